What follows belongs to an exercise in optimizing a design on an open flow for small area; a production flow would make more cautious choices. Where RTL was checked, it was by simulation tests only, not by an equivalence proof against the original. Runs are listed by start time; runs that overlapped did not see each other's results, and the first one shown may already differ from the original design. Not every run is shown, and edits may drop behaviour that the tests do not exercise. No functional check of the RTL was part of run 3.

## flow/config.mk

```make
export PLATFORM = sky130hd
export DESIGN_NAME = modbus_led
export DESIGN_NICKNAME = modbus_led
export VERILOG_FILES = /design/flow/design.v
export SDC_FILE = /design/flow/constraint.sdc
export NUM_CORES = 4
export LEC_CHECK = 0
export CAP_MARGIN = 20
export CORE_MARGIN = 2
export CORE_UTILIZATION = 40
export SLEW_MARGIN = 20
```

## flow/constraint.sdc

```tcl
create_clock -name core_clock -period 10.0 [get_ports {clk}]
set_input_delay 2.0000 -clock core_clock [delete_from_list [all_inputs] [get_ports {clk}]]
set_output_delay 2.0000 -clock core_clock [all_outputs]
set_load 0.01 [all_outputs]
```

## flow/design.v

```verilog
module mb_proto (
    input  wire        clk,
    input  wire        rst,
    input  wire        rx_valid,
    input  wire [7:0]  rx_data,
    output wire        rx_ready,
    output reg         tx_valid,
    output reg  [7:0]  tx_data,
    input  wire        tx_ready,
    output reg         note_valid,
    output reg  [15:0] note_min,
    output reg  [15:0] note_sec
);
    localparam [2:0] S_RX      = 3'd0,
                     S_EXEC    = 3'd1,
                     S_LATCH   = 3'd2,
                     S_CONSUME = 3'd3,
                     S_TX      = 3'd4;
    localparam [1:0] R_EXC  = 2'd0,
                     R_READ = 2'd1,
                     R_ECHO = 2'd2;
    reg [2:0]  state;
    reg [15:0] regs [0:31];
    reg        tl_dirty;
    reg [15:0] tl_last_min;
    reg [15:0] tl_last_sec;
    reg [8:0]  cnt;           
    reg [15:0] tid;
    reg [15:0] pid;
    reg [15:0] len;
    reg [7:0]  uid;
    reg [7:0]  fc;
    reg [15:0] f_addr;        
    reg [15:0] f_qv;          
    reg [7:0]  f_bc;          
    reg        wm_ok;         
    reg [7:0]  wm_hi;         
    reg [4:0]  wm_ptr;        
    reg [6:0]  wm_left;       
    reg [1:0]  rkind;
    reg [7:0]  rfc;
    reg [7:0]  rcode;
    reg [8:0]  rlen;          
    reg [8:0]  tcnt;          
    reg        wrote;         
    wire       rx_fire = rx_valid && rx_ready;
    assign rx_ready = (state == S_RX);
    wire        hdr_bad  = (pid != 16'd0) || (len < 16'd2) || (len > 16'd253);
    wire [8:0]  last_idx = len[8:0] + 9'd5;
    wire [15:0] n_pdu    = len - 16'd1;
    wire [16:0] wm_end   = {1'b0, f_addr} + {1'b0, f_qv};
    wire        wm_qty_ok = (f_qv >= 16'd1) && (f_qv <= 16'd123) &&
                            ({8'd0, rx_data} == {f_qv[14:0], 1'b0}) &&
                            (n_pdu >= 16'd6 + {8'd0, rx_data});
    wire        wm_bnd_ok = (wm_end <= 17'd32);
    wire [16:0] rd_end   = {1'b0, f_addr} + {1'b0, f_qv};
    integer i;
    wire [8:0]  tdi      = tcnt - 9'd9;
    wire [4:0]  rd_idx   = f_addr[4:0] + tdi[5:1];
    wire [15:0] rd_word  = regs[rd_idx];
    wire [15:0] rl       = {7'd0, rlen} - 16'd6;
    reg  [7:0]  tbyte;
    always @(*) begin
        case (tcnt)
            9'd0: tbyte = tid[15:8];
            9'd1: tbyte = tid[7:0];
            9'd2: tbyte = 8'h00;
            9'd3: tbyte = 8'h00;
            9'd4: tbyte = rl[15:8];
            9'd5: tbyte = rl[7:0];
            9'd6: tbyte = uid;
            9'd7: tbyte = rfc;
            default: begin
                if (rkind == R_EXC)
                    tbyte = rcode;
                else if (rkind == R_ECHO) begin
                    case (tcnt)
                        9'd8:    tbyte = f_addr[15:8];
                        9'd9:    tbyte = f_addr[7:0];
                        9'd10:   tbyte = f_qv[15:8];
                        default: tbyte = f_qv[7:0];
                    endcase
                end else begin
                    if (tcnt == 9'd8)
                        tbyte = {f_qv[6:0], 1'b0};
                    else
                        tbyte = tdi[0] ? rd_word[7:0] : rd_word[15:8];
                end
            end
        endcase
    end
    always @(posedge clk) begin
        if (rst) begin
            state       <= S_RX;
            regs[0]     <= 16'd0;
            regs[1]     <= 16'd0;
            regs[2]     <= 16'd1970;
            regs[3]     <= 16'd1;
            regs[4]     <= 16'd1;
            regs[5]     <= 16'd1;
            for (i = 6; i < 32; i = i + 1)
                regs[i] <= 16'd0;
            tl_dirty    <= 1'b0;
            tl_last_min <= 16'd0;
            tl_last_sec <= 16'd0;
            cnt         <= 9'd0;
            tid         <= 16'd0;
            pid         <= 16'd0;
            len         <= 16'd0;
            uid         <= 8'd0;
            fc          <= 8'd0;
            f_addr      <= 16'd0;
            f_qv        <= 16'd0;
            f_bc        <= 8'd0;
            wm_ok       <= 1'b0;
            wm_hi       <= 8'd0;
            wm_ptr      <= 5'd0;
            wm_left     <= 7'd0;
            rkind       <= R_EXC;
            rfc         <= 8'd0;
            rcode       <= 8'd0;
            rlen        <= 9'd0;
            tcnt        <= 9'd0;
            wrote       <= 1'b0;
            tx_valid    <= 1'b0;
            tx_data     <= 8'd0;
            note_valid  <= 1'b0;
            note_min    <= 16'd0;
            note_sec    <= 16'd0;
        end else begin
            note_valid <= 1'b0;
            case (state)
                S_RX: if (rx_fire) begin
                    cnt <= cnt + 9'd1;
                    case (cnt)
                        9'd0:  tid[15:8]    <= rx_data;
                        9'd1:  tid[7:0]     <= rx_data;
                        9'd2:  pid[15:8]    <= rx_data;
                        9'd3:  pid[7:0]     <= rx_data;
                        9'd4:  len[15:8]    <= rx_data;
                        9'd5:  len[7:0]     <= rx_data;
                        9'd6:  uid          <= rx_data;
                        9'd7:  fc           <= rx_data;
                        9'd8:  f_addr[15:8] <= rx_data;
                        9'd9:  f_addr[7:0]  <= rx_data;
                        9'd10: f_qv[15:8]   <= rx_data;
                        9'd11: f_qv[7:0]    <= rx_data;
                        9'd12: begin
                            f_bc    <= rx_data;
                            wm_ok   <= (fc == 8'h10) && wm_qty_ok && wm_bnd_ok;
                            wm_ptr  <= f_addr[4:0];
                            wm_left <= f_qv[6:0];
                        end
                        default: begin
                            if (wm_ok && wm_left != 7'd0) begin
                                if (cnt[0]) begin
                                    wm_hi <= rx_data;
                                end else begin
                                    regs[wm_ptr] <= {wm_hi, rx_data};
                                    wm_ptr  <= wm_ptr + 5'd1;
                                    wm_left <= wm_left - 7'd1;
                                end
                            end
                        end
                    endcase
                    if (cnt == 9'd6) begin
                        if (hdr_bad)
                            cnt <= 9'd0;         
                    end else if (cnt > 9'd6 && cnt == last_idx) begin
                        cnt   <= 9'd0;
                        state <= S_EXEC;
                    end
                end
                S_EXEC: begin
                    state <= S_TX;
                    tcnt  <= 9'd0;
                    wrote <= 1'b0;
                    rfc   <= fc;
                    rkind <= R_EXC;
                    rlen  <= 9'd9;
                    wm_ok <= 1'b0;
                    if (fc == 8'h03) begin
                        if (n_pdu < 16'd5) begin
                            state <= S_RX;           
                        end else if (f_qv < 16'd1 || f_qv > 16'd125) begin
                            rfc   <= 8'h83;
                            rcode <= 8'h03;
                        end else if (rd_end > 17'd32) begin
                            rfc   <= 8'h83;
                            rcode <= 8'h02;
                        end else begin
                            rkind <= R_READ;
                            rlen  <= 9'd9 + {f_qv[7:0], 1'b0};
                        end
                    end else if (fc == 8'h06) begin
                        if (n_pdu < 16'd5) begin
                            state <= S_RX;
                        end else if (f_addr >= 16'd32) begin
                            rfc   <= 8'h86;
                            rcode <= 8'h02;
                        end else begin
                            regs[f_addr[4:0]] <= f_qv;
                            rkind <= R_ECHO;
                            rlen  <= 9'd12;
                            wrote <= (f_addr <= 16'd1);
                            state <= S_LATCH;
                        end
                    end else if (fc == 8'h10) begin
                        if (n_pdu < 16'd6) begin
                            state <= S_RX;
                        end else if (f_qv < 16'd1 || f_qv > 16'd123 ||
                                     {8'd0, f_bc} != {f_qv[14:0], 1'b0} ||
                                     n_pdu < 16'd6 + {8'd0, f_bc}) begin
                            rfc   <= 8'h90;
                            rcode <= 8'h03;
                        end else if (wm_end > 17'd32) begin
                            rfc   <= 8'h90;
                            rcode <= 8'h02;
                        end else begin
                            rkind <= R_ECHO;
                            rlen  <= 9'd12;
                            wrote <= (f_addr <= 16'd1);
                            state <= S_LATCH;
                        end
                    end else begin
                        rfc   <= fc | 8'h80;
                        rcode <= 8'h01;
                    end
                end
                S_LATCH: begin
                    if (wrote && (regs[0] != tl_last_min || regs[1] != tl_last_sec)) begin
                        tl_dirty    <= 1'b1;
                        tl_last_min <= regs[0];
                        tl_last_sec <= regs[1];
                    end
                    state <= S_CONSUME;
                end
                S_CONSUME: begin
                    if (tl_dirty) begin
                        tl_dirty   <= 1'b0;
                        note_valid <= 1'b1;
                        note_min   <= tl_last_min;
                        note_sec   <= tl_last_sec;
                    end
                    state <= S_TX;
                end
                S_TX: begin
                    if (!tx_valid) begin
                        tx_valid <= 1'b1;
                        tx_data  <= tbyte;
                    end else if (tx_ready) begin
                        if (tcnt == rlen - 9'd1) begin
                            tx_valid <= 1'b0;
                            state    <= S_RX;
                        end else begin
                            tx_valid <= 1'b0;
                        end
                        tcnt <= tcnt + 9'd1;
                    end
                end
                default: state <= S_RX;
            endcase
        end
    end
endmodule
module disp_render (
    input  wire         clk,
    input  wire         rst,
    input  wire         note_valid,
    input  wire [15:0]  note_min,
    input  wire [15:0]  note_sec,
    output reg  [511:0] pb
);
    localparam [3:0] Y_OFF = 4'd4;
    localparam [1:0] D_IDLE  = 2'd0,
                     D_DRAW  = 2'd1,
                     D_PUB   = 2'd2;
    function [4:0] glyph;
        input [3:0] d;
        input [2:0] r;
        reg [34:0] g;
        begin
            case (d)
                4'd0: g = {5'h0E, 5'h11, 5'h13, 5'h15, 5'h19, 5'h11, 5'h0E};
                4'd1: g = {5'h04, 5'h0C, 5'h04, 5'h04, 5'h04, 5'h04, 5'h0E};
                4'd2: g = {5'h0E, 5'h11, 5'h01, 5'h02, 5'h04, 5'h08, 5'h1F};
                4'd3: g = {5'h1F, 5'h02, 5'h04, 5'h02, 5'h01, 5'h11, 5'h0E};
                4'd4: g = {5'h02, 5'h06, 5'h0A, 5'h12, 5'h1F, 5'h02, 5'h02};
                4'd5: g = {5'h1F, 5'h10, 5'h1E, 5'h01, 5'h01, 5'h11, 5'h0E};
                4'd6: g = {5'h06, 5'h08, 5'h10, 5'h1E, 5'h11, 5'h11, 5'h0E};
                4'd7: g = {5'h1F, 5'h01, 5'h02, 5'h04, 5'h08, 5'h08, 5'h08};
                4'd8: g = {5'h0E, 5'h11, 5'h11, 5'h0E, 5'h11, 5'h11, 5'h0E};
                4'd9: g = {5'h0E, 5'h11, 5'h11, 5'h0F, 5'h01, 5'h02, 5'h0C};
                default: g = 35'd0;
            endcase
            glyph = g[34 - 5*r -: 5];
        end
    endfunction
    function [4:0] slot_x;
        input [2:0] k;
        begin
            case (k)
                3'd0:    slot_x = 5'd0;
                3'd1:    slot_x = 5'd6;
                3'd2:    slot_x = 5'd12;
                3'd3:    slot_x = 5'd21;
                default: slot_x = 5'd27;
            endcase
        end
    endfunction
    reg        nq_valid;
    reg [15:0] nq_min;
    reg [15:0] nq_sec;
    wire [9:0]  m_cl = (nq_min > 16'd999) ? 10'd999 : nq_min[9:0];
    wire [5:0]  s_cl = (nq_sec > 16'd59)  ? 6'd59   : nq_sec[5:0];
    wire [3:0]  dm2  = m_cl / 10'd100;
    wire [3:0]  dm1  = (m_cl / 10'd10) % 10'd10;
    wire [3:0]  dm0  = m_cl % 10'd10;
    wire [3:0]  ds1  = s_cl / 6'd10;
    wire [3:0]  ds0  = s_cl % 6'd10;
    reg [1:0]   state;
    reg [3:0]   digit [0:4];
    reg [2:0]   gk;           
    reg [2:0]   gr;           
    reg [511:0] rb;           
    wire [3:0]  row_y   = Y_OFF + {1'b0, gr};
    wire [4:0]  gbits   = glyph(digit[gk], gr);
    wire [31:0] gline   = {gbits, 27'd0} >> slot_x(gk);
    always @(posedge clk) begin
        if (rst) begin
            nq_valid <= 1'b0;
            nq_min   <= 16'd0;
            nq_sec   <= 16'd0;
            state    <= D_IDLE;
            gk       <= 3'd0;
            gr       <= 3'd0;
            digit[0] <= 4'd0;
            digit[1] <= 4'd0;
            digit[2] <= 4'd0;
            digit[3] <= 4'd0;
            digit[4] <= 4'd0;
            rb       <= 512'd0;
            pb       <= 512'd0;
        end else begin
            case (state)
                D_IDLE: begin
                    if (nq_valid) begin
                        nq_valid <= 1'b0;
                        digit[0] <= dm2;
                        digit[1] <= dm1;
                        digit[2] <= dm0;
                        digit[3] <= ds1;
                        digit[4] <= ds0;
                        rb       <= 512'd0;
                        gk       <= 3'd0;
                        gr       <= 3'd0;
                        state    <= D_DRAW;
                    end
                end
                D_DRAW: begin
                    rb[32*row_y +: 32] <= rb[32*row_y +: 32] | gline;
                    if (gr == 3'd6) begin
                        gr <= 3'd0;
                        if (gk == 3'd4)
                            state <= D_PUB;
                        else
                            gk <= gk + 3'd1;
                    end else begin
                        gr <= gr + 3'd1;
                    end
                end
                D_PUB: begin
                    pb    <= rb;
                    state <= D_IDLE;
                end
                default: state <= D_IDLE;
            endcase
            if (note_valid) begin
                nq_valid <= 1'b1;
                nq_min   <= note_min;
                nq_sec   <= note_sec;
            end
        end
    end
endmodule
module scan_engine (
    input  wire         clk,
    input  wire         rst,
    input  wire         scan_tick,
    input  wire [511:0] pb,
    output reg          panel_oe,
    output reg  [1:0]   panel_addr,
    output reg          panel_data,
    output reg          panel_clk,
    output reg          panel_lat
);
    localparam [2:0] C_IDLE = 3'd0,
                     C_ADDR = 3'd1,
                     C_DATA = 3'd2,
                     C_CLK  = 3'd3,
                     C_LAT1 = 3'd4,
                     C_LAT0 = 3'd5,
                     C_EN   = 3'd6;
    reg [2:0]  state;
    reg [1:0]  srow;
    reg [31:0] shreg;
    reg [4:0]  bitn;
    reg [31:0] fold;
    integer g;
    always @(*) begin
        fold = 32'd0;
        for (g = 0; g < 4; g = g + 1)
            fold = fold | pb[32*(4*g + srow) +: 32];
    end
    always @(posedge clk) begin
        if (rst) begin
            state      <= C_IDLE;
            srow       <= 2'd0;
            shreg      <= 32'd0;
            bitn       <= 5'd0;
            panel_oe   <= 1'b0;
            panel_addr <= 2'd0;
            panel_data <= 1'b0;
            panel_clk  <= 1'b0;
            panel_lat  <= 1'b0;
        end else begin
            case (state)
                C_IDLE: if (scan_tick) begin
                    panel_oe <= 1'b0;            
                    state    <= C_ADDR;
                end
                C_ADDR: begin
                    panel_addr <= srow;
                    shreg      <= fold;          
                    bitn       <= 5'd0;
                    state      <= C_DATA;
                end
                C_DATA: begin
                    panel_data <= shreg[31];
                    panel_clk  <= 1'b0;
                    state      <= C_CLK;
                end
                C_CLK: begin
                    panel_clk <= 1'b1;           
                    shreg     <= {shreg[30:0], 1'b0};
                    bitn      <= bitn + 5'd1;
                    state     <= (bitn == 5'd31) ? C_LAT1 : C_DATA;
                end
                C_LAT1: begin
                    panel_clk <= 1'b0;
                    panel_lat <= 1'b1;
                    state     <= C_LAT0;
                end
                C_LAT0: begin
                    panel_lat <= 1'b0;
                    state     <= C_EN;
                end
                C_EN: begin
                    panel_oe <= 1'b1;            
                    srow     <= srow + 2'd1;
                    state    <= C_IDLE;
                end
                default: state <= C_IDLE;
            endcase
        end
    end
endmodule
module modbus_led (
    input  wire        clk,
    input  wire        rst,
    input  wire        rx_valid,
    input  wire [7:0]  rx_data,
    output wire        rx_ready,
    output wire        tx_valid,
    output wire [7:0]  tx_data,
    input  wire        tx_ready,
    output wire        log_valid,
    output wire [15:0] log_min,
    output wire [15:0] log_sec,
    input  wire        scan_tick,
    output wire        panel_oe,
    output wire [1:0]  panel_addr,
    output wire        panel_data,
    output wire        panel_clk,
    output wire        panel_lat
);
    wire [511:0] pb;
    mb_proto u_proto (
        .clk        (clk),
        .rst        (rst),
        .rx_valid   (rx_valid),
        .rx_data    (rx_data),
        .rx_ready   (rx_ready),
        .tx_valid   (tx_valid),
        .tx_data    (tx_data),
        .tx_ready   (tx_ready),
        .note_valid (log_valid),
        .note_min   (log_min),
        .note_sec   (log_sec)
    );
    disp_render u_disp (
        .clk        (clk),
        .rst        (rst),
        .note_valid (log_valid),
        .note_min   (log_min),
        .note_sec   (log_sec),
        .pb         (pb)
    );
    scan_engine u_scan (
        .clk        (clk),
        .rst        (rst),
        .scan_tick  (scan_tick),
        .pb         (pb),
        .panel_oe   (panel_oe),
        .panel_addr (panel_addr),
        .panel_data (panel_data),
        .panel_clk  (panel_clk),
        .panel_lat  (panel_lat)
    );
endmodule
```

## flow/run.sh

```bash
#!/bin/bash
# synth_recipe.tcl (not shown) runs the flow's synth.tcl, then flattens the netlist and writes it again
# the make line also repeats each setting of config.mk as NAME=value (left out here)
make -C /OpenROAD-flow-scripts/flow DESIGN_CONFIG=/design/flow/config.mk WORK_HOME=/design/flow/orfs CLKGATE_MAP_FILE= SYNTH_SCRIPT=/design/flow/synth_recipe.tcl finish
```

==> results of run 1 <==
==> kinds of logic (layout without fill, tap and decap cells) <==
group	after synthesis	in the layout	synth area share, %
flops	1829	1829	51.9
simple gates	3531	3531	18.7
compound gates	1762	1762	13.7
mux	401	401	8.83
fa+ha+maj	105	105	1.65
xor+xnor	146	146	1.59
buf+inv	780	638	3.71
other cells	0	2	0
==> cell usage after synthesis, types with 105 or more instances <==
master and count:
mux2i_1 144, a22oi_1 399, a21oi_1 755, nor2_1 1279, nand2_1 1519, nand3_1 222, edfxtp_1 512, dfxtp_1 1317
clkbuf_1 635, mux4_2 246, o21ai_0 239, nor4_1 105
==> state kept, by name, indices dropped and copies added (netlist names), 9 cells and up <==
register,count
u_proto.regs,512
u_disp.pb,480
u_disp.rb,480
u_scan.shreg,32
u_disp.digit,19
u_disp.nq_min,16
u_disp.nq_sec,16
u_proto.f_addr,16
u_proto.f_qv,16
u_proto.len,16
u_proto.note_min,16
u_proto.note_sec,16
u_proto.pid,16
u_proto.tid,16
u_proto.tl_last_min,16
u_proto.tl_last_sec,16
u_proto.cnt,9
u_proto.rlen,9
u_proto.tcnt,9
==> stage by stage <==
| stage | worst slack, ps | hold WS (ps) | util, % | std cells | cell area [sq um] |
|---|---|---|---|---|---|
| after floorplan | 3270 | 424 | - | 8554 | 80400 |
| after global placement | 2190 | 436 | 41.8 | 10700 | 83500 |
| after detailed placement | 2200 | 442 | 41.8 | 10700 | 83500 |
| after CTS | 2120 | 376 | 44.9 | 11100 | 89800 |
| after global routing | 1410 | 446 | 45.0 | 11100 | 89900 |
| final | 2070 | 380 | 45.0 | 11100 | 89900 |
==> tightest hold or removal path, stage by stage, from the launching register on <==
cell     delay, ps
dfxtp_1        310
nand2_1         50
a21oi_1         50
==> layer usage <==
metal  global-route usage [%]  part of all wire [%]  vias to the layer above  wire length, um
met5                        0                     0                        -                0
met4                     8.67                   3.5                        0             8800
met3                     3.45                   6.9                      467            17100
met2                     38.5                    47                     2373           117000
met1                     32.3                    43                    31800           106000
li1                         -                     -                    29600                -
==> final cells by class <==
class | count | area (sq um) | area share [%]
antenna | 2 | 5.00 | 0.00557
multi-input combinational | 5945 | 36400 | 40.5
sequential | 1829 | 41800 | 46.5
inverter | 78 | 300 | 0.334
clock buffer | 268 | 5360 | 5.96
clock inverter | 77 | 906 | 1.01
tap | 2656 | 3320 | 3.70
timing repair buffer | 215 | 1850 | 2.06
==> worst max path at each step <==
stage	startpoint	to	slack, ps	depth (start not counted)
6_report	u_disp.nq_min[10]$_SDFFE_PP0P_	u_disp.digit[1][2]$_SDFFE_PP0P_	2070	30
5_1_grt	u_disp.nq_min[10]$_SDFFE_PP0P_	u_disp.digit[1][2]$_SDFFE_PP0P_	1410	30
4_1_cts	u_disp.nq_min[10]$_SDFFE_PP0P_	u_disp.digit[1][2]$_SDFFE_PP0P_	2120	30
3_5_place_dp	u_disp.nq_min[10]$_SDFFE_PP0P_	u_disp.digit[1][2]$_SDFFE_PP0P_	2200	30
3_3_place_gp	u_disp.nq_min[10]$_SDFFE_PP0P_	u_disp.digit[1][2]$_SDFFE_PP0P_	2190	30
2_1_floorplan	u_disp.nq_min[10]$_SDFFE_PP0P_	u_disp.digit[1][2]$_SDFFE_PP0P_	3270	33
==> flow_summary.ini, run 1 <==
[final_layout]
final_cell_mix = nand2_1 (1519), dfxtp_1 (1311), nor2_1 (1263), a21oi_1 (754), edfxtp_1 (512)
drive_gt1_share_pct = 10.2
fillers = 18900
fin_nets = 8371
final_common_cell = nand2_1
synthToLayoutAreaGrowth_pct = 11.7

[clocking]
ctsHtreeMaxLevel = 4
clock_path_buffers = 3
postCtsSetupBuffers = 0
cts_resized = 0
ctsRootBufferMaster = clkbuf_16
cts_tree = built
cts.clk_slew.worst_paths_ps = 70
clock-sinks = 1829
cts_buffers = 186
cts.hold.buffers_added = 0
clkLatencyLatePin_ps = 850

[logic_synthesis]
syn_avg_cell_area_sq_um = 9.40
syn_area_sq_mm = 0.0804
synth_cells = 8554
synth_top_area_share_pct = 32.8
ys_types = 108
yosys_warnings = 4
synthTopCellsByArea = dfxtp_1 (33%), edfxtp_1 (19%), nand2_1 (7.1%)
synth_flop_cell = dfxtp_1
ys_ff_latch = 1829
async_flop_share_pct = 0
syn_nets = 8670
yosysSeqAreaShare_pct = 51.9
synth_edf_count = 512
yosys.area.top_type = dfxtp_1

[sta]
max_freq_mhz = 126
fin_crit_sh_pct = 79.3
tns_ps = 0
setup_viol = 0
slew_headroom_pct = 19.9
rsz0062_at_grt = false
hold_violations = 0
slew_viol_final = 0
fin_worst_skew_ps = 76.2
tightest_slew_ps = 1190
min_period_ps = 7930

[worst_setup_path]
cp.buffers_inverters = 3
critPathTopFamily = simple AND/OR/NAND/NOR gates
crit-reg2reg-capture = u_disp.digit[1][2]$_SDFFE_PP0P_
cp_data_required_time_ps = 10760
rrSetupSlack_ps = 2070
rr_startpoint = u_disp.nq_min[10]$_SDFFE_PP0P_
max_stage_delay_ps = 590
cp-start-kind = flip-flop
r2r_cells = 30
slowest_stage = or4_4
crit_arrival_ps = 8680
endpoint_kind = flip-flop
critPathMaxFanout = 12
worstSetupPathType = reg -> reg

[floorplanning]
core_sq_mm = 0.200
boundaryPins = 62
rows = 164
die_h_um = 452
start_util_pct = 40.2
die_w_um = 452
fp.dieArea_sq_mm = 0.205

[global_routing]
grt_pass1_wl_um = 379000
antenna_found_initial = 3
grt_max_degree = 221
first_global_vias = 61300
grt.total_usage_pct = 23.8
overflow = 0

[route]
vias = 64300
firstDrtPassIters = 7
post_drt_wl_per_cell_um = 22.5
drt-vias-per-instance = 5.81
drtIter0Drc = 7004
antenna_left = 0
drc = 0
drt_wl_total_um = 250000

[hold_path]
whs_path_depth = 2
holdCritStartpoint = u_disp.rb[498]$_SDFFE_PP0P_
hold_path.class = reg -> reg
holdPathEnd = u_disp.pb[498]$_SDFFE_PP0N_

[job]
max_cap_viol_count = 0

[outcome]
status = no timing/DRC/antenna violations

[placed_design]
dp_hpwl_um = 148000
port-buffer-count = 61
gp_congestion = 0.857
Power of run 1 is not shown: the default activity estimate is doubtful for this run.
==> run 2: changes to the inputs <==
==> flow/design.v (replaced) <==
module mb_proto (
    input  wire        clk,
    input  wire        rst,
    input  wire        rx_valid,
    input  wire [7:0]  rx_data,
    output wire        rx_ready,
    output reg         tx_valid,
    output reg  [7:0]  tx_data,
    input  wire        tx_ready,
    input  wire        scan_busy,    
    output wire        cap_busy,     
    output reg         note_valid,
    output reg  [15:0] note_min,
    output reg  [15:0] note_sec,
    output reg         disp_valid
);
    localparam [1:0] S_RX = 2'd0, S_EXEC = 2'd1, S_TX = 2'd2;
    reg [511:0] ring;
    reg [5:0]   pos;            
    reg         clr;            
    wire [7:0]  tail = ring[7:0];
    reg  [7:0]  rv;             
    always @(*) begin
        case (pos)
            6'd4:  rv = 8'h07;           
            6'd5:  rv = 8'hB2;
            6'd7, 6'd9, 6'd11: rv = 8'h01;   
            default: rv = 8'h00;
        endcase
    end
    wire [7:0]  base = clr ? rv : tail;   
    wire        we;
    wire [7:0]  din  = we ? rx_data : base;
    reg [1:0]  st;
    reg [3:0]  idx;             
    reg [7:0]  rem;             
    reg        bad;             
    reg [31:0] ch;              
    reg        a_big;           
    reg [4:0]  a;
    reg        q_big;           
    reg [6:0]  q;
    reg        bc_ok;           
    reg [6:0]  j;               
    reg        chg;             
    reg        cap;             
    reg        cgo;             
    wire [7:0] fc   = ch[31:24];
    wire       fc03 = (fc == 8'h03);
    wire       fc06 = (fc == 8'h06);
    wire       fc10 = (fc == 8'h10);
    wire [5:0] aq    = {1'b0, a} + {1'b0, j[6:1]};
    wire [5:0] slot  = {aq[4:0], j[0]};
    wire       at_slot = (pos == slot);
    wire [7:0] sum_aq  = {3'b0, a} + {1'b0, q};
    wire       q_zero  = ~q_big & (q == 7'd0);
    wire       rng_bad = a_big | q_big | (sum_aq > 8'd32);
    wire       e03_rd  = fc03 & (q_zero | q_big | (q > 7'd125));
    wire       e02_rd  = fc03 & ~e03_rd & rng_bad;
    wire       e02_ws  = fc06 & a_big;
    wire       e03_wm  = fc10 & (q_zero | q_big | (q > 7'd123) | ~bc_ok);
    wire       e02_wm  = fc10 & ~e03_wm & rng_bad;
    wire       e01     = ~(fc03 | fc06 | fc10);
    wire       e02     = e02_rd | e02_ws | e02_wm;
    wire       exc     = e01 | e02 | e03_rd | e03_wm;
    wire       ok03    = fc03 & ~exc;
    wire       ok06    = fc06 & ~exc;
    wire       ok10    = fc10 & ~exc;
    wire       last_rx = (idx >= 4'd6) && (rem == 8'd1);
    wire       wr_byte = (fc06 & ~a_big & ((idx == 4'd10 & ~last_rx) | idx == 4'd11)) |
                         (ok10 & (idx == 4'd13) & (j != {q[5:0], 1'b0}));
    assign rx_ready = (st == S_RX) & ~cap & (~wr_byte | at_slot);
    wire   rx_fire  = rx_valid & rx_ready;
    assign we       = rx_fire & wr_byte;
    assign cap_busy = cap;
    wire       ring_ph = (ok03 & idx >= 4'd9) | (ok06 & idx >= 4'd10);
    wire       last_tx = ring_ph ? (ok03 ? (j == {q[5:0], 1'b0} - 7'd1) : j[0])
                                 : (exc ? (idx == 4'd8) : (idx == 4'd11));
    reg  [7:0] tbyte;
    always @(*) begin
        case (idx)
            4'd0: tbyte = ch[7:0];
            4'd1: tbyte = ch[15:8];
            4'd5: tbyte = exc ? 8'd3 : ok03 ? {q[5:0], 1'b0} + 8'd3 : 8'd6;
            4'd6: tbyte = ch[23:16];
            4'd7: tbyte = exc ? (fc | 8'h80) : fc;
            4'd8: tbyte = e01 ? 8'd1 : e02 ? 8'd2 : (exc ? 8'd3 : (ok03 ? {q[6:0], 1'b0} : 8'd0));
            4'd9: tbyte = {3'd0, a};
            4'd11: tbyte = {1'b0, q};
            default: tbyte = 8'd0;
        endcase
        if (ring_ph) tbyte = din;
    end
    wire tx_free = ~tx_valid | tx_ready;
    wire tx_load = (st == S_TX) & tx_free & (~cap | (pos[4:0] == 5'd0)) & (~ring_ph | at_slot);
    always @(posedge clk) begin
        ring <= {din, ring[511:8]};
        pos  <= pos + 6'd1;
        if (pos == 6'd63) clr <= 1'b0;
        note_valid <= 1'b0;
        if (cap & ~scan_busy & (pos == 6'd0)) cgo <= 1'b1;
        if (cgo | (cap & ~scan_busy & (pos == 6'd0))) begin
            case (pos[1:0])
                2'd0: note_min[15:8] <= din;
                2'd1: note_min[7:0]  <= din;
                2'd2: note_sec[15:8] <= din;
                2'd3: begin
                    note_sec[7:0] <= din;
                    cgo        <= 1'b0;
                    cap        <= 1'b0;
                    note_valid <= 1'b1;
                    disp_valid <= 1'b1;
                end
            endcase
        end
        if (tx_valid & tx_ready) tx_valid <= 1'b0;
        case (st)
            S_RX: if (rx_fire) begin
                if (idx != 4'd13) idx <= idx + 4'd1;
                if (idx >= 4'd6) rem <= rem - 8'd1;
                if (idx < 4'd10) j <= 7'd0;
                if (idx == 4'd0 || idx == 4'd1 || idx == 4'd6 || idx == 4'd7)
                    ch <= {rx_data, ch[31:8]};
                case (idx)
                    4'd0: chg <= 1'b0;
                    4'd2: bad <= (rx_data != 8'd0);
                    4'd3, 4'd4: bad <= bad | (rx_data != 8'd0);
                    4'd5: begin
                        bad <= bad | (rx_data < 8'd2) | (rx_data > 8'd253);
                        rem <= rx_data;
                    end
                    4'd8: a_big <= (rx_data != 8'd0);
                    4'd9: begin
                        a_big <= a_big | (rx_data[7:5] != 3'd0);
                        a     <= rx_data[4:0];
                    end
                    4'd10: q_big <= (rx_data != 8'd0);
                    4'd11: begin
                        q_big <= q_big | rx_data[7];
                        q     <= rx_data[6:0];
                    end
                    4'd12: bc_ok <= (rx_data == {q, 1'b0}) & (rem > rx_data);
                    default: ;
                endcase
                if (we) begin
                    j <= j + 7'd1;
                    if (pos[5:2] == 4'd0 && rx_data != base) chg <= 1'b1;
                end
                if (idx == 4'd6 && bad) begin
                    idx <= 4'd0;
                end else if (last_rx) begin
                    idx <= idx;
                    st  <= S_EXEC;
                end
            end
            S_EXEC: begin
                idx <= 4'd0;
                j   <= 7'd0;
                if (((fc03 | fc06) & idx <= 4'd10) | (fc10 & idx <= 4'd11)) begin
                    st <= S_RX;
                end else begin
                    st  <= S_TX;
                    cap <= chg;
                end
            end
            default: if (tx_load) begin
                tx_valid <= 1'b1;
                tx_data  <= tbyte;
                if (ring_ph) j <= j + 7'd1;
                else         idx <= idx + 4'd1;
                if (last_tx) begin
                    st  <= S_RX;
                    idx <= 4'd0;
                end
            end
        endcase
        if (rst) begin
            pos        <= 6'd0;
            clr        <= 1'b1;
            st         <= S_RX;
            idx        <= 4'd0;
            cap        <= 1'b0;
            cgo        <= 1'b0;
            tx_valid   <= 1'b0;
            note_valid <= 1'b0;
            disp_valid <= 1'b0;
        end
    end
endmodule
module disp_render (
    input  wire        disp_valid,
    input  wire [15:0] t_min,
    input  wire [15:0] t_sec,
    input  wire [1:0]  srow,
    input  wire [4:0]  col,
    output wire        pix
);
    function [4:0] glyph;
        input [3:0] d;
        input [2:0] r;
        reg [34:0] g;
        begin
            case (d)
                4'd0: g = {5'h0E, 5'h11, 5'h13, 5'h15, 5'h19, 5'h11, 5'h0E};
                4'd1: g = {5'h04, 5'h0C, 5'h04, 5'h04, 5'h04, 5'h04, 5'h0E};
                4'd2: g = {5'h0E, 5'h11, 5'h01, 5'h02, 5'h04, 5'h08, 5'h1F};
                4'd3: g = {5'h1F, 5'h02, 5'h04, 5'h02, 5'h01, 5'h11, 5'h0E};
                4'd4: g = {5'h02, 5'h06, 5'h0A, 5'h12, 5'h1F, 5'h02, 5'h02};
                4'd5: g = {5'h1F, 5'h10, 5'h1E, 5'h01, 5'h01, 5'h11, 5'h0E};
                4'd6: g = {5'h06, 5'h08, 5'h10, 5'h1E, 5'h11, 5'h11, 5'h0E};
                4'd7: g = {5'h1F, 5'h01, 5'h02, 5'h04, 5'h08, 5'h08, 5'h08};
                4'd8: g = {5'h0E, 5'h11, 5'h11, 5'h0E, 5'h11, 5'h11, 5'h0E};
                4'd9: g = {5'h0E, 5'h11, 5'h11, 5'h0F, 5'h01, 5'h02, 5'h0C};
                default: g = 35'd0;
            endcase
            glyph = g[34 - 5*r -: 5];
        end
    endfunction
    wire [9:0] m  = (t_min > 16'd999) ? 10'd999 : t_min[9:0];
    wire [5:0] s  = (t_sec > 16'd59)  ? 6'd59   : t_sec[5:0];
    reg [3:0] d;
    reg [2:0] gc;
    reg       on;
    always @(*) begin
        on = 1'b1;
        d  = 4'd0;
        gc = 3'd0;
        if (col <= 5'd4) begin
            d = m / 10'd100; gc = col[2:0];
        end else if (col >= 5'd6 && col <= 5'd10) begin
            d = (m / 10'd10) % 10'd10; gc = col - 5'd6;
        end else if (col >= 5'd12 && col <= 5'd16) begin
            d = m % 10'd10; gc = col - 5'd12;
        end else if (col >= 5'd21 && col <= 5'd25) begin
            d = s / 6'd10; gc = col - 5'd21;
        end else if (col >= 5'd27) begin
            d = s % 6'd10; gc = col - 5'd27;
        end else
            on = 1'b0;
    end
    wire [4:0] g0 = glyph(d, {1'b0, srow});
    wire [4:0] g1 = (srow == 2'd3) ? 5'd0 : glyph(d, {1'b1, srow});
    wire [4:0] gf = g0 | g1;
    assign pix = disp_valid & on & gf[3'd4 - gc];
endmodule
module scan_engine (
    input  wire       clk,
    input  wire       rst,
    input  wire       scan_tick,
    input  wire       hold,         
    output reg        busy,         
    output wire [4:0] col,
    input  wire       pix,
    output reg        panel_oe,
    output reg  [1:0] panel_addr,
    output wire       panel_data,
    output wire       panel_clk,
    output wire       panel_lat
);
    reg       pend;                 
    reg [6:0] k;                    
    assign col        = k[5:1];
    assign panel_data = pix;
    assign panel_clk  = busy & k[0] & ~k[6];
    assign panel_lat  = busy & k[6] & ~k[0];
    always @(posedge clk) begin
        if (rst) begin
            pend       <= 1'b0;
            busy       <= 1'b0;
            panel_oe   <= 1'b0;
            panel_addr <= 2'd3;
        end else begin
            if (scan_tick) begin
                panel_oe <= 1'b0;
                pend     <= 1'b1;
            end
            if (busy) begin
                k <= k + 7'd1;
                if (k[6] & k[0]) begin
                    busy     <= 1'b0;
                    panel_oe <= 1'b1;
                end
            end else if (pend & ~hold) begin
                pend       <= 1'b0;
                busy       <= 1'b1;
                k          <= 7'd0;
                panel_addr <= panel_addr + 2'd1;
            end
        end
    end
endmodule
module modbus_led (
    input  wire        clk,
    input  wire        rst,
    input  wire        rx_valid,
    input  wire [7:0]  rx_data,
    output wire        rx_ready,
    output wire        tx_valid,
    output wire [7:0]  tx_data,
    input  wire        tx_ready,
    output wire        log_valid,
    output wire [15:0] log_min,
    output wire [15:0] log_sec,
    input  wire        scan_tick,
    output wire        panel_oe,
    output wire [1:0]  panel_addr,
    output wire        panel_data,
    output wire        panel_clk,
    output wire        panel_lat
);
    wire       disp_valid;
    wire       scan_busy;
    wire       cap_busy;
    wire [4:0] col;
    wire       pix;
    mb_proto u_proto (
        .clk        (clk),
        .rst        (rst),
        .rx_valid   (rx_valid),
        .rx_data    (rx_data),
        .rx_ready   (rx_ready),
        .tx_valid   (tx_valid),
        .tx_data    (tx_data),
        .tx_ready   (tx_ready),
        .scan_busy  (scan_busy),
        .cap_busy   (cap_busy),
        .note_valid (log_valid),
        .note_min   (log_min),
        .note_sec   (log_sec),
        .disp_valid (disp_valid)
    );
    disp_render u_disp (
        .disp_valid (disp_valid),
        .t_min      (log_min),
        .t_sec      (log_sec),
        .srow       (panel_addr),
        .col        (col),
        .pix        (pix)
    );
    scan_engine u_scan (
        .clk        (clk),
        .rst        (rst),
        .scan_tick  (scan_tick),
        .hold       (cap_busy),
        .busy       (scan_busy),
        .col        (col),
        .pix        (pix),
        .panel_oe   (panel_oe),
        .panel_addr (panel_addr),
        .panel_data (panel_data),
        .panel_clk  (panel_clk),
        .panel_lat  (panel_lat)
    );
endmodule
==> run 2 against run 1 <==
Compared with the run above: now fails the layout checks on negative setup slack; core utilization increased by 5.0 points; cell area decreased by 68%; critical endpoint is now panel_data; critical path type is now reg -> out; global-route usage decreased by 4.8 points; clock-buffer cell count decreased by 195; clock skew decreased by 43 ps; die area decreased by 71%.
==> flow_summary.ini, run 2 <==
[outcome]
status = failed layout checks
so.violations = negative setup slack

[sta]
fin_worst_skew_ps = 32.7
rsz0062_at_grt = true
fin_ws_ps = -657
slew_viol_final = 0
max_freq_mhz = 93.8
setup_viol = 1
min_period_ps = 10660
tightest_slew_ps = 1290
slew_headroom_pct = 13.9
fin_crit_sh_pct = 107
hold_violations = 0

[floorplanning]
core_sq_mm = 0.0575
die_w_um = 245
rows = 88
start_util_pct = 40.3
fp.dieArea_sq_mm = 0.0598
die_h_um = 245
boundaryPins = 62

[clocking]
cts.clk_slew.worst_paths_ps = 70
clock-sinks = 646
cts.hold.buffers_added = 0
cts_tree = built
clock_path_buffers = 3
clkLatencyLatePin_ps = 610
ctsHtreeMaxLevel = 2
ctsRootBufferMaster = clkbuf_16
cts_buffers = 56

[placed_design]
gp_congestion = 0.916
port-buffer-count = 61
dp_hpwl_um = 40800

[route]
drt-vias-per-instance = 5.37
firstDrtPassIters = 5
vias = 17000
drt_wl_total_um = 57600
drc = 0
drtIter0Drc = 1114
post_drt_wl_per_cell_um = 18.2
antenna_left = 0

[logic_synthesis]
synth_top_area_share_pct = 46.3
synth.top_cells.by_count = dfxtp_1 (535), nor2_1 (152), nand2_1 (116)
synth.most_common_cell = dfxtp_1
synthTopCellsByArea = dfxtp_1 (46%), edfxtp_1 (14%), ha_1 (3.7%)
yosys_warnings = 3
async_flop_share_pct = 0
synth_cells = 2061
synth_edf_count = 111
synth_flop_cell = dfxtp_1
yosys.area.top_type = dfxtp_1
ys_types = 115
ys_ff_latch = 646
syn_nets = 2145
syn_area_sq_mm = 0.0231
yosysSeqAreaShare_pct = 60.7
syn_avg_cell_area_sq_um = 11.2

[hold_path]
whs_path_depth = 0
holdPathEnd = u_proto.ring[2]$_DFF_P_
hold_path.class = reg -> reg
holdCritStartpoint = u_proto.ring[10]$_DFF_P_

[final_layout]
multiInputGateArea_sq_mm = 0.00891
final_common_cell = dfxtp_1
seq_area_sq_mm = 0.0140
largest_register_ffs = 512
fin_nets = 2432
utilization_pct = 50.0
synthToLayoutAreaGrowth_pct = 24.1
largest-register = u_proto.ring
drive_gt1_share_pct = 20.6
fillers = 5134
top_regs = u_proto.ring: 512 flops, u_proto.ch: 32 flops
final_cell_mix = dfxtp_1 (535), buf_4 (253), nor2_1 (147), nand2_1 (114), edfxtp_1 (111)
antennaDiodeCount = 0

[worst_setup_path]
critPathMaxFanout = 6
slowest_stage = or4_4
rr_startpoint = u_proto.q[2]$_DFFE_PP_
cp-start-kind = flip-flop
max_stage_delay_ps = 540
rrSetupSlack_ps = 3610
cp_data_required_time_ps = 8000
worstSetupPathType = reg -> out
endpoint_kind = output pin
crit_arrival_ps = 8660
crit-reg2reg-capture = u_proto.idx[0]$_SDFFE_PP0P_
r2r_cells = 20

[global_routing]
overflow = 0
grt_pass1_wl_um = 90300
grt.total_usage_pct = 19.0
antenna_found_initial = 0
first_global_vias = 16400
grt_max_degree = 47

[job]
max_cap_viol_count = 0
## run 2: changes by cell type in the layout (fill, tap and decap cells not counted), sizes merged, moves of 125 or more
cell / previous run / this run
clkbuf: 268 / 74
nand3: 222 / 59
dfxtp: 1317 / 535
a22oi: 399 / 18
o21ai: 264 / 99
mux4: 246 / 1
nor2: 1281 / 154
mux2i: 144 / 19
edfxtp: 512 / 111
a21oi: 755 / 97
nand2: 1521 / 116
## run 2: worst max-delay path by stage
stage                                   startpoint         end  slack (ps)
CTS                 u_proto.note_min[14]$_DFFE_PP_  panel_data        -670
floorplan           u_proto.note_min[12]$_DFFE_PP_  panel_data        -120
detailed placement  u_proto.note_min[14]$_DFFE_PP_  panel_data        -780
finish              u_proto.note_min[15]$_DFFE_PP_  panel_data        -660
global placement    u_proto.note_min[12]$_DFFE_PP_  panel_data        -740
global route        u_proto.note_min[12]$_DFFE_PP_  panel_data       -1080
## run 2: through the flow
stage / instance area (sq um) / hold WS, ps / setup slack (ps) / TNS (ps) / std cells
CTS: 28500 / 307 / -674 / -674 / 3150
detailed placement: 26200 / 312 / -779 / -779 / 3024
global placement: 26200 / 310 / -739 / -739 / 3024
global route: 28700 / 318 / -1080 / -1080 / 3159
finish: 28700 / 311 / -657 / -657 / 3159
floorplan: 23300 / 310 / -119 / -119 / 2061
## run 2: kinds of logic (layout without fill, tap and decap cells)
| kind of cell | after synthesis | count (layout) | synth area share (%) |
|---|---|---|---|
| fa+ha+maj | 74 | 74 | 4.04 |
| simple gates | 561 | 561 | 12.2 |
| flops | 646 | 646 | 60.7 |
| xor+xnor | 77 | 77 | 2.98 |
| compound gates | 498 | 499 | 15.5 |
| mux | 33 | 33 | 1.57 |
| buf+inv | 172 | 504 | 3.06 |
## run 2: final cells by class
class                      instances  area share [%]
clock buffer                      73            5.46
clock inverter                    31            1.07
inverter                          76            1.03
multi-input combinational       1244            31.0
sequential                       646            48.9
tap                              765            3.33
timing repair buffer             324            9.18
## run 2: metal layers
metal	global-route usage, %	vias to the layer above	wire length (um)
li1	-	8081	-
met1	25.6	8148	25800
met2	29.8	600	25700
met3	3.49	139	3810
met4	8.14	0	2320
met5	0	-	0
## run 2: worst max-delay path: cells and delay by family (launching register included)
kind	cells	cell delay, ps
buf+inv	7	860
compound gates	20	4320
simple gates	9	1980
flops	1	390
fa+ha+maj	3	500
## run 2: what timing repair did
item	in CTS	in global routing
resized for setup	54	29
cloned	1	0
pin swaps	45	31
setup endpoints to repair	1	1
setup buffers	22	8
Power of run 2 is not shown: the default activity estimate is doubtful for this run.
==> run 3: changes to the inputs <==
==> flow/design.v (replaced) <==
module mb_proto (
    input  wire        clk,
    input  wire        rst,
    input  wire        rx_valid,
    input  wire [7:0]  rx_data,
    output wire        rx_ready,
    output reg         tx_valid,
    output wire [7:0]  tx_data,
    input  wire        tx_ready,
    input  wire        scan_busy,    
    output wire        cap_busy,     
    output wire        note_valid,
    output wire [15:0] note_min,
    output wire [15:0] note_sec
);
    localparam [1:0] S_RX = 2'd0, S_EXEC = 2'd1, S_TX = 2'd2;
    reg [511:0] ring;
    reg [5:0]   pos;            
    reg         clr;            
    reg  [7:0]  rv;             
    always @(*) begin
        case (pos)
            6'd4:  rv = 8'h07;                   
            6'd5:  rv = 8'hB2;
            6'd7, 6'd9, 6'd11: rv = 8'h01;       
            default: rv = 8'h00;
        endcase
    end
    wire [7:0]  base = clr ? rv : ring[7:0];    
    wire        we;
    wire [7:0]  din  = we ? rx_data : base;
    reg [1:0]  st;
    reg [3:0]  idx;             
    reg [7:0]  rem;             
    reg        bad;             
    reg [31:0] ch;              
    reg        a_big;           
    reg [4:0]  a;
    reg        q_big;           
    reg [6:0]  q;
    reg        bc_ok;           
    reg [6:0]  j;               
    reg        chg;             
    reg        cap;             
    wire [7:0] fc   = ch[31:24];
    wire       fc03 = (fc == 8'h03);
    wire       fc06 = (fc == 8'h06);
    wire       fc10 = (fc == 8'h10);
    wire [5:0] aq      = {1'b0, a} + {1'b0, j[6:1]};
    wire       at_slot = (pos == {aq[4:0], j[0]});
    wire [7:0] sum_aq  = {3'b0, a} + {1'b0, q};
    wire       q_zero  = ~q_big & (q == 7'd0);
    wire       rng_bad = a_big | q_big | (sum_aq > 8'd32);
    wire       e03_rd  = fc03 & (q_zero | q_big | (q > 7'd125));
    wire       e02_rd  = fc03 & ~e03_rd & rng_bad;
    wire       e02_ws  = fc06 & a_big;
    wire       e03_wm  = fc10 & (q_zero | q_big | (q > 7'd123) | ~bc_ok);
    wire       e02_wm  = fc10 & ~e03_wm & rng_bad;
    wire       e01     = ~(fc03 | fc06 | fc10);
    wire       e02     = e02_rd | e02_ws | e02_wm;
    wire       exc     = e01 | e02 | e03_rd | e03_wm;
    wire       ok03    = fc03 & ~exc;
    wire       ok06    = fc06 & ~exc;
    wire       last_rx = (idx >= 4'd6) && (rem == 8'd1);
    wire       wr_byte = (fc06 & ~a_big & ((idx == 4'd10 & ~last_rx) | idx == 4'd11)) |
                         (fc10 & ~exc & (idx == 4'd13) & (j != {q[5:0], 1'b0}));
    assign rx_ready = (st == S_RX) & ~cap & (~wr_byte | at_slot);
    wire   rx_fire  = rx_valid & rx_ready;
    assign we       = rx_fire & wr_byte;
    assign cap_busy   = cap;
    assign note_valid = cap & ~scan_busy & (pos == 6'd0);
    assign note_min   = {ring[7:0], ring[15:8]};
    assign note_sec   = {ring[23:16], ring[31:24]};
    wire       ring_ph = (ok03 & idx >= 4'd9) | (ok06 & idx >= 4'd10);
    wire       ring_nx = (ok03 & idx >= 4'd8) | (ok06 & idx >= 4'd9);
    wire       last_tx = ring_ph ? (j == (ok03 ? {q[5:0], 1'b0} : 7'd2))
                                 : (idx == (exc ? 4'd8 : 4'd11));
    wire       pace    = ~cap | (pos[4:0] == 5'd0);
    reg  [7:0] tbyte;
    always @(*) begin
        case (idx)
            4'd0: tbyte = ch[7:0];
            4'd1: tbyte = ch[15:8];
            4'd5: tbyte = exc ? 8'd3 : ok03 ? {q[5:0], 1'b0} + 8'd3 : 8'd6;
            4'd6: tbyte = ch[23:16];
            4'd7: tbyte = {exc | fc[7], fc[6:0]};
            4'd8: tbyte = e01 ? 8'd1 : e02 ? 8'd2 : exc ? 8'd3 : ok03 ? {q[6:0], 1'b0} : 8'd0;
            4'd9: tbyte = {3'd0, a};
            4'd11: tbyte = {1'b0, q};
            default: tbyte = 8'd0;
        endcase
    end
    assign tx_data = ring_ph ? rem : tbyte;
    always @(posedge clk) begin
        ring <= {din, ring[511:8]};
        pos  <= pos + 6'd1;
        if (pos == 6'd63) clr <= 1'b0;
        if (note_valid) cap <= 1'b0;
        case (st)
            S_RX: if (rx_fire) begin
                if (idx != 4'd13) idx <= idx + 4'd1;
                if (idx >= 4'd6) rem <= rem - 8'd1;
                if (idx < 4'd10) j <= 7'd0;
                if (idx == 4'd0 || idx == 4'd1 || idx == 4'd6 || idx == 4'd7)
                    ch <= {rx_data, ch[31:8]};
                case (idx)
                    4'd0: chg <= 1'b0;
                    4'd2: bad <= (rx_data != 8'd0);
                    4'd3, 4'd4: bad <= bad | (rx_data != 8'd0);
                    4'd5: begin
                        bad <= bad | (rx_data < 8'd2) | (rx_data > 8'd253);
                        rem <= rx_data;
                    end
                    4'd8: a_big <= (rx_data != 8'd0);
                    4'd9: begin
                        a_big <= a_big | (rx_data[7:5] != 3'd0);
                        a     <= rx_data[4:0];
                    end
                    4'd10: q_big <= (rx_data != 8'd0);
                    4'd11: begin
                        q_big <= q_big | rx_data[7];
                        q     <= rx_data[6:0];
                    end
                    4'd12: bc_ok <= (rx_data == {q, 1'b0}) & (rem > rx_data);
                    default: ;
                endcase
                if (we) begin
                    j <= j + 7'd1;
                    if (pos[5:2] == 4'd0 && rx_data != base) chg <= 1'b1;
                end
                if (idx == 4'd6 && bad) begin
                    idx <= 4'd0;
                end else if (last_rx) begin
                    idx <= idx;
                    st  <= S_EXEC;
                end
            end
            S_EXEC: begin
                idx <= 4'd0;
                j   <= 7'd0;
                if (((fc03 | fc06) & idx <= 4'd10) | (fc10 & idx <= 4'd11)) begin
                    st <= S_RX;
                end else begin
                    st  <= S_TX;
                    cap <= chg;
                end
            end
            default: begin
                if (~tx_valid) begin
                    if (pace & (~ring_ph | at_slot)) begin
                        tx_valid <= 1'b1;
                        if (ring_ph) begin
                            rem <= din;
                            j   <= j + 7'd1;
                        end
                    end
                end else if (tx_ready) begin
                    if (last_tx) begin
                        tx_valid <= 1'b0;
                        st       <= S_RX;
                        idx      <= 4'd0;
                    end else begin
                        if (~ring_ph) idx <= idx + 4'd1;
                        if (pace & (~ring_nx | at_slot)) begin
                            if (ring_nx) begin
                                rem <= din;
                                j   <= j + 7'd1;
                            end
                        end else
                            tx_valid <= 1'b0;
                    end
                end
            end
        endcase
        if (rst) begin
            pos      <= 6'd0;
            clr      <= 1'b1;
            st       <= S_RX;
            idx      <= 4'd0;
            cap      <= 1'b0;
            tx_valid <= 1'b0;
        end
    end
endmodule
module disp_render (
    input  wire        clk,
    input  wire        rst,
    input  wire        load,
    input  wire [15:0] t_min,
    input  wire [15:0] t_sec,
    input  wire [1:0]  srow,
    input  wire [4:0]  col,
    output wire        pix
);
    reg       dv;               
    reg       m_sat;
    reg [9:0] m;
    reg       s_sat;
    reg [5:0] s;
    always @(posedge clk) begin
        if (rst)
            dv <= 1'b0;
        else if (load)
            dv <= 1'b1;
        if (load) begin
            m_sat <= (t_min[15:10] != 6'd0) | (t_min[9:0] > 10'd999);
            m     <= t_min[9:0];
            s_sat <= (t_sec[15:6] != 10'd0) | (t_sec[5:0] > 6'd59);
            s     <= t_sec[5:0];
        end
    end
    function [3:0] add3;
        input [3:0] x;
        add3 = (x >= 4'd5) ? x + 4'd3 : x;
    endfunction
    reg [21:0] z;
    reg [13:0] y;
    integer i;
    always @(*) begin
        z = {12'd0, m};
        for (i = 0; i < 10; i = i + 1) begin
            z[13:10] = add3(z[13:10]);
            z[17:14] = add3(z[17:14]);
            z = z << 1;
        end
        y = {8'd0, s};
        for (i = 0; i < 6; i = i + 1) begin
            y[9:6] = add3(y[9:6]);
            y = y << 1;
        end
    end
    wire [3:0] dm2 = m_sat ? 4'd9 : z[21:18];
    wire [3:0] dm1 = m_sat ? 4'd9 : z[17:14];
    wire [3:0] dm0 = m_sat ? 4'd9 : z[13:10];
    wire [3:0] ds1 = s_sat ? 4'd5 : y[13:10];
    wire [3:0] ds0 = s_sat ? 4'd9 : y[9:6];
    reg [3:0] d;
    reg [2:0] gc;
    reg       on;
    always @(*) begin
        on = 1'b1; d = 4'd0; gc = 3'd0;
        case (col)
            5'd0, 5'd1, 5'd2, 5'd3, 5'd4:      begin d = dm2; gc = col[2:0];        end
            5'd6, 5'd7, 5'd8, 5'd9, 5'd10:     begin d = dm1; gc = col[2:0] - 3'd6; end
            5'd12, 5'd13, 5'd14, 5'd15, 5'd16: begin d = dm0; gc = col[2:0] - 3'd4; end
            5'd21, 5'd22, 5'd23, 5'd24, 5'd25: begin d = ds1; gc = col[2:0] - 3'd5; end
            5'd27, 5'd28, 5'd29, 5'd30, 5'd31: begin d = ds0; gc = col[2:0] - 3'd3; end
            default: on = 1'b0;
        endcase
    end
    reg [19:0] f;               
    always @(*) begin
        case (d)
            4'd0: f = {5'h0E | 5'h19, 5'h11 | 5'h11, 5'h13 | 5'h0E, 5'h15};
            4'd1: f = {5'h04 | 5'h04, 5'h0C | 5'h04, 5'h04 | 5'h0E, 5'h04};
            4'd2: f = {5'h0E | 5'h04, 5'h11 | 5'h08, 5'h01 | 5'h1F, 5'h02};
            4'd3: f = {5'h1F | 5'h01, 5'h02 | 5'h11, 5'h04 | 5'h0E, 5'h02};
            4'd4: f = {5'h02 | 5'h1F, 5'h06 | 5'h02, 5'h0A | 5'h02, 5'h12};
            4'd5: f = {5'h1F | 5'h01, 5'h10 | 5'h11, 5'h1E | 5'h0E, 5'h01};
            4'd6: f = {5'h06 | 5'h11, 5'h08 | 5'h11, 5'h10 | 5'h0E, 5'h1E};
            4'd7: f = {5'h1F | 5'h08, 5'h01 | 5'h08, 5'h02 | 5'h08, 5'h04};
            4'd8: f = {5'h0E | 5'h11, 5'h11 | 5'h11, 5'h11 | 5'h0E, 5'h0E};
            default: f = {5'h0E | 5'h01, 5'h11 | 5'h02, 5'h11 | 5'h0C, 5'h0F};
        endcase
    end
    wire [4:0] fr = f[19 - 5*srow -: 5];
    assign pix = dv & on & fr[3'd4 - gc];
endmodule
module scan_engine (
    input  wire       clk,
    input  wire       rst,
    input  wire       scan_tick,
    input  wire       hold,         
    output reg        busy,         
    output wire [4:0] col,
    input  wire       pix,
    output reg        panel_oe,
    output reg  [1:0] panel_addr,
    output reg        panel_data,
    output wire       panel_clk,
    output wire       panel_lat
);
    reg       pend;                 
    reg [6:0] k;                    
    assign col        = k[5:1];
    assign panel_clk  = busy & k[0] & ~k[6];
    assign panel_lat  = busy & k[6] & ~k[0];
    always @(posedge clk)
        panel_data <= pix;
    always @(posedge clk) begin
        if (rst) begin
            pend       <= 1'b0;
            busy       <= 1'b0;
            panel_oe   <= 1'b0;
            panel_addr <= 2'd3;
        end else begin
            if (scan_tick) begin
                panel_oe <= 1'b0;
                pend     <= 1'b1;
            end
            if (busy) begin
                k <= k + 7'd1;
                if (k[6] & k[0]) begin
                    busy     <= 1'b0;
                    panel_oe <= 1'b1;
                end
            end else if (pend & ~hold) begin
                pend       <= 1'b0;
                busy       <= 1'b1;
                k          <= 7'd0;
                panel_addr <= panel_addr + 2'd1;
            end
        end
    end
endmodule
module modbus_led (
    input  wire        clk,
    input  wire        rst,
    input  wire        rx_valid,
    input  wire [7:0]  rx_data,
    output wire        rx_ready,
    output wire        tx_valid,
    output wire [7:0]  tx_data,
    input  wire        tx_ready,
    output wire        log_valid,
    output wire [15:0] log_min,
    output wire [15:0] log_sec,
    input  wire        scan_tick,
    output wire        panel_oe,
    output wire [1:0]  panel_addr,
    output wire        panel_data,
    output wire        panel_clk,
    output wire        panel_lat
);
    wire       scan_busy;
    wire       cap_busy;
    wire [4:0] col;
    wire       pix;
    mb_proto u_proto (
        .clk        (clk),
        .rst        (rst),
        .rx_valid   (rx_valid),
        .rx_data    (rx_data),
        .rx_ready   (rx_ready),
        .tx_valid   (tx_valid),
        .tx_data    (tx_data),
        .tx_ready   (tx_ready),
        .scan_busy  (scan_busy),
        .cap_busy   (cap_busy),
        .note_valid (log_valid),
        .note_min   (log_min),
        .note_sec   (log_sec)
    );
    disp_render u_disp (
        .clk        (clk),
        .rst        (rst),
        .load       (log_valid),
        .t_min      (log_min),
        .t_sec      (log_sec),
        .srow       (panel_addr),
        .col        (col),
        .pix        (pix)
    );
    scan_engine u_scan (
        .clk        (clk),
        .rst        (rst),
        .scan_tick  (scan_tick),
        .hold       (cap_busy),
        .busy       (scan_busy),
        .col        (col),
        .pix        (pix),
        .panel_oe   (panel_oe),
        .panel_addr (panel_addr),
        .panel_data (panel_data),
        .panel_clk  (panel_clk),
        .panel_lat  (panel_lat)
    );
endmodule
--- a/flow/config.mk
+++ b/flow/config.mk
@@ -5,7 +5,10 @@
 export SDC_FILE = /design/flow/constraint.sdc
 export NUM_CORES = 4
 export LEC_CHECK = 0
+export ABC_AREA = 1
 export CAP_MARGIN = 20
 export CORE_MARGIN = 2
 export CORE_UTILIZATION = 40
+export CTS_BUF_LIST = sky130_fd_sc_hd__clkbuf_4 sky130_fd_sc_hd__clkbuf_8
+export GPL_TIMING_DRIVEN = 0
 export SLEW_MARGIN = 20
==> run 3 against run 2 <==
Compared with the run above: now clean on timing, DRC and antenna; final cell count decreased by 15%; wire length fell by 30%; non-clock buffer count down 208; sequential share of layout area rose by 8.6 points; first-iteration DRC count is 25% lower; clock skew is 7.5 ps lower; highest routed layer unchanged; cell area shrank 19%; largest cell class unchanged; via count is 26% lower; sequential cell count is 23 lower.
==> flow_summary.ini, run 3 <==
[outcome]
status = no timing/DRC/antenna violations

[final_layout]
multiInputGateArea_sq_mm = 0.00529
largest_register_ffs = 512
fillers = 4497
antennaDiodeCount = 0
largest-register = u_proto.ring
fin_nets = 2036
final_common_cell = dfxtp_1
seq_area_sq_mm = 0.0134
synthToLayoutAreaGrowth_pct = 18.0
top_regs = u_proto.ring: 512 flops, u_proto.ch: 32 flops, u_disp.m: 10 flops
final_cell_mix = dfxtp_1 (534), nand2_1 (252), inv_1 (188), nor2_1 (136), clkbuf_8 (104)
drive_gt1_share_pct = 14.2

[logic_synthesis]
yosysSeqAreaShare_pct = 67.8
synthSimpleGateAreaFrac_pct = 14.0
yosys.area.top_type = dfxtp_1
synth_cells = 1805
synthAdderAreaFrac_pct = 3.99
synth.most_common_cell = dfxtp_1
synth.area.mux_share_pct = 0.0508
ys_types = 59
synth_top_area_share_pct = 54.2
synth.top_cells.by_count = dfxtp_1 (534), nand2_1 (252), inv_1 (188)
synth_edf_count = 89
ys_ff_latch = 623
synth-compound-area-share_pct = 7.26
yosys_warnings = 3
syn_avg_cell_area_sq_um = 10.9
syn_nets = 1879
synth_comb_area_leader = simple AND/OR/NAND/NOR gates
async_flop_share_pct = 0
synthTopCellsByArea = dfxtp_1 (54%), edfxtp_1 (14%), nand2_1 (4.8%)
synth-xor-area-share_pct = 1.42
synth_flop_cell = dfxtp_1
syn_area_sq_mm = 0.0197

[clocking]
cts.hold.buffers_added = 0
postCtsSetupBuffers = 0
cts.clk_slew.worst_paths_ps = 60
ctsRootBufferMaster = clkbuf_8
clock-sinks = 623
cts_resized = 0
cts_buffers = 90
cts_tree = built
ctsHtreeMaxLevel = 3
clock_path_buffers = 3
clkLatencyLatePin_ps = 680

[worst_setup_path]
cp_data_required_time_ps = 8000
critPathMaxFanout = 10
cp-start-kind = flip-flop
worstSetupPathType = reg -> out
cp-startpoint = u_proto.q[0]$_DFFE_PP_
crit_arrival_ps = 6160
rrSetupSlack_ps = 2780
endpoint_kind = output pin
rr_startpoint = u_disp.m[7]$_DFFE_PP_

[sta]
tns_ps = 0
slew_headroom_pct = 36.1
setup_viol = 0
tightest_slew_ps = 956
hold_violations = 0
rsz0062_at_grt = false
min_period_ps = 8160
fin_worst_skew_ps = 25.2
fin_crit_sh_pct = 81.6
slew_viol_final = 0
max_freq_mhz = 123

[global_routing]
grt_max_degree = 21
grt_pass1_wl_um = 64300
grt.total_usage_pct = 16.2
antenna_found_initial = 1
first_global_vias = 12400
overflow = 0

[floorplanning]
start_util_pct = 40.4
die_h_um = 226
fp.dieArea_sq_mm = 0.0511
core_sq_mm = 0.0487
die_w_um = 226
boundaryPins = 62
rows = 81

[route]
post_drt_wl_per_cell_um = 14.9
firstDrtPassIters = 5
drc = 0
antenna_left = 0
drt_wl_total_um = 40300
vias = 12600
drt-vias-per-instance = 4.65
drtIter0Drc = 837

[placed_design]
dp_hpwl_um = 28200
port-buffer-count = 61
gp_congestion = 0.874

[job]
max_cap_viol_count = 0

[hold_path]
holdCritStartpoint = u_proto.ring[226]$_DFF_P_
hold_path.class = reg -> reg
[run 3: cell types whose count changed after synthesis, sizes merged, moves of 26 or more]
cell | before | now
a21oi | 97 | 64
clkbuf | 77 | 15
inv | 74 | 201
nand2 | 116 | 289
nand3 | 59 | 91
nor3 | 43 | 17
xnor2 | 50 | 15
[run 3: path summary, 6_finish.rpt]
kind                                                   to  cells past startpoint
worst min register to register  u_proto.ring[218]$_DFF_P_                      0
worst max register to register  u_scan.panel_data$_DFF_P_                     63
worst max-delay path                           tx_data[2]                     18
worst min-delay path            u_proto.ring[218]$_DFF_P_                      0
[run 3: per-stage QoR]
step	hold WS [ps]	utilization (%)	setup slack, ps	instances	cell area [sq um]
after floorplan	310	-	3850	1805	19700
after global placement	311	43.4	2640	2530	21200
after detailed placement	312	43.5	2690	2534	21200
after CTS	303	47.7	1900	2699	23200
after global routing	322	47.7	1480	2699	23200
final	308	47.7	1840	2699	23200
[run 3: cells by family (layout without fill, tap and decap cells)]
kind of cell / after synthesis / count (layout)
AOI/OAI and AO/OA: 239 / 239
muxes: 1 / 1
DFF: 623 / 623
xor gates and xnor gates: 32 / 32
buffers and inverters: 252 / 482
adders and majority gates: 61 / 61
and+or+nand+nor: 597 / 597
[run 3: critical path: stages (launching register included)]
cell and delay, ps:
edfxtp_1 540, ha_1 240, inv_1 60, fa_1 440
o21ai_0 320, nand2_1 100, a21oi_1 170, nand3_1 90
o21ai_0 80, o211ai_1 150, a21boi_1 250, nand2_1 150
nor2_2 470, inv_1 300, o22ai_1 640, inv_1 280
clkbuf_1 280, o21ai_0 340, clkdlybuf4s50_1 600
[run 3: per-layer routing]
metal | part of all wire, % | global-route usage [%] | up-vias
met4 | 3.0 | 6.34 | 0
li1 | - | - | 6256
met1 | 47 | 21.4 | 5874
met5 | 0 | 0 | -
met2 | 44 | 25.3 | 330
met3 | 5.9 | 4.19 | 91
[run 3: cell type report]
cell class	count	share of cell area [%]
tap	664	3.57
sequential	623	57.5
buffer	51	1.39
clock buffer	134	7.13
timing repair buffer	65	2.81
inverter	201	3.25
multi-input combinational	930	22.8
clock inverter	31	1.61
Power of run 3 is not shown: the default activity estimate is doubtful for this run.
==> run 4: changes to the inputs <==
--- a/flow/design.v
+++ b/flow/design.v
@@ -11,7 +11,11 @@
     output wire        cap_busy,     
     output wire        note_valid,
     output wire [15:0] note_min,
-    output wire [15:0] note_sec
+    output wire [15:0] note_sec,
+    output wire        conv,         
+    output wire [3:0]  conv_step,
+    output wire [9:0]  conv_mbit,    
+    output wire [5:0]  conv_sbit     
 );
     localparam [1:0] S_RX = 2'd0, S_EXEC = 2'd1, S_TX = 2'd2;
     reg [511:0] ring;
@@ -42,6 +46,7 @@
     reg [6:0]  j;               
     reg        chg;             
     reg        cap;             
+    reg        cgo;             
     wire [7:0] fc   = ch[31:24];
     wire       fc03 = (fc == 8'h03);
     wire       fc06 = (fc == 8'h06);
@@ -68,7 +73,12 @@
     wire   rx_fire  = rx_valid & rx_ready;
     assign we       = rx_fire & wr_byte;
     assign cap_busy   = cap;
-    assign note_valid = cap & ~scan_busy & (pos == 6'd0);
+    assign note_valid = cap & ~cgo & ~scan_busy & (pos == 6'd0);
+    assign conv      = note_valid | cgo;
+    assign conv_step = pos[3:0];
+    assign conv_mbit = {ring[448], ring[457], ring[466], ring[475], ring[484],
+                        ring[493], ring[502], ring[511], ring[504], ring[1]};
+    assign conv_sbit = {ring[496], ring[505], ring[2], ring[11], ring[20], ring[29]};
     assign note_min   = {ring[7:0], ring[15:8]};
     assign note_sec   = {ring[23:16], ring[31:24]};
     wire       ring_ph = (ok03 & idx >= 4'd9) | (ok06 & idx >= 4'd10);
@@ -95,7 +105,11 @@
         ring <= {din, ring[511:8]};
         pos  <= pos + 6'd1;
         if (pos == 6'd63) clr <= 1'b0;
-        if (note_valid) cap <= 1'b0;
+        if (note_valid) cgo <= 1'b1;
+        if (cgo & (pos == 6'd9)) begin
+            cgo <= 1'b0;
+            cap <= 1'b0;
+        end
         case (st)
             S_RX: if (rx_fire) begin
                 if (idx != 4'd13) idx <= idx + 4'd1;
@@ -178,6 +192,7 @@
             st       <= S_RX;
             idx      <= 4'd0;
             cap      <= 1'b0;
+            cgo      <= 1'b0;
             tx_valid <= 1'b0;
         end
     end
@@ -188,63 +203,56 @@
     input  wire        load,
     input  wire [15:0] t_min,
     input  wire [15:0] t_sec,
+    input  wire        conv,
+    input  wire [3:0]  conv_step,
+    input  wire [9:0]  conv_mbit,
+    input  wire [5:0]  conv_sbit,
     input  wire [1:0]  srow,
     input  wire [4:0]  col,
     output wire        pix
 );
     reg       dv;               
-    reg       m_sat;
-    reg [9:0] m;
-    reg       s_sat;
-    reg [5:0] s;
+    reg       m_sat, s_sat;     
+    reg [3:0] dm2, dm1, dm0;    
+    reg [2:0] ds1;
+    reg [3:0] ds0;
+    function [3:0] add3;
+        input [3:0] x;
+        add3 = (x >= 4'd5) ? x + 4'd3 : x;
+    endfunction
+    wire       first = (conv_step == 4'd0);
+    wire       ms    = first ? ((t_min[15:10] != 6'd0) | (t_min[9:0] > 10'd999)) : m_sat;
+    wire       ss    = first ? ((t_sec[15:6] != 10'd0) | (t_sec[5:0] > 6'd59)) : s_sat;
+    wire [9:0] m999  = 10'b1110011111;    
+    wire [5:0] s59   = 6'b110111;         
+    wire       mb    = ms ? m999[conv_step] : conv_mbit[conv_step];
+    wire       sb    = ss ? s59[conv_step[2:0]] : conv_sbit[conv_step[2:0]];
+    wire [11:0] mcur = first ? 12'd0 : {dm2, add3(dm1), add3(dm0)};
+    wire [6:0]  scur = first ? 7'd0  : {ds1, add3(ds0)};
     always @(posedge clk) begin
         if (rst)
             dv <= 1'b0;
         else if (load)
             dv <= 1'b1;
-        if (load) begin
-            m_sat <= (t_min[15:10] != 6'd0) | (t_min[9:0] > 10'd999);
-            m     <= t_min[9:0];
-            s_sat <= (t_sec[15:6] != 10'd0) | (t_sec[5:0] > 6'd59);
-            s     <= t_sec[5:0];
-        end
-    end
-    function [3:0] add3;
-        input [3:0] x;
-        add3 = (x >= 4'd5) ? x + 4'd3 : x;
-    endfunction
-    reg [21:0] z;
-    reg [13:0] y;
-    integer i;
-    always @(*) begin
-        z = {12'd0, m};
-        for (i = 0; i < 10; i = i + 1) begin
-            z[13:10] = add3(z[13:10]);
-            z[17:14] = add3(z[17:14]);
-            z = z << 1;
-        end
-        y = {8'd0, s};
-        for (i = 0; i < 6; i = i + 1) begin
-            y[9:6] = add3(y[9:6]);
-            y = y << 1;
+        if (conv) begin
+            m_sat <= ms;
+            s_sat <= ss;
+            {dm2, dm1, dm0} <= {mcur[10:0], mb};
+            if (conv_step < 4'd6)
+                {ds1, ds0} <= {scur[5:0], sb};
         end
     end
-    wire [3:0] dm2 = m_sat ? 4'd9 : z[21:18];
-    wire [3:0] dm1 = m_sat ? 4'd9 : z[17:14];
-    wire [3:0] dm0 = m_sat ? 4'd9 : z[13:10];
-    wire [3:0] ds1 = s_sat ? 4'd5 : y[13:10];
-    wire [3:0] ds0 = s_sat ? 4'd9 : y[9:6];
     reg [3:0] d;
     reg [2:0] gc;
     reg       on;
     always @(*) begin
         on = 1'b1; d = 4'd0; gc = 3'd0;
         case (col)
-            5'd0, 5'd1, 5'd2, 5'd3, 5'd4:      begin d = dm2; gc = col[2:0];        end
-            5'd6, 5'd7, 5'd8, 5'd9, 5'd10:     begin d = dm1; gc = col[2:0] - 3'd6; end
-            5'd12, 5'd13, 5'd14, 5'd15, 5'd16: begin d = dm0; gc = col[2:0] - 3'd4; end
-            5'd21, 5'd22, 5'd23, 5'd24, 5'd25: begin d = ds1; gc = col[2:0] - 3'd5; end
-            5'd27, 5'd28, 5'd29, 5'd30, 5'd31: begin d = ds0; gc = col[2:0] - 3'd3; end
+            5'd0, 5'd1, 5'd2, 5'd3, 5'd4:      begin d = dm2;          gc = col[2:0];        end
+            5'd6, 5'd7, 5'd8, 5'd9, 5'd10:     begin d = dm1;          gc = col[2:0] - 3'd6; end
+            5'd12, 5'd13, 5'd14, 5'd15, 5'd16: begin d = dm0;          gc = col[2:0] - 3'd4; end
+            5'd21, 5'd22, 5'd23, 5'd24, 5'd25: begin d = {1'b0, ds1};  gc = col[2:0] - 3'd5; end
+            5'd27, 5'd28, 5'd29, 5'd30, 5'd31: begin d = ds0;          gc = col[2:0] - 3'd3; end
             default: on = 1'b0;
         endcase
     end
@@ -336,6 +344,10 @@
     wire       cap_busy;
     wire [4:0] col;
     wire       pix;
+    wire       conv;
+    wire [3:0] conv_step;
+    wire [9:0] conv_mbit;
+    wire [5:0] conv_sbit;
     mb_proto u_proto (
         .clk        (clk),
         .rst        (rst),
@@ -349,7 +361,11 @@
         .cap_busy   (cap_busy),
         .note_valid (log_valid),
         .note_min   (log_min),
-        .note_sec   (log_sec)
+        .note_sec   (log_sec),
+        .conv       (conv),
+        .conv_step  (conv_step),
+        .conv_mbit  (conv_mbit),
+        .conv_sbit  (conv_sbit)
     );
     disp_render u_disp (
         .clk        (clk),
@@ -357,6 +373,10 @@
         .load       (log_valid),
         .t_min      (log_min),
         .t_sec      (log_sec),
+        .conv       (conv),
+        .conv_step  (conv_step),
+        .conv_mbit  (conv_mbit),
+        .conv_sbit  (conv_sbit),
         .srow       (panel_addr),
         .col        (col),
         .pix        (pix)
==> run 4 against run 3 <==
Compared with the run above: still clean; wire length down 6.2%; sequential cell count up 4; cell area decreased by 2.4%; clock-buffer cell count is 10 higher; critical path depth did not move.
==> flow_summary.ini, run 4 <==
[logic_synthesis]
ys_ff_latch = 627
synth_top_area_share_pct = 56.2
syn_area_sq_mm = 0.0191
syn_avg_cell_area_sq_um = 11.5
async_flop_share_pct = 0
syn_nets = 1717
yosysSeqAreaShare_pct = 70.6
synth.most_common_cell = dfxtp_1
yosys_warnings = 3
ys_types = 68
synth.top_cells.by_count = dfxtp_1 (535), nand2_1 (192), inv_1 (155)
synthTopCellsByArea = dfxtp_1 (56%), edfxtp_1 (14%), nand2_1 (3.8%)
synth_flop_cell = dfxtp_1
synth_edf_count = 92
yosys.area.top_type = dfxtp_1
synth_cells = 1657

[floorplanning]
boundaryPins = 62
core_sq_mm = 0.0474
start_util_pct = 40.2
fp.dieArea_sq_mm = 0.0494
die_h_um = 222
rows = 80
die_w_um = 222

[final_layout]
antennaDiodeCount = 0
synthToLayoutAreaGrowth_pct = 19.0
fillers = 4324
top_regs = u_proto.ring: 512 flops, u_proto.ch: 32 flops, u_proto.rem: 8 flops
seq_area_sq_mm = 0.0135
final_cell_mix = dfxtp_1 (535), nand2_1 (192), inv_1 (155), nor2_1 (137), clkbuf_8 (126)
largest-register = u_proto.ring
multiInputGateArea_sq_mm = 0.00464
largest_register_ffs = 512
final_cell_area_sq_mm = 0.0227
instances_no_fill = 2507
final_common_cell = dfxtp_1
drive_gt1_share_pct = 15.1
fin_nets = 1874

[sta]
hold_violations = 0
whs_ps = 292
min_period_ps = 6740
tightest_slew_ps = 868
max_freq_mhz = 148
fin_worst_skew_ps = 33.9
setup_viol = 0
slew_viol_final = 0
slew_headroom_pct = 42.2
tns_ps = 0
rsz0062_at_grt = false
fin_crit_sh_pct = 67.4

[clocking]
postCtsSetupBuffers = 0
cts_resized = 0
clock-sinks = 627
cts.clk_slew.worst_paths_ps = 60
cts_tree = built
clkLatencyLatePin_ps = 690
ctsHtreeMaxLevel = 3
ctsRootBufferMaster = clkbuf_8
clock_path_buffers = 3
cts_buffers = 93
cts.hold.buffers_added = 0

[hold_path]
holdCritStartpoint = u_proto.ring[193]$_DFF_P_
whs_path_depth = 0
hold_path.class = reg -> reg
holdPathEnd = u_proto.ring[185]$_DFF_P_

[route]
post_drt_wl_per_cell_um = 15.1
drc = 0
drt-vias-per-instance = 4.71
drtIter0Drc = 760
antenna_left = 0
firstDrtPassIters = 5
vias = 11800
drt_wl_total_um = 37800

[worst_setup_path]
critPathMaxFanout = 10
cp_data_required_time_ps = 8000
rrSetupSlack_ps = 5570
crit_arrival_ps = 4740
endpoint_kind = output pin
crit-reg2reg-capture = u_proto.rem[4]$_DFFE_PP_
rr_startpoint = u_proto.q[0]$_DFFE_PP_
r2r_cells = 18
worstSetupPathType = reg -> out
cp-start-kind = flip-flop

[placed_design]
dpl-instance-area_sq_mm = 0.0205
gp_congestion = 0.946
dp_hpwl_um = 25900
port-buffer-count = 60
dp.cells = 2333

[global_routing]
antenna_found_initial = 0
grt.total_usage_pct = 15.4
first_global_vias = 11500
overflow = 0
grt_max_degree = 31
grt_pass1_wl_um = 60400

[outcome]
status = no timing/DRC/antenna violations

[job]
max_cap_viol_count = 0
==> run 4: cell types whose count changed after synthesis, moves of 14 or more <==
cell | previous run | this run
nor3_1 | 17 | 31
nand2_1 | 252 | 192
inv_1 | 188 | 155
nand2_2 | 29 | 15
nand3_1 | 80 | 50
ha_1 | 58 | 44
==> run 4: layer usage <==
layer | share of wire, % | vias to the layer above | global-route usage [%]
met3 | 7.3 | 92 | 4.38
met2 | 42 | 383 | 23.0
met4 | 3.4 | 0 | 6.75
met1 | 47 | 5507 | 20.8
li1 | - | 5829 | -
met5 | 0 | - | 0
==> run 4: worst max-delay path by stage <==
| stage | from | endpoint | slack, ps | cells after the start |
|---|---|---|---|---|
| global placement | u_proto.q[0]$_DFFE_PP_ | tx_data[0] | 4040 | 18 |
| detailed placement | u_proto.q[0]$_DFFE_PP_ | tx_data[6] | 4030 | 18 |
| CTS | u_proto.q[0]$_DFFE_PP_ | tx_data[6] | 3270 | 18 |
| finish | u_proto.q[0]$_DFFE_PP_ | tx_data[6] | 3260 | 18 |
| global route | u_proto.q[0]$_DFFE_PP_ | tx_data[5] | 2990 | 18 |
| floorplan | u_proto.q[0]$_DFFE_PP_ | tx_data[0] | 5410 | 16 |
==> run 4: worst max-delay path, cell delays in order, from the launching register on <==
cell,delay (ps)
edfxtp_1,660
ha_1,250
inv_1,50
fa_1,380
inv_1,110
nand2_1,50
a21oi_1,120
nand2_1,60
nor2_1,80
nand2_1,70
nand2_1,70
nand2_2,90
nand2_4,90
nand4_4,180
o22ai_2,400
inv_1,230
clkbuf_1,240
o21ai_0,320
clkdlybuf4s50_1,610
==> run 4: cells by family after synthesis <==
group	after synthesis	synth area share (%)
flops	627	70.6
simple gates	496	12.2
compound gates	245	7.71
buf+inv	216	5.04
fa+ha+maj	47	3.20
xor+xnor	26	1.19
==> run 4: area by class of cell <==
type,instances,area share [%]
flip-flops and latches,627,59.3
clock buffers,144,8.23
clock inverters,29,1.58
well taps,615,3.39
multi-input cells,814,20.5
repair buffers,62,2.76
inverters,167,2.77
plain buffers,49,1.47
==> run 4: through the flow <==
stage	worst slack, ps	utilization, %
6_report	3260	47.9
5_1_grt	2990	47.9
4_1_cts	3270	47.8
3_5_place_dp	4030	43.1
3_3_place_gp	4040	43.1
2_1_floorplan	5410	-
Power of run 4 is not shown: the default activity estimate is doubtful for this run.
==> run 5: changes to the inputs <==
--- a/flow/design.v
+++ b/flow/design.v
@@ -8,14 +8,14 @@
     output wire [7:0]  tx_data,
     input  wire        tx_ready,
     input  wire        scan_busy,    
-    output wire        cap_busy,     
     output wire        note_valid,
     output wire [15:0] note_min,
     output wire [15:0] note_sec,
     output wire        conv,         
     output wire [3:0]  conv_step,
     output wire [9:0]  conv_mbit,    
-    output wire [5:0]  conv_sbit     
+    output wire [5:0]  conv_sbit,    
+    output wire [5:0]  ring_pos
 );
     localparam [1:0] S_RX = 2'd0, S_EXEC = 2'd1, S_TX = 2'd2;
     reg [511:0] ring;
@@ -33,6 +33,7 @@
     wire [7:0]  base = clr ? rv : ring[7:0];    
     wire        we;
     wire [7:0]  din  = we ? rx_data : base;
+    assign ring_pos = pos;
     reg [1:0]  st;
     reg [3:0]  idx;             
     reg [7:0]  rem;             
@@ -72,7 +73,6 @@
     assign rx_ready = (st == S_RX) & ~cap & (~wr_byte | at_slot);
     wire   rx_fire  = rx_valid & rx_ready;
     assign we       = rx_fire & wr_byte;
-    assign cap_busy   = cap;
     assign note_valid = cap & ~cgo & ~scan_busy & (pos == 6'd0);
     assign conv      = note_valid | cgo;
     assign conv_step = pos[3:0];
@@ -208,7 +208,7 @@
     input  wire [9:0]  conv_mbit,
     input  wire [5:0]  conv_sbit,
     input  wire [1:0]  srow,
-    input  wire [4:0]  col,
+    input  wire [4:0]  pcol,        
     output wire        pix
 );
     reg       dv;               
@@ -247,12 +247,12 @@
     reg       on;
     always @(*) begin
         on = 1'b1; d = 4'd0; gc = 3'd0;
-        case (col)
-            5'd0, 5'd1, 5'd2, 5'd3, 5'd4:      begin d = dm2;          gc = col[2:0];        end
-            5'd6, 5'd7, 5'd8, 5'd9, 5'd10:     begin d = dm1;          gc = col[2:0] - 3'd6; end
-            5'd12, 5'd13, 5'd14, 5'd15, 5'd16: begin d = dm0;          gc = col[2:0] - 3'd4; end
-            5'd21, 5'd22, 5'd23, 5'd24, 5'd25: begin d = {1'b0, ds1};  gc = col[2:0] - 3'd5; end
-            5'd27, 5'd28, 5'd29, 5'd30, 5'd31: begin d = ds0;          gc = col[2:0] - 3'd3; end
+        case (pcol)
+            5'd8, 5'd9, 5'd10, 5'd11, 5'd12:   begin d = dm2;         gc = pcol[2:0];        end
+            5'd14, 5'd15, 5'd16, 5'd17, 5'd18: begin d = dm1;         gc = pcol[2:0] - 3'd6; end
+            5'd20, 5'd21, 5'd22, 5'd23, 5'd24: begin d = dm0;         gc = pcol[2:0] - 3'd4; end
+            5'd29, 5'd30, 5'd31, 5'd0, 5'd1:   begin d = {1'b0, ds1}; gc = pcol[2:0] - 3'd5; end
+            5'd3, 5'd4, 5'd5, 5'd6, 5'd7:      begin d = ds0;         gc = pcol[2:0] - 3'd3; end
             default: on = 1'b0;
         endcase
     end
@@ -278,21 +278,17 @@
     input  wire       clk,
     input  wire       rst,
     input  wire       scan_tick,
-    input  wire       hold,         
+    input  wire [5:0] pos,
     output reg        busy,         
-    output wire [4:0] col,
-    input  wire       pix,
+    input  wire       pix,          
     output reg        panel_oe,
     output reg  [1:0] panel_addr,
     output reg        panel_data,
     output wire       panel_clk,
-    output wire       panel_lat
+    output reg        panel_lat
 );
-    reg       pend;                 
-    reg [6:0] k;                    
-    assign col        = k[5:1];
-    assign panel_clk  = busy & k[0] & ~k[6];
-    assign panel_lat  = busy & k[6] & ~k[0];
+    reg pend;                       
+    assign panel_clk = busy & pos[0];
     always @(posedge clk)
         panel_data <= pix;
     always @(posedge clk) begin
@@ -301,22 +297,24 @@
             busy       <= 1'b0;
             panel_oe   <= 1'b0;
             panel_addr <= 2'd3;
+            panel_lat  <= 1'b0;
         end else begin
+            panel_lat <= 1'b0;
             if (scan_tick) begin
                 panel_oe <= 1'b0;
                 pend     <= 1'b1;
             end
-            if (busy) begin
-                k <= k + 7'd1;
-                if (k[6] & k[0]) begin
-                    busy     <= 1'b0;
-                    panel_oe <= 1'b1;
+            if (panel_lat)
+                panel_oe <= 1'b1;
+            if (pos == 6'd15) begin
+                if (busy) begin
+                    busy      <= 1'b0;
+                    panel_lat <= 1'b1;
+                end else if (pend) begin
+                    pend       <= 1'b0;
+                    busy       <= 1'b1;
+                    panel_addr <= panel_addr + 2'd1;
                 end
-            end else if (pend & ~hold) begin
-                pend       <= 1'b0;
-                busy       <= 1'b1;
-                k          <= 7'd0;
-                panel_addr <= panel_addr + 2'd1;
             end
         end
     end
@@ -341,8 +339,7 @@
     output wire        panel_lat
 );
     wire       scan_busy;
-    wire       cap_busy;
-    wire [4:0] col;
+    wire [5:0] pos;
     wire       pix;
     wire       conv;
     wire [3:0] conv_step;
@@ -358,14 +355,14 @@
         .tx_data    (tx_data),
         .tx_ready   (tx_ready),
         .scan_busy  (scan_busy),
-        .cap_busy   (cap_busy),
         .note_valid (log_valid),
         .note_min   (log_min),
         .note_sec   (log_sec),
         .conv       (conv),
         .conv_step  (conv_step),
         .conv_mbit  (conv_mbit),
-        .conv_sbit  (conv_sbit)
+        .conv_sbit  (conv_sbit),
+        .ring_pos   (pos)
     );
     disp_render u_disp (
         .clk        (clk),
@@ -378,16 +375,15 @@
         .conv_mbit  (conv_mbit),
         .conv_sbit  (conv_sbit),
         .srow       (panel_addr),
-        .col        (col),
+        .pcol       (pos[5:1]),
         .pix        (pix)
     );
     scan_engine u_scan (
         .clk        (clk),
         .rst        (rst),
         .scan_tick  (scan_tick),
-        .hold       (cap_busy),
+        .pos        (pos),
         .busy       (scan_busy),
-        .col        (col),
         .pix        (pix),
         .panel_oe   (panel_oe),
         .panel_addr (panel_addr),
--- a/flow/config.mk
+++ b/flow/config.mk
@@ -9,6 +9,8 @@
 export CAP_MARGIN = 20
 export CORE_MARGIN = 2
 export CORE_UTILIZATION = 40
-export CTS_BUF_LIST = sky130_fd_sc_hd__clkbuf_4 sky130_fd_sc_hd__clkbuf_8
+export CTS_BUF_LIST = sky130_fd_sc_hd__clkbuf_16
+export CTS_CLUSTER_DIAMETER = 100
+export CTS_CLUSTER_SIZE = 30
 export GPL_TIMING_DRIVEN = 0
 export SLEW_MARGIN = 20
==> run 5 against run 4 <==
Compared with the run above: synthesized cell count down 1.6%; wire length down 5.1%; clock skew is 16 ps lower; register-to-register slack gained 230 ps; hold slack improved by 25 ps; sequential share of layout area is 4.0 points higher; first-iteration DRC count rose by 6.6%; highest routed layer unchanged; via count is 6.3% lower.
==> flow_summary.ini, run 5 <==
[floorplanning]
rows = 79
start_util_pct = 40.5
boundaryPins = 62
core_sq_mm = 0.0465
die_h_um = 221
die_w_um = 221
fp.dieArea_sq_mm = 0.0488

[sta]
hold_violations = 0
max_freq_mhz = 145
slew_headroom_pct = 39.5
tns_ps = 0
tightest_slew_ps = 908
fin_worst_skew_ps = 18.1
min_period_ps = 6880
slew_viol_final = 0
setup_viol = 0
fin_crit_sh_pct = 68.8
rsz0062_at_grt = false

[final_layout]
multiInputGateArea_sq_mm = 0.00455
top_regs = u_proto.ring: 512 flops, u_proto.ch: 32 flops, u_proto.rem: 8 flops
seq_area_sq_mm = 0.0133
synthToLayoutAreaGrowth_pct = 11.5
drive_gt1_share_pct = 8.33
largest-register = u_proto.ring
fin_nets = 1786
final_common_cell = dfxtp_1
final_cell_mix = dfxtp_1 (536), nand2_1 (221), inv_1 (146), nor2_1 (117), edfxtp_1 (85)
fillers = 4353
largest_register_ffs = 512
final_cell_area_sq_mm = 0.0210

[logic_synthesis]
synth.most_common_cell = dfxtp_1
yosysSeqAreaShare_pct = 70.6
yosys.area.top_type = dfxtp_1
syn_area_sq_mm = 0.0188
syn_avg_cell_area_sq_um = 11.5
synth.top_cells.by_count = dfxtp_1 (536), nand2_1 (221), inv_1 (143)
synth_cells = 1630
yosys_warnings = 3
syn_nets = 1696
synth_edf_count = 85
async_flop_share_pct = 0
synth_flop_cell = dfxtp_1
ys_ff_latch = 621
synthTopCellsByArea = dfxtp_1 (57%), edfxtp_1 (14%), nand2_1 (4.4%)
ys_types = 55
synth_top_area_share_pct = 57.1

[global_routing]
first_global_vias = 10700
grt_pass1_wl_um = 57700
antenna_found_initial = 0
grt.total_usage_pct = 14.6
grt_max_degree = 32
overflow = 0

[clocking]
clock-sinks = 621
cts_buffers = 26
cts.hold.buffers_added = 0
ctsHtreeMaxLevel = 1
clkLatencyLatePin_ps = 590
clock_path_buffers = 3
cts_resized = 0
cts_tree = built
cts.clk_slew.worst_paths_ps = 110
ctsRootBufferMaster = clkbuf_16
postCtsSetupBuffers = 0

[placed_design]
dpl-instance-area_sq_mm = 0.0202
port-buffer-count = 61
gp_congestion = 0.909
dp_hpwl_um = 25700

[worst_setup_path]
critPathMaxFanout = 10
endpoint_kind = output pin
crit_arrival_ps = 4880
worstSetupPathType = reg -> out
cp_data_required_time_ps = 8000
cp-start-kind = flip-flop
rrSetupSlack_ps = 5800

[route]
firstDrtPassIters = 5
post_drt_wl_per_cell_um = 15.4
vias = 11100
drtIter0Drc = 810
drt_wl_total_um = 35900
drc = 0
drt-vias-per-instance = 4.74
antenna_left = 0

[hold_path]
hold_path.class = reg -> reg

[outcome]
status = no timing/DRC/antenna violations

[job]
max_cap_viol_count = 0
## run 5: cell types whose count changed after synthesis, sizes merged, moves of 4 or more
cell	change
edfxtp	-7
a21oi	-7
a31oi	-5
clkbuf	+5
nand2	+23
nor2	-22
a2111oi	-4
nor3	-9
buf	+4
a211oi	+5
inv	-10
o21ai	-11
ha	+7
## run 5: cell families after synthesis
family / synth area share [%]
flops: 70.6
simple gates: 11.7
compound gates: 7.37
buf+inv: 5.26
fa+ha+maj: 3.61
xor+xnor: 1.44
## run 5: worst paths after layout
| path | from | end | cells past startpoint |
|---|---|---|---|
| min | u_proto.ring[509]$_DFF_P_ | u_proto.ring[501]$_DFF_P_ | 0 |
| min reg2reg | u_proto.ring[509]$_DFF_P_ | u_proto.ring[501]$_DFF_P_ | 0 |
| max reg2reg | u_proto.q[0]$_DFFE_PP_ | u_proto.rem[2]$_DFFE_PP_ | 21 |
| max | u_proto.q[0]$_DFFE_PP_ | tx_data[0] | 16 |
## run 5: per-layer routing
layer	routed length [um]	track usage (%)
met4	1030	4.33
met5	0	0
met3	2050	2.08
met2	15000	21.8
met1	17900	21.9
## run 5: through the flow
step	worst slack, ps	cells	util (%)	hold slack [ps]
6_report	3120	2336	45.1	318
5_1_grt	2920	2335	45.1	312
4_1_cts	3150	2335	45.1	312
3_5_place_dp	3800	2299	43.5	312
3_3_place_gp	3820	2298	43.4	310
2_1_floorplan	5290	1630	-	310
## run 5: critical path, stage by stage (launching register included)
cell,delay (ps)
edfxtp_1,650
ha_1,260
inv_1,60
fa_1,380
inv_1,120
nand2_1,60
a21oi_1,160
nand3_1,110
nand2_1,70
nand2_1,60
nand2_2,120
nand4_2,240
o22ai_2,470
inv_1,270
clkbuf_1,250
o21ai_0,390
clkdlybuf4s50_1,620
## run 5: final cells by class
type	instances	area share (%)
diodes	1	0.0119
plain buffers	58	1.89
clock buffers	26	3.10
clock inverters	10	0.519
inverters	158	2.83
multi-input cells	793	21.7
flip-flops and latches	621	63.3
well taps	607	3.62
repair buffers	62	3.01
Power of run 5 is not shown: the default activity estimate is doubtful for this run.
==> run 6: changes to the inputs <==
==> flow/flow/run.sh (new file) <==
#!/bin/bash
# Own layout flow: the standard ORFS flow (standard.sh), with three changes
# to how the layout is made:
#  - synthesis maps logic with an area-only ABC script (flow/abc_area.script),
#  - the port buffers use the smallest buffer cell,
#  - clock tree synthesis does not add dummy loads.
# Each tool's full output is in the ORFS logs under orfs/logs/; this script's
# own output goes to run_standard.log.
set -euo pipefail
W=$PWD
rm -rf "$W/scripts_own"
cp -r "$FLOW_HOME/scripts" "$W/scripts_own"
cp "$W/flow/abc_area.script" "$W/scripts_own/abc_area.script"
export SCRIPTS_DIR="$W/scripts_own"
export BUFFER_PORTS_ARGS="-buffer_cell sky130_fd_sc_hd__buf_1"
export CTS_ARGS="-sink_clustering_enable -repair_clock_nets -sink_clustering_size 30 -sink_clustering_max_diameter 100 -buf_list sky130_fd_sc_hd__clkbuf_16 -dont_use_dummy_load"
bash "$W/standard.sh" > "$W/run_standard.log" 2>&1
==> flow/flow/abc_area.script (new file) <==
&get -n
&st
&dch
&nf -a
&put
topo
==> flow/standard.sh (new file) <==
#!/bin/bash
# synth_recipe.tcl (not shown) runs the flow's synth.tcl, then flattens the netlist and writes it again
# the make line also repeats each setting of config.mk as NAME=value (left out here)
make -C /OpenROAD-flow-scripts/flow DESIGN_CONFIG=/design/flow/config.mk WORK_HOME=/design/flow/orfs CLKGATE_MAP_FILE= SYNTH_SCRIPT=/design/flow/synth_recipe.tcl "${@:-finish}"
removed: flow/run.sh
==> run 6 against run 5 <==
Compared with the run above: highest routed layer unchanged; final cell count fell by 10%; die area down 2.9%; hold slack worse by 45 ps; via count fell by 5.6%; largest cell class unchanged; setup slack worse by 18 ps; still clean; critical path type unchanged.
==> flow_summary.ini, run 6 <==
[placed_design]
gp_congestion = 0.906
dp_hpwl_um = 23100
port-buffer-count = 61
dpl-instance-area_sq_mm = 0.0193
dp_slack_ps = 3710

[sta]
fin_crit_sh_pct = 68.9
hold_violations = 0
setup_viol = 0
slew_headroom_pct = 18.8
fin_worst_skew_ps = 56.0
fin_ws_ps = 3110
rsz0062_at_grt = false
slew_viol_final = 0
min_period_ps = 6890
max_freq_mhz = 145
tightest_slew_ps = 1220
tns_ps = 0

[logic_synthesis]
syn_avg_cell_area_sq_um = 12.9
syn_area_sq_mm = 0.0182
yosysSeqAreaShare_pct = 72.8
ys_types = 63
synth_edf_count = 85
synth_top_area_share_pct = 58.8
synth.most_common_cell = dfxtp_1
ys_ff_latch = 621
synth.top_cells.by_count = dfxtp_1 (536), edfxtp_1 (85), nor2_1 (85)
async_flop_share_pct = 0
synthTopCellsByArea = dfxtp_1 (59%), edfxtp_1 (14%), ha_1 (3.5%)
yosys.area.top_type = dfxtp_1
synth_cells = 1413
yosys_warnings = 3
syn_nets = 1479
synth_flop_cell = dfxtp_1

[hold_path]
hold_path.class = reg -> reg
holdCritStartpoint = u_proto.ring[194]$_DFF_P_

[clocking]
ctsHtreeMaxLevel = 1
cts_buffers = 26
cts.clk_slew.worst_paths_ps = 100
cts_tree = built
cts.hold.buffers_added = 0
clock_path_buffers = 3
cts_resized = 0
postCtsSetupBuffers = 0
ctsRootBufferMaster = clkbuf_16
clock-sinks = 621
clkLatencyLatePin_ps = 580

[final_layout]
final_common_cell = dfxtp_1
utilization_pct = 44.1
synthToLayoutAreaGrowth_pct = 9.23
top_regs = u_proto.ring: 512 flops, u_proto.ch: 32 flops, u_proto.rem: 8 flops
drive_gt1_share_pct = 4.39
multiInputGateArea_sq_mm = 0.00452
final_cell_mix = dfxtp_1 (536), edfxtp_1 (85), nor2_1 (84), o21ai_0 (83)
final_cell_area_sq_mm = 0.0199
fillers = 4158
fin_nets = 1570
largest_register_ffs = 512
largest-register = u_proto.ring
seq_area_sq_mm = 0.0133

[worst_setup_path]
cp_common_cell = nand3_1
worstSetupPathType = reg -> out
cp-start-kind = flip-flop
slowest_stage = edfxtp_1
max_stage_delay_ps = 610
cp_data_required_time_ps = 8000
crit_arrival_ps = 4890
critPathTopFamily = simple AND/OR/NAND/NOR gates
endpoint_kind = output pin
cp-startpoint = u_proto.q[1]$_DFFE_PP_
crit_chain = clkinv_1 -> fa_1 -> xnor2_1 -> nor3b_1 -> a311oi_1 -> o22ai_1 -> nand3_1 -> or2_0 -> or4_1 -> nand3_1 -> a21oi_1 -> nand2_1 -> buf_1
cp.buffers_inverters = 2
rr_startpoint = u_proto.q[1]$_DFFE_PP_
critPathMaxFanout = 12

[global_routing]
antenna_found_initial = 1
first_global_vias = 9627
grt_pass1_wl_um = 52800
overflow = 0
grt.total_usage_pct = 14.0
grt_max_degree = 31

[job]
max_cap_viol_count = 0

[floorplanning]
core_sq_mm = 0.0452
boundaryPins = 62
die_h_um = 218
rows = 78
die_w_um = 218
start_util_pct = 40.4
fp.dieArea_sq_mm = 0.0473

[outcome]
status = no timing/DRC/antenna violations

[route]
vias = 10400
drt-vias-per-instance = 4.96
antenna_left = 0
post_drt_wl_per_cell_um = 16.1
drt_wl_total_um = 33900
drc = 0
drtIter0Drc = 778
firstDrtPassIters = 5
==> run 6: changes by cell type after synthesis, moves of 11 or more <==
cell,delta
nor2_1,-33
a21oi_1,+21
nand2_2,-12
and3_1,+11
nand4_1,-12
nor2b_1,+14
a21o_1,+14
nand2_1,-147
inv_2,-12
clkbuf_1,-14
clkinv_1,+56
inv_1,-143
xnor2_1,+19
nand3_1,-28
==> run 6: logic make-up after synthesis <==
family	Yosys count	share of synthesized area, %
xor+xnor	48	2.30
mux	7	0.466
flops	621	72.8
buf+inv	91	2.53
fa+ha+maj	53	3.72
simple gates	316	8.54
compound gates	277	9.64
==> run 6: worst paths after layout <==
path	end	slack (ps)	cells past startpoint
worst max-delay path	tx_data[7]	3110	13
worst min register to register	u_proto.ring[186]$_DFF_P_	270	0
worst max register to register	u_proto.j[6]$_DFFE_PP_	4030	12
worst min-delay path	u_proto.ring[186]$_DFF_P_	270	0
==> run 6: layout make-up <==
cell class	instances	area share [%]
Antenna cell	1	0.0126
Buffer	32	1.21
Clock buffer	26	3.26
Inverter	59	1.11
Multi-Input combinational cell	701	22.7
Sequential cell	621	66.7
Tap cell	600	3.77
Timing Repair Buffer	63	1.29
==> run 6: routing by layer <==
metal,vias up,routed length [um],GRT usage (%)
met1,5021,16500,20.1
li1,5100,-,-
met3,54,1950,2.30
met2,265,14700,21.6
met5,-,0,0
met4,0,898,4.34
==> run 6: per-stage QoR <==
step,hold WS (ps),cells
global placement,310,2074
floorplan,310,1413
finish,272,2103
detailed placement,312,2076
CTS,280,2102
global route,274,2102
Power of run 6 is not shown: the default activity estimate is doubtful for this run.
==> run 7: changes to the inputs <==
--- a/flow/design.v
+++ b/flow/design.v
@@ -37,7 +37,6 @@
     reg [1:0]  st;
     reg [3:0]  idx;             
     reg [7:0]  rem;             
-    reg        bad;             
     reg [31:0] ch;              
     reg        a_big;           
     reg [4:0]  a;
@@ -52,8 +51,7 @@
     wire       fc03 = (fc == 8'h03);
     wire       fc06 = (fc == 8'h06);
     wire       fc10 = (fc == 8'h10);
-    wire [5:0] aq      = {1'b0, a} + {1'b0, j[6:1]};
-    wire       at_slot = (pos == {aq[4:0], j[0]});
+    wire       at_slot = (pos == j[5:0]);
     wire [7:0] sum_aq  = {3'b0, a} + {1'b0, q};
     wire       q_zero  = ~q_big & (q == 7'd0);
     wire       rng_bad = a_big | q_big | (sum_aq > 8'd32);
@@ -69,7 +67,7 @@
     wire       ok06    = fc06 & ~exc;
     wire       last_rx = (idx >= 4'd6) && (rem == 8'd1);
     wire       wr_byte = (fc06 & ~a_big & ((idx == 4'd10 & ~last_rx) | idx == 4'd11)) |
-                         (fc10 & ~exc & (idx == 4'd13) & (j != {q[5:0], 1'b0}));
+                         (fc10 & ~exc & (idx == 4'd13) & (j != {sum_aq[5:0], 1'b0}));
     assign rx_ready = (st == S_RX) & ~cap & (~wr_byte | at_slot);
     wire   rx_fire  = rx_valid & rx_ready;
     assign we       = rx_fire & wr_byte;
@@ -83,7 +81,7 @@
     assign note_sec   = {ring[23:16], ring[31:24]};
     wire       ring_ph = (ok03 & idx >= 4'd9) | (ok06 & idx >= 4'd10);
     wire       ring_nx = (ok03 & idx >= 4'd8) | (ok06 & idx >= 4'd9);
-    wire       last_tx = ring_ph ? (j == (ok03 ? {q[5:0], 1'b0} : 7'd2))
+    wire       last_tx = ring_ph ? (ok03 ? (j == {sum_aq[5:0], 1'b0}) : ~j[0])
                                  : (idx == (exc ? 4'd8 : 4'd11));
     wire       pace    = ~cap | (pos[4:0] == 5'd0);
     reg  [7:0] tbyte;
@@ -114,21 +112,21 @@
             S_RX: if (rx_fire) begin
                 if (idx != 4'd13) idx <= idx + 4'd1;
                 if (idx >= 4'd6) rem <= rem - 8'd1;
-                if (idx < 4'd10) j <= 7'd0;
                 if (idx == 4'd0 || idx == 4'd1 || idx == 4'd6 || idx == 4'd7)
                     ch <= {rx_data, ch[31:8]};
                 case (idx)
-                    4'd0: chg <= 1'b0;
-                    4'd2: bad <= (rx_data != 8'd0);
-                    4'd3, 4'd4: bad <= bad | (rx_data != 8'd0);
+                    4'd2: chg <= (rx_data != 8'd0);
+                    4'd3, 4'd4: chg <= chg | (rx_data != 8'd0);
                     4'd5: begin
-                        bad <= bad | (rx_data < 8'd2) | (rx_data > 8'd253);
+                        chg <= chg | (rx_data < 8'd2) | (rx_data > 8'd253);
                         rem <= rx_data;
                     end
+                    4'd6: chg <= 1'b0;
                     4'd8: a_big <= (rx_data != 8'd0);
                     4'd9: begin
                         a_big <= a_big | (rx_data[7:5] != 3'd0);
                         a     <= rx_data[4:0];
+                        j     <= {1'b0, rx_data[4:0], 1'b0};
                     end
                     4'd10: q_big <= (rx_data != 8'd0);
                     4'd11: begin
@@ -142,7 +140,7 @@
                     j <= j + 7'd1;
                     if (pos[5:2] == 4'd0 && rx_data != base) chg <= 1'b1;
                 end
-                if (idx == 4'd6 && bad) begin
+                if (idx == 4'd6 && chg) begin
                     idx <= 4'd0;
                 end else if (last_rx) begin
                     idx <= idx;
@@ -151,7 +149,7 @@
             end
             S_EXEC: begin
                 idx <= 4'd0;
-                j   <= 7'd0;
+                j   <= {1'b0, a, 1'b0};
                 if (((fc03 | fc06) & idx <= 4'd10) | (fc10 & idx <= 4'd11)) begin
                     st <= S_RX;
                 end else begin
==> flow/run.sh (new file) <==
#!/bin/bash
# synth_recipe.tcl (not shown) runs the flow's synth.tcl, then flattens the netlist and writes it again
# the make line also repeats each setting of config.mk as NAME=value (left out here)
make -C /OpenROAD-flow-scripts/flow DESIGN_CONFIG=/design/flow/config.mk WORK_HOME=/design/flow/orfs CLKGATE_MAP_FILE= SYNTH_SCRIPT=/design/flow/synth_recipe.tcl finish
removed: flow/flow/run.sh
removed: flow/flow/abc_area.script
removed: flow/standard.sh
==> run 7 against run 6 <==
Compared with the run above: fmax is 3.3% higher; via count rose by 9.3%; register-to-register slack gained 1800 ps; first-iteration DRC count up 19%; non-clock buffer count rose by 26; core utilization grew 0.88 points; critical path depth grew 3; clock-buffer cell count fell by 1; largest cell class unchanged; clock skew fell by 32 ps.
==> flow_summary.ini, run 7 <==
[logic_synthesis]
synth_top_area_share_pct = 57.1
ys_types = 60
syn_nets = 1723
yosys.area.top_type = dfxtp_1
yosys_warnings = 3
synthTopCellsByArea = dfxtp_1 (57%), edfxtp_1 (13%), nand2_1 (4.7%)
ys_ff_latch = 620
synth_flop_cell = dfxtp_1
syn_avg_cell_area_sq_um = 11.3
synth.top_cells.by_count = dfxtp_1 (536), nand2_1 (233), inv_1 (155)
synth.most_common_cell = dfxtp_1
syn_area_sq_mm = 0.0188
yosysSeqAreaShare_pct = 70.5
synth_cells = 1662
async_flop_share_pct = 0
synth_edf_count = 84

[route]
drt-vias-per-instance = 4.82
drtIter0Drc = 928
firstDrtPassIters = 5
drt_wl_total_um = 36500
antenna_left = 0
post_drt_wl_per_cell_um = 15.4
vias = 11400
drc = 0

[sta]
min_period_ps = 6670
fin_crit_sh_pct = 66.7
tns_ps = 0
tightest_slew_ps = 729
max_freq_mhz = 150
rsz0062_at_grt = false
hold_violations = 0
slew_viol_final = 0
fin_worst_skew_ps = 24.4
setup_viol = 0
slew_headroom_pct = 51.2

[final_layout]
final_cell_mix = dfxtp_1 (536), nand2_1 (233), inv_1 (162), nor2_1 (121), edfxtp_1 (84)
final_common_cell = dfxtp_1
largest-register = u_proto.ring
fillers = 4365
synthToLayoutAreaGrowth_pct = 11.2
antennaDiodeCount = 0
drive_gt1_share_pct = 6.53
largest_register_ffs = 512
fin_nets = 1812
top_regs = u_proto.ring: 512 flops, u_proto.ch: 32 flops, u_proto.rem: 8 flops

[clocking]
ctsHtreeMaxLevel = 1
postCtsSetupBuffers = 0
clkLatencyLatePin_ps = 590
clock_path_buffers = 3
cts.hold.buffers_added = 0
clock-sinks = 620
ctsRootBufferMaster = clkbuf_16
cts_resized = 0
cts_buffers = 25
cts.clk_slew.worst_paths_ps = 120
cts_tree = built

[global_routing]
grt.total_usage_pct = 15.0
grt_max_degree = 32
antenna_found_initial = 0
overflow = 0
grt_pass1_wl_um = 57600
first_global_vias = 10700

[placed_design]
gp_congestion = 0.888
port-buffer-count = 60
dp_hpwl_um = 26300

[floorplanning]
core_sq_mm = 0.0465
die_w_um = 221
die_h_um = 221
start_util_pct = 40.5
fp.dieArea_sq_mm = 0.0487
boundaryPins = 62
rows = 79

[worst_setup_path]
cp-start-kind = flip-flop
max_stage_delay_ps = 630
cp.buffers_inverters = 2
critPathMaxFanout = 10
crit_arrival_ps = 4670
slowest_stage = clkdlybuf4s50_1
critPathTopFamily = simple AND/OR/NAND/NOR gates
cp_data_required_time_ps = 8000
worstSetupPathType = reg -> out
crit_chain = ha_1 -> fa_1 -> nand3_1 -> nand4_1 -> nand2_1 -> nand3_1 -> nand2_1 -> nand3_1 -> nand2_2 -> nand3_4 -> nor2_4 -> nand2_2 -> nand2_4 -> clkinv_1 -> o21ai_0 -> clkdlybuf4s50_1
cp_common_cell = nand3_1
endpoint_kind = output pin

[job]
max_cap_viol_count = 0

[hold_path]
hold_path.class = reg -> reg

[outcome]
status = no timing/DRC/antenna violations
run 7: changes by cell type in the layout (fill, tap and decap cells not counted), moves of 11 or more:
cell | before | now
nor2_1 | 84 | 121
nor2b_1 | 14 | 0
xnor2_1 | 29 | 4
clkinv_1 | 59 | 4
nand2_1 | 74 | 233
clkdlybuf4s50_1 | 0 | 60
clkbuf_1 | 0 | 16
inv_1 | 0 | 162
and3_1 | 11 | 0
a21o_1 | 14 | 0
a21oi_1 | 74 | 60
nand4_1 | 15 | 27
nand3_1 | 22 | 77
buf_1 | 60 | 0
run 7: stage by stage:
step	utilization, %	cells	instance area, sq um	worst slack (ps)	hold WS (ps)
4_1_cts	45.0	2366	20900	3380	331
3_3_place_gp	43.4	2329	20200	4060	310
3_5_place_dp	43.4	2330	20200	4080	312
5_1_grt	45.0	2367	20900	3060	331
6_report	45.0	2367	20900	3330	321
2_1_floorplan	-	1662	18800	5310	310
run 7: worst paths after layout:
kind	from	end	depth (start not counted)	slack, ps
max	u_proto.q[0]$_DFFE_PP_	tx_data[4]	16	3330
min	u_proto.ring[486]$_DFF_P_	u_proto.ring[478]$_DFF_P_	0	320
max reg2reg	u_proto.q[0]$_DFFE_PP_	u_proto.rem[2]$_DFFE_PP_	19	5850
min reg2reg	u_proto.ring[486]$_DFF_P_	u_proto.ring[478]$_DFF_P_	0	320
run 7: cells by family after synthesis:
logic type	Yosys count	synth area share, %
DFF	620	70.5
and+or+nand+nor	518	12.3
AOI/OAI and AO/OA	227	7.45
buffers and inverters	222	5.27
adders and majority gates	48	3.24
xor gates and xnor gates	27	1.26
run 7: layer usage:
| layer | wire, um | share of wire (%) | global-route usage, % |
|---|---|---|---|
| met5 | 0 | 0 | 0 |
| met4 | 792 | 2.2 | 3.31 |
| met3 | 2270 | 6.2 | 2.76 |
| met2 | 15300 | 42 | 22.8 |
| met1 | 18200 | 50 | 22.1 |
run 7: cell type report:
class,instances,area [sq um],share of cell area (%)
flip-flops and latches,620,13300,63.4
clock inverters,11,88.8,0.425
clock buffers,25,626,2.99
plain buffers,59,375,1.80
inverters,163,614,2.94
repair buffers,62,621,2.97
multi-input cells,820,4560,21.8
well taps,607,759,3.63
Power of run 7 is not shown: the default activity estimate is doubtful for this run.
==> run 8: changes to the inputs <==
==> flow/flow/run.sh (new file) <==
#!/bin/bash
# Own layout flow: the standard ORFS flow (standard.sh) with these changes
# to how the layout is made:
#  - synthesis maps logic with an area-only ABC script (flow/abc_area.script)
#    and inserts no extra buffers on nets that also drive output ports,
#  - the port buffers use the smallest buffer cell,
#  - clock tree synthesis clusters up to 30 sinks per clkbuf_16 and adds no
#    dummy loads.
# Every tool's full output is in ORFS's logs under orfs/logs/; this script's
# output (make and the DEF export) is in run_standard.log.
set -euo pipefail
W=$PWD
rm -rf "$W/scripts_own"
cp -r "$FLOW_HOME/scripts" "$W/scripts_own"
cp "$W/flow/abc_area.script" "$W/scripts_own/abc_area.script"
export SCRIPTS_DIR="$W/scripts_own"
export SYNTH_INSBUF=0
export BUFFER_PORTS_ARGS="-buffer_cell sky130_fd_sc_hd__buf_1"
export CTS_ARGS="-sink_clustering_enable -repair_clock_nets -sink_clustering_size 30 -sink_clustering_max_diameter 100 -buf_list sky130_fd_sc_hd__clkbuf_16 -dont_use_dummy_load"
bash "$W/standard.sh" > "$W/run_standard.log" 2>&1
==> flow/flow/abc_area.script (new file) <==
strash
balance
rewrite
refactor
balance
rewrite
rewrite -z
balance
refactor -z
rewrite -z
balance
dch -f
map -a
topo
==> flow/standard.sh (new file) <==
#!/bin/bash
# synth_recipe.tcl (not shown) runs the flow's synth.tcl, then flattens the netlist and writes it again
# the make line also repeats each setting of config.mk as NAME=value (left out here)
make -C /OpenROAD-flow-scripts/flow DESIGN_CONFIG=/design/flow/config.mk WORK_HOME=/design/flow/orfs CLKGATE_MAP_FILE= SYNTH_SCRIPT=/design/flow/synth_recipe.tcl "${@:-finish}"
--- a/flow/config.mk
+++ b/flow/config.mk
@@ -8,9 +8,7 @@
 export ABC_AREA = 1
 export CAP_MARGIN = 20
 export CORE_MARGIN = 2
-export CORE_UTILIZATION = 40
-export CTS_BUF_LIST = sky130_fd_sc_hd__clkbuf_16
-export CTS_CLUSTER_DIAMETER = 100
-export CTS_CLUSTER_SIZE = 30
+export CORE_UTILIZATION = 60
 export GPL_TIMING_DRIVEN = 0
+export PLACE_DENSITY = 0.7
 export SLEW_MARGIN = 20
removed: flow/run.sh
==> run 8 against run 7 <==
Compared with the run above: hold slack worse by 41 ps; first-iteration DRC count shrank 13%; sequential share of layout area grew 5.8 points; register-to-register slack worse by 1400 ps; wire length shrank 8.0%; cell area fell by 8.4%; via count shrank 8.4%; die area down 36%; fmax fell by 5.4%.
==> flow_summary.ini, run 8 <==
[outcome]
status = no timing/DRC/antenna violations

[floorplanning]
die_h_um = 176
fp.dieArea_sq_mm = 0.0310
die_w_um = 176
start_util_pct = 61.4
boundaryPins = 62
rows = 62
core_sq_mm = 0.0289

[route]
antenna_left = 0
drc = 0
post_drt_wl_per_cell_um = 17.3
drtIter0Drc = 807
drt_wl_total_um = 33600
firstDrtPassIters = 5
drt-vias-per-instance = 5.38
vias = 10400

[worst_setup_path]
slowest_stage = nor2_1
max_stage_delay_ps = 660
worstSetupPathType = reg -> out
cp-start-kind = flip-flop
cp_data_required_time_ps = 8000
cp_common_cell = o21ai_0
endpoint_kind = output pin
crit_arrival_ps = 5050
critPathMaxFanout = 9
crit_chain = ha_1 -> fa_1 -> a21oi_1 -> o21ai_0 -> xor2_1 -> clkinv_1 -> a31o_2 -> a41oi_1 -> a21oi_1 -> nand2_1 -> nor2_1 -> clkinv_1 -> o21ai_0 -> o2111ai_1 -> nand2_1 -> o21ai_0 -> buf_1

[sta]
setup_viol = 0
tns_ps = 0
min_period_ps = 7050
fin_crit_sh_pct = 70.5
tightest_slew_ps = 1070
fin_worst_skew_ps = 50.3
slew_viol_final = 0
slew_headroom_pct = 28.1
hold_violations = 0
max_freq_mhz = 142
rsz0062_at_grt = false

[logic_synthesis]
syn_avg_cell_area_sq_um = 12.1
ys_ff_latch = 620
synth_cells = 1467
yosys.area.top_type = dfxtp_1
syn_nets = 1528
ys_types = 40
async_flop_share_pct = 0
yosys_warnings = 3
synth.most_common_cell = dfxtp_1
synth.top_cells.by_count = dfxtp_1 (536), clkinv_1 (166), nor2_1 (128)
synthTopCellsByArea = dfxtp_1 (60%), edfxtp_1 (14%), clkinv_1 (3.5%)
synth_top_area_share_pct = 60.4
synth_flop_cell = dfxtp_1
yosysSeqAreaShare_pct = 74.7
synth_edf_count = 84
syn_area_sq_mm = 0.0178

[clocking]
clock-sinks = 620
cts_tree = built
clkLatencyLatePin_ps = 570
ctsHtreeMaxLevel = 1
ctsRootBufferMaster = clkbuf_16
cts_buffers = 25
cts.clk_slew.worst_paths_ps = 100
cts.hold.buffers_added = 0
clock_path_buffers = 3
postCtsSetupBuffers = 0
cts_resized = 0

[placed_design]
dp.cells = 1913
port-buffer-count = 61
gp_congestion = 0.914
dp_hpwl_um = 23400

[final_layout]
synthToLayoutAreaGrowth_pct = 7.82
largest-register = u_proto.ring
final_cell_mix = dfxtp_1 (536), clkinv_1 (166), nor2_1 (127), nand2_1 (113), edfxtp_1 (84)
utilization_pct = 66.1
fillers = 2186
seq_area_sq_mm = 0.0133
fin_nets = 1617
instances_no_fill = 1941
largest_register_ffs = 512
drive_gt1_share_pct = 2.32
multiInputGateArea_sq_mm = 0.00389
final_common_cell = dfxtp_1
top_regs = u_proto.ring: 512 flops, u_proto.ch: 32 flops, u_proto.rem: 8 flops

[global_routing]
antenna_found_initial = 1
met3_usage_pct = 2.71
grt.total_usage_pct = 21.7
overflow = 0
grt_max_degree = 31
first_global_vias = 9722
grtUsageMet2_pct = 34.7
grt_busiest_layer = met2
grt_pass1_wl_um = 52700
met1_usage_pct = 31.7

[job]
max_cap_viol_count = 0

[hold_path]
hold_path.class = reg -> reg
-- run 8: cell count changes in the layout (fill, tap and decap cells not counted), sizes merged, moves of 13 or more --
cell	change
o22ai	+14
clkinv	+162
nor3	+13
a22oi	+25
buf	+19
clkdlybuf4s50	-60
nand2	-129
inv	-170
clkbuf	-18
nand3	-51
nand4	-16
-- run 8: critical path, delay by kind of cell, from the launching register on --
kind	cells	cell delay, ps
buffers and inverters	3	640
adder cells (fa/ha/maj)	2	730
XOR/XNOR	1	190
flip-flops	1	570
AO/OA/AOI/OAI	8	1400
AND/OR/NAND/NOR	3	990
-- run 8: logic make-up after synthesis --
logic type               share of synthesized area [%]
flip-flops                                        74.7
AND/OR/NAND/NOR                                   8.14
AO/OA/AOI/OAI                                     9.33
buffers and inverters                             3.51
adder cells (fa/ha/maj)                           3.43
XOR/XNOR                                         0.937
-- run 8: layout make-up --
cell class | count | area share (%)
well taps | 384 | 2.51
flip-flops and latches | 620 | 69.2
clock buffers | 25 | 3.27
diodes | 3 | 0.0392
inverters | 166 | 3.26
repair buffers | 62 | 1.34
multi-input cells | 681 | 20.3
-- run 8: layer usage --
layer,vias up,part of all wire (%)
li1,5131,-
met1,4935,47
met2,327,45
met3,54,5.4
met4,0,2.3
met5,-,0
-- run 8: path summary, 6_finish.rpt --
| check | from | to | slack (ps) | cells after the start |
|---|---|---|---|---|
| max | u_proto.q[0]$_DFFE_PP_ | tx_data[1] | 2950 | 17 |
| min | u_proto.ring[371]$_DFF_P_ | u_proto.ring[363]$_DFF_P_ | 280 | 0 |
| max reg2reg | u_proto.q[0]$_DFFE_PP_ | u_proto.j[4]$_DFFE_PP_ | 4440 | 20 |
| min reg2reg | u_proto.ring[371]$_DFF_P_ | u_proto.ring[363]$_DFF_P_ | 280 | 0 |
-- run 8: stage by stage --
step | cell area, sq um | hold slack (ps) | worst slack, ps
2_1_floorplan | 17800 | 310 | 4740
3_3_place_gp | 18500 | 310 | 3560
3_5_place_dp | 18500 | 312 | 3610
4_1_cts | 19100 | 282 | 3010
5_1_grt | 19100 | 280 | 2620
6_report | 19100 | 279 | 2950
Power of run 8 is not shown: the default activity estimate is doubtful for this run.
==> run 9: changes to the inputs <==
==> flow/flow/run.sh (replaced) <==
#!/bin/bash
# Own layout flow: the standard ORFS flow (standard.sh) with these changes
# to how the layout is made:
#  - synthesis leaves adders to ABC instead of mapping them to adder cells,
#    maps logic with an area-only ABC script (flow/abc_area.script), and
#    inserts no extra buffers on nets that also drive output ports,
#  - the port buffers use the smallest buffer cell,
#  - clock tree synthesis clusters up to 12 sinks per clkbuf_4 and adds no
#    dummy loads.
# Every tool's full output is in ORFS's logs under orfs/logs/; this script's
# output (make and the DEF export) is in run_standard.log.
set -euo pipefail
W=$PWD
rm -rf "$W/scripts_own"
cp -r "$FLOW_HOME/scripts" "$W/scripts_own"
cp "$W/flow/abc_area.script" "$W/scripts_own/abc_area.script"
export SCRIPTS_DIR="$W/scripts_own"
export ADDER_MAP_FILE=
export SYNTH_INSBUF=0
export BUFFER_PORTS_ARGS="-buffer_cell sky130_fd_sc_hd__buf_1"
export CTS_ARGS="-sink_clustering_enable -repair_clock_nets -sink_clustering_size 12 -sink_clustering_max_diameter 40 -buf_list sky130_fd_sc_hd__clkbuf_4 -dont_use_dummy_load"
bash "$W/standard.sh" > "$W/run_standard.log" 2>&1
==> flow/flow/abc_area.script (replaced) <==
strash
balance
rewrite
refactor
balance
rewrite
rewrite -z
balance
refactor -z
rewrite -z
balance
&get -n
&st
&dch -f
&nf -a -R 1000
&st
&dch -f
&nf -a -R 1000
&put
topo
==> run 9 against run 8 <==
Compared with the run above: still clean on timing, DRC and antenna; clock-buffer cell count grew 42; cell area shrank 4.9%; final cell count shrank 8.7%; wire length shrank 13%; critical path type unchanged; critical endpoint unchanged.
==> flow_summary.ini, run 9 <==
[outcome]
status = no timing/DRC/antenna violations

[route]
firstDrtPassIters = 7
antenna_left = 0
post_drt_wl_per_cell_um = 16.4
drt-vias-per-instance = 5.54
drc = 0
drt_wl_total_um = 29100
drtIter0Drc = 943
vias = 9812

[logic_synthesis]
ys_ff_latch = 620
yosysSeqAreaShare_pct = 78.2
yosys.area.top_type = dfxtp_1
yosys_warnings = 3
synth_top_area_share_pct = 63.3
async_flop_share_pct = 0
syn_avg_cell_area_sq_um = 13.4
synth.most_common_cell = dfxtp_1
syn_area_sq_mm = 0.0169
synth.top_cells.by_count = dfxtp_1 (536), nor2_1 (90), edfxtp_1 (84)
synthTopCellsByArea = dfxtp_1 (63%), edfxtp_1 (15%), a21oi_1 (2.0%)
synth_cells = 1261
ys_types = 60
synth_edf_count = 84
syn_nets = 1274
synth_flop_cell = dfxtp_1

[clocking]
ctsRootBufferMaster = clkbuf_4
cts_tree = built
cts.hold.buffers_added = 0
cts_resized = 0
clock_path_buffers = 3
clkLatencyLatePin_ps = 720
ctsHtreeMaxLevel = 3
postCtsSetupBuffers = 0
clock-sinks = 620
cts_buffers = 67
cts.clk_slew.worst_paths_ps = 110

[final_layout]
final_common_cell = dfxtp_1
fillers = 2136
final_cell_mix = dfxtp_1 (536), nor2_1 (88), edfxtp_1 (84), nand2_1 (83), a21oi_1 (68)
largest_register_ffs = 512
synthToLayoutAreaGrowth_pct = 7.48
top_regs = u_proto.ring: 512 flops, u_proto.ch: 32 flops, u_proto.rem: 8 flops
drive_gt1_share_pct = 5.67
fin_nets = 1408
largest-register = u_proto.ring

[sta]
tns_ps = 0
fin_ws_ps = 3060
setup_viol = 0
fin_crit_sh_pct = 69.4
min_period_ps = 6940
rsz0062_at_grt = false
max_freq_mhz = 144
slew_viol_final = 0
hold_violations = 0
whs_ps = 281
slew_headroom_pct = 28.9
tightest_slew_ps = 1070
fin_worst_skew_ps = 151

[global_routing]
antenna_found_initial = 1
grtUsageMet2_pct = 29.6
met3_usage_pct = 4.51
grt.total_usage_pct = 20.1
met1_usage_pct = 28.5
grt_max_degree = 24
first_global_vias = 9187
grt_busiest_layer = met2
grt_pass1_wl_um = 46200
overflow = 0

[worst_setup_path]
endpoint_kind = output pin
max_stage_delay_ps = 620
cp_common_cell = nand2_1
critPathTopFamily = compound AO/OA/AOI/OAI gates
crit_arrival_ps = 4940
cp-start-kind = flip-flop
crit_chain = xnor2_1 -> o21ai_0 -> nand2_1 -> nand2_1 -> xnor2_1 -> nand4_1 -> o21ai_0 -> a21oi_1 -> a211oi_2 -> nand2_1 -> o22ai_2 -> nor2_1 -> o21ai_0 -> nand2_1 -> buf_1
worstSetupPathType = reg -> out
cp.buffers_inverters = 1
slowest_stage = o22ai_2
cp_data_required_time_ps = 8000
critPathMaxFanout = 14

[placed_design]
gp_congestion = 0.889
port-buffer-count = 61
dp_slack_ps = 2980
dp_hpwl_um = 19200

[floorplanning]
core_sq_mm = 0.0278
rows = 61
die_w_um = 172
fp.dieArea_sq_mm = 0.0296
boundaryPins = 62
start_util_pct = 61.0
die_h_um = 172

[job]
max_cap_viol_count = 0

[hold_path]
hold_path.class = reg -> reg
-- run 9: changes by cell type after synthesis, sizes merged, moves of 9 or more --
cell / before / now
and2: 0 / 11
and3: 1 / 12
o22ai: 24 / 6
nor2b: 0 / 13
ha: 47 / 0
xnor2: 5 / 22
o21ai: 81 / 50
clkinv: 166 / 24
nand3: 31 / 22
nor2: 128 / 90
nand2b: 0 / 11
nand2: 113 / 83
-- run 9: worst paths after layout --
kind                                          startpoint                  endpoint  slack (ps)  depth (start not counted)
worst min register to register  u_proto.ring[93]$_DFF_P_  u_proto.ring[85]$_DFF_P_         280                          0
worst min-delay path            u_proto.ring[93]$_DFF_P_  u_proto.ring[85]$_DFF_P_         280                          0
worst max register to register    u_proto.q[1]$_DFFE_PP_  u_proto.rem[1]$_DFFE_PP_        4540                         16
worst max-delay path              u_proto.q[1]$_DFFE_PP_                tx_data[1]        3060                         15
-- run 9: worst reg2reg max path, cell delays in order (launching register included) --
cell,delay [ps]
edfxtp_1,600
xnor2_1,240
o21ai_0,270
nand2_1,110
nand2_1,110
xnor2_1,170
nand4_1,110
o21ai_0,220
a21oi_1,120
a211oi_2,560
nand2_1,400
o22ai_2,620
and2_0,260
o21bai_1,150
o211a_1,190
o21ai_0,130
a211oi_2,700
-- run 9: cell families after synthesis --
logic type                after synthesis  synth area share (%)
muxes                                   5                 0.384
xor gates and xnor gates               39                  2.02
and+or+nand+nor                       331                  9.46
DFF                                   620                  78.2
buffers and inverters                  24                 0.532
AOI/OAI and AO/OA                     242                  9.37
-- run 9: routing by layer --
metal  vias to the layer above  share of wire [%]
met4                         0                3.6
met5                         -                  0
met3                        90                7.1
met2                       378                 42
met1                      4610                 47
li1                       4734                  -
-- run 9: cell type report --
cell class	count	area (sq um)	area share [%]
well taps	378	473	2.60
diodes	1	2.50	0.0137
repair buffers	65	256	1.41
flip-flops and latches	620	13300	72.8
clock buffers	67	503	2.76
inverters	24	90.1	0.495
multi-input cells	617	3630	19.9
-- run 9: per-stage QoR --
step | std cells | utilization, % | area (sq um)
floorplan | 1261 | - | 16900
global placement | 1700 | 63.5 | 17600
detailed placement | 1703 | 63.6 | 17700
CTS | 1770 | 65.4 | 18200
global route | 1772 | 65.5 | 18200
finish | 1772 | 65.5 | 18200
Power of run 9 is not shown: the default activity estimate is doubtful for this run.
==> run 10: changes to the inputs <==
--- a/flow/config.mk
+++ b/flow/config.mk
@@ -8,7 +8,7 @@
 export ABC_AREA = 1
 export CAP_MARGIN = 20
 export CORE_MARGIN = 2
-export CORE_UTILIZATION = 60
+export CORE_UTILIZATION = 70
 export GPL_TIMING_DRIVEN = 0
-export PLACE_DENSITY = 0.7
+export PLACE_DENSITY = 0.8
 export SLEW_MARGIN = 20
==> run 10 against run 9 <==
Compared with the run above: critical path type unchanged; still clean; clock-buffer cell count decreased by 6; highest routed layer is now met5; via count rose by 1.2%; cell area down 0.61%.
==> flow_summary.ini, run 10 <==
[outcome]
status = no timing/DRC/antenna violations

[worst_setup_path]
r2r_cells = 17
cp-start-kind = flip-flop
cp_data_required_time_ps = 8000
critPathTopFamily = compound AO/OA/AOI/OAI gates
crit_chain = xnor2_1 -> o21ai_0 -> nand2_1 -> nand2_1 -> xnor2_1 -> nand4_1 -> o21ai_0 -> a21oi_1 -> a211oi_2 -> nand2_1 -> o22ai_2 -> nor2_1 -> o21ai_0 -> nand2_1 -> buf_1
cp.depth = 15
max_stage_delay_ps = 640
critPathMaxFanout = 14
worstSetupPathType = reg -> out
cp.buffers_inverters = 1
crit_arrival_ps = 5050
cp_common_cell = nand2_1
slowest_stage = edfxtp_1
endpoint_kind = output pin

[final_layout]
drive_gt1_share_pct = 5.33
largest_register_ffs = 512
top_regs = u_proto.ring: 512 flops, u_proto.ch: 32 flops, u_proto.rem: 8 flops
largest-register = u_proto.ring
final_common_cell = dfxtp_1
final_cell_area_sq_mm = 0.0181
fillers = 1497
fin_nets = 1403
final_cell_mix = dfxtp_1 (536), nor2_1 (89), edfxtp_1 (84), nand2_1 (83), a21oi_1 (68)
instances_no_fill = 1708
synthToLayoutAreaGrowth_pct = 6.82

[logic_synthesis]
yosysSeqAreaShare_pct = 78.2
synth_edf_count = 84
synth.top_cells.by_count = dfxtp_1 (536), nor2_1 (90), edfxtp_1 (84)
ys_types = 60
yosys.area.top_type = dfxtp_1
syn_area_sq_mm = 0.0169
synth_flop_cell = dfxtp_1
syn_nets = 1274
synth_cells = 1261
synth.most_common_cell = dfxtp_1
synthTopCellsByArea = dfxtp_1 (63%), edfxtp_1 (15%), a21oi_1 (2.0%)
syn_avg_cell_area_sq_um = 13.4
yosys_warnings = 3
ys_ff_latch = 620
synth_top_area_share_pct = 63.3
async_flop_share_pct = 0

[clocking]
cts_resized = 0
cts.clk_slew.worst_paths_ps = 110
clock_path_buffers = 3
cts.hold.buffers_added = 0
ctsRootBufferMaster = clkbuf_4
clkLatencyLatePin_ps = 730
cts_buffers = 61
cts_tree = built
postCtsSetupBuffers = 0
clock-sinks = 620
ctsHtreeMaxLevel = 2

[route]
firstDrtPassIters = 6
drt_wl_total_um = 31100
top_layer = met5
drc = 0
drtIter0Drc = 1047
vias = 9931
post_drt_wl_per_cell_um = 18.2
wl_met2_um = 14400
wl_met1_um = 13600
antenna_left = 0
drt-vias-per-instance = 5.81
wl_met3_um = 2300

[sta]
fin_worst_skew_ps = 45.0
slew_headroom_pct = 30.4
tns_ps = 0
rsz0062_at_grt = false
slew_viol_final = 0
min_period_ps = 7050
setup_viol = 0
hold_violations = 0
fin_crit_sh_pct = 70.5
tightest_slew_ps = 1040
max_freq_mhz = 142
fin_ws_ps = 2950

[placed_design]
dp_hpwl_um = 21100
dp.cells = 1644
gp_congestion = 0.953
dpl-instance-area_sq_mm = 0.0176
port-buffer-count = 61
dp_slack_ps = 2980

[job]
max_cap_viol_count = 0

[global_routing]
grt_pass1_wl_um = 49500
grt_max_degree = 24
first_global_vias = 9593
antenna_found_initial = 3
overflow = 0
grt.total_usage_pct = 24.4

[floorplanning]
start_util_pct = 71.7
boundaryPins = 62
die_w_um = 160
core_sq_mm = 0.0236
die_h_um = 160
rows = 56
fp.dieArea_sq_mm = 0.0255

[hold_path]
hold_path.class = reg -> reg
whs_path_depth = 0
run 10: cell counts after synthesis:
Identical to the previous run, type by type.
run 10: cell families after synthesis:
family                    count (synthesis)  share of synthesized area (%)
buffers and inverters                    24                          0.532
muxes                                     5                          0.384
DFF                                     620                           78.2
and+or+nand+nor                         331                           9.46
xor gates and xnor gates                 39                           2.02
AOI/OAI and AO/OA                       242                           9.37
run 10: metrics by stage:
| stage | util, % | hold slack [ps] |
|---|---|---|
| final | 76.6 | 314 |
| after floorplan | - | 310 |
| after CTS | 76.5 | 308 |
| after global routing | 76.6 | 320 |
| after global placement | 74.4 | 310 |
| after detailed placement | 74.5 | 312 |
run 10: area by class of cell:
cell class / count / area, sq um / share of cell area, %
Inverter: 24 / 90.1 / 0.498
Timing Repair Buffer: 66 / 262 / 1.45
Tap cell: 319 / 399 / 2.21
Clock buffer: 61 / 458 / 2.53
Multi-Input combinational cell: 617 / 3630 / 20.1
Sequential cell: 620 / 13300 / 73.2
Antenna cell: 1 / 2.50 / 0.0138
run 10: final timing paths:
check / from / slack, ps / endpoint
max: u_proto.q[1]$_DFFE_PP_ / 2950 / tx_data[0]
min: u_proto.ring[341]$_DFF_P_ / 310 / u_proto.ring[333]$_DFF_P_
min reg2reg: u_proto.ring[341]$_DFF_P_ / 310 / u_proto.ring[333]$_DFF_P_
max reg2reg: u_proto.q[1]$_DFFE_PP_ / 4540 / u_proto.j[4]$_DFFE_PP_
run 10: routing by layer:
| layer | global-route usage [%] | up-vias |
|---|---|---|
| li1 | - | 4725 |
| met1 | 33.4 | 4705 |
| met2 | 39.1 | 414 |
| met3 | 5.11 | 85 |
| met4 | 8.72 | 2 |
| met5 | 0 | - |
run 10: worst register-to-register path: stages (launching register included):
cell and delay [ps]:
edfxtp_1 640, xnor2_1 260, o21ai_0 290, nand2_1 120, nand2_1 110, xnor2_1 180, nand4_1 120, o21ai_0 250
a21oi_1 120, a211oi_2 540, nand2_1 420, o22ai_2 600, and2_0 230, o21bai_1 140, o211a_1 190, o21ai_0 130
a221oi_1 530, clkbuf_2 280
Power of run 10 is not shown: the default activity estimate is doubtful for this run.
==> run 11: changes to the inputs <==
==> flow/run.sh (new file) <==
#!/bin/bash
# synth_recipe.tcl (not shown) runs the flow's synth.tcl, then flattens the netlist and writes it again
# the make line also repeats each setting of config.mk as NAME=value (left out here)
make -C /OpenROAD-flow-scripts/flow DESIGN_CONFIG=/design/flow/config.mk WORK_HOME=/design/flow/orfs CLKGATE_MAP_FILE= SYNTH_SCRIPT=/design/flow/synth_recipe.tcl finish
--- a/flow/config.mk
+++ b/flow/config.mk
@@ -8,7 +8,9 @@
 export ABC_AREA = 1
 export CAP_MARGIN = 20
 export CORE_MARGIN = 2
-export CORE_UTILIZATION = 70
-export GPL_TIMING_DRIVEN = 0
-export PLACE_DENSITY = 0.8
+export CORE_UTILIZATION = 40
+export CTS_BUF_LIST = sky130_fd_sc_hd__clkbuf_16
+export CTS_CLUSTER_DIAMETER = 100
+export CTS_CLUSTER_SIZE = 30
+export GPL_TIMING_DRIVEN = 1
 export SLEW_MARGIN = 20
removed: flow/flow/run.sh
removed: flow/flow/abc_area.script
removed: flow/standard.sh
==> run 11 against run 10 <==
Compared with the run above: core utilization down 32 points; global-route usage fell by 9.0 points; register-to-register slack improved by 1000 ps; via count up 13%; final cell count grew 36%; fmax rose by 12%; hold slack lost 5.9 ps; sequential share of layout area shrank 8.8 points; synthesized area rose by 11%; die area rose by 91%; largest cell class unchanged.
==> flow_summary.ini, run 11 <==
[sta]
tns_ps = 0
rsz0062_at_grt = false
tightest_slew_ps = 871
fin_crit_sh_pct = 62.8
fin_ws_ps = 3720
fin_worst_skew_ps = 24.4
min_period_ps = 6280
max_freq_mhz = 159
slew_headroom_pct = 41.7
slew_viol_final = 0
hold_violations = 0
setup_viol = 0

[final_layout]
largest_register_ffs = 512
final_cell_mix = dfxtp_1 (536), nand2_1 (233), inv_1 (161), nor2_1 (121), edfxtp_1 (84)
final_common_cell = dfxtp_1
drive_gt1_share_pct = 4.63
fin_nets = 1759
synthToLayoutAreaGrowth_pct = 9.46
largest-register = u_proto.ring
top_regs = u_proto.ring: 512 flops, u_proto.ch: 32 flops, u_proto.rem: 8 flops

[floorplanning]
die_h_um = 221
start_util_pct = 40.5
die_w_um = 221
boundaryPins = 62
rows = 79
core_sq_mm = 0.0465
fp.dieArea_sq_mm = 0.0487

[logic_synthesis]
synth.most_common_cell = dfxtp_1
async_flop_share_pct = 0
yosysSeqAreaShare_pct = 70.5
ys_types = 60
synthTopCellsByArea = dfxtp_1 (57%), edfxtp_1 (13%), nand2_1 (4.7%)
synthSimpleGateAreaFrac_pct = 12.3
synth_comb_area_leader = simple AND/OR/NAND/NOR gates
ys_ff_latch = 620
yosys.area.top_type = dfxtp_1
synth_edf_count = 84
synth_cells = 1662
synthAdderAreaFrac_pct = 3.24
synth-compound-area-share_pct = 7.45
syn_nets = 1723
yosys_warnings = 3
syn_avg_cell_area_sq_um = 11.3
syn_area_sq_mm = 0.0188
synth.area.mux_share_pct = 0
synth_flop_cell = dfxtp_1
synth_top_area_share_pct = 57.1
synth-xor-area-share_pct = 1.26
synth.top_cells.by_count = dfxtp_1 (536), nand2_1 (233), inv_1 (155)

[route]
post_drt_wl_per_cell_um = 16.2
firstDrtPassIters = 5
antenna_left = 0
vias = 11300
drc = 0
drt_wl_total_um = 37400
drtIter0Drc = 809
drt-vias-per-instance = 4.86

[clocking]
cts_buffers = 25
clkLatencyLatePin_ps = 600
postCtsSetupBuffers = 0
cts.hold.buffers_added = 0
ctsRootBufferMaster = clkbuf_16
cts.clk_slew.worst_paths_ps = 120
cts_tree = built
clock_path_buffers = 3
clock-sinks = 620
cts_resized = 0
ctsHtreeMaxLevel = 1

[hold_path]
hold_path.class = reg -> reg
holdCritStartpoint = u_proto.ring[453]$_DFF_P_
holdPathEnd = u_proto.ring[445]$_DFF_P_
whs_path_depth = 0

[placed_design]
dp_hpwl_um = 26500
dp_slack_ps = 4320
gp_congestion = 0.907
port-buffer-count = 61

[global_routing]
antenna_found_initial = 2
first_global_vias = 10700
overflow = 0
grt_max_degree = 33
grt_pass1_wl_um = 59000
grt.total_usage_pct = 15.4

[worst_setup_path]
crit-reg2reg-capture = u_scan.panel_data$_DFF_P_
slowest_stage = clkdlybuf4s50_1
rr_startpoint = u_proto.pos[1]$_SDFF_PP0_
rrSetupSlack_ps = 5550
critPathMaxFanout = 10
r2r_cells = 21
cp.buffers_inverters = 2
cp-start-kind = flip-flop
crit_chain = ha_1 -> fa_1 -> nand3_1 -> nand4_1 -> nand2_1 -> nand3_1 -> nand2_1 -> nand3_1 -> nand2_2 -> nand3_4 -> nor2_4 -> nand2_2 -> nand2_4 -> clkinv_1 -> o211ai_1 -> clkdlybuf4s50_1
max_stage_delay_ps = 570
crit_arrival_ps = 4280
cp_data_required_time_ps = 8000
cp_common_cell = nand3_1
worstSetupPathType = reg -> out
endpoint_kind = output pin
cp-startpoint = u_proto.q[0]$_DFFE_PP_
critPathTopFamily = simple AND/OR/NAND/NOR gates

[job]
max_cap_viol_count = 0

[outcome]
status = no timing/DRC/antenna violations
run 11: cell types whose count changed in the layout (fill, tap and decap cells not counted), sizes merged, moves of 13 or more:
cell	change
a22oi	-18
clkbuf	-37
ha	+47
clkinv	-20
buf	-58
xnor2	-18
nor2	+38
inv	+169
nand3	+60
nor2b	-13
clkdlybuf4s50	+61
nand4	+14
o21ai	+40
nand2	+159
run 11: stage by stage:
stage                     instances  hold WS [ps]  instance area [sq um]  util (%)
after CTS                      2313           317                  20600      44.3
after floorplan                1662           310                  18800         -
after global placement         2278           310                  19900      42.7
after detailed placement       2278           312                  19900      42.7
after global routing           2313           319                  20600      44.3
final                          2315           308                  20600      44.3
run 11: cells by family after synthesis:
family                     count (synthesis)
AOI/OAI and AO/OA                        227
xor gates and xnor gates                  27
adders and majority gates                 48
buffers and inverters                    222
DFF                                      620
and+or+nand+nor                          518
run 11: metal layers:
metal | share of wire, % | track usage [%] | vias up
met3 | 7.5 | 3.27 | 45
met1 | 48 | 22.2 | 5349
met2 | 43 | 23.6 | 340
met4 | 1.8 | 3.73 | 0
met5 | 0 | 0 | -
li1 | - | - | 5516
run 11: cell type report:
cell class	count	area (sq um)
Antenna cell	2	5.00
Clock buffer	25	626
Clock inverter	10	87.6
Fill cell	4363	25900
Inverter	163	614
Multi-Input combinational cell	820	4570
Sequential cell	620	13300
Tap cell	607	759
Timing Repair Buffer	68	663
run 11: worst reg2reg max path, delay by kind of cell (launching register included):
kind                       cells  cell delay (ps)
DFF                            1              650
and+or+nand+nor               16             2280
AOI/OAI and AO/OA              2              420
buffers and inverters          2              590
adders and majority gates      1              380
run 11: worst max-delay path by stage:
stage	cells past startpoint	to	slack (ps)
floorplan	15	tx_data[0]	5310
detailed placement	16	tx_data[7]	4320
global placement	16	tx_data[7]	4430
finish	16	tx_data[7]	3720
CTS	16	tx_data[7]	3660
global route	14	tx_data[7]	3330
Power of run 11 is not shown: the default activity estimate is doubtful for this run.
==> run 12: changes to the inputs <==
==> flow/flow/run.sh (new file) <==
#!/bin/bash
# Own layout flow: the standard ORFS flow (standard.sh) with these changes
# to how the layout is made:
#  - synthesis leaves adders to ABC instead of mapping them to adder cells,
#    maps logic with an area-only ABC script (flow/abc_area.script), and
#    inserts no extra buffers on nets that also drive output ports,
#  - the port buffers use the smallest buffer cell,
#  - clock tree synthesis clusters up to 20 sinks per clkbuf_8 and adds no
#    dummy loads.
# Every tool's full output is in ORFS's logs under orfs/logs/; this script's
# output (make and the DEF export) is in run_standard.log.
set -euo pipefail
W=$PWD
rm -rf "$W/scripts_own"
cp -r "$FLOW_HOME/scripts" "$W/scripts_own"
cp "$W/flow/abc_area.script" "$W/scripts_own/abc_area.script"
export SCRIPTS_DIR="$W/scripts_own"
export ADDER_MAP_FILE=
export SYNTH_INSBUF=0
export BUFFER_PORTS_ARGS="-buffer_cell sky130_fd_sc_hd__buf_1"
export CTS_ARGS="-sink_clustering_enable -repair_clock_nets -sink_clustering_size 20 -sink_clustering_max_diameter 60 -buf_list sky130_fd_sc_hd__clkbuf_8 -dont_use_dummy_load"
bash "$W/standard.sh" > "$W/run_standard.log" 2>&1
==> flow/flow/abc_area.script (new file) <==
strash
balance
rewrite
refactor
balance
rewrite
rewrite -z
balance
refactor -z
rewrite -z
balance
&get -n
&st
&dch -f
&nf -a -R 1000
&st
&dch -f
&nf -a -R 1000
&put
topo
==> flow/standard.sh (new file) <==
#!/bin/bash
# synth_recipe.tcl (not shown) runs the flow's synth.tcl, then flattens the netlist and writes it again
# the make line also repeats each setting of config.mk as NAME=value (left out here)
make -C /OpenROAD-flow-scripts/flow DESIGN_CONFIG=/design/flow/config.mk WORK_HOME=/design/flow/orfs CLKGATE_MAP_FILE= SYNTH_SCRIPT=/design/flow/synth_recipe.tcl "${@:-finish}"
==> flow/config.mk (replaced) <==
export PLATFORM = sky130hd
export DESIGN_NAME = modbus_led
export DESIGN_NICKNAME = modbus_led
export VERILOG_FILES = /design/flow/design.v
export SDC_FILE = /design/flow/constraint.sdc
export NUM_CORES = 4
export LEC_CHECK = 0
export ABC_AREA = 1
export CAP_MARGIN = 20
export CORE_MARGIN = 2
export CORE_UTILIZATION = 60
export GPL_TIMING_DRIVEN = 0
export PLACE_DENSITY = 0.7
export SLEW_MARGIN = 20
removed: flow/run.sh
==> run 12 against run 11 <==
Compared with the run above: still clean on timing, DRC and antenna; synthesized area is 9.9% lower; setup slack got worse by 500 ps; clock-buffer cell count is 15 higher; register-to-register slack lost 890 ps; clock skew up 48 ps; critical path type unchanged; largest cell class unchanged; highest routed layer unchanged.
==> flow_summary.ini, run 12 <==
[clocking]
ctsHtreeMaxLevel = 2
clock-sinks = 620
cts.clk_slew.worst_paths_ps = 110
cts.hold.buffers_added = 0
cts_resized = 0
postCtsSetupBuffers = 0
cts_tree = built
clkLatencyLatePin_ps = 570
cts_buffers = 40
clock_path_buffers = 3
ctsRootBufferMaster = clkbuf_8

[final_layout]
fillers = 2106
largest_register_ffs = 512
final_cell_mix = dfxtp_1 (536), nor2_1 (88), edfxtp_1 (84), nand2_1 (83), a21oi_1 (68)
drive_gt1_share_pct = 3.81
fin_nets = 1381
antennaDiodeCount = 0
final_common_cell = dfxtp_1
largest-register = u_proto.ring
synthToLayoutAreaGrowth_pct = 7.74
top_regs = u_proto.ring: 512 flops, u_proto.ch: 32 flops, u_proto.rem: 8 flops

[floorplanning]
die_h_um = 172
start_util_pct = 61.0
rows = 61
die_w_um = 172
fp.dieArea_sq_mm = 0.0296
core_sq_mm = 0.0278
boundaryPins = 62

[worst_setup_path]
r2r_cells = 16
crit_arrival_ps = 4770
rr_startpoint = u_proto.q[1]$_DFFE_PP_
rrSetupSlack_ps = 4660
cp_data_required_time_ps = 8000
endpoint_kind = output pin
crit-reg2reg-capture = u_proto.rem[1]$_DFFE_PP_
cp-start-kind = flip-flop
worstSetupPathType = reg -> out
critPathMaxFanout = 14

[logic_synthesis]
synth.most_common_cell = dfxtp_1
synth.top_cells.by_count = dfxtp_1 (536), nor2_1 (90), edfxtp_1 (84)
yosys_warnings = 3
synthTopCellsByArea = dfxtp_1 (63%), edfxtp_1 (15%), a21oi_1 (2.0%)
yosys.area.top_type = dfxtp_1
synth_flop_cell = dfxtp_1
syn_area_sq_mm = 0.0169
async_flop_share_pct = 0
synth_cells = 1261
ys_ff_latch = 620
syn_avg_cell_area_sq_um = 13.4
ys_types = 60
syn_nets = 1274
synth_edf_count = 84
synth_top_area_share_pct = 63.3
yosysSeqAreaShare_pct = 78.2

[placed_design]
port-buffer-count = 61
dp_hpwl_um = 19200
gp_congestion = 0.889

[sta]
slew_viol_final = 0
hold_violations = 0
tightest_slew_ps = 1070
slew_headroom_pct = 28.4
setup_viol = 0
tns_ps = 0
min_period_ps = 6770
fin_crit_sh_pct = 67.7
rsz0062_at_grt = false
max_freq_mhz = 148
fin_worst_skew_ps = 72.1

[global_routing]
grt_max_degree = 24
grt_pass1_wl_um = 45600
first_global_vias = 8931
antenna_found_initial = 0
grt.total_usage_pct = 19.7
overflow = 0

[route]
drt_wl_total_um = 28900
vias = 9595
drc = 0
drt-vias-per-instance = 5.50
antenna_left = 0
post_drt_wl_per_cell_um = 16.6
firstDrtPassIters = 5
drtIter0Drc = 1028

[job]
max_cap_viol_count = 0

[hold_path]
holdPathEnd = u_proto.ring[462]$_DFF_P_
holdCritStartpoint = u_proto.ring[470]$_DFF_P_
hold_path.class = reg -> reg
whs_path_depth = 0

[outcome]
status = no timing/DRC/antenna violations
[run 12: final cells by class]
class                   count  area [sq um]  share of cell area (%)
well taps                 378           473                    2.59
clock buffers              40           551                    3.02
flip-flops and latches    620         13300                    72.6
repair buffers             65           256                    1.41
multi-input cells         617          3630                    19.9
inverters                  24          90.1                   0.494
[run 12: cell families (layout without fill, tap and decap cells)]
kind of cell	Yosys count	after routing	share of synthesized area [%]
flops	620	620	78.2
simple gates	331	331	9.46
buf+inv	24	129	0.532
compound gates	242	242	9.37
xor+xnor	39	39	2.02
mux	5	5	0.384
[run 12: layer usage]
layer	track usage [%]	routed length [um]	vias to the layer above
met5	0	0	-
met4	7.56	865	0
met3	3.80	2010	65
met2	29.3	12300	346
met1	28.7	13800	4533
li1	-	-	4651
[run 12: worst max path at each step]
| stage | from | to | slack [ps] | cells past startpoint |
|---|---|---|---|---|
| 6_report | u_proto.q[1]$_DFFE_PP_ | tx_data[1] | 3230 | 15 |
| 5_1_grt | u_proto.q[1]$_DFFE_PP_ | tx_data[0] | 2930 | 15 |
| 4_1_cts | u_proto.q[1]$_DFFE_PP_ | tx_data[1] | 2410 | 15 |
| 3_5_place_dp | u_proto.q[1]$_DFFE_PP_ | tx_data[1] | 2980 | 15 |
| 3_3_place_gp | u_proto.q[1]$_DFFE_PP_ | tx_data[1] | 2980 | 15 |
| 2_1_floorplan | u_proto.q[1]$_DFFE_PP_ | tx_data[4] | 4400 | 13 |
[run 12: through the flow]
step,std cells,hold slack (ps),utilization (%),setup WS (ps),instance area [sq um]
finish,1744,301,65.7,3230,18300
global route,1744,298,65.7,2930,18300
CTS,1743,302,65.6,2410,18200
detailed placement,1703,312,63.6,2980,17700
global placement,1700,310,63.5,2980,17600
floorplan,1261,310,-,4400,16900
[run 12: worst max-delay path, cell delays in order (launching register included)]
cell and delay, ps:
edfxtp_1 590, xnor2_1 240, o21ai_0 280, nand2_1 110, nand2_1 110, xnor2_1 170
nand4_1 110, o21ai_0 220, a21oi_1 120, a211oi_2 560, nand2_1 400, o22ai_2 620
nor2_1 270, o21ai_0 170, nand2_1 130, buf_1 150
Power of run 12 is not shown: the default activity estimate is doubtful for this run.

==> what the ideal ports hide <==
How much do the figures lean on ideal ports? The routed layouts below were timed once more, with nothing changed but the port constraints.
Step 1, drivers: a clkbuf_16 drives clk and a buf_2 each remaining input, both assumed.
Step 2 adds t to the input delays and takes it off the output delays; t is the mean of the earliest and latest rising clock arrival at the registers after step 1. Input paths then give back, and output paths get back, about the clock's delay inside the block.
a / b / c = no drivers / after step 1 / after step 2; a / b = the first two.
| run | shift t [ns] | setup slack, ns | clock arrival spread, ns |
|---|---|---|---|
| run 1 | 0.902 | 2.075 / 2.075 / 2.075 | 0.079 / 0.080 |
| run 2 | 0.647 | -0.657 / -0.709 / -0.062 | 0.034 / 0.035 |
| run 3 | 0.715 | 1.837 / 1.786 / 2.501 | 0.034 / 0.034 |
| run 4 | 0.720 | 3.260 / 3.207 / 3.927 | 0.042 / 0.042 |
| run 5 | 0.629 | 3.124 / 3.072 / 3.700 | 0.022 / 0.023 |
| run 6 | 0.601 | 3.106 / 3.056 / 3.657 | 0.059 / 0.059 |
| run 7 | 0.637 | 3.326 / 3.269 / 3.906 | 0.029 / 0.028 |
| run 8 | 0.587 | 2.948 / 2.894 / 3.481 | 0.070 / 0.070 |
| run 9 | 0.685 | 3.063 / 3.020 / 3.705 | 0.155 / 0.155 |
| run 10 | 0.754 | 2.954 / 2.908 / 3.661 | 0.046 / 0.045 |
| run 11 | 0.643 | 3.723 / 3.665 / 4.307 | 0.027 / 0.027 |
| run 12 | 0.584 | 3.227 / 3.177 / 3.761 | 0.073 / 0.074 |
